This is an optimization exercise on Yosys and OpenROAD, whose aim is small area, a short achievable clock period and few clock cycles per item, not a production implementation.
Only simulation tests tie the RTL to the original design; equivalence was not proved.
Runs are listed by start time; runs that overlapped did not see each other's results, and the first one shown may already differ from the original design.
Not every run is shown, and edits may drop behaviour that the tests do not exercise.

## flow/run.sh

```bash
#!/bin/bash
# synth_recipe.tcl (not shown) runs the flow's synth.tcl, then flattens the netlist and writes it again
# the make line also repeats each setting of config.mk as NAME=value (left out here)
make -C /OpenROAD-flow-scripts/flow DESIGN_CONFIG=/design/flow/config.mk WORK_HOME=/design/flow/orfs CLKGATE_MAP_FILE= SYNTH_SCRIPT=/design/flow/synth_recipe.tcl finish
```

## flow/constraint.sdc

```tcl
create_clock -name core_clock -period 17.0 [get_ports {clk}]
set_input_delay 3.4000 -clock core_clock [delete_from_list [all_inputs] [get_ports {clk}]]
set_output_delay 3.4000 -clock core_clock [all_outputs]
set_load 0.01 [all_outputs]
```

## flow/design.v

```verilog
module ghe_fadd (
    input  wire [63:0] a,
    input  wire [63:0] b,
    output reg  [63:0] sum,
    output reg         special
);
    reg        sa, sb, s_big, s_small;
    reg [10:0] ea, eb, e_big, e_small;
    reg [52:0] ma, mb, m_big, m_small;
    reg [10:0] dexp;
    reg [111:0] small_sh;
    reg [55:0] x_big, x_small;
    reg [56:0] raw;
    reg [55:0] norm;
    reg [12:0] e_norm;
    reg [5:0]  lz;
    reg [5:0]  lshift;
    reg [53:0] m_rnd;
    reg        rnd_up;
    reg [12:0] e_out;
    integer    i;
    always @* begin
        sa = a[63];
        sb = b[63];
        ea = (a[62:52] == 11'd0) ? 11'd1 : a[62:52];
        eb = (b[62:52] == 11'd0) ? 11'd1 : b[62:52];
        ma = {a[62:52] != 11'd0, a[51:0]};
        mb = {b[62:52] != 11'd0, b[51:0]};
        special = (a[62:52] == 11'h7FF) || (b[62:52] == 11'h7FF);
        if ({ea, ma} >= {eb, mb}) begin
            s_big = sa; e_big = ea; m_big = ma;
            s_small = sb; e_small = eb; m_small = mb;
        end else begin
            s_big = sb; e_big = eb; m_big = mb;
            s_small = sa; e_small = ea; m_small = ma;
        end
        dexp     = e_big - e_small;
        small_sh = {m_small, 3'b000, 56'd0} >> dexp;
        x_small  = {small_sh[111:57], small_sh[56] | (|small_sh[55:0])};
        x_big    = {m_big, 3'b000};
        if (s_big == s_small)
            raw = {1'b0, x_big} + {1'b0, x_small};
        else
            raw = {1'b0, x_big} - {1'b0, x_small};
        lz     = 6'd0;
        lshift = 6'd0;
        for (i = 0; i < 56; i = i + 1)
            if (raw[i]) lz = 6'd55 - i[5:0];
        if (raw[56]) begin
            norm   = {raw[56:2], raw[1] | raw[0]};
            e_norm = {2'b00, e_big} + 13'd1;
        end else begin
            if ({7'd0, lz} > {2'b00, e_big} - 13'd1)
                lshift = e_big[5:0] - 6'd1;
            else
                lshift = lz;
            norm   = raw[55:0] << lshift;
            e_norm = {2'b00, e_big} - {7'd0, lshift};
        end
        rnd_up = norm[2] & (norm[1] | norm[0] | norm[3]);
        m_rnd  = {1'b0, norm[55:3]} + {53'd0, rnd_up};
        e_out  = e_norm;
        if (m_rnd[53]) begin
            m_rnd = m_rnd >> 1;
            e_out = e_norm + 13'd1;
        end
        if (raw == 57'd0)
            sum = {s_big & s_small, 63'd0};
        else if (e_out >= 13'd2047) begin
            sum     = {s_big, 11'h7FF, 52'd0};
            special = 1'b1;
        end else
            sum = {s_big, (m_rnd[52] ? e_out[10:0] : 11'd0), m_rnd[51:0]};
    end
endmodule
module ghe_code #(
    parameter K = 2
) (
    input  wire        neg,       
    input  wire        zero,      
    input  wire        special,   
    input  wire [10:0] es,        
    input  wire [56:0] q,
    input  wire        rem_nz,
    output reg  [31:0] code
);
    reg [52:0] m;
    reg        g, st, up;
    reg [53:0] mr;
    reg signed [13:0] lsb;    
    reg signed [13:0] sh;     
    reg [13:0] n;
    reg [84:0] wide;
    reg [105:0] wide_r;
    reg [31:0] ipart;
    reg        frac;
    always @* begin
        if (q[56]) begin
            m   = q[56:4];
            g   = q[3];
            st  = (|q[2:0]) | rem_nz;
            lsb = $signed({3'b000, es}) - 14'sd1075 - 14'sd9 - K + 14'sd4;
        end else begin
            m   = q[55:3];
            g   = q[2];
            st  = (|q[1:0]) | rem_nz;
            lsb = $signed({3'b000, es}) - 14'sd1075 - 14'sd9 - K + 14'sd3;
        end
        up = g & (st | m[0]);
        mr = {1'b0, m} + {53'd0, up};
        if (mr[53]) begin
            mr  = mr >> 1;
            lsb = lsb + 14'sd1;
        end
        sh    = lsb + 14'sd32;
        ipart = 32'd0;
        frac  = 1'b0;
        wide  = 85'd0;
        wide_r = 106'd0;
        n     = 14'd0;
        if (sh >= 14'sd32) begin
            ipart = 32'd0;
        end else if (sh >= 14'sd0) begin
            wide  = {32'd0, mr[52:0]} << sh[4:0];
            ipart = wide[31:0];
        end else begin
            n = -sh;
            if (n >= 14'd53) begin
                ipart = 32'd0;
                frac  = 1'b1;
            end else begin
                wide_r = {mr[52:0], 53'd0} >> n[5:0];
                ipart  = wide_r[84:53];
                frac   = |wide_r[52:0];
            end
        end
        if (special || zero)
            code = 32'd0;
        else if (neg)
            code = 32'd0 - ipart - {31'd0, frac};
        else
            code = ipart;
    end
endmodule
module geohash_enc (
    input  wire        clk,
    input  wire        rst,
    input  wire        in_valid,
    output wire        in_ready,
    input  wire [63:0] in_lat,
    input  wire [63:0] in_lng,
    input  wire [6:0]  in_bits,
    output wire        out_valid,
    input  wire        out_ready,
    output reg  [63:0] out_hash
);
    localparam [63:0] R_LAT = 64'h4056800000000000;   
    localparam [63:0] R_LNG = 64'h4066800000000000;   
    localparam [5:0]  DIVISOR = 6'd45;
    localparam        DIV_STEPS = 62;                  
    localparam [2:0] S_IDLE = 3'd0, S_ADD = 3'd1, S_DIV = 3'd2,
                     S_PACK = 3'd3, S_OUT = 3'd4;
    reg [2:0]  state;
    reg [63:0] lat_r, lng_r;
    reg [6:0]  bits_r;
    wire [63:0] sum_lat, sum_lng;
    wire        spc_lat, spc_lng;
    ghe_fadd u_add_lat (.a(lat_r), .b(R_LAT), .sum(sum_lat), .special(spc_lat));
    ghe_fadd u_add_lng (.a(lng_r), .b(R_LNG), .sum(sum_lng), .special(spc_lng));
    reg        neg_lat, neg_lng, zero_lat, zero_lng, sp_lat, sp_lng;
    reg [10:0] es_lat, es_lng;
    reg [61:0] dvd_lat, dvd_lng;    
    reg [56:0] q_lat, q_lng;
    reg [5:0]  rem_lat, rem_lng;
    reg [5:0]  step;
    wire [6:0] trial_lat = {rem_lat, dvd_lat[61]};
    wire [6:0] trial_lng = {rem_lng, dvd_lng[61]};
    wire       ge_lat    = trial_lat >= {1'b0, DIVISOR};
    wire       ge_lng    = trial_lng >= {1'b0, DIVISOR};
    wire [6:0] diff_lat  = trial_lat - {1'b0, DIVISOR};
    wire [6:0] diff_lng  = trial_lng - {1'b0, DIVISOR};
    wire [31:0] code_lat, code_lng;
    ghe_code #(.K(2)) u_code_lat (
        .neg(neg_lat), .zero(zero_lat), .special(sp_lat), .es(es_lat),
        .q(q_lat), .rem_nz(rem_lat != 6'd0), .code(code_lat));
    ghe_code #(.K(3)) u_code_lng (
        .neg(neg_lng), .zero(zero_lng), .special(sp_lng), .es(es_lng),
        .q(q_lng), .rem_nz(rem_lng != 6'd0), .code(code_lng));
    reg [63:0] full;
    integer    i;
    always @* begin
        for (i = 0; i < 32; i = i + 1) begin
            full[2*i]     = code_lat[i];
            full[2*i + 1] = code_lng[i];
        end
    end
    wire [6:0]  rshift = 7'd64 - bits_r;
    wire [63:0] hash   = (bits_r == 7'd0) ? 64'd0 : (full >> rshift[5:0]);
    assign in_ready  = (state == S_IDLE);
    assign out_valid = (state == S_OUT);
    always @(posedge clk) begin
        if (rst) begin
            state    <= S_IDLE;
            lat_r    <= 64'd0;
            lng_r    <= 64'd0;
            bits_r   <= 7'd0;
            neg_lat  <= 1'b0; neg_lng  <= 1'b0;
            zero_lat <= 1'b0; zero_lng <= 1'b0;
            sp_lat   <= 1'b0; sp_lng   <= 1'b0;
            es_lat   <= 11'd0; es_lng  <= 11'd0;
            dvd_lat  <= 62'd0; dvd_lng <= 62'd0;
            q_lat    <= 57'd0; q_lng   <= 57'd0;
            rem_lat  <= 6'd0; rem_lng  <= 6'd0;
            step     <= 6'd0;
            out_hash <= 64'd0;
        end else begin
            case (state)
                S_IDLE: if (in_valid) begin
                    lat_r  <= in_lat;
                    lng_r  <= in_lng;
                    bits_r <= in_bits;
                    state  <= S_ADD;
                end
                S_ADD: begin
                    neg_lat  <= sum_lat[63];
                    neg_lng  <= sum_lng[63];
                    zero_lat <= (sum_lat[62:52] == 11'd0);
                    zero_lng <= (sum_lng[62:52] == 11'd0);
                    sp_lat   <= spc_lat;
                    sp_lng   <= spc_lng;
                    es_lat   <= sum_lat[62:52];
                    es_lng   <= sum_lng[62:52];
                    dvd_lat  <= {1'b1, sum_lat[51:0], 9'd0};
                    dvd_lng  <= {1'b1, sum_lng[51:0], 9'd0};
                    q_lat    <= 57'd0;
                    q_lng    <= 57'd0;
                    rem_lat  <= 6'd0;
                    rem_lng  <= 6'd0;
                    step     <= 6'd0;
                    state    <= S_DIV;
                end
                S_DIV: begin
                    dvd_lat <= dvd_lat << 1;
                    dvd_lng <= dvd_lng << 1;
                    q_lat   <= {q_lat[55:0], ge_lat};
                    q_lng   <= {q_lng[55:0], ge_lng};
                    rem_lat <= ge_lat ? diff_lat[5:0] : trial_lat[5:0];
                    rem_lng <= ge_lng ? diff_lng[5:0] : trial_lng[5:0];
                    step    <= step + 6'd1;
                    if (step == DIV_STEPS - 1)
                        state <= S_PACK;
                end
                S_PACK: begin
                    out_hash <= hash;
                    state    <= S_OUT;
                end
                S_OUT: if (out_ready) begin
                    state <= S_IDLE;
                end
                default: state <= S_IDLE;
            endcase
        end
    end
endmodule
```

## flow/config.mk

```make
export PLATFORM = sky130hd
export DESIGN_NAME = geohash_enc
export DESIGN_NICKNAME = geohash_enc
export VERILOG_FILES = /design/flow/design.v
export SDC_FILE = /design/flow/constraint.sdc
export NUM_CORES = 4
export LEC_CHECK = 0
export CAP_MARGIN = 20
export CORE_MARGIN = 2
export CORE_UTILIZATION = 30
export SETUP_SLACK_MARGIN = 1.0
export SLEW_MARGIN = 20
```

==> flow_results.xml, run 1 <==
<?xml version="1.0" encoding="UTF-8"?>
<metrics>
  <group name="run_status">
    <metric name="status" unit="">complete, no violations</metric>
  </group>
  <group name="routing">
    <metric name="first_drt_iteration_drcs" unit="">16600</metric>
    <metric name="avgRoutedWirePerCell" unit="µm">28.1</metric>
    <metric name="route.detailed.drc" unit="">0</metric>
    <metric name="vias" unit="">115000</metric>
    <metric name="drt_pass1_iterations" unit="">9</metric>
    <metric name="route.detailed.vias_per_inst" unit="">6.43</metric>
    <metric name="final_wirelength" unit="µm">504000</metric>
    <metric name="drt.antenna.violating_nets" unit="">0</metric>
  </group>
  <group name="synth">
    <metric name="post-synth-top-count-cell" unit="">sky130_fd_sc_hd__nand2_1</metric>
    <metric name="ranking_of_synthesized_cells_by_area" unit="">sky130_fd_sc_hd__dfxtp_1 (10%), sky130_fd_sc_hd__nand2_1 (6.9%), sky130_fd_sc_hd__a21oi_1 (6.8%)</metric>
    <metric name="synth_top_area_share" unit="%">10.3</metric>
    <metric name="post_synthesis_async_set_or_reset_flop_share" unit="%">0</metric>
    <metric name="synth.lib_cells_used.distinct" unit="">134</metric>
    <metric name="yosysTopAreaCell" unit="">sky130_fd_sc_hd__dfxtp_1</metric>
    <metric name="postSynthRegisterBits" unit="">468</metric>
    <metric name="syn_avg_cell_area" unit="µm²">6.48</metric>
    <metric name="number_of_synthesized_flops_with_an_enable_pin" unit="">0</metric>
    <metric name="count_of_warnings_emitted_by_yosys" unit="">4</metric>
    <metric name="synth-seq-area-share" unit="%">10.3</metric>
    <metric name="synth.top_cells.by_count" unit="">sky130_fd_sc_hd__nand2_1 (1,673), sky130_fd_sc_hd__nor2_1 (1,504), sky130_fd_sc_hd__a21oi_1 (1,227), sky130_fd_sc_hd__o21ai_0 (857), sky130_fd_sc_hd__clkbuf_1 (778)</metric>
    <metric name="syn-instance-count" unit="">14000</metric>
    <metric name="synth-main-ff-cell" unit="">sky130_fd_sc_hd__dfxtp_1</metric>
    <metric name="mappedNetlistArea" unit="µm²">90800</metric>
  </group>
  <group name="global_routing">
    <metric name="global_route.overflow_total" unit="">0</metric>
    <metric name="gr_util_met3" unit="%">5.49</metric>
    <metric name="grt_first_pass_wirelength" unit="µm">727000</metric>
    <metric name="global_route.usage.total" unit="%">30.9</metric>
    <metric name="antenna_found_initial" unit="">21</metric>
    <metric name="first_global_vias" unit="">104000</metric>
    <metric name="grt_start_max_net_pins" unit="">104</metric>
    <metric name="gr-usage-met2" unit="%">46.4</metric>
    <metric name="grt.met1_usage" unit="%">41.5</metric>
    <metric name="grt_most_used_layer" unit="">met2</metric>
  </group>
  <group name="timing">
    <metric name="setup_viol" unit="">0</metric>
    <metric name="timing.clock.skew" unit="ns">0.102</metric>
    <metric name="period_needed" unit="ns">15.83</metric>
    <metric name="final_max_slew_violation_count" unit="">0</metric>
    <metric name="period_utilisation_layout" unit="%">93.1</metric>
    <metric name="tightest_pin_transition" unit="ns">1.25</metric>
    <metric name="hold_viol" unit="">0</metric>
    <metric name="unrepaired_setup_endpoints_after_global_routing" unit="">yes</metric>
    <metric name="timing.max_slew.rel_slack" unit="%">15.8</metric>
    <metric name="setup_tns" unit="ns">0</metric>
    <metric name="achievable-frequency" unit="MHz">63.2</metric>
  </group>
  <group name="setup_path">
    <metric name="setup.reg_to_reg.worst_slack" unit="ns">1.17</metric>
    <metric name="r2r_end" unit="">es_lng[4]</metric>
    <metric name="critPathCaptureType" unit="">flop</metric>
    <metric name="cp_max_fo" unit="">33</metric>
    <metric name="cpMaxStageDelayCell" unit="">sky130_fd_sc_hd__a211oi_2</metric>
    <metric name="critical-path-top-delay-family" unit="">compound AO/OA/AOI/OAI gates</metric>
    <metric name="reg2reg_from" unit="">lng_r[62]</metric>
    <metric name="critical_path_buf_inv_count" unit="">6</metric>
    <metric name="worst-endpoint-required" unit="ns">17.66</metric>
    <metric name="worst-r2r-cell-count" unit="">44</metric>
    <metric name="timing.critical_path.depth" unit="">44</metric>
    <metric name="worst-setup-path-type" unit="">flop to flop</metric>
    <metric name="setup.worst_path.start_class" unit="">flop</metric>
    <metric name="cp_max_stage_delay" unit="ns">0.77</metric>
    <metric name="cp_data_arrival_time" unit="ns">16.49</metric>
  </group>
  <group name="hold_path">
    <metric name="worst_hold_path.endpoint" unit="">out_hash[46]</metric>
    <metric name="hold_class" unit="">flop to flop</metric>
    <metric name="holdCritStartpoint" unit="">out_hash[46]</metric>
    <metric name="holdPathStages" unit="">2</metric>
  </group>
  <group name="die">
    <metric name="chipWidth" unit="µm">554</metric>
    <metric name="start_util" unit="%">30.2</metric>
    <metric name="die_h" unit="µm">554</metric>
    <metric name="io-pin-count" unit="">205</metric>
    <metric name="die_area" unit="µm²">307000</metric>
    <metric name="area_inside_the_core_boundary" unit="µm²">301000</metric>
    <metric name="core.rowCount" unit="">201</metric>
  </group>
  <group name="clock_network">
    <metric name="htreeDepth" unit="">2</metric>
    <metric name="holdBufCountCts" unit="">0</metric>
    <metric name="clock_sink_count" unit="">468</metric>
    <metric name="total_cts_buffers" unit="">60</metric>
    <metric name="clk_latency" unit="ns">0.83</metric>
    <metric name="clk_path_buf_depth" unit="">3</metric>
    <metric name="clock_slew_at_reported_path_ffs" unit="ns">0.06</metric>
    <metric name="cts_tree" unit="">done</metric>
    <metric name="cts.root.buffer_cell" unit="">sky130_fd_sc_hd__clkbuf_16</metric>
  </group>
  <group name="layout">
    <metric name="layout.core_utilization" unit="%">33.9</metric>
    <metric name="multi_input_comb_area" unit="µm²">76200</metric>
    <metric name="final_net_count" unit="">14400</metric>
    <metric name="post_route_cells_drive_above_1_share" unit="%">9.47</metric>
    <metric name="syn2layout_area_growth" unit="%">12.2</metric>
    <metric name="postLayoutCellArea" unit="µm²">102000</metric>
    <metric name="n_fill_cell" unit="">33200</metric>
    <metric name="post_layout_nonfiller_instances" unit="">17900</metric>
    <metric name="layout.area.seq" unit="µm²">9390</metric>
  </group>
  <group name="place">
    <metric name="placement.cell_area" unit="µm²">99300</metric>
    <metric name="buffer_ports.inserted" unit="">204</metric>
    <metric name="placed_cells" unit="">17800</metric>
    <metric name="gpl.final_weighted_congestion" unit="">1.07</metric>
    <metric name="hpwlAfterDp" unit="µm">401000</metric>
  </group>
  <group name="flow_run">
    <metric name="maxCapViolations" unit="">0</metric>
  </group>
</metrics>
[cell type report]
class | instances | area share (%)
diodes | 24 | 0.0590
clock buffers | 79 | 1.65
clock inverters | 33 | 0.486
inverters | 470 | 1.73
multi-input cells | 12000 | 74.8
flip-flops and latches | 468 | 9.22
well taps | 3958 | 4.86
repair buffers | 878 | 7.17
[state kept, by name, indices dropped and copies added (netlist names), 3 cells and up]
signal / flops
bits_r: 7
lng_r: 64
out_hash: 64
rem_lng: 6
state: 3
es_lat: 11
q_lat: 57
lat_r: 64
rem_lat: 6
dvd_lat: 53
step: 6
q_lng: 57
es_lng: 11
dvd_lng: 53
[worst register-to-register path, delay by kind of cell (launching register included)]
| kind | cells | cell delay [ns] |
|---|---|---|
| xor gates and xnor gates | 1 | 0.18 |
| muxes | 1 | 0.37 |
| DFF | 1 | 0.59 |
| and+or+nand+nor | 16 | 5.47 |
| AOI/OAI and AO/OA | 19 | 6.62 |
| buffers and inverters | 6 | 2.18 |
| adders and majority gates | 1 | 0.30 |
[per-stage QoR]
stage                     setup slack [ns]  hold slack, ns
after floorplan                       3.51           0.436
after global placement               0.474           0.442
after detailed placement             0.576           0.447
after CTS                             1.06           0.459
after global routing                 0.988           0.485
final                                 1.17           0.451
[what timing repair did]
action / in CTS / in global routing
setup endpoints to repair: 65 / 153
pin swaps: 0 / 2
setup buffers: 0 / 9
hold endpoints to repair: 0 / 0
resized for setup: 4 / 28
[per-layer routing]
layer | vias to the layer above | part of all wire [%]
met5 | - | 0.023
met4 | 12 | 6.8
met3 | 1283 | 9.4
met2 | 6858 | 42
met1 | 54900 | 42
li1 | 52300 | -
[layout by cell type, fill, tap and decap left out, types with 122 or more instances in the layout]
master / netlist / final
sky130_fd_sc_hd__mux2i_1: 477 / 477
sky130_fd_sc_hd__nor4_1: 160 / 153
sky130_fd_sc_hd__nor3_1: 415 / 406
sky130_fd_sc_hd__mux2_2: 146 / 146
sky130_fd_sc_hd__o21ai_0: 857 / 856
sky130_fd_sc_hd__dfxtp_1: 468 / 458
sky130_fd_sc_hd__and3_1: 139 / 139
sky130_fd_sc_hd__o211ai_1: 206 / 206
sky130_fd_sc_hd__nor2b_1: 122 / 122
sky130_fd_sc_hd__ha_1: 328 / 325
sky130_fd_sc_hd__clkdlybuf4s50_1: 0 / 203
sky130_fd_sc_hd__a22oi_1: 350 / 348
sky130_fd_sc_hd__nand2b_1: 151 / 151
sky130_fd_sc_hd__nand3_1: 476 / 476
sky130_fd_sc_hd__a21oi_1: 1227 / 1223
sky130_fd_sc_hd__xor2_1: 159 / 149
sky130_fd_sc_hd__buf_4: 13 / 656
sky130_fd_sc_hd__a21o_1: 186 / 185
sky130_fd_sc_hd__a31oi_1: 191 / 186
sky130_fd_sc_hd__inv_1: 449 / 449
sky130_fd_sc_hd__a211oi_1: 266 / 263
sky130_fd_sc_hd__nand2_1: 1673 / 1669
sky130_fd_sc_hd__o22ai_1: 190 / 189
sky130_fd_sc_hd__and2_1: 240 / 237
sky130_fd_sc_hd__nand4_1: 188 / 188
sky130_fd_sc_hd__xnor2_1: 327 / 309
sky130_fd_sc_hd__nor2_1: 1504 / 1499
[worst max-delay path by stage]
stage	startpoint	endpoint	slack, ns
after floorplan	q_lng[56]	out_hash[12]	3.51
after CTS	lng_r[58]	es_lng[4]	1.06
final	lng_r[62]	es_lng[4]	1.17
after global routing	lng_r[62]	es_lng[4]	0.99
after global placement	lng_r[55]	es_lng[4]	0.47
after detailed placement	lng_r[55]	es_lng[2]	0.58
[cell families after synthesis]
group | share of synthesized area (%)
other cells | 0.00413
compound gates | 36.5
simple gates | 29.5
flops | 10.3
xor+xnor | 4.79
buf+inv | 6.58
mux | 7.67
fa+ha+maj | 4.61
Testbench counts, summed over its fixed seeds: cycles 198,000, items 3,000.
Power of run 1 is not shown: the default activity estimate is doubtful for this run.
==> run 2: changes to the inputs <==
==> flow/design.v (replaced) <==
module ghe_fadd #(
    parameter [10:0] ER = 11'h406
) (
    input  wire [63:0] v,
    output wire [57:0] S,
    output wire        slow,
    output wire        zero,
    output wire [5:0]  d
);
    localparam [55:0] RFX = 56'd45 << 50;    
    wire        sv  = v[63];
    wire [10:0] ev  = v[62:52];
    wire [52:0] mv  = {ev != 11'd0, v[51:0]};
    wire [10:0] eve = (ev == 11'd0) ? 11'd1 : ev;
    wire        special = (ev == 11'h7FF);
    wire        fast = (eve <= ER);
    wire [11:0] dd  = {1'b0, eve} - {1'b0, ER};
    assign d    = dd[5:0];
    assign slow = !fast && !special && (dd[11:6] == 6'd0);
    assign zero = special || (!fast && (dd[11:6] != 6'd0));
    wire [11:0] nf  = {1'b0, ER} - {1'b0, eve};
    wire [5:0]  n   = fast ? ((nf[11:6] != 6'd0) ? 6'd63 : nf[5:0]) : dd[5:0];
    wire [55:0] shin = fast ? {mv, 3'b000} : RFX;
    reg  [55:0] x;
    reg         st;
    integer     k;
    always @* begin
        x  = shin;
        st = 1'b0;
        for (k = 0; k < 6; k = k + 1)
            if (n[k]) begin
                st = st | (|(x & ((56'd1 << (1 << k)) - 56'd1)));
                x  = x >> (1 << k);
            end
    end
    wire [55:0] shout = {x[55:1], x[0] | st};
    wire [55:0] C = fast ? RFX : shout;
    wire [55:0] T = fast ? shout : {mv, 3'b000};
    assign S = {2'b00, C} + ({2'b00, T} ^ {58{sv}}) + {57'd0, sv};
endmodule
module ghe_rnd (
    input  wire [57:0] S,
    output wire [55:0] P,
    output wire [1:0]  mc,      
    output wire        ff       
);
    wire t54 = S[56] ^ S[57];
    wire t53 = S[55] ^ S[57];
    reg        up;
    reg [55:0] base, inc;
    always @* begin
        if (t54) begin
            up   = S[3] & (S[4] | S[2] | S[1] | S[0]);
            base = {S[57:4], 2'b00};
            inc  = 56'd4;
        end else if (t53) begin
            up   = S[2] & (S[3] | S[1] | S[0]);
            base = {S[57:3], 1'b0};
            inc  = 56'd2;
        end else begin
            up   = S[1] & (S[2] | S[0]);
            base = S[57:2];
            inc  = 56'd1;
        end
    end
    assign P = up ? base + inc : base;
    wire [55:0] Pm = S[57] ? ~S[57:2] : S[57:2];
    assign mc = Pm[54] ? 2'd3 : Pm[53] ? 2'd2 : Pm[52] ? 2'd1 : 2'd0;
    wire [4:0] fb = Pm[54] ? Pm[53:49] : Pm[53] ? Pm[52:48] :
                    Pm[52] ? Pm[51:47] : Pm[50:46];
    assign ff = (fb >= 5'd13);
endmodule
module ghe_div (
    input  wire [55:0] P,
    input  wire [5:0]  rem,
    input  wire        slow,
    output wire [9:0]  y3,
    output wire [12:0] p1,
    output wire [13:0] p0,
    output wire [1:0]  c,
    output reg  [5:0]  r        
);
    wire [7:0]  dtop = slow ? {2'b00, rem} : ({P[55], P[55:49]} + 8'd90);
    wire [39:0] D    = {dtop, P[48:17]};
    wire [45:0] Y  = D * 46'd91;
    wire [11:0] y0 = Y[11:0], y1 = Y[23:12], y2 = Y[35:24];
    assign y3 = Y[45:36];
    assign p1 = y2 + y3;
    assign p0 = y1 + p1;
    wire [14:0] sg = p0 + y0;
    assign c  = (sg >= 15'd12285) ? 2'd3 : (sg >= 15'd8190) ? 2'd2 :
                (sg >= 15'd4095) ? 2'd1 : 2'd0;
    wire [11:0] rho = sg[11:0] - {c, 12'd0} + {10'd0, c};    
    integer i;
    always @* begin
        r = 6'd0;
        for (i = 1; i < 45; i = i + 1)
            if (rho[11:5] == ((91 * i) >> 5)) r = i[5:0];
    end
endmodule
module ghe_code (
    input  wire [9:0]  y3,
    input  wire [12:0] p1,
    input  wire [13:0] p0,
    input  wire [1:0]  c,
    input  wire [5:0]  r,
    input  wire [16:0] lo17,
    input  wire        slow,
    input  wire        zero,
    input  wire [5:0]  d,
    input  wire [1:0]  mc,
    input  wire        ff,
    output wire [31:0] code
);
    wire [33:0] Q = {y3, 24'd0} + {p1, 12'd0} + p0 + c;
    wire [22:0] Z = {r, lo17};
    wire signed [8:0] us = $signed({7'd0, mc}) + $signed({3'd0, d})
                         + $signed({8'd0, ff}) - 9'sd24;
    wire signed [8:0] u  = slow ? us :
                           (Q[33:32] == 2'b11) ? -9'sd20 :
                           (Q[33:31] == 3'b101) ? -9'sd21 : -9'sd22;
    reg [31:0] mask, base;
    reg [22:0] thr;
    reg        up, g, st, lsb;
    reg [31:0] res;
    integer    k;
    always @* begin
        mask = 32'd0;
        thr  = 23'd0;
        g = 1'b0; st = 1'b0; lsb = 1'b0; up = 1'b0;
        if (u >= 9'sd1 && u <= 9'sd31) begin
            for (k = 0; k < 32; k = k + 1)
                if (k < u) mask[k] = 1'b1;
            lsb = Q[u[4:0]];
            g   = Q[u[4:0] - 5'd1];
            st  = (|(Q[31:0] & (mask >> 1))) | (Z != 23'd0);
            up  = g & (lsb | st);
        end else if (u <= 9'sd0) begin
            thr = 23'd5898240;    
            for (k = -22; k <= 0; k = k + 1)
                if (u == k) thr = 23'd5898240 - ((45 << 22) >> (6 - k));
            up = (Z > thr) || (Z == thr && (u != 9'sd0 || Q[0]));
        end
        base = up ? (Q[31:0] | mask) : (Q[31:0] & ~mask);
        res  = base + {31'd0, up};
    end
    assign code = (zero || (slow && u >= 9'sd32)) ? 32'd0 : res;
endmodule
module geohash_enc (
    input  wire        clk,
    input  wire        rst,
    input  wire        in_valid,
    output wire        in_ready,
    input  wire [63:0] in_lat,
    input  wire [63:0] in_lng,
    input  wire [6:0]  in_bits,
    output wire        out_valid,
    input  wire        out_ready,
    output wire [63:0] out_hash
);
    localparam [10:0] ER_LAT = 11'h405;    
    localparam [10:0] ER_LNG = 11'h406;    
    reg         en;                         
    reg  [63:0] lat0, lng0;
    reg  [6:0]  bits0;
    reg         v0;
    reg  [57:0] saA, sgA;
    reg  [5:0]  daA, dgA;
    reg         slaA, slgA, zaA, zgA;
    reg  [6:0]  bitsA;
    reg         vA;
    reg  [55:0] pa1, pg1;
    reg  [5:0]  ra1, rg1, da1, dg1;
    reg  [1:0]  mca1, mcg1;
    reg         ffa1, ffg1, sa1, sg1, za1, zg1;
    reg  [6:0]  bits1;
    reg         v1;
    reg  [6:0]  cnt;
    reg  [9:0]  y3a, y3g;
    reg  [12:0] p1a, p1g;
    reg  [13:0] p0a, p0g;
    reg  [1:0]  cca, ccg, mcaC, mcgC;
    reg  [5:0]  rra, rrg, daC, dgC;
    reg  [16:0] loa, log_;
    reg         saC, sgC, zaC, zgC, ffaC, ffgC;
    reg  [6:0]  bitsC;
    reg         vC;
    reg  [31:0] ca2, cg2;
    reg  [6:0]  bits2;
    reg         v2;
    reg  [63:0] oq, kq;
    reg         ov, kv;
    wire [57:0] sa, sg;
    wire [5:0]  da, dg;
    wire        sla, slg, za, zg;
    ghe_fadd #(.ER(ER_LAT)) u_sa (.v(lat0), .S(sa), .slow(sla), .zero(za), .d(da));
    ghe_fadd #(.ER(ER_LNG)) u_sg (.v(lng0), .S(sg), .slow(slg), .zero(zg), .d(dg));
    wire [55:0] pa, pg;
    wire [1:0]  mca, mcg;
    wire        ffa, ffg;
    ghe_rnd u_ra (.S(saA), .P(pa), .mc(mca), .ff(ffa));
    ghe_rnd u_rg (.S(sgA), .P(pg), .mc(mcg), .ff(ffg));
    wire [9:0]  y3a_c, y3g_c;
    wire [12:0] p1a_c, p1g_c;
    wire [13:0] p0a_c, p0g_c;
    wire [1:0]  ca_c, cg_c;
    wire [5:0]  ra_c, rg_c;
    ghe_div u_da (.P(pa1), .rem(ra1), .slow(sa1), .y3(y3a_c), .p1(p1a_c),
        .p0(p0a_c), .c(ca_c), .r(ra_c));
    ghe_div u_dg (.P(pg1), .rem(rg1), .slow(sg1), .y3(y3g_c), .p1(p1g_c),
        .p0(p0g_c), .c(cg_c), .r(rg_c));
    wire [31:0] ca, cg;
    ghe_code u_ca (.y3(y3a), .p1(p1a), .p0(p0a), .c(cca), .r(rra), .lo17(loa),
        .slow(saC), .zero(zaC), .d(daC), .mc(mcaC), .ff(ffaC), .code(ca));
    ghe_code u_cg (.y3(y3g), .p1(p1g), .p0(p0g), .c(ccg), .r(rrg), .lo17(log_),
        .slow(sgC), .zero(zgC), .d(dgC), .mc(mcgC), .ff(ffgC), .code(cg));
    reg [63:0] full;
    integer    i;
    always @* begin
        for (i = 0; i < 32; i = i + 1) begin
            full[2*i]     = ca2[i];
            full[2*i + 1] = cg2[i];
        end
    end
    wire [5:0]  rsh  = 6'd0 - bits2[5:0];
    wire [63:0] hash = (bits2 == 7'd0) ? 64'd0 : (full >> rsh);
    function [5:0] mod45_7;         
        input [6:0] x;
        reg [7:0] t;
        begin
            t = {x[6], x} + 8'd90;
            if (t >= 8'd135) t = t - 8'd135;
            else if (t >= 8'd90) t = t - 8'd90;
            else if (t >= 8'd45) t = t - 8'd45;
            mod45_7 = t[5:0];
        end
    endfunction
    function [5:0] dbl45;           
        input [5:0] r;
        input       b;
        reg [6:0] t;
        begin
            t = {r, b};
            dbl45 = (t >= 7'd45) ? t - 7'd45 : t[5:0];
        end
    endfunction
    wire busy = v1 && (sa1 || sg1) && !cnt[6];
    wire push = en && v2;
    wire pop  = ov && out_ready;
    reg kv_n, busy_n;
    always @* begin
        if (pop)       kv_n = 1'b0;             
        else if (push) kv_n = kv | ov;
        else           kv_n = kv;
        busy_n = en ? (vA && (slaA || slgA)) : (busy && cnt != 7'd63);
    end
    assign in_ready  = en;
    assign out_valid = ov;
    assign out_hash  = oq;
    always @(posedge clk) begin
        if (rst) begin
            en  <= 1'b1;
            v0  <= 1'b0;
            vA  <= 1'b0;
            v1  <= 1'b0;
            vC  <= 1'b0;
            v2  <= 1'b0;
            ov  <= 1'b0;
            kv  <= 1'b0;
            cnt <= 7'd0;
        end else begin
            en <= !kv_n && !busy_n;
            if (en) begin
                v0  <= in_valid;
                vA  <= v0;
                v1  <= vA;
                vC  <= v1;
                v2  <= vC;
                cnt <= 7'd0;
            end else if (busy)
                cnt <= cnt + 7'd1;
            if (!ov || pop) begin
                ov <= kv || push;
                kv <= 1'b0;
            end else if (push)
                kv <= 1'b1;
        end
    end
    always @(posedge clk) begin
        if (en) begin
            lat0  <= in_lat;
            lng0  <= in_lng;
            bits0 <= in_bits;
            saA <= sa;  sgA <= sg;
            daA <= da;  dgA <= dg;
            slaA <= sla; slgA <= slg;
            zaA <= za;  zgA <= zg;
            bitsA <= bits0;
            pa1 <= pa;  pg1 <= pg;
            da1 <= daA; dg1 <= dgA;
            mca1 <= mca; mcg1 <= mcg;
            ffa1 <= ffa; ffg1 <= ffg;
            sa1 <= slaA; sg1 <= slgA;
            za1 <= zaA; zg1 <= zgA;
            bits1 <= bitsA;
            y3a <= y3a_c; y3g <= y3g_c;
            p1a <= p1a_c; p1g <= p1g_c;
            p0a <= p0a_c; p0g <= p0g_c;
            cca <= ca_c;  ccg <= cg_c;
            rra <= ra_c;  rrg <= rg_c;
            loa <= pa1[16:0]; log_ <= pg1[16:0];
            saC <= sa1; sgC <= sg1;
            zaC <= za1; zgC <= zg1;
            daC <= da1; dgC <= dg1;
            mcaC <= mca1; mcgC <= mcg1;
            ffaC <= ffa1; ffgC <= ffg1;
            bitsC <= bits1;
            ca2 <= ca;  cg2 <= cg;
            bits2 <= bitsC;
        end else if (busy) begin
            if (cnt == 7'd0) begin
                ra1 <= mod45_7(pa1[55:49]);
                rg1 <= mod45_7(pg1[55:49]);
            end else begin
                if (sa1 && cnt[5:0] <= da1) begin
                    ra1 <= dbl45(ra1, pa1[48]);
                    pa1[48:0] <= {pa1[47:0], 1'b0};
                end
                if (sg1 && cnt[5:0] <= dg1) begin
                    rg1 <= dbl45(rg1, pg1[48]);
                    pg1[48:0] <= {pg1[47:0], 1'b0};
                end
            end
        end
        if (!ov || pop) begin
            if (kv) oq <= kq;
            else if (push) oq <= hash;
        end else if (push)
            kq <= hash;
    end
endmodule
==> run 2 against run 1 <==
  * Cell count fell by 28%
  * Worst hold slack got worse by 0.035 ns
  * Count of clock-buffer cells in the layout rose by 35
  * Sequential cell count rose by 326
  * Non-clock buffer count fell by 563
  * Critical endpoint is now rrg[3]
  * Critical path depth rose by 3
  * Critical path type unchanged
  * Largest cell class unchanged
  * Register-to-register slack improved by 2.2 ns
  * Synthesized cell count fell by 34%
==> flow_results.xml, run 2 <==
<?xml version="1.0" encoding="UTF-8"?>
<metrics>
  <group name="run_status">
    <metric name="status" unit="">complete, no violations</metric>
  </group>
  <group name="synth">
    <metric name="synth_comb_area_leader" unit="">compound AO/OA/AOI/OAI gates</metric>
    <metric name="post_synth_xor_area_fraction" unit="%">7.76</metric>
    <metric name="synth-compound-area-share" unit="%">20.1</metric>
    <metric name="post-synth-top-count-cell" unit="">sky130_fd_sc_hd__nor2_1</metric>
    <metric name="yosysTopAreaCell" unit="">sky130_fd_sc_hd__edfxtp_1</metric>
    <metric name="synth-seq-area-share" unit="%">29.5</metric>
    <metric name="synth.top_cells.by_count" unit="">sky130_fd_sc_hd__nor2_1 (895), sky130_fd_sc_hd__nand2_1 (843), sky130_fd_sc_hd__edfxtp_1 (779), sky130_fd_sc_hd__a21oi_1 (720), sky130_fd_sc_hd__inv_1 (708)</metric>
    <metric name="post_synth_mux_area_share" unit="%">6.54</metric>
    <metric name="post_synth_and_or_nand_nor_area_fraction" unit="%">17.2</metric>
    <metric name="synth.lib_cells_used.distinct" unit="">130</metric>
    <metric name="synth_top_area_share" unit="%">29.2</metric>
    <metric name="count_of_warnings_emitted_by_yosys" unit="">6</metric>
    <metric name="postSynthRegisterBits" unit="">794</metric>
    <metric name="post_synthesis_async_set_or_reset_flop_share" unit="%">0</metric>
    <metric name="syn-instance-count" unit="">9243</metric>
    <metric name="syn_avg_cell_area" unit="µm²">8.68</metric>
    <metric name="synthAdderAreaFrac" unit="%">13.2</metric>
    <metric name="synth-main-ff-cell" unit="">sky130_fd_sc_hd__edfxtp_1</metric>
    <metric name="ranking_of_synthesized_cells_by_area" unit="">sky130_fd_sc_hd__edfxtp_1 (29%), sky130_fd_sc_hd__ha_1 (8.4%), sky130_fd_sc_hd__xnor2_1 (5.5%)</metric>
    <metric name="number_of_synthesized_flops_with_an_enable_pin" unit="">779</metric>
    <metric name="mappedNetlistArea" unit="µm²">80200</metric>
  </group>
  <group name="die">
    <metric name="chipWidth" unit="µm">521</metric>
    <metric name="start_util" unit="%">30.2</metric>
    <metric name="core.rowCount" unit="">189</metric>
    <metric name="area_inside_the_core_boundary" unit="µm²">266000</metric>
    <metric name="die_area" unit="µm²">272000</metric>
    <metric name="die_h" unit="µm">521</metric>
    <metric name="io-pin-count" unit="">205</metric>
  </group>
  <group name="clock_network">
    <metric name="clk_path_buf_depth" unit="">3</metric>
    <metric name="cts_tree" unit="">done</metric>
    <metric name="total_cts_buffers" unit="">97</metric>
    <metric name="cts_resized" unit="">0</metric>
    <metric name="cts.root.buffer_cell" unit="">sky130_fd_sc_hd__clkbuf_16</metric>
    <metric name="clock_slew_at_reported_path_ffs" unit="ns">0.06</metric>
    <metric name="clk_latency" unit="ns">0.77</metric>
    <metric name="buffers_inserted_during_post_cts_setup_optimization" unit="">0</metric>
    <metric name="clock_sink_count" unit="">794</metric>
    <metric name="htreeDepth" unit="">3</metric>
    <metric name="holdBufCountCts" unit="">0</metric>
  </group>
  <group name="timing">
    <metric name="timing.max_slew.rel_slack" unit="%">18.3</metric>
    <metric name="worst_hold_margin" unit="ns">0.416</metric>
    <metric name="hold_viol" unit="">0</metric>
    <metric name="timing.clock.skew" unit="ns">0.0657</metric>
    <metric name="period_needed" unit="ns">13.66</metric>
    <metric name="achievable-frequency" unit="MHz">73.2</metric>
    <metric name="final_max_slew_violation_count" unit="">0</metric>
    <metric name="setup_viol" unit="">0</metric>
    <metric name="tightest_pin_transition" unit="ns">1.23</metric>
    <metric name="unrepaired_setup_endpoints_after_global_routing" unit="">no</metric>
    <metric name="setup_tns" unit="ns">0</metric>
    <metric name="period_utilisation_layout" unit="%">80.3</metric>
  </group>
  <group name="place">
    <metric name="placement.cell_area" unit="µm²">86000</metric>
    <metric name="placed_cells" unit="">12700</metric>
    <metric name="gpl.final_weighted_congestion" unit="">0.972</metric>
    <metric name="buffer_ports.inserted" unit="">204</metric>
    <metric name="hpwlAfterDp" unit="µm">208000</metric>
  </group>
  <group name="routing">
    <metric name="route.detailed.drc" unit="">0</metric>
    <metric name="vias" unit="">70200</metric>
    <metric name="drt.antenna.violating_nets" unit="">0</metric>
    <metric name="final_wirelength" unit="µm">265000</metric>
    <metric name="avgRoutedWirePerCell" unit="µm">20.6</metric>
    <metric name="drt_pass1_iterations" unit="">8</metric>
    <metric name="first_drt_iteration_drcs" unit="">6295</metric>
    <metric name="route.detailed.vias_per_inst" unit="">5.47</metric>
  </group>
  <group name="global_routing">
    <metric name="grt_first_pass_wirelength" unit="µm">407000</metric>
    <metric name="grt_start_max_net_pins" unit="">181</metric>
    <metric name="global_route.usage.total" unit="%">18.8</metric>
    <metric name="global_route.overflow_total" unit="">0</metric>
    <metric name="first_global_vias" unit="">68100</metric>
    <metric name="antenna_found_initial" unit="">7</metric>
  </group>
  <group name="setup_path">
    <metric name="worst-setup-path-type" unit="">flop to flop</metric>
    <metric name="cpMaxStageDelayCell" unit="">sky130_fd_sc_hd__a221oi_1</metric>
    <metric name="cp_data_arrival_time" unit="ns">14.10</metric>
    <metric name="cp_max_fo" unit="">12</metric>
    <metric name="worst-endpoint-required" unit="ns">17.44</metric>
    <metric name="setup.worst_path.start_class" unit="">flop</metric>
    <metric name="critPathCaptureType" unit="">flop</metric>
    <metric name="cp_max_stage_delay" unit="ns">0.70</metric>
    <metric name="setup.reg_to_reg.worst_slack" unit="ns">3.34</metric>
  </group>
  <group name="hold_path">
    <metric name="hold_class" unit="">flop to flop</metric>
  </group>
  <group name="layout">
    <metric name="post_layout_nonfiller_instances" unit="">12800</metric>
    <metric name="final_common_cell" unit="">sky130_fd_sc_hd__nor2_1</metric>
    <metric name="syn2layout_area_growth" unit="%">11.4</metric>
    <metric name="antenna_cells_inserted" unit="">0</metric>
    <metric name="layout.area.seq" unit="µm²">23700</metric>
    <metric name="n_fill_cell" unit="">27400</metric>
    <metric name="layout_common_cells" unit="">sky130_fd_sc_hd__nor2_1 (891), sky130_fd_sc_hd__nand2_1 (843), sky130_fd_sc_hd__edfxtp_1 (779)</metric>
    <metric name="multi_input_comb_area" unit="µm²">52300</metric>
    <metric name="post_route_cells_drive_above_1_share" unit="%">6.32</metric>
    <metric name="postLayoutCellArea" unit="µm²">89400</metric>
    <metric name="final_net_count" unit="">10100</metric>
  </group>
  <group name="flow_run">
    <metric name="maxCapViolations" unit="">0</metric>
  </group>
</metrics>
-- run 2: cell count changes after synthesis, moves of 259 or more --
cell                       change
sky130_fd_sc_hd__clkbuf_1    -452
sky130_fd_sc_hd__edfxtp_1    +779
sky130_fd_sc_hd__o21ai_0     -347
sky130_fd_sc_hd__a21oi_1     -507
sky130_fd_sc_hd__nand2_1     -830
sky130_fd_sc_hd__dfxtp_1     -453
sky130_fd_sc_hd__inv_1       +259
sky130_fd_sc_hd__a22oi_1     -298
sky130_fd_sc_hd__nor2_1      -609
-- run 2: area by class of cell --
cell class                      count  area share, %
Inverter                          714           3.00
Tap cell                         3533           4.95
Timing Repair Buffer              315           3.28
Sequential cell                   794           26.5
Multi-Input combinational cell   7296           58.5
Clock buffer                      114           2.83
Clock inverter                     68          0.914
-- run 2: through the flow --
step / worst slack (ns) / util, %
finish: 3.34 / 33.6
global route: 2.19 / 33.6
CTS: 3.35 / 33.6
detailed placement: 3.48 / 32.4
global placement: 3.58 / 32.4
floorplan: 5.73 / -
-- run 2: path summary, 6_finish.rpt --
kind / start / to / depth (start not counted)
setup / recovery: pg1[22] / rrg[3] / 47
hold / removal: bitsA[4] / bits1[4] / 0
setup reg to reg: pg1[22] / rrg[3] / 47
hold reg to reg: bitsA[4] / bits1[4] / 0
-- run 2: cells by family after synthesis --
logic type               count (synthesis)
AND/OR/NAND/NOR                       2944
AO/OA/AOI/OAI                         2479
buffers and inverters                 1153
flip-flops                             794
adder cells (fa/ha/maj)                733
XOR/XNOR                               708
multiplexers                           432
-- run 2: layer usage --
layer  vias to the layer above  part of all wire, %  track usage [%]
met2                      2561                   45             29.9
met3                       515                  5.6             2.23
met4                         0                  4.2             7.54
met5                         -                    0                0
met1                     33600                   46             25.8
li1                      33500                    -                -
-- run 2: critical path: cells and delay by family, from the launching register on --
family	cells	cell delay, ns
AOI/OAI and AO/OA	20	4.96
xor gates and xnor gates	7	2.38
adders and majority gates	9	3.46
buffers and inverters	6	0.67
DFF	1	0.53
muxes	1	0.49
and+or+nand+nor	4	0.82
Testbench counts for the RTL of run 2, summed over its fixed seeds: cycles 3,036, items 3,000.
Power of run 2 is left out: the tool's default activity adds up to more than one toggle a clock period on the data nets, which glitch-free logic cannot reach.
==> run 3: changes to the inputs <==
==> flow/design.v (replaced) <==
module ghe_fadd (
    input  wire        sv,
    input  wire [52:0] mv,      
    input  wire [5:0]  n,       
    output wire [36:0] D,
    output wire        c17,     
    output wire        loz,     
    output wire        lo1,     
    output wire        lo1h     
);
    wire [55:0] mx = {mv, 3'b000};
    wire [55:0] x  = mx >> n;
    wire [55:0] lm = ~(56'hFFFFFFFFFFFFFF << n);      
    wire        st = |(mx & lm);
    wire [55:0] A  = {x[55:1], x[0] | st};
    wire [1:0] j = sv ? ((A[55:50] < 6'd13) ? 2'd1 : 2'd0)
                      : ((A[55:50] >= 6'd19) ? 2'd2 : 2'd1);
    wire        up0 = A[1] & (A[2] | A[0]);
    wire        up1 = A[2] & (A[3] | A[1] | A[0]);
    wire        up2 = A[3] & (A[4] | A[2] | A[1] | A[0]);
    wire [16:0] l   = A[18:2];
    wire        h2  = &l[16:2], h1 = h2 & l[1], h0 = h1 & l[0];
    wire        z2  = ~|l[16:2], z1 = z2 & ~l[1], z0 = z1 & ~l[0];
    wire c0 = up0 & h0, c1 = up1 & h1, c2 = up2 & h2;
    wire lz0 = up0 ? h0 : z0, lz1 = up1 ? h1 : z1, lz2 = up2 ? h2 : z2;
    wire l10 = up0 ? (h1 & ~l[0]) : h0;                  
    wire lh0 = up0 ? (h2 & (l[1] ^ l[0])) : h1;           
    wire lh1 = up1 ? (h2 & ~l[1]) : h1;                   
    assign c17  = (j == 2'd2) ? c2 : (j == 2'd1) ? c1 : c0;
    assign loz  = (j == 2'd2) ? lz2 : (j == 2'd1) ? lz1 : lz0;
    assign lo1  = (j == 2'd0) && l10;
    assign lo1h = (j == 2'd1) ? lh1 : (j == 2'd0) && lh0;
    assign D    = A[55:19];
endmodule
module ghe_mul91 (
    input  wire [36:0] D,
    input  wire        c17,
    output wire [43:0] Y
);
    wire [43:0] a0 = {7'd0, D}, a1 = {6'd0, D, 1'b0}, a2 = {4'd0, D, 3'b0},
                a3 = {3'd0, D, 4'b0}, a4 = {1'd0, D, 6'b0};
    wire [43:0] a5 = c17 ? 44'd91 : 44'd0;
    wire [43:0] s1 = a0 ^ a1 ^ a2, c1 = {((a0 & a1) | (a0 & a2) | (a1 & a2)), 1'b0};
    wire [43:0] s2 = a3 ^ a4 ^ a5, c2 = {((a3 & a4) | (a3 & a5) | (a4 & a5)), 1'b0};
    wire [43:0] s3 = s1 ^ c1 ^ s2, c3 = {((s1 & c1) | (s1 & s2) | (c1 & s2)), 1'b0};
    wire [43:0] s4 = s3 ^ c3 ^ c2, c4 = {((s3 & c3) | (s3 & c2) | (c3 & c2)), 1'b0};
    assign Y = s4 + c4;
endmodule
module ghe_dsum (
    input  wire [43:0] Y,
    output wire [7:0]  y3,
    output wire [12:0] p1,
    output wire [13:0] p0,
    output wire [1:0]  c,
    output wire        r44,     
    output wire        r0       
);
    wire [11:0] y0 = Y[11:0], y1 = Y[23:12], y2 = Y[35:24];
    assign y3 = Y[43:36];
    assign p1 = y2 + y3;
    assign p0 = y1 + y2 + y3;
    wire [14:0] sg = y0 + y1 + y2 + y3;      
    assign c   = (sg >= 15'd12285) ? 2'd3 : (sg >= 15'd8190) ? 2'd2 :
                 (sg >= 15'd4095) ? 2'd1 : 2'd0;
    assign r0  = (sg == 15'd0) || (sg == 15'd4095) || (sg == 15'd8190) ||
                 (sg == 15'd12285);
    assign r44 = (sg == 15'd4004) || (sg == 15'd8099) || (sg == 15'd12194);
endmodule
module ghe_fin (
    input  wire [7:0]  y3,
    input  wire [12:0] p1,
    input  wire [13:0] p0,
    input  wire [1:0]  c,
    input  wire        r44,
    input  wire        r0,
    input  wire        loz,
    input  wire        lo1,
    input  wire        lo1h,
    input  wire        sv,
    input  wire        zero,
    output wire [31:0] code
);
    wire [31:0] Q = {y3, 24'd0} + {p1, 12'd0} + p0 + c;
    wire nz  = !r0 || !loz;
    wire crs = r44 && (Q[31] ? lo1h : lo1);
    wire [31:0] sum = (sv ? ~Q : Q) + (sv ? !nz : crs);
    assign code = zero ? 32'd0 : {~sum[31], sum[30:0]};
endmodule
module ghe_slow (
    input  wire        clk,
    input  wire        rst,
    input  wire        start,
    input  wire        do_a,     
    input  wire        do_g,     
    input  wire        sa,       
    input  wire [51:0] fra,
    input  wire [5:0]  da,
    input  wire        sg,       
    input  wire [51:0] frg,
    input  wire [5:0]  dg,
    output wire        busy,
    output reg         fin,      
    output reg  [31:0] code_a,
    output reg  [31:0] code_g
);
    localparam [2:0] IDLE = 3'd0, ADD = 3'd1, PREP = 3'd2, RND = 3'd3,
                     DINIT = 3'd4, DIV = 3'd5, FIX = 3'd6, SHL = 3'd7;
    reg [2:0]  ph;
    reg [57:0] W;
    reg [1:0]  cy;
    reg [5:0]  rem;
    reg [6:0]  cnt;
    reg signed [7:0] u;
    reg [5:0]  d;
    reg [1:0]  j;
    reg        up, tz, ax, pend;
    assign busy = (ph != IDLE);
    function in45;                  
        input signed [9:0] k;
        in45 = (k == 10'sd0) || (k == 10'sd2) || (k == 10'sd3) || (k == 10'sd5);
    endfunction
    wire        axn  = (ph == IDLE) ? !do_a : 1'b1;
    wire        vsn  = axn ? sg : sa;
    wire [51:0] vfr  = axn ? frg : fra;
    wire [5:0]  dn   = axn ? dg : da;
    wire signed [9:0] ka = $signed({3'd0, cnt}) + $signed({4'd0, d}) - 10'sd50;
    wire        kb  = (cnt == 7'd0) ? (d >= 6'd50) : in45(ka);
    wire [1:0]  sad = W[0] + kb + cy[0];
    wire        t54 = W[56] ^ W[57];
    wire        t53 = W[55] ^ W[57];
    wire [1:0]  jn  = t54 ? 2'd2 : t53 ? 2'd1 : 2'd0;
    wire        upn = t54 ? (W[3] & (W[4] | W[2] | W[1] | W[0])) :
                      t53 ? (W[2] & (W[3] | W[1] | W[0])) :
                            (W[1] & (W[2] | W[0]));
    wire [55:0] Pm  = W[57] ? ~W[57:2] : W[57:2];
    wire [1:0]  mc  = Pm[54] ? 2'd3 : Pm[53] ? 2'd2 : Pm[52] ? 2'd1 : 2'd0;
    wire [4:0]  fb  = Pm[54] ? Pm[53:49] : Pm[53] ? Pm[52:48] :
                      Pm[52] ? Pm[51:47] : Pm[50:46];
    wire signed [7:0] un = $signed({6'd0, mc}) + $signed({2'd0, d})
                         + $signed({7'd0, fb >= 5'd13}) - 8'sd24;
    wire [2:0]  jp2 = {1'b0, j} + 3'd2;
    wire        rb  = ({4'd0, cnt} < {5'd0, jp2}) ? 1'b0 : W[0];
    wire        k1  = ({4'd0, cnt} == {5'd0, jp2}) && up;
    wire signed [9:0] kr = $signed({3'd0, cnt}) + $signed({4'd0, d})
                         - 10'sd18 - $signed({{2{u[7]}}, u});
    wire [2:0]  sr  = rb + k1 + in45(kr) + cy;
    wire signed [9:0] kd = $signed({3'd0, cnt}) - 10'sd18 - $signed({{2{u[7]}}, u});
    wire        db  = (cnt >= {1'b0, d}) ? W[56] : in45(kd);
    wire [6:0]  tq  = {rem, db};
    wire        q   = (tq >= 7'd45);
    wire [6:0]  tr  = q ? tq - 7'd45 : tq;
    wire signed [9:0] f  = $signed({3'd0, cnt}) - 10'sd19;
    wire signed [9:0] um = u[7] ? 10'sd0 : {{2{u[7]}}, u};
    wire signed [7:0] cs = $signed({1'b0, cnt});
    always @(posedge clk) begin
        fin <= 1'b0;
        if (rst) begin
            ph <= IDLE;
        end else case (ph)
            IDLE: if (start) begin
                ax   <= axn;
                pend <= do_a && do_g;
                d    <= dn;
                W    <= {2'b00, 1'b1, vfr, 3'b000} ^ {58{vsn}};
                cy   <= {1'b0, vsn};
                cnt  <= 7'd0;
                ph   <= ADD;
            end
            ADD: begin
                W   <= {sad[0], W[57:1]};
                cy  <= {1'b0, sad[1]};
                cnt <= cnt + 7'd1;
                if (cnt == 7'd57) ph <= PREP;
            end
            PREP: begin
                j   <= jn;
                up  <= upn;
                u   <= un;
                cy  <= 2'd0;
                cnt <= 7'd0;
                ph  <= RND;
            end
            RND: begin
                W   <= {sr[0], W[57:1]};
                cy  <= sr[2:1];
                cnt <= cnt + 7'd1;
                if (cnt == 7'd57) ph <= DINIT;
            end
            DINIT: begin
                rem <= W[57] ? 6'd44 : 6'd0;
                cnt <= 7'd56 + {1'b0, d};
                tz  <= 1'b1;
                ph  <= DIV;
            end
            DIV: begin
                rem <= tr[5:0];
                W   <= {W[56:0], 1'b0};
                if (f >= um) begin
                    if (ax) code_g <= {code_g[30:0], q};
                    else    code_a <= {code_a[30:0], q};
                end else if (q)
                    tz <= 1'b0;
                if (cnt == 7'd0) ph <= FIX;
                else cnt <= cnt - 7'd1;
            end
            FIX: begin
                if (!u[7] && tz && rem == 6'd0) begin
                    if (ax) code_g[0] <= 1'b0;
                    else    code_a[0] <= 1'b0;
                end
                cnt <= 7'd0;
                ph  <= SHL;
            end
            SHL: begin
                if (cs < u) begin
                    if (ax) code_g <= {code_g[30:0], 1'b0};
                    else    code_a <= {code_a[30:0], 1'b0};
                    cnt <= cnt + 7'd1;
                end else if (pend) begin
                    pend <= 1'b0;
                    ax   <= 1'b1;
                    d    <= dn;
                    W    <= {2'b00, 1'b1, vfr, 3'b000} ^ {58{vsn}};
                    cy   <= {1'b0, vsn};
                    cnt  <= 7'd0;
                    ph   <= ADD;
                end else begin
                    fin <= 1'b1;
                    ph  <= IDLE;
                end
            end
            default: ph <= IDLE;
        endcase
    end
endmodule
module geohash_enc (
    input  wire        clk,
    input  wire        rst,
    input  wire        in_valid,
    output wire        in_ready,
    input  wire [63:0] in_lat,
    input  wire [63:0] in_lng,
    input  wire [6:0]  in_bits,
    output wire        out_valid,
    input  wire        out_ready,
    output wire [63:0] out_hash
);
    reg         en;                         
    reg  [52:0] ma0, mg0;                   
    reg  [5:0]  na0, ng0;                   
    reg         sa0, sg0, sla0, slg0, za0, zg0;
    reg  [6:0]  bits0;
    reg         v0, sdone, ir;
    reg  [36:0] DaA, DgA;
    reg  [5:0]  fa_A, fg_A;                 
    reg         c17a, c17g;
    reg  [6:0]  bitsA;
    reg         vA;
    reg  [43:0] YaB, YgB;
    reg  [5:0]  fa_B, fg_B;
    reg  [6:0]  bitsB;
    reg         vB;
    reg  [7:0]  y3a, y3g;
    reg  [12:0] p1a, p1g;
    reg  [13:0] p0a, p0g;
    reg  [1:0]  cca, ccg;
    reg         r44a, r44g, r0a, r0g;
    reg  [5:0]  fa_C, fg_C;
    reg  [6:0]  bitsC;
    reg         vC;
    reg  [31:0] ca2, cg2;
    reg  [6:0]  bits2;
    reg         v2;
    reg  [63:0] oq, kq;
    reg         ov, kv;
    function [8:0] cls;             
        input [10:0] ev;
        input [10:0] er;
        reg [10:0] eve;
        reg [11:0] nf, dd;
        begin
            eve = (ev == 11'd0) ? 11'd1 : ev;
            nf  = {1'b0, er} - {1'b0, eve};
            dd  = {1'b0, eve} - {1'b0, er};
            if (eve <= er)
                cls = {2'b00, 1'b0, (nf[11:6] != 6'd0) ? 6'd63 : nf[5:0]};
            else if (ev == 11'h7FF || dd[11:6] != 6'd0)
                cls = {2'b01, 1'b0, 6'd0};
            else
                cls = {2'b10, 1'b0, dd[5:0]};
        end
    endfunction
    wire [8:0] ka = cls(in_lat[62:52], 11'h405);
    wire [8:0] kg = cls(in_lng[62:52], 11'h406);
    wire sla = sla0, slg = slg0;
    wire [36:0] Da, Dg;
    wire        c17a_n, c17g_n, loza, lozg, lo1a, lo1g, lo1ha, lo1hg;
    ghe_fadd u_aa (.sv(sa0), .mv(ma0), .n(na0), .D(Da), .c17(c17a_n),
        .loz(loza), .lo1(lo1a), .lo1h(lo1ha));
    ghe_fadd u_ag (.sv(sg0), .mv(mg0), .n(ng0), .D(Dg), .c17(c17g_n),
        .loz(lozg), .lo1(lo1g), .lo1h(lo1hg));
    wire [43:0] Ya, Yg;
    ghe_mul91 u_ba (.D(DaA), .c17(c17a), .Y(Ya));
    ghe_mul91 u_bg (.D(DgA), .c17(c17g), .Y(Yg));
    wire [7:0]  y3a_n, y3g_n;
    wire [12:0] p1a_n, p1g_n;
    wire [13:0] p0a_n, p0g_n;
    wire [1:0]  ca_n, cg_n;
    wire        r44a_n, r44g_n, r0a_n, r0g_n;
    ghe_dsum u_ca (.Y(YaB), .y3(y3a_n), .p1(p1a_n), .p0(p0a_n), .c(ca_n),
        .r44(r44a_n), .r0(r0a_n));
    ghe_dsum u_cg (.Y(YgB), .y3(y3g_n), .p1(p1g_n), .p0(p0g_n), .c(cg_n),
        .r44(r44g_n), .r0(r0g_n));
    wire [31:0] fca, fcg;
    ghe_fin u_da (.y3(y3a), .p1(p1a), .p0(p0a), .c(cca), .r44(r44a), .r0(r0a),
        .loz(fa_C[0]), .lo1(fa_C[1]), .lo1h(fa_C[2]), .sv(fa_C[3]),
        .zero(fa_C[4]), .code(fca));
    ghe_fin u_dg (.y3(y3g), .p1(p1g), .p0(p0g), .c(ccg), .r44(r44g), .r0(r0g),
        .loz(fg_C[0]), .lo1(fg_C[1]), .lo1h(fg_C[2]), .sv(fg_C[3]),
        .zero(fg_C[4]), .code(fcg));
    wire        sbusy, sfin;
    wire [31:0] sca, scg;
    wire        hold0 = v0 && (sla || slg) && !sdone;
    wire        inflight = (vA && (fa_A[5] || fg_A[5])) ||
                           (vB && (fa_B[5] || fg_B[5])) ||
                           (vC && (fa_C[5] || fg_C[5]));
    wire        sstart = hold0 && !sbusy && !sfin && !inflight;
    ghe_slow u_slow (.clk(clk), .rst(rst), .start(sstart), .do_a(sla),
        .do_g(slg), .sa(sa0), .fra(ma0[51:0]), .da(na0),
        .sg(sg0), .frg(mg0[51:0]), .dg(ng0), .busy(sbusy), .fin(sfin),
        .code_a(sca), .code_g(scg));
    reg [63:0] full;
    integer    i;
    always @* begin
        for (i = 0; i < 32; i = i + 1) begin
            full[2*i]     = ca2[i];
            full[2*i + 1] = cg2[i];
        end
    end
    wire [5:0]  rsh  = 6'd0 - bits2[5:0];
    wire [63:0] hash = (bits2 == 7'd0) ? 64'd0 : (full >> rsh);
    wire en0  = en && !hold0;
    wire push = en && v2;
    wire pop  = ov && out_ready;
    reg  kv_n;
    always @* begin
        if (pop)       kv_n = 1'b0;             
        else if (push) kv_n = kv | ov;
        else           kv_n = kv;
    end
    assign in_ready  = ir;                  
    assign out_valid = ov;
    assign out_hash  = oq;
    always @(posedge clk) begin
        if (rst) begin
            en    <= 1'b1;
            ir    <= 1'b1;
            v0    <= 1'b0;
            vA    <= 1'b0;
            vB    <= 1'b0;
            vC    <= 1'b0;
            v2    <= 1'b0;
            ov    <= 1'b0;
            kv    <= 1'b0;
            sdone <= 1'b0;
        end else begin
            en <= !kv_n;
            ir <= !kv_n && !(en0 ? (in_valid && (ka[8] || kg[8]))
                                 : (hold0 && !sfin));
            if (en0) begin
                v0    <= in_valid;
                sdone <= 1'b0;
            end else if (sfin)
                sdone <= 1'b1;
            if (en) begin
                vA <= v0 && !hold0;
                vB <= vA;
                vC <= vB;
                v2 <= vC;
            end
            if (!ov || pop) begin
                ov <= kv || push;
                kv <= 1'b0;
            end else if (push)
                kv <= 1'b1;
        end
    end
    always @(posedge clk) begin
        if (en0) begin
            ma0   <= {in_lat[62:52] != 11'd0, in_lat[51:0]};
            mg0   <= {in_lng[62:52] != 11'd0, in_lng[51:0]};
            sa0   <= in_lat[63];
            sg0   <= in_lng[63];
            na0   <= ka[5:0];
            ng0   <= kg[5:0];
            sla0  <= ka[8];
            slg0  <= kg[8];
            za0   <= ka[7];
            zg0   <= kg[7];
            bits0 <= in_bits;
        end
        if (en) begin
            DaA <= Da;  DgA <= Dg;
            c17a <= c17a_n; c17g <= c17g_n;
            fa_A <= {sla0, za0, sa0, lo1ha, lo1a, loza};
            fg_A <= {slg0, zg0, sg0, lo1hg, lo1g, lozg};
            bitsA <= bits0;
            YaB <= Ya;  YgB <= Yg;
            fa_B <= fa_A; fg_B <= fg_A;
            bitsB <= bitsA;
            y3a <= y3a_n; y3g <= y3g_n;
            p1a <= p1a_n; p1g <= p1g_n;
            p0a <= p0a_n; p0g <= p0g_n;
            cca <= ca_n;  ccg <= cg_n;
            r44a <= r44a_n; r44g <= r44g_n;
            r0a <= r0a_n; r0g <= r0g_n;
            fa_C <= fa_B; fg_C <= fg_B;
            bitsC <= bitsB;
            ca2 <= fa_C[5] ? sca : fca;
            cg2 <= fg_C[5] ? scg : fcg;
            bits2 <= bitsC;
        end
        if (!ov || pop) begin
            if (kv) oq <= kq;
            else if (push) oq <= hash;
        end else if (push)
            kq <= hash;
    end
endmodule
==> run 3 against run 2 <==
  * Critical path depth decreased by 35
  * Sequential cell count increased by 6
  * Wire length decreased by 31%
  * Synthesized cell count decreased by 32%
  * Die area decreased by 19%
  * Non-clock buffer count decreased by 50
  * Design area decreased by 18%
  * Global-route usage decreased by 2.7 points
  * Worst hold slack improved by 0.0020 ns
  * Count of clock-buffer cells in the layout decreased by 10
==> flow_results.xml, run 3 <==
<?xml version="1.0" encoding="UTF-8"?>
<metrics>
  <group name="run_status">
    <metric name="status" unit="">complete, no violations</metric>
  </group>
  <group name="routing">
    <metric name="vias" unit="">48700</metric>
    <metric name="drt_pass1_iterations" unit="">7</metric>
    <metric name="route.detailed.drc" unit="">0</metric>
    <metric name="avgRoutedWirePerCell" unit="µm">19.8</metric>
    <metric name="drt.antenna.violating_nets" unit="">0</metric>
    <metric name="first_drt_iteration_drcs" unit="">4760</metric>
    <metric name="final_wirelength" unit="µm">183000</metric>
    <metric name="route.detailed.vias_per_inst" unit="">5.27</metric>
  </group>
  <group name="clock_network">
    <metric name="clk_latency" unit="ns">0.73</metric>
    <metric name="cts_resized" unit="">0</metric>
    <metric name="cts.root.buffer_cell" unit="">sky130_fd_sc_hd__clkbuf_16</metric>
    <metric name="htreeDepth" unit="">3</metric>
    <metric name="clk_path_buf_depth" unit="">3</metric>
    <metric name="clock_slew_at_reported_path_ffs" unit="ns">0.06</metric>
    <metric name="cts_tree" unit="">done</metric>
    <metric name="holdBufCountCts" unit="">0</metric>
    <metric name="clock_sink_count" unit="">800</metric>
    <metric name="buffers_inserted_during_post_cts_setup_optimization" unit="">0</metric>
    <metric name="total_cts_buffers" unit="">85</metric>
  </group>
  <group name="global_routing">
    <metric name="grt_start_max_net_pins" unit="">173</metric>
    <metric name="global_route.usage.total" unit="%">16.1</metric>
    <metric name="first_global_vias" unit="">47500</metric>
    <metric name="antenna_found_initial" unit="">5</metric>
    <metric name="global_route.overflow_total" unit="">0</metric>
    <metric name="grt_first_pass_wirelength" unit="µm">283000</metric>
  </group>
  <group name="timing">
    <metric name="timing.max_slew.rel_slack" unit="%">19.4</metric>
    <metric name="hold_viol" unit="">0</metric>
    <metric name="unrepaired_setup_endpoints_after_global_routing" unit="">no</metric>
    <metric name="period_needed" unit="ns">6.20</metric>
    <metric name="period_utilisation_layout" unit="%">36.5</metric>
    <metric name="timing.clock.skew" unit="ns">0.0313</metric>
    <metric name="tightest_pin_transition" unit="ns">1.20</metric>
    <metric name="final_max_slew_violation_count" unit="">0</metric>
    <metric name="setup_viol" unit="">0</metric>
    <metric name="setup_tns" unit="ns">0</metric>
    <metric name="achievable-frequency" unit="MHz">161</metric>
  </group>
  <group name="layout">
    <metric name="multi_input_comb_area" unit="µm²">37900</metric>
    <metric name="final_common_cell" unit="">sky130_fd_sc_hd__edfxtp_1</metric>
    <metric name="syn2layout_area_growth" unit="%">12.0</metric>
    <metric name="layout.area.seq" unit="µm²">23900</metric>
    <metric name="layout_common_cells" unit="">sky130_fd_sc_hd__edfxtp_1 (786), sky130_fd_sc_hd__inv_1 (583), sky130_fd_sc_hd__nand2_1 (488)</metric>
    <metric name="largest_registers" unit="">kq x64, oq x64, u_slow.W x58</metric>
    <metric name="postLayoutCellArea" unit="µm²">72900</metric>
    <metric name="post_route_cells_drive_above_1_share" unit="%">8.62</metric>
    <metric name="n_fill_cell" unit="">21800</metric>
    <metric name="final_net_count" unit="">7080</metric>
  </group>
  <group name="setup_path">
    <metric name="r2r_end" unit="">cg2[31]</metric>
    <metric name="cp_max_stage_delay" unit="ns">0.55</metric>
    <metric name="critical-path-top-delay-family" unit="">compound AO/OA/AOI/OAI gates</metric>
    <metric name="cpMaxStageDelayCell" unit="">sky130_fd_sc_hd__nor3_1</metric>
    <metric name="worst-setup-path-type" unit="">input port to flop</metric>
    <metric name="setup.reg_to_reg.worst_slack" unit="ns">11.20</metric>
    <metric name="crit_path_frequent_cell" unit="">sky130_fd_sc_hd__a21oi_1</metric>
    <metric name="setup.worst_path.start_class" unit="">input port</metric>
    <metric name="path_cells" unit="">clkdlybuf4s50_1, nor3_1, a41o_1, inv_1, ha_1, nor2b_1, and4b_1, o21ai_0, a21oi_1, nand2b_1, a21oi_1, o31ai_1</metric>
    <metric name="worst-r2r-cell-count" unit="">19</metric>
    <metric name="critPathCaptureType" unit="">flop</metric>
    <metric name="critical_path_buf_inv_count" unit="">2</metric>
    <metric name="reg2reg_from" unit="">p0g[1]</metric>
    <metric name="worst-endpoint-required" unit="ns">17.55</metric>
    <metric name="cp_data_arrival_time" unit="ns">6.75</metric>
    <metric name="cp_max_fo" unit="">8</metric>
  </group>
  <group name="die">
    <metric name="io-pin-count" unit="">205</metric>
    <metric name="die_h" unit="µm">470</metric>
    <metric name="area_inside_the_core_boundary" unit="µm²">217000</metric>
    <metric name="start_util" unit="%">30.1</metric>
    <metric name="chipWidth" unit="µm">470</metric>
    <metric name="die_area" unit="µm²">221000</metric>
    <metric name="core.rowCount" unit="">171</metric>
  </group>
  <group name="synth">
    <metric name="post-synth-top-count-cell" unit="">sky130_fd_sc_hd__edfxtp_1</metric>
    <metric name="number_of_synthesized_flops_with_an_enable_pin" unit="">786</metric>
    <metric name="yosysTopAreaCell" unit="">sky130_fd_sc_hd__edfxtp_1</metric>
    <metric name="synth_top_area_share" unit="%">36.2</metric>
    <metric name="mappedNetlistArea" unit="µm²">65100</metric>
    <metric name="syn-instance-count" unit="">6280</metric>
    <metric name="synth-main-ff-cell" unit="">sky130_fd_sc_hd__edfxtp_1</metric>
    <metric name="synth-seq-area-share" unit="%">36.7</metric>
    <metric name="syn_avg_cell_area" unit="µm²">10.4</metric>
    <metric name="ranking_of_synthesized_cells_by_area" unit="">sky130_fd_sc_hd__edfxtp_1 (36%), sky130_fd_sc_hd__fa_1 (7.7%), sky130_fd_sc_hd__ha_1 (7.3%)</metric>
    <metric name="count_of_warnings_emitted_by_yosys" unit="">2</metric>
    <metric name="synth.lib_cells_used.distinct" unit="">106</metric>
    <metric name="synth.top_cells.by_count" unit="">sky130_fd_sc_hd__edfxtp_1 (786), sky130_fd_sc_hd__inv_1 (584), sky130_fd_sc_hd__nand2_1 (488), sky130_fd_sc_hd__nor2_1 (431), sky130_fd_sc_hd__ha_1 (379)</metric>
    <metric name="postSynthRegisterBits" unit="">800</metric>
    <metric name="post_synthesis_async_set_or_reset_flop_share" unit="%">0</metric>
  </group>
  <group name="place">
    <metric name="gpl.final_weighted_congestion" unit="">0.922</metric>
    <metric name="hpwlAfterDp" unit="µm">141000</metric>
    <metric name="placement.cell_area" unit="µm²">70000</metric>
    <metric name="buffer_ports.inserted" unit="">204</metric>
  </group>
  <group name="hold_path">
    <metric name="worst_hold_path.endpoint" unit="">fa_C[4]</metric>
    <metric name="hold_class" unit="">flop to flop</metric>
    <metric name="holdCritStartpoint" unit="">fa_B[4]</metric>
    <metric name="holdPathStages" unit="">0</metric>
  </group>
  <group name="flow_run">
    <metric name="maxCapViolations" unit="">0</metric>
  </group>
</metrics>
run 3: cell types whose count changed in the layout (fill, tap and decap cells not counted), moves of 113 or more:
cell                      before  now
sky130_fd_sc_hd__nand2_1     843  488
sky130_fd_sc_hd__a21oi_1     718  331
sky130_fd_sc_hd__nand3_1     267  122
sky130_fd_sc_hd__mux4_2       64  177
sky130_fd_sc_hd__ha_1        536  378
sky130_fd_sc_hd__xnor2_1     496  328
sky130_fd_sc_hd__inv_1       708  583
sky130_fd_sc_hd__o21ai_0     510  335
sky130_fd_sc_hd__nor2_1      891  427
sky130_fd_sc_hd__nor3_1      219  105
run 3: layout make-up:
| type | instances | share of cell area, % |
|---|---|---|
| Sequential cell | 800 | 32.8 |
| Tap cell | 2854 | 4.90 |
| Timing Repair Buffer | 265 | 3.46 |
| Antenna cell | 2 | 0.00686 |
| Multi-Input combinational cell | 4567 | 51.9 |
| Clock inverter | 52 | 0.863 |
| Clock buffer | 104 | 3.04 |
| Inverter | 592 | 3.05 |
run 3: worst max path at each step:
stage                       end  depth (start not counted)       start
final                        ir                         12  in_lat[55]
after global routing         ir                         12  in_lat[55]
after CTS                    ir                         12  in_lat[55]
after detailed placement     ir                         12  in_lat[55]
after global placement       ir                         12  in_lat[55]
after floorplan           oq[0]                          3          en
run 3: cell families after synthesis:
kind of cell / synth area share (%)
flip-flops: 36.7
AND/OR/NAND/NOR: 11.5
buffers and inverters: 5.47
adder cells (fa/ha/maj): 15.0
XOR/XNOR: 6.13
AO/OA/AOI/OAI: 14.4
multiplexers: 10.9
run 3: metrics by stage:
stage / setup WS, ns / hold slack, ns / std cells / util [%]
after floorplan: 4.28 / 0.400 / 6280 / -
after global placement: 10.00 / 0.403 / 9077 / 32.3
after detailed placement: 10.07 / 0.405 / 9077 / 32.3
after CTS: 10.80 / 0.418 / 9233 / 33.7
after global routing: 10.51 / 0.423 / 9235 / 33.7
final: 10.80 / 0.418 / 9236 / 33.7
run 3: routing by layer:
| metal | vias up | global-route usage, % | share of wire (%) |
|---|---|---|---|
| li1 | 23000 | - | - |
| met1 | 23600 | 21.7 | 44 |
| met2 | 1795 | 26.4 | 46 |
| met3 | 353 | 2.23 | 5.9 |
| met4 | 2 | 5.95 | 4.0 |
| met5 | - | 0 | 0.0082 |
Testbench counts for the RTL of run 3, summed over its fixed seeds: cycles 3,036, items 3,000.
Power of run 3 is not shown: the default activity estimate is doubtful for this run.
==> run 4: changes to the inputs <==
--- a/flow/design.v
+++ b/flow/design.v
@@ -49,41 +49,40 @@
 module ghe_dsum (
     input  wire [43:0] Y,
-    output wire [7:0]  y3,
-    output wire [12:0] p1,
-    output wire [13:0] p0,
-    output wire [1:0]  c,
-    output wire        r44,     
-    output wire        r0       
+    input  wire        sv,
+    input  wire        loz,
+    input  wire        lo1,
+    input  wire        lo1h,
+    input  wire        qhi,     
+    output wire [20:0] H,
+    output wire [15:0] Ls,
+    output wire [2:0]  e
 );
     wire [11:0] y0 = Y[11:0], y1 = Y[23:12], y2 = Y[35:24];
-    assign y3 = Y[43:36];
-    assign p1 = y2 + y3;
-    assign p0 = y1 + y2 + y3;
+    wire [7:0]  y3 = Y[43:36];
+    wire [12:0] p1 = y2 + y3;
+    wire [13:0] p0 = y1 + y2 + y3;
     wire [14:0] sg = y0 + y1 + y2 + y3;      
-    assign c   = (sg >= 15'd12285) ? 2'd3 : (sg >= 15'd8190) ? 2'd2 :
-                 (sg >= 15'd4095) ? 2'd1 : 2'd0;
-    assign r0  = (sg == 15'd0) || (sg == 15'd4095) || (sg == 15'd8190) ||
-                 (sg == 15'd12285);
-    assign r44 = (sg == 15'd4004) || (sg == 15'd8099) || (sg == 15'd12194);
+    wire [1:0]  c  = (sg >= 15'd12285) ? 2'd3 : (sg >= 15'd8190) ? 2'd2 :
+                     (sg >= 15'd4095) ? 2'd1 : 2'd0;
+    wire r0  = (sg == 15'd0) || (sg == 15'd4095) || (sg == 15'd8190) ||
+               (sg == 15'd12285);
+    wire r44 = (sg == 15'd4004) || (sg == 15'd8099) || (sg == 15'd12194);
+    assign H   = {y3, 12'd0} + {8'd0, p1};
+    assign Ls  = {2'b00, p0} - {15'd0, sv};
+    wire crs = r44 && (qhi ? lo1h : lo1);
+    wire cin = sv ? !(r0 && loz) : crs;
+    assign e   = {1'b0, c} + {2'b00, cin};
 endmodule
 module ghe_fin (
-    input  wire [7:0]  y3,
-    input  wire [12:0] p1,
-    input  wire [13:0] p0,
-    input  wire [1:0]  c,
-    input  wire        r44,
-    input  wire        r0,
-    input  wire        loz,
-    input  wire        lo1,
-    input  wire        lo1h,
+    input  wire [20:0] H,
+    input  wire [15:0] Ls,
+    input  wire [2:0]  e,
     input  wire        sv,
     input  wire        zero,
     output wire [31:0] code
 );
-    wire [31:0] Q = {y3, 24'd0} + {p1, 12'd0} + p0 + c;
-    wire nz  = !r0 || !loz;
-    wire crs = r44 && (Q[31] ? lo1h : lo1);
-    wire [31:0] sum = (sv ? ~Q : Q) + (sv ? !nz : crs);
-    assign code = zero ? 32'd0 : {~sum[31], sum[30:0]};
+    wire [31:0] Qa = {H[19:0], 12'd0} + {{16{Ls[15]}}, Ls} + {29'd0, e};
+    wire [31:0] sm = sv ? ~Qa : Qa;
+    assign code = zero ? 32'd0 : {~sm[31], sm[30:0]};
 endmodule
 module ghe_slow (
@@ -102,5 +101,5 @@
     output reg         fin,      
     output reg  [31:0] code_a,
-    output reg  [31:0] code_g
+    output wire [31:0] code_g    
 );
     localparam [2:0] IDLE = 3'd0, ADD = 3'd1, PREP = 3'd2, RND = 3'd3,
@@ -115,5 +114,6 @@
     reg [1:0]  j;
     reg        up, tz, ax, pend;
-    assign busy = (ph != IDLE);
+    assign busy   = (ph != IDLE);
+    assign code_g = W[31:0];
     function in45;                  
         input signed [9:0] k;
@@ -151,5 +151,4 @@
     wire [6:0]  tr  = q ? tq - 7'd45 : tq;
     wire signed [9:0] f  = $signed({3'd0, cnt}) - 10'sd19;
-    wire signed [9:0] um = u[7] ? 10'sd0 : {{2{u[7]}}, u};
     wire signed [7:0] cs = $signed({1'b0, cnt});
     always @(posedge clk) begin
@@ -195,9 +194,7 @@
             DIV: begin
                 rem <= tr[5:0];
-                W   <= {W[56:0], 1'b0};
-                if (f >= um) begin
-                    if (ax) code_g <= {code_g[30:0], q};
-                    else    code_a <= {code_a[30:0], q};
-                end else if (q)
+                if (u[7] || f >= $signed({{2{u[7]}}, u}))
+                    W <= {W[56:0], q};
+                else if (q)
                     tz <= 1'b0;
                 if (cnt == 7'd0) ph <= FIX;
@@ -205,27 +202,26 @@
             end
             FIX: begin
-                if (!u[7] && tz && rem == 6'd0) begin
-                    if (ax) code_g[0] <= 1'b0;
-                    else    code_a[0] <= 1'b0;
-                end
+                if (!u[7] && tz && rem == 6'd0) W[0] <= 1'b0;
                 cnt <= 7'd0;
                 ph  <= SHL;
             end
             SHL: begin
-                if (cs < u) begin
-                    if (ax) code_g <= {code_g[30:0], 1'b0};
-                    else    code_a <= {code_a[30:0], 1'b0};
+                if (u[7] ? (cnt < 7'd19) : (cs < u)) begin
+                    W   <= u[7] ? {W[0], W[57:1]} : {W[56:0], 1'b0};
                     cnt <= cnt + 7'd1;
-                end else if (pend) begin
-                    pend <= 1'b0;
-                    ax   <= 1'b1;
-                    d    <= dn;
-                    W    <= {2'b00, 1'b1, vfr, 3'b000} ^ {58{vsn}};
-                    cy   <= {1'b0, vsn};
-                    cnt  <= 7'd0;
-                    ph   <= ADD;
                 end else begin
-                    fin <= 1'b1;
-                    ph  <= IDLE;
+                    if (!ax) code_a <= W[31:0];
+                    if (pend) begin
+                        pend <= 1'b0;
+                        ax   <= 1'b1;
+                        d    <= dn;
+                        W    <= {2'b00, 1'b1, vfr, 3'b000} ^ {58{vsn}};
+                        cy   <= {1'b0, vsn};
+                        cnt  <= 7'd0;
+                        ph   <= ADD;
+                    end else begin
+                        fin <= 1'b1;
+                        ph  <= IDLE;
+                    end
                 end
             end
@@ -258,13 +254,11 @@
     reg         vA;
     reg  [43:0] YaB, YgB;
-    reg  [5:0]  fa_B, fg_B;
+    reg  [6:0]  fa_B, fg_B;                 
     reg  [6:0]  bitsB;
     reg         vB;
-    reg  [7:0]  y3a, y3g;
-    reg  [12:0] p1a, p1g;
-    reg  [13:0] p0a, p0g;
-    reg  [1:0]  cca, ccg;
-    reg         r44a, r44g, r0a, r0g;
-    reg  [5:0]  fa_C, fg_C;
+    reg  [20:0] Ha, Hg;
+    reg  [15:0] Lsa, Lsg;
+    reg  [2:0]  cina, cing;
+    reg  [2:0]  fa_C, fg_C;                 
     reg  [6:0]  bitsC;
     reg         vC;
@@ -278,15 +272,14 @@
         input [10:0] er;
         reg [10:0] eve;
-        reg [11:0] nf, dd;
+        reg [11:0] nf;
+        reg        fst, slw;
         begin
             eve = (ev == 11'd0) ? 11'd1 : ev;
             nf  = {1'b0, er} - {1'b0, eve};
-            dd  = {1'b0, eve} - {1'b0, er};
-            if (eve <= er)
-                cls = {2'b00, 1'b0, (nf[11:6] != 6'd0) ? 6'd63 : nf[5:0]};
-            else if (ev == 11'h7FF || dd[11:6] != 6'd0)
-                cls = {2'b01, 1'b0, 6'd0};
-            else
-                cls = {2'b10, 1'b0, dd[5:0]};
+            fst = (ev <= er);
+            slw = (ev > er) && (ev <= er + 11'd63);
+            cls = {slw, !fst && !slw, 1'b0,
+                   slw ? ev[5:0] - er[5:0] :
+                   (nf[11:6] != 6'd0) ? 6'd63 : nf[5:0]};
         end
     endfunction
@@ -303,20 +296,19 @@
     ghe_mul91 u_ba (.D(DaA), .c17(c17a), .Y(Ya));
     ghe_mul91 u_bg (.D(DgA), .c17(c17g), .Y(Yg));
-    wire [7:0]  y3a_n, y3g_n;
-    wire [12:0] p1a_n, p1g_n;
-    wire [13:0] p0a_n, p0g_n;
-    wire [1:0]  ca_n, cg_n;
-    wire        r44a_n, r44g_n, r0a_n, r0g_n;
-    ghe_dsum u_ca (.Y(YaB), .y3(y3a_n), .p1(p1a_n), .p0(p0a_n), .c(ca_n),
-        .r44(r44a_n), .r0(r0a_n));
-    ghe_dsum u_cg (.Y(YgB), .y3(y3g_n), .p1(p1g_n), .p0(p0g_n), .c(cg_n),
-        .r44(r44g_n), .r0(r0g_n));
+    wire [20:0] Ha_n, Hg_n;
+    wire [15:0] Lsa_n, Lsg_n;
+    wire [2:0]  cina_n, cing_n;
+    ghe_dsum u_ca (.Y(YaB), .sv(fa_B[3]), .loz(fa_B[0]), .lo1(fa_B[1]),
+        .lo1h(fa_B[2]), .qhi(fa_B[6]), .H(Ha_n), .Ls(Lsa_n), .e(cina_n));
+    ghe_dsum u_cg (.Y(YgB), .sv(fg_B[3]), .loz(fg_B[0]), .lo1(fg_B[1]),
+        .lo1h(fg_B[2]), .qhi(fg_B[6]), .H(Hg_n), .Ls(Lsg_n), .e(cing_n));
     wire [31:0] fca, fcg;
-    ghe_fin u_da (.y3(y3a), .p1(p1a), .p0(p0a), .c(cca), .r44(r44a), .r0(r0a),
-        .loz(fa_C[0]), .lo1(fa_C[1]), .lo1h(fa_C[2]), .sv(fa_C[3]),
-        .zero(fa_C[4]), .code(fca));
-    ghe_fin u_dg (.y3(y3g), .p1(p1g), .p0(p0g), .c(ccg), .r44(r44g), .r0(r0g),
-        .loz(fg_C[0]), .lo1(fg_C[1]), .lo1h(fg_C[2]), .sv(fg_C[3]),
-        .zero(fg_C[4]), .code(fcg));
+    ghe_fin u_da (.H(Ha), .Ls(Lsa), .e(cina), .sv(fa_C[0]), .zero(fa_C[1]),
+        .code(fca));
+    ghe_fin u_dg (.H(Hg), .Ls(Lsg), .e(cing), .sv(fg_C[0]), .zero(fg_C[1]),
+        .code(fcg));
+    localparam [36:0] K31 = 37'd45 << 31;
+    wire qhia = (DaA >= K31) || (c17a && DaA == K31 - 37'd1);
+    wire qhig = (DgA >= K31) || (c17g && DgA == K31 - 37'd1);
     wire        sbusy, sfin;
     wire [31:0] sca, scg;
@@ -324,5 +316,5 @@
     wire        inflight = (vA && (fa_A[5] || fg_A[5])) ||
                            (vB && (fa_B[5] || fg_B[5])) ||
-                           (vC && (fa_C[5] || fg_C[5]));
+                           (vC && (fa_C[2] || fg_C[2]));
     wire        sstart = hold0 && !sbusy && !sfin && !inflight;
     ghe_slow u_slow (.clk(clk), .rst(rst), .start(sstart), .do_a(sla),
@@ -407,16 +399,13 @@
             bitsA <= bits0;
             YaB <= Ya;  YgB <= Yg;
-            fa_B <= fa_A; fg_B <= fg_A;
+            fa_B <= {qhia, fa_A}; fg_B <= {qhig, fg_A};
             bitsB <= bitsA;
-            y3a <= y3a_n; y3g <= y3g_n;
-            p1a <= p1a_n; p1g <= p1g_n;
-            p0a <= p0a_n; p0g <= p0g_n;
-            cca <= ca_n;  ccg <= cg_n;
-            r44a <= r44a_n; r44g <= r44g_n;
-            r0a <= r0a_n; r0g <= r0g_n;
-            fa_C <= fa_B; fg_C <= fg_B;
+            Ha <= Ha_n;  Hg <= Hg_n;
+            Lsa <= Lsa_n; Lsg <= Lsg_n;
+            cina <= cina_n; cing <= cing_n;
+            fa_C <= {fa_B[5:4], fa_B[3]}; fg_C <= {fg_B[5:4], fg_B[3]};
             bitsC <= bitsB;
-            ca2 <= fa_C[5] ? sca : fca;
-            cg2 <= fg_C[5] ? scg : fcg;
+            ca2 <= fa_C[2] ? sca : fca;
+            cg2 <= fg_C[2] ? scg : fcg;
             bits2 <= bitsC;
         end
==> run 4 against run 3 <==
  * Global-route usage rose by 0.77 points
  * Design area fell by 0.19%
  * Area after synthesis fell by 0.65%
  * Synthesized cell count rose by 0.65%
  * Still clean on timing, DRC and antenna
  * Sequential cell count fell by 38
  * Count of clock-buffer cells in the layout fell by 2
==> flow_results.xml, run 4 <==
<?xml version="1.0" encoding="UTF-8"?>
<metrics>
  <group name="clock_network">
    <metric name="cts_resized" unit="">0</metric>
    <metric name="clk_path_buf_depth" unit="">3</metric>
    <metric name="buffers_inserted_during_post_cts_setup_optimization" unit="">0</metric>
    <metric name="clock_sink_count" unit="">762</metric>
    <metric name="holdBufCountCts" unit="">0</metric>
    <metric name="htreeDepth" unit="">3</metric>
    <metric name="cts.root.buffer_cell" unit="">sky130_fd_sc_hd__clkbuf_16</metric>
    <metric name="clock_slew_at_reported_path_ffs" unit="ns">0.06</metric>
    <metric name="total_cts_buffers" unit="">87</metric>
    <metric name="cts_tree" unit="">done</metric>
    <metric name="clk_latency" unit="ns">0.74</metric>
  </group>
  <group name="synth">
    <metric name="yosysTopAreaCell" unit="">sky130_fd_sc_hd__edfxtp_1</metric>
    <metric name="syn-instance-count" unit="">6321</metric>
    <metric name="post_synthesis_async_set_or_reset_flop_share" unit="%">0</metric>
    <metric name="postSynthRegisterBits" unit="">762</metric>
    <metric name="post-synth-top-count-cell" unit="">sky130_fd_sc_hd__edfxtp_1</metric>
    <metric name="ranking_of_synthesized_cells_by_area" unit="">sky130_fd_sc_hd__edfxtp_1 (35%), sky130_fd_sc_hd__ha_1 (9.5%), sky130_fd_sc_hd__fa_1 (7.8%)</metric>
    <metric name="count_of_warnings_emitted_by_yosys" unit="">2</metric>
    <metric name="synth-seq-area-share" unit="%">35.1</metric>
    <metric name="synth.lib_cells_used.distinct" unit="">91</metric>
    <metric name="synth_top_area_share" unit="%">34.7</metric>
    <metric name="synth.top_cells.by_count" unit="">sky130_fd_sc_hd__edfxtp_1 (748), sky130_fd_sc_hd__inv_1 (594), sky130_fd_sc_hd__nand2_1 (496), sky130_fd_sc_hd__ha_1 (492), sky130_fd_sc_hd__nor2_1 (471)</metric>
    <metric name="mappedNetlistArea" unit="µm²">64700</metric>
    <metric name="number_of_synthesized_flops_with_an_enable_pin" unit="">748</metric>
    <metric name="syn_avg_cell_area" unit="µm²">10.2</metric>
    <metric name="synth-main-ff-cell" unit="">sky130_fd_sc_hd__edfxtp_1</metric>
  </group>
  <group name="timing">
    <metric name="setup_tns" unit="ns">0</metric>
    <metric name="unrepaired_setup_endpoints_after_global_routing" unit="">no</metric>
    <metric name="period_utilisation_layout" unit="%">34.8</metric>
    <metric name="final_max_slew_violation_count" unit="">0</metric>
    <metric name="setup_viol" unit="">0</metric>
    <metric name="setup_ws" unit="ns">11.09</metric>
    <metric name="timing.clock.skew" unit="ns">0.0543</metric>
    <metric name="period_needed" unit="ns">5.91</metric>
    <metric name="hold_viol" unit="">0</metric>
    <metric name="achievable-frequency" unit="MHz">169</metric>
    <metric name="timing.max_slew.rel_slack" unit="%">28.6</metric>
    <metric name="tightest_pin_transition" unit="ns">1.06</metric>
    <metric name="worst_hold_margin" unit="ns">0.398</metric>
  </group>
  <group name="hold_path">
    <metric name="hold_class" unit="">flop to flop</metric>
  </group>
  <group name="routing">
    <metric name="vias" unit="">49100</metric>
    <metric name="drt.antenna.violating_nets" unit="">0</metric>
    <metric name="drt_pass1_iterations" unit="">7</metric>
    <metric name="avgRoutedWirePerCell" unit="µm">20.3</metric>
    <metric name="route.detailed.drc" unit="">0</metric>
    <metric name="final_wirelength" unit="µm">189000</metric>
    <metric name="first_drt_iteration_drcs" unit="">5281</metric>
    <metric name="route.detailed.vias_per_inst" unit="">5.29</metric>
  </group>
  <group name="run_status">
    <metric name="status" unit="">complete, no violations</metric>
  </group>
  <group name="setup_path">
    <metric name="cp_max_fo" unit="">8</metric>
    <metric name="critPathCaptureType" unit="">flop</metric>
    <metric name="worst-setup-path-type" unit="">flop to flop</metric>
    <metric name="worst-endpoint-required" unit="ns">17.47</metric>
    <metric name="crit_path_frequent_cell" unit="">sky130_fd_sc_hd__ha_1</metric>
    <metric name="cpMaxStageDelayCell" unit="">sky130_fd_sc_hd__a311oi_1</metric>
    <metric name="critical-path-top-delay-family" unit="">compound AO/OA/AOI/OAI gates</metric>
    <metric name="critical_path_buf_inv_count" unit="">0</metric>
    <metric name="cp_data_arrival_time" unit="ns">6.38</metric>
    <metric name="cp_max_stage_delay" unit="ns">0.73</metric>
    <metric name="setup.worst_path.start_class" unit="">flop</metric>
  </group>
  <group name="global_routing">
    <metric name="grt_start_max_net_pins" unit="">177</metric>
    <metric name="global_route.overflow_total" unit="">0</metric>
    <metric name="grt_first_pass_wirelength" unit="µm">290000</metric>
    <metric name="antenna_found_initial" unit="">6</metric>
    <metric name="first_global_vias" unit="">47400</metric>
    <metric name="global_route.usage.total" unit="%">16.9</metric>
  </group>
  <group name="layout">
    <metric name="layout.core_utilization" unit="%">33.9</metric>
    <metric name="layout_common_cells" unit="">sky130_fd_sc_hd__edfxtp_1 (748), sky130_fd_sc_hd__inv_1 (594), sky130_fd_sc_hd__nand2_1 (496)</metric>
    <metric name="largest_registers" unit="">kq x64, oq x64, u_slow.W x58</metric>
    <metric name="final_net_count" unit="">7256</metric>
    <metric name="final_common_cell" unit="">sky130_fd_sc_hd__edfxtp_1</metric>
    <metric name="syn2layout_area_growth" unit="%">12.5</metric>
    <metric name="post_route_cells_drive_above_1_share" unit="%">8.17</metric>
  </group>
  <group name="place">
    <metric name="dp_slack" unit="ns">10.54</metric>
    <metric name="buffer_ports.inserted" unit="">204</metric>
    <metric name="gpl.final_weighted_congestion" unit="">0.931</metric>
    <metric name="hpwlAfterDp" unit="µm">146000</metric>
  </group>
  <group name="die">
    <metric name="die_area" unit="µm²">219000</metric>
    <metric name="chipWidth" unit="µm">468</metric>
    <metric name="area_inside_the_core_boundary" unit="µm²">215000</metric>
    <metric name="die_h" unit="µm">468</metric>
    <metric name="io-pin-count" unit="">205</metric>
    <metric name="start_util" unit="%">30.2</metric>
    <metric name="core.rowCount" unit="">170</metric>
  </group>
  <group name="flow_run">
    <metric name="maxCapViolations" unit="">0</metric>
  </group>
</metrics>
-- run 4: final timing paths --
kind              startpoint  endpoint  slack [ns]  cells after the start
setup / recovery     YgB[12]   cing[1]       11.09                     25
hold / removal      bits0[3]  bitsA[3]        0.40                      0
setup reg to reg     YgB[12]   cing[1]       11.09                     25
hold reg to reg     bits0[3]  bitsA[3]        0.40                      0
-- run 4: worst reg2reg max path: cells and delay by family, from the launching register on --
family                   cells  cell delay, ns
adder cells (fa/ha/maj)      6            1.69
AND/OR/NAND/NOR              3            0.36
AO/OA/AOI/OAI               15            3.06
flip-flops                   1            0.41
XOR/XNOR                     1            0.14
-- run 4: layout make-up --
class                   instances  area (µm²)
flip-flops and latches        762       22700
multi-input cells            4655       38700
clock buffers                 102        2250
diodes                          1        2.50
repair buffers                264        2550
inverters                     604        2270
fillers                     21300      142000
well taps                    2838        3550
clock inverters                54         751
-- run 4: per-stage QoR --
step,std cells,cell area (µm²)
global route,9279,72800
finish,9280,72800
global placement,9121,69700
detailed placement,9122,69700
CTS,9278,72700
floorplan,6321,64700
-- run 4: cell families (layout without fill, tap and decap cells) --
group,Yosys count,count (layout),share of synthesized area [%]
multiplexers,473,473,11.0
AND/OR/NAND/NOR,1547,1547,11.0
AO/OA/AOI/OAI,1478,1478,14.6
buffers and inverters,904,1024,5.43
XOR/XNOR,411,411,5.58
adder cells (fa/ha/maj),746,746,17.3
other,0,1,0
flip-flops,762,762,35.1
-- run 4: routing by layer --
layer  up-vias  wire, µm  GRT usage [%]
met5         -        12              0
met4         2      6180           5.35
met3       357     14300           2.74
met2      1971     83400           26.0
met1     23700     85000           24.1
li1      23100         -              -
Testbench counts for the RTL of run 4, summed over its fixed seeds: cycles 3,036, items 3,000.
Power of run 4 is not shown: the default activity estimate is doubtful for this run.
==> run 5: changes to the inputs <==
--- a/flow/design.v
+++ b/flow/design.v
@@ -38,12 +38,13 @@
     output wire [43:0] Y
 );
-    wire [43:0] a0 = {7'd0, D}, a1 = {6'd0, D, 1'b0}, a2 = {4'd0, D, 3'b0},
-                a3 = {3'd0, D, 4'b0}, a4 = {1'd0, D, 6'b0};
-    wire [43:0] a5 = c17 ? 44'd91 : 44'd0;
+    wire [43:0] a0 = {D, 7'd0};
+    wire [43:0] a1 = ~{2'd0, D, 5'd0};
+    wire [43:0] a2 = ~{5'd0, D, 2'd0};
+    wire [43:0] a3 = ~{7'd0, D};
+    wire [43:0] a4 = c17 ? 44'd94 : 44'd3;
     wire [43:0] s1 = a0 ^ a1 ^ a2, c1 = {((a0 & a1) | (a0 & a2) | (a1 & a2)), 1'b0};
-    wire [43:0] s2 = a3 ^ a4 ^ a5, c2 = {((a3 & a4) | (a3 & a5) | (a4 & a5)), 1'b0};
-    wire [43:0] s3 = s1 ^ c1 ^ s2, c3 = {((s1 & c1) | (s1 & s2) | (c1 & s2)), 1'b0};
-    wire [43:0] s4 = s3 ^ c3 ^ c2, c4 = {((s3 & c3) | (s3 & c2) | (c3 & c2)), 1'b0};
-    assign Y = s4 + c4;
+    wire [43:0] s2 = a3 ^ a4 ^ s1, c2 = {((a3 & a4) | (a3 & s1) | (a4 & s1)), 1'b0};
+    wire [43:0] s3 = s2 ^ c1 ^ c2, c3 = {((s2 & c1) | (s2 & c2) | (c1 & c2)), 1'b0};
+    assign Y = s3 + c3;
 endmodule
 module ghe_dsum (
@@ -263,7 +264,4 @@
     reg  [6:0]  bitsC;
     reg         vC;
-    reg  [31:0] ca2, cg2;
-    reg  [6:0]  bits2;
-    reg         v2;
     reg  [63:0] oq, kq;
     reg         ov, kv;
@@ -322,4 +320,7 @@
         .sg(sg0), .frg(mg0[51:0]), .dg(ng0), .busy(sbusy), .fin(sfin),
         .code_a(sca), .code_g(scg));
+    wire [31:0] ca2 = fa_C[2] ? sca : fca;
+    wire [31:0] cg2 = fg_C[2] ? scg : fcg;
+    wire [6:0]  bits2 = bitsC;
     reg [63:0] full;
     integer    i;
@@ -333,5 +334,5 @@
     wire [63:0] hash = (bits2 == 7'd0) ? 64'd0 : (full >> rsh);
     wire en0  = en && !hold0;
-    wire push = en && v2;
+    wire push = en && vC;
     wire pop  = ov && out_ready;
     reg  kv_n;
@@ -352,5 +353,4 @@
             vB    <= 1'b0;
             vC    <= 1'b0;
-            v2    <= 1'b0;
             ov    <= 1'b0;
             kv    <= 1'b0;
@@ -369,5 +369,4 @@
                 vB <= vA;
                 vC <= vB;
-                v2 <= vC;
             end
             if (!ov || pop) begin
@@ -406,7 +405,4 @@
             fa_C <= {fa_B[5:4], fa_B[3]}; fg_C <= {fg_B[5:4], fg_B[3]};
             bitsC <= bitsB;
-            ca2 <= fa_C[2] ? sca : fca;
-            cg2 <= fg_C[2] ? scg : fcg;
-            bits2 <= bitsC;
         end
         if (!ov || pop) begin
==> run 5 against run 4 <==
  * Still clean on timing, DRC and antenna
  * Sequential cell count shrank 72
  * Register-to-register slack is essentially flat
  * Sequential share of layout area shrank 1.7 points
  * Design area shrank 4.3%
  * Area after synthesis shrank 4.1%
  * Cell count grew 0.79%
  * Synthesized cell count grew 3.9%
  * Worst hold slack gained 0.0067 ns
  * Wire length grew 7.7%
  * Critical path type is now input port to flop
  * Critical endpoint is now na0[4]
  * Largest cell class unchanged
==> flow_results.xml, run 5 <==
<?xml version="1.0" encoding="UTF-8"?>
<metrics>
  <group name="global_routing">
    <metric name="antenna_found_initial" unit="">3</metric>
    <metric name="global_route.usage.total" unit="%">18.8</metric>
    <metric name="grt_first_pass_wirelength" unit="µm">308000</metric>
    <metric name="grt_start_max_net_pins" unit="">83</metric>
    <metric name="first_global_vias" unit="">49600</metric>
    <metric name="global_route.overflow_total" unit="">0</metric>
  </group>
  <group name="clock_network">
    <metric name="buffers_inserted_during_post_cts_setup_optimization" unit="">0</metric>
    <metric name="clk_latency" unit="ns">0.73</metric>
    <metric name="clk_path_buf_depth" unit="">3</metric>
    <metric name="holdBufCountCts" unit="">0</metric>
    <metric name="cts_tree" unit="">done</metric>
    <metric name="clock_sink_count" unit="">690</metric>
    <metric name="total_cts_buffers" unit="">85</metric>
    <metric name="cts_resized" unit="">0</metric>
    <metric name="clock_slew_at_reported_path_ffs" unit="ns">0.06</metric>
    <metric name="cts.root.buffer_cell" unit="">sky130_fd_sc_hd__clkbuf_16</metric>
    <metric name="htreeDepth" unit="">3</metric>
  </group>
  <group name="synth">
    <metric name="synth-main-ff-cell" unit="">sky130_fd_sc_hd__edfxtp_1</metric>
    <metric name="yosysTopAreaCell" unit="">sky130_fd_sc_hd__edfxtp_1</metric>
    <metric name="syn_avg_cell_area" unit="µm²">9.45</metric>
    <metric name="syn-instance-count" unit="">6565</metric>
    <metric name="ranking_of_synthesized_cells_by_area" unit="">sky130_fd_sc_hd__edfxtp_1 (33%), sky130_fd_sc_hd__ha_1 (8.5%), sky130_fd_sc_hd__fa_1 (6.0%)</metric>
    <metric name="mappedNetlistArea" unit="µm²">62000</metric>
    <metric name="post_synthesis_async_set_or_reset_flop_share" unit="%">0</metric>
    <metric name="postSynthRegisterBits" unit="">690</metric>
    <metric name="post-synth-top-count-cell" unit="">sky130_fd_sc_hd__edfxtp_1</metric>
    <metric name="number_of_synthesized_flops_with_an_enable_pin" unit="">677</metric>
    <metric name="synth.lib_cells_used.distinct" unit="">107</metric>
    <metric name="synth_top_area_share" unit="%">32.8</metric>
    <metric name="count_of_warnings_emitted_by_yosys" unit="">2</metric>
    <metric name="synth.top_cells.by_count" unit="">sky130_fd_sc_hd__edfxtp_1 (677), sky130_fd_sc_hd__inv_1 (635), sky130_fd_sc_hd__nand2_1 (513), sky130_fd_sc_hd__nor2_1 (472), sky130_fd_sc_hd__ha_1 (422)</metric>
    <metric name="synth-seq-area-share" unit="%">33.2</metric>
  </group>
  <group name="run_status">
    <metric name="status" unit="">complete, no violations</metric>
  </group>
  <group name="layout">
    <metric name="final_net_count" unit="">7344</metric>
    <metric name="largest_registers" unit="">kq x64, oq x64, u_slow.W x58</metric>
    <metric name="final_common_cell" unit="">sky130_fd_sc_hd__edfxtp_1</metric>
    <metric name="antenna_cells_inserted" unit="">0</metric>
    <metric name="post_route_cells_drive_above_1_share" unit="%">7.34</metric>
    <metric name="syn2layout_area_growth" unit="%">12.2</metric>
    <metric name="layout_common_cells" unit="">sky130_fd_sc_hd__edfxtp_1 (677), sky130_fd_sc_hd__inv_1 (634), sky130_fd_sc_hd__nand2_1 (513)</metric>
  </group>
  <group name="routing">
    <metric name="vias" unit="">51600</metric>
    <metric name="drt.antenna.violating_nets" unit="">0</metric>
    <metric name="final_wirelength" unit="µm">203000</metric>
    <metric name="avgRoutedWirePerCell" unit="µm">21.7</metric>
    <metric name="route.detailed.drc" unit="">0</metric>
    <metric name="drt_pass1_iterations" unit="">9</metric>
    <metric name="first_drt_iteration_drcs" unit="">5189</metric>
    <metric name="route.detailed.vias_per_inst" unit="">5.52</metric>
  </group>
  <group name="die">
    <metric name="chipWidth" unit="µm">459</metric>
    <metric name="area_inside_the_core_boundary" unit="µm²">205000</metric>
    <metric name="die_area" unit="µm²">210000</metric>
    <metric name="core.rowCount" unit="">166</metric>
    <metric name="start_util" unit="%">30.3</metric>
    <metric name="die_h" unit="µm">459</metric>
    <metric name="io-pin-count" unit="">205</metric>
  </group>
  <group name="hold_path">
    <metric name="holdCritStartpoint" unit="">bitsA[1]</metric>
    <metric name="hold_class" unit="">flop to flop</metric>
    <metric name="holdPathStages" unit="">0</metric>
    <metric name="worst_hold_path.endpoint" unit="">bitsB[1]</metric>
  </group>
  <group name="timing">
    <metric name="period_utilisation_layout" unit="%">36.3</metric>
    <metric name="period_needed" unit="ns">6.17</metric>
    <metric name="timing.max_slew.rel_slack" unit="%">27.7</metric>
    <metric name="setup_viol" unit="">0</metric>
    <metric name="setup_tns" unit="ns">0</metric>
    <metric name="final_max_slew_violation_count" unit="">0</metric>
    <metric name="unrepaired_setup_endpoints_after_global_routing" unit="">no</metric>
    <metric name="tightest_pin_transition" unit="ns">1.07</metric>
    <metric name="timing.clock.skew" unit="ns">0.0708</metric>
    <metric name="achievable-frequency" unit="MHz">162</metric>
    <metric name="hold_viol" unit="">0</metric>
  </group>
  <group name="setup_path">
    <metric name="setup.reg_to_reg.worst_slack" unit="ns">11.08</metric>
    <metric name="reg2reg_from" unit="">YaB[12]</metric>
    <metric name="cp_max_fo" unit="">8</metric>
    <metric name="worst-endpoint-required" unit="ns">17.47</metric>
    <metric name="worst-setup-path-type" unit="">input port to flop</metric>
    <metric name="critPathCaptureType" unit="">flop</metric>
    <metric name="path_cells" unit="">clkdlybuf4s50_1, nor3_1, a31oi_1, ha_1, nor2_1, nand2_1, a21oi_1, a31oi_1, a211oi_1, nand2_1, nor3b_1, a31oi_1, o21ai_0, a21oi_1</metric>
    <metric name="r2r_end" unit="">cina[1]</metric>
    <metric name="setup.worst_path.start_class" unit="">input port</metric>
    <metric name="worst-r2r-cell-count" unit="">20</metric>
    <metric name="crit_path_frequent_cell" unit="">sky130_fd_sc_hd__a31oi_1</metric>
    <metric name="cp_max_stage_delay" unit="ns">0.56</metric>
    <metric name="cpMaxStageDelayCell" unit="">sky130_fd_sc_hd__nor3_1</metric>
    <metric name="cp_data_arrival_time" unit="ns">6.63</metric>
  </group>
  <group name="place">
    <metric name="buffer_ports.inserted" unit="">204</metric>
    <metric name="gpl.final_weighted_congestion" unit="">0.947</metric>
    <metric name="hpwlAfterDp" unit="µm">157000</metric>
  </group>
  <group name="flow_run">
    <metric name="maxCapViolations" unit="">0</metric>
  </group>
</metrics>
## run 5: layer usage
layer / routed length [µm] / vias to the layer above / track usage [%]
li1: - / 24100 / -
met1: 88800 / 25000 / 25.6
met2: 93000 / 2195 / 30.2
met3: 14300 / 362 / 2.80
met4: 7280 / 0 / 6.36
met5: 0 / - / 0
## run 5: kinds of logic after synthesis
| group | count (synthesis) | share of synthesized area (%) |
|---|---|---|
| mux | 461 | 9.47 |
| xor+xnor | 402 | 5.67 |
| compound gates | 1711 | 17.9 |
| simple gates | 1720 | 13.3 |
| buf+inv | 969 | 5.92 |
| fa+ha+maj | 612 | 14.6 |
| flops | 690 | 33.2 |
## run 5: area by class of cell
cell class | instances | area (µm²)
clock buffer | 106 | 2260
clock inverter | 48 | 477
fill | 20700 | 135000
inverter | 647 | 2430
multi-input combinational | 4906 | 38000
sequential | 690 | 20600
tap | 2688 | 3360
timing repair buffer | 268 | 2520
## run 5: worst max-delay path by stage
stage,start,to,slack [ns],cells after the start
3_5_place_dp,in_lat[55],na0[4],10.08,14
3_3_place_gp,in_lat[55],na0[4],9.83,14
6_report,in_lat[56],na0[4],10.83,14
2_1_floorplan,en,oq[0],4.48,3
4_1_cts,in_lat[55],na0[4],10.88,14
5_1_grt,in_lat[55],na0[4],10.50,14
## run 5: worst max-delay path: cells and delay by family
family	cells	cell delay (ns)
AND/OR/NAND/NOR	5	1.23
adder cells (fa/ha/maj)	1	0.32
AO/OA/AOI/OAI	7	1.13
buffers and inverters	1	0.53
## run 5: stage by stage
stage	util [%]	setup WS, ns	hold slack (ns)	cells	area, µm²
final	34.0	10.83	0.405	9353	69600
after floorplan	-	4.48	0.400	6565	62000
after global placement	32.6	9.83	0.402	9199	66900
after global routing	34.0	10.50	0.423	9353	69600
after CTS	34.0	10.88	0.419	9353	69600
after detailed placement	32.6	10.08	0.405	9199	66900
Testbench counts for the RTL of run 5, summed over its fixed seeds: cycles 3,030, items 3,000.
Power of run 5 is not shown: the default activity estimate is doubtful for this run.
==> run 6: changes to the inputs <==
--- a/flow/design.v
+++ b/flow/design.v
@@ -246,4 +246,5 @@
     reg  [52:0] ma0, mg0;                   
     reg  [5:0]  na0, ng0;                   
+    reg         ta0, tg0;                   
     reg         sa0, sg0, sla0, slg0, za0, zg0;
     reg  [6:0]  bits0;
@@ -266,28 +267,25 @@
     reg  [63:0] oq, kq;
     reg         ov, kv;
-    function [8:0] cls;             
+    function [2:0] cls;             
         input [10:0] ev;
         input [10:0] er;
-        reg [10:0] eve;
-        reg [11:0] nf;
-        reg        fst, slw;
         begin
-            eve = (ev == 11'd0) ? 11'd1 : ev;
-            nf  = {1'b0, er} - {1'b0, eve};
-            fst = (ev <= er);
-            slw = (ev > er) && (ev <= er + 11'd63);
-            cls = {slw, !fst && !slw, 1'b0,
-                   slw ? ev[5:0] - er[5:0] :
-                   (nf[11:6] != 6'd0) ? 6'd63 : nf[5:0]};
+            cls = {(ev > er) && (ev <= er + 11'd63),
+                   (ev > er + 11'd63),
+                   (ev < er - 11'd63)};
         end
     endfunction
-    wire [8:0] ka = cls(in_lat[62:52], 11'h405);
-    wire [8:0] kg = cls(in_lng[62:52], 11'h406);
+    wire [2:0] ka = cls(in_lat[62:52], 11'h405);
+    wire [2:0] kg = cls(in_lng[62:52], 11'h406);
+    wire [5:0] sha = ta0 ? 6'd63 : 6'd5 - na0;
+    wire [5:0] shg = tg0 ? 6'd63 : 6'd6 - ng0;
+    wire [5:0] dsa = na0 - 6'd5;
+    wire [5:0] dsg = ng0 - 6'd6;
     wire sla = sla0, slg = slg0;
     wire [36:0] Da, Dg;
     wire        c17a_n, c17g_n, loza, lozg, lo1a, lo1g, lo1ha, lo1hg;
-    ghe_fadd u_aa (.sv(sa0), .mv(ma0), .n(na0), .D(Da), .c17(c17a_n),
+    ghe_fadd u_aa (.sv(sa0), .mv(ma0), .n(sha), .D(Da), .c17(c17a_n),
         .loz(loza), .lo1(lo1a), .lo1h(lo1ha));
-    ghe_fadd u_ag (.sv(sg0), .mv(mg0), .n(ng0), .D(Dg), .c17(c17g_n),
+    ghe_fadd u_ag (.sv(sg0), .mv(mg0), .n(shg), .D(Dg), .c17(c17g_n),
         .loz(lozg), .lo1(lo1g), .lo1h(lo1hg));
     wire [43:0] Ya, Yg;
@@ -317,6 +315,6 @@
     wire        sstart = hold0 && !sbusy && !sfin && !inflight;
     ghe_slow u_slow (.clk(clk), .rst(rst), .start(sstart), .do_a(sla),
-        .do_g(slg), .sa(sa0), .fra(ma0[51:0]), .da(na0),
-        .sg(sg0), .frg(mg0[51:0]), .dg(ng0), .busy(sbusy), .fin(sfin),
+        .do_g(slg), .sa(sa0), .fra(ma0[51:0]), .da(dsa),
+        .sg(sg0), .frg(mg0[51:0]), .dg(dsg), .busy(sbusy), .fin(sfin),
         .code_a(sca), .code_g(scg));
     wire [31:0] ca2 = fa_C[2] ? sca : fca;
@@ -358,5 +356,5 @@
         end else begin
             en <= !kv_n;
-            ir <= !kv_n && !(en0 ? (in_valid && (ka[8] || kg[8]))
+            ir <= !kv_n && !(en0 ? (in_valid && (ka[2] || kg[2]))
                                  : (hold0 && !sfin));
             if (en0) begin
@@ -383,10 +381,12 @@
             sa0   <= in_lat[63];
             sg0   <= in_lng[63];
-            na0   <= ka[5:0];
-            ng0   <= kg[5:0];
-            sla0  <= ka[8];
-            slg0  <= kg[8];
-            za0   <= ka[7];
-            zg0   <= kg[7];
+            na0   <= in_lat[57:52];
+            ng0   <= in_lng[57:52];
+            ta0   <= ka[0];
+            tg0   <= kg[0];
+            sla0  <= ka[2];
+            slg0  <= kg[2];
+            za0   <= ka[1];
+            zg0   <= kg[1];
             bits0 <= in_bits;
         end
==> run 6 against run 5 <==
  * Clock skew down 0.0082 ns
  * Register-to-register slack worse by 0.10 ns
  * Worst hold slack better by 0.00061 ns
  * Fmax up 2.5%
  * Area after synthesis up 2.2%
  * Critical path depth up 1
  * Count of clock-buffer cells in the layout down 9
  * Setup slack better by 0.15 ns
  * First-iteration DRC count up 16%
  * Die area up 2.2%
  * Sequential cell count up 2
  * Critical path type is now flop to flop
==> flow_results.xml, run 6 <==
<?xml version="1.0" encoding="UTF-8"?>
<metrics>
  <group name="global_routing">
    <metric name="grt_start_max_net_pins" unit="">157</metric>
    <metric name="global_route.usage.total" unit="%">20.1</metric>
    <metric name="antenna_found_initial" unit="">5</metric>
    <metric name="first_global_vias" unit="">52700</metric>
    <metric name="global_route.overflow_total" unit="">0</metric>
    <metric name="grt_first_pass_wirelength" unit="µm">335000</metric>
    <metric name="grt.met1_usage" unit="%">26.9</metric>
    <metric name="grt_most_used_layer" unit="">met2</metric>
    <metric name="gr_util_met3" unit="%">3.50</metric>
    <metric name="gr-usage-met2" unit="%">31.7</metric>
  </group>
  <group name="setup_path">
    <metric name="setup.reg_to_reg.worst_slack" unit="ns">10.98</metric>
    <metric name="critPathCaptureType" unit="">flop</metric>
    <metric name="critical-path-top-delay-family" unit="">compound AO/OA/AOI/OAI gates</metric>
    <metric name="cpMaxStageDelayCell" unit="">sky130_fd_sc_hd__a221oi_1</metric>
    <metric name="reg2reg_from" unit="">ng0[0]</metric>
    <metric name="worst-r2r-cell-count" unit="">15</metric>
    <metric name="cp_max_fo" unit="">41</metric>
    <metric name="worst-setup-path-type" unit="">flop to flop</metric>
    <metric name="cp_max_stage_delay" unit="ns">0.78</metric>
    <metric name="setup.worst_path.start_class" unit="">flop</metric>
    <metric name="worst-endpoint-required" unit="ns">17.55</metric>
    <metric name="cp_data_arrival_time" unit="ns">6.57</metric>
    <metric name="crit_path_frequent_cell" unit="">sky130_fd_sc_hd__buf_4</metric>
    <metric name="r2r_end" unit="">fg_A[0]</metric>
    <metric name="path_cells" unit="">buf_4, ha_1, xor2_2, buf_4, nand2_1, buf_4, a221oi_1, nor4_1, a221oi_1, a41oi_1, or3_1, or4_1, nand2_1, mux2_2, mux2i_1</metric>
    <metric name="timing.critical_path.depth" unit="">15</metric>
    <metric name="critical_path_buf_inv_count" unit="">3</metric>
  </group>
  <group name="timing">
    <metric name="hold_viol" unit="">0</metric>
    <metric name="setup_viol" unit="">0</metric>
    <metric name="worst_hold_margin" unit="ns">0.406</metric>
    <metric name="final_max_slew_violation_count" unit="">0</metric>
    <metric name="setup_ws" unit="ns">10.98</metric>
    <metric name="unrepaired_setup_endpoints_after_global_routing" unit="">no</metric>
    <metric name="period_utilisation_layout" unit="%">35.4</metric>
    <metric name="period_needed" unit="ns">6.02</metric>
    <metric name="setup_tns" unit="ns">0</metric>
    <metric name="achievable-frequency" unit="MHz">166</metric>
    <metric name="tightest_pin_transition" unit="ns">1.18</metric>
    <metric name="timing.max_slew.rel_slack" unit="%">21.0</metric>
    <metric name="timing.clock.skew" unit="ns">0.0627</metric>
  </group>
  <group name="synth">
    <metric name="post_synthesis_async_set_or_reset_flop_share" unit="%">0</metric>
    <metric name="count_of_warnings_emitted_by_yosys" unit="">2</metric>
    <metric name="synth.top_cells.by_count" unit="">sky130_fd_sc_hd__edfxtp_1 (679), sky130_fd_sc_hd__inv_1 (627), sky130_fd_sc_hd__nor2_1 (545), sky130_fd_sc_hd__nand2_1 (508), sky130_fd_sc_hd__ha_1 (421)</metric>
    <metric name="synth_top_area_share" unit="%">32.2</metric>
    <metric name="syn_avg_cell_area" unit="µm²">9.40</metric>
    <metric name="syn-instance-count" unit="">6744</metric>
    <metric name="post-synth-top-count-cell" unit="">sky130_fd_sc_hd__edfxtp_1</metric>
    <metric name="synth-seq-area-share" unit="%">32.6</metric>
    <metric name="ranking_of_synthesized_cells_by_area" unit="">sky130_fd_sc_hd__edfxtp_1 (32%), sky130_fd_sc_hd__ha_1 (8.3%), sky130_fd_sc_hd__fa_1 (5.8%)</metric>
    <metric name="synth.lib_cells_used.distinct" unit="">104</metric>
    <metric name="number_of_synthesized_flops_with_an_enable_pin" unit="">679</metric>
    <metric name="postSynthRegisterBits" unit="">692</metric>
    <metric name="synth-main-ff-cell" unit="">sky130_fd_sc_hd__edfxtp_1</metric>
    <metric name="yosysTopAreaCell" unit="">sky130_fd_sc_hd__edfxtp_1</metric>
    <metric name="mappedNetlistArea" unit="µm²">63400</metric>
  </group>
  <group name="clock_network">
    <metric name="cts_tree" unit="">done</metric>
    <metric name="clock_sink_count" unit="">692</metric>
    <metric name="clk_latency" unit="ns">0.74</metric>
    <metric name="cts.root.buffer_cell" unit="">sky130_fd_sc_hd__clkbuf_16</metric>
    <metric name="htreeDepth" unit="">3</metric>
    <metric name="buffers_inserted_during_post_cts_setup_optimization" unit="">0</metric>
    <metric name="clock_slew_at_reported_path_ffs" unit="ns">0.06</metric>
    <metric name="clk_path_buf_depth" unit="">3</metric>
    <metric name="total_cts_buffers" unit="">81</metric>
    <metric name="holdBufCountCts" unit="">0</metric>
    <metric name="cts_resized" unit="">0</metric>
  </group>
  <group name="place">
    <metric name="hpwlAfterDp" unit="µm">172000</metric>
    <metric name="gpl.final_weighted_congestion" unit="">0.984</metric>
    <metric name="buffer_ports.inserted" unit="">204</metric>
    <metric name="dp_slack" unit="ns">10.80</metric>
  </group>
  <group name="die">
    <metric name="area_inside_the_core_boundary" unit="µm²">210000</metric>
    <metric name="io-pin-count" unit="">205</metric>
    <metric name="die_h" unit="µm">464</metric>
    <metric name="core.rowCount" unit="">168</metric>
    <metric name="die_area" unit="µm²">215000</metric>
    <metric name="chipWidth" unit="µm">464</metric>
    <metric name="start_util" unit="%">30.2</metric>
  </group>
  <group name="layout">
    <metric name="post_route_cells_drive_above_1_share" unit="%">6.65</metric>
    <metric name="final_net_count" unit="">7534</metric>
    <metric name="layout_common_cells" unit="">sky130_fd_sc_hd__edfxtp_1 (679), sky130_fd_sc_hd__inv_1 (625), sky130_fd_sc_hd__nor2_1 (535)</metric>
    <metric name="syn2layout_area_growth" unit="%">12.3</metric>
    <metric name="n_fill_cell" unit="">21400</metric>
    <metric name="final_common_cell" unit="">sky130_fd_sc_hd__edfxtp_1</metric>
    <metric name="largest_registers" unit="">kq x64, oq x64, u_slow.W x58</metric>
  </group>
  <group name="routing">
    <metric name="vias" unit="">54300</metric>
    <metric name="first_drt_iteration_drcs" unit="">5996</metric>
    <metric name="route.detailed.vias_per_inst" unit="">5.62</metric>
    <metric name="avgRoutedWirePerCell" unit="µm">23.2</metric>
    <metric name="route.detailed.drc" unit="">0</metric>
    <metric name="final_wirelength" unit="µm">224000</metric>
    <metric name="drt_pass1_iterations" unit="">8</metric>
    <metric name="drt.antenna.violating_nets" unit="">0</metric>
  </group>
  <group name="run_status">
    <metric name="status" unit="">complete, no violations</metric>
  </group>
  <group name="hold_path">
    <metric name="holdCritStartpoint" unit="">fa_A[2]</metric>
    <metric name="hold_class" unit="">flop to flop</metric>
    <metric name="worst_hold_path.endpoint" unit="">fa_B[2]</metric>
    <metric name="holdPathStages" unit="">0</metric>
  </group>
  <group name="flow_run">
    <metric name="maxCapViolations" unit="">0</metric>
  </group>
</metrics>
## run 6: changes by cell type after synthesis, moves of 27 or more
cell | before | now
sky130_fd_sc_hd__a22oi_1 | 72 | 31
sky130_fd_sc_hd__mux2_2 | 115 | 59
sky130_fd_sc_hd__a221o_1 | 17 | 69
sky130_fd_sc_hd__o21ai_0 | 398 | 312
sky130_fd_sc_hd__nor2_1 | 472 | 545
sky130_fd_sc_hd__o22ai_1 | 75 | 48
sky130_fd_sc_hd__nand3_1 | 131 | 173
## run 6: final cells by class
cell class,instances,area (µm²),share of cell area [%]
diodes,1,2.50,0.00351
well taps,2805,3510,4.93
multi-input cells,5094,39200,55.1
flip-flops and latches,692,20700,29.0
inverters,628,2360,3.31
repair buffers,292,2720,3.81
clock buffers,97,2120,2.97
clock inverters,52,618,0.868
## run 6: cells by family (layout without fill, tap and decap cells)
family | Yosys count | count (layout) | share of synthesized area, %
flops | 692 | 692 | 32.6
xor+xnor | 407 | 407 | 5.65
mux | 410 | 410 | 8.17
other cells | 0 | 1 | 0
compound gates | 1758 | 1758 | 19.0
simple gates | 1913 | 1913 | 14.5
fa+ha+maj | 606 | 606 | 14.1
buf+inv | 958 | 1069 | 5.95
## run 6: worst register-to-register path, cell delays in order, from the launching register on
cell,delay (ns)
sky130_fd_sc_hd__edfxtp_1,0.34
sky130_fd_sc_hd__buf_4,0.42
sky130_fd_sc_hd__ha_1,0.35
sky130_fd_sc_hd__xor2_2,0.16
sky130_fd_sc_hd__buf_4,0.28
sky130_fd_sc_hd__nand2_1,0.35
sky130_fd_sc_hd__buf_4,0.40
sky130_fd_sc_hd__a221oi_1,0.72
sky130_fd_sc_hd__nor4_1,0.10
sky130_fd_sc_hd__a221oi_1,0.78
sky130_fd_sc_hd__a41oi_1,0.25
sky130_fd_sc_hd__or3_1,0.51
sky130_fd_sc_hd__or4_1,0.57
sky130_fd_sc_hd__nand2_1,0.12
sky130_fd_sc_hd__mux2_2,0.36
sky130_fd_sc_hd__mux2i_1,0.13
## run 6: metrics by stage
| step | cells | utilization [%] | instance area (µm²) |
|---|---|---|---|
| floorplan | 6744 | - | 63400 |
| CTS | 9660 | 33.9 | 71200 |
| global route | 9660 | 33.9 | 71200 |
| global placement | 9511 | 32.6 | 68500 |
| finish | 9661 | 34.0 | 71200 |
| detailed placement | 9511 | 32.6 | 68500 |
## run 6: worst max path at each step
stage	from	endpoint	slack, ns
5_1_grt	YgB[13]	cing[1]	10.83
6_report	ng0[0]	fg_A[0]	10.98
2_1_floorplan	en	ir	5.96
4_1_cts	ng0[0]	fg_A[0]	11.17
3_3_place_gp	in_lat[57]	ir	10.85
3_5_place_dp	rst	u_slow.W[42]	10.80
## run 6: layer usage
layer	up-vias	wire length [µm]
met5	-	0
met3	482	17000
met2	2387	99900
met4	0	10900
met1	26300	96000
li1	25100	-
Testbench counts for the RTL of run 6, summed over its fixed seeds: cycles 3,030, items 3,000.
Power of run 6 is not shown: the default activity estimate is doubtful for this run.
==> run 7: changes to the inputs <==
--- a/flow/design.v
+++ b/flow/design.v
@@ -57,5 +57,6 @@
     output wire [20:0] H,
     output wire [15:0] Ls,
-    output wire [2:0]  e
+    output wire [1:0]  c,
+    output wire        cin
 );
     wire [11:0] y0 = Y[11:0], y1 = Y[23:12], y2 = Y[35:24];
@@ -64,5 +65,5 @@
     wire [13:0] p0 = y1 + y2 + y3;
     wire [14:0] sg = y0 + y1 + y2 + y3;      
-    wire [1:0]  c  = (sg >= 15'd12285) ? 2'd3 : (sg >= 15'd8190) ? 2'd2 :
+    assign      c  = (sg >= 15'd12285) ? 2'd3 : (sg >= 15'd8190) ? 2'd2 :
                      (sg >= 15'd4095) ? 2'd1 : 2'd0;
     wire r0  = (sg == 15'd0) || (sg == 15'd4095) || (sg == 15'd8190) ||
@@ -72,16 +73,17 @@
     assign Ls  = {2'b00, p0} - {15'd0, sv};
     wire crs = r44 && (qhi ? lo1h : lo1);
-    wire cin = sv ? !(r0 && loz) : crs;
-    assign e   = {1'b0, c} + {2'b00, cin};
+    assign cin = sv ? !(r0 && loz) : crs;
 endmodule
 module ghe_fin (
     input  wire [20:0] H,
     input  wire [15:0] Ls,
-    input  wire [2:0]  e,
+    input  wire [1:0]  c,
+    input  wire        cin,
     input  wire        sv,
     input  wire        zero,
     output wire [31:0] code
 );
-    wire [31:0] Qa = {H[19:0], 12'd0} + {{16{Ls[15]}}, Ls} + {29'd0, e};
+    wire [31:0] Qa = {H[19:0], 12'd0} + {{16{Ls[15]}}, Ls} + {30'd0, c}
+                   + {31'd0, cin};
     wire [31:0] sm = sv ? ~Qa : Qa;
     assign code = zero ? 32'd0 : {~sm[31], sm[30:0]};
@@ -261,5 +263,6 @@
     reg  [20:0] Ha, Hg;
     reg  [15:0] Lsa, Lsg;
-    reg  [2:0]  cina, cing;
+    reg  [1:0]  cca, ccg;
+    reg         cina, cing;
     reg  [2:0]  fa_C, fg_C;                 
     reg  [6:0]  bitsC;
@@ -294,13 +297,14 @@
     wire [20:0] Ha_n, Hg_n;
     wire [15:0] Lsa_n, Lsg_n;
-    wire [2:0]  cina_n, cing_n;
+    wire [1:0]  cca_n, ccg_n;
+    wire        cina_n, cing_n;
     ghe_dsum u_ca (.Y(YaB), .sv(fa_B[3]), .loz(fa_B[0]), .lo1(fa_B[1]),
-        .lo1h(fa_B[2]), .qhi(fa_B[6]), .H(Ha_n), .Ls(Lsa_n), .e(cina_n));
+        .lo1h(fa_B[2]), .qhi(fa_B[6]), .H(Ha_n), .Ls(Lsa_n), .c(cca_n), .cin(cina_n));
     ghe_dsum u_cg (.Y(YgB), .sv(fg_B[3]), .loz(fg_B[0]), .lo1(fg_B[1]),
-        .lo1h(fg_B[2]), .qhi(fg_B[6]), .H(Hg_n), .Ls(Lsg_n), .e(cing_n));
+        .lo1h(fg_B[2]), .qhi(fg_B[6]), .H(Hg_n), .Ls(Lsg_n), .c(ccg_n), .cin(cing_n));
     wire [31:0] fca, fcg;
-    ghe_fin u_da (.H(Ha), .Ls(Lsa), .e(cina), .sv(fa_C[0]), .zero(fa_C[1]),
+    ghe_fin u_da (.H(Ha), .Ls(Lsa), .c(cca), .cin(cina), .sv(fa_C[0]), .zero(fa_C[1]),
         .code(fca));
-    ghe_fin u_dg (.H(Hg), .Ls(Lsg), .e(cing), .sv(fg_C[0]), .zero(fg_C[1]),
+    ghe_fin u_dg (.H(Hg), .Ls(Lsg), .c(ccg), .cin(cing), .sv(fg_C[0]), .zero(fg_C[1]),
         .code(fcg));
     localparam [36:0] K31 = 37'd45 << 31;
@@ -403,4 +407,5 @@
             Lsa <= Lsa_n; Lsg <= Lsg_n;
             cina <= cina_n; cing <= cing_n;
+            cca <= cca_n; ccg <= ccg_n;
             fa_C <= {fa_B[5:4], fa_B[3]}; fg_C <= {fg_B[5:4], fg_B[3]};
             bitsC <= bitsB;
--- a/flow/config.mk
+++ b/flow/config.mk
@@ -8,5 +8,5 @@
 export CAP_MARGIN = 20
 export CORE_MARGIN = 2
-export CORE_UTILIZATION = 30
+export CORE_UTILIZATION = 55
 export SETUP_SLACK_MARGIN = 1.0
 export SLEW_MARGIN = 20
==> run 7 against run 6 <==
  * Sequential cell count stayed put
  * Via count is 3.1% higher
  * Count of clock-buffer cells in the layout is 10 lower
  * Clock skew is 0.017 ns lower
  * Design area is 1.6% lower
  * Setup slack better by 0.10 ns
  * Wire length is 4.0% lower
  * Critical endpoint is now fa_A[0]
  * Die area is 45% lower
  * Synthesized cell count is 3.2% higher
  * Cell count is 12% lower
==> flow_results.xml, run 7 <==
<?xml version="1.0" encoding="UTF-8"?>
<metrics>
  <group name="global_routing">
    <metric name="grt.met1_usage" unit="%">48.5</metric>
    <metric name="grt_start_max_net_pins" unit="">159</metric>
    <metric name="grt_most_used_layer" unit="">met2</metric>
    <metric name="antenna_found_initial" unit="">1</metric>
    <metric name="gr_util_met3" unit="%">7.39</metric>
    <metric name="first_global_vias" unit="">53000</metric>
    <metric name="grt_first_pass_wirelength" unit="µm">326000</metric>
    <metric name="global_route.overflow_total" unit="">0</metric>
    <metric name="gr-usage-met2" unit="%">54.1</metric>
    <metric name="global_route.usage.total" unit="%">35.2</metric>
  </group>
  <group name="setup_path">
    <metric name="critical_path_buf_inv_count" unit="">3</metric>
    <metric name="cp_max_stage_delay" unit="ns">0.73</metric>
    <metric name="critical-path-top-delay-family" unit="">simple AND/OR/NAND/NOR gates</metric>
    <metric name="worst-r2r-cell-count" unit="">14</metric>
    <metric name="critPathCaptureType" unit="">flop</metric>
    <metric name="cp_data_arrival_time" unit="ns">6.39</metric>
    <metric name="cpMaxStageDelayCell" unit="">sky130_fd_sc_hd__ha_2</metric>
    <metric name="setup.worst_path.start_class" unit="">flop</metric>
    <metric name="worst-endpoint-required" unit="ns">17.47</metric>
    <metric name="cp_max_fo" unit="">44</metric>
    <metric name="path_cells" unit="">buf_4, inv_1, ha_2, buf_4, nand2_1, o211ai_1, mux2i_1, o2bb2ai_1, or4_1, or3_1, or4_1, a32oi_1, a21oi_1, a311oi_1</metric>
    <metric name="worst-setup-path-type" unit="">flop to flop</metric>
    <metric name="timing.critical_path.depth" unit="">14</metric>
  </group>
  <group name="routing">
    <metric name="first_drt_iteration_drcs" unit="">7136</metric>
    <metric name="route.detailed.drc" unit="">0</metric>
    <metric name="vias" unit="">55900</metric>
    <metric name="drt.antenna.violating_nets" unit="">0</metric>
    <metric name="drt_pass1_iterations" unit="">6</metric>
    <metric name="route.detailed.vias_per_inst" unit="">6.55</metric>
    <metric name="avgRoutedWirePerCell" unit="µm">25.2</metric>
    <metric name="final_wirelength" unit="µm">215000</metric>
  </group>
  <group name="die">
    <metric name="core.rowCount" unit="">125</metric>
    <metric name="area_inside_the_core_boundary" unit="µm²">116000</metric>
    <metric name="die_area" unit="µm²">119000</metric>
    <metric name="io-pin-count" unit="">205</metric>
    <metric name="die_h" unit="µm">345</metric>
    <metric name="start_util" unit="%">55.3</metric>
    <metric name="chipWidth" unit="µm">345</metric>
  </group>
  <group name="run_status">
    <metric name="status" unit="">complete, no violations</metric>
  </group>
  <group name="layout">
    <metric name="layout_common_cells" unit="">sky130_fd_sc_hd__edfxtp_1 (679), sky130_fd_sc_hd__inv_1 (678), sky130_fd_sc_hd__nand2_1 (536)</metric>
    <metric name="syn2layout_area_growth" unit="%">9.42</metric>
    <metric name="largest_registers" unit="">kq x64, oq x64, u_slow.W x58</metric>
    <metric name="post_route_cells_drive_above_1_share" unit="%">6.92</metric>
    <metric name="final_net_count" unit="">7684</metric>
    <metric name="final_common_cell" unit="">sky130_fd_sc_hd__edfxtp_1</metric>
  </group>
  <group name="synth">
    <metric name="synthAdderAreaFrac" unit="%">13.9</metric>
    <metric name="synth_top_area_share" unit="%">31.8</metric>
    <metric name="post_synthesis_async_set_or_reset_flop_share" unit="%">0</metric>
    <metric name="synth-main-ff-cell" unit="">sky130_fd_sc_hd__edfxtp_1</metric>
    <metric name="mappedNetlistArea" unit="µm²">64000</metric>
    <metric name="post_synth_and_or_nand_nor_area_fraction" unit="%">14.4</metric>
    <metric name="synth-seq-area-share" unit="%">32.2</metric>
    <metric name="number_of_synthesized_flops_with_an_enable_pin" unit="">679</metric>
    <metric name="post_synth_mux_area_share" unit="%">7.89</metric>
    <metric name="ranking_of_synthesized_cells_by_area" unit="">sky130_fd_sc_hd__edfxtp_1 (32%), sky130_fd_sc_hd__ha_1 (8.1%), sky130_fd_sc_hd__fa_1 (5.8%)</metric>
    <metric name="synth_comb_area_leader" unit="">compound AO/OA/AOI/OAI gates</metric>
    <metric name="synth.lib_cells_used.distinct" unit="">104</metric>
    <metric name="post_synth_xor_area_fraction" unit="%">5.61</metric>
    <metric name="synth.top_cells.by_count" unit="">sky130_fd_sc_hd__edfxtp_1 (679), sky130_fd_sc_hd__inv_1 (679), sky130_fd_sc_hd__nand2_1 (537), sky130_fd_sc_hd__nor2_1 (510), sky130_fd_sc_hd__ha_1 (412)</metric>
    <metric name="syn_avg_cell_area" unit="µm²">9.20</metric>
    <metric name="yosysTopAreaCell" unit="">sky130_fd_sc_hd__edfxtp_1</metric>
    <metric name="count_of_warnings_emitted_by_yosys" unit="">2</metric>
    <metric name="postSynthRegisterBits" unit="">692</metric>
    <metric name="synth-compound-area-share" unit="%">19.6</metric>
    <metric name="syn-instance-count" unit="">6963</metric>
  </group>
  <group name="clock_network">
    <metric name="buffers_inserted_during_post_cts_setup_optimization" unit="">0</metric>
    <metric name="cts_resized" unit="">0</metric>
    <metric name="cts_tree" unit="">done</metric>
    <metric name="clk_latency" unit="ns">0.69</metric>
    <metric name="total_cts_buffers" unit="">78</metric>
    <metric name="clk_path_buf_depth" unit="">3</metric>
    <metric name="clock_slew_at_reported_path_ffs" unit="ns">0.06</metric>
    <metric name="holdBufCountCts" unit="">0</metric>
    <metric name="htreeDepth" unit="">3</metric>
    <metric name="clock_sink_count" unit="">692</metric>
    <metric name="cts.root.buffer_cell" unit="">sky130_fd_sc_hd__clkbuf_16</metric>
  </group>
  <group name="place">
    <metric name="hpwlAfterDp" unit="µm">163000</metric>
    <metric name="gpl.final_weighted_congestion" unit="">1.01</metric>
    <metric name="buffer_ports.inserted" unit="">204</metric>
  </group>
  <group name="timing">
    <metric name="timing.max_slew.rel_slack" unit="%">21.8</metric>
    <metric name="final_max_slew_violation_count" unit="">0</metric>
    <metric name="setup_viol" unit="">0</metric>
    <metric name="period_needed" unit="ns">5.92</metric>
    <metric name="unrepaired_setup_endpoints_after_global_routing" unit="">no</metric>
    <metric name="hold_viol" unit="">0</metric>
    <metric name="timing.clock.skew" unit="ns">0.0461</metric>
    <metric name="period_utilisation_layout" unit="%">34.8</metric>
    <metric name="setup_tns" unit="ns">0</metric>
    <metric name="tightest_pin_transition" unit="ns">1.14</metric>
    <metric name="achievable-frequency" unit="MHz">169</metric>
  </group>
  <group name="flow_run">
    <metric name="maxCapViolations" unit="">0</metric>
  </group>
  <group name="hold_path">
    <metric name="hold_class" unit="">flop to flop</metric>
    <metric name="holdPathStages" unit="">0</metric>
  </group>
</metrics>
[run 7: cell count changes after synthesis, sizes merged, moves of 30 or more]
cell / delta
nand2: +30
nor2: -36
inv: +54
o21ai: +83
a22oi: +52
a221o: -53
o22ai: +33
clkbuf: +65
mux2: +36
[run 7: area by class of cell]
class,instances,area [µm²]
repair buffers,288,2710
flip-flops and latches,692,20700
diodes,2,5.00
fillers,9941,45800
inverters,683,2560
clock buffers,87,2000
clock inverters,58,698
well taps,1524,1910
multi-input cells,5203,39500
[run 7: kinds of logic (layout without fill, tap and decap cells)]
logic type,after synthesis,count (layout)
AOI/OAI and AO/OA,1867,1867
adders and majority gates,601,601
other,0,2
muxes,425,425
xor gates and xnor gates,410,410
buffers and inverters,1068,1116
and+or+nand+nor,1900,1900
DFF,692,692
[run 7: per-layer routing]
| layer | routed length (µm) | share of wire, % | vias up |
|---|---|---|---|
| met5 | 0 | 0 | - |
| met4 | 9190 | 4.3 | 0 |
| met3 | 20600 | 9.6 | 488 |
| met2 | 94600 | 44 | 2888 |
| met1 | 90500 | 42 | 27000 |
| li1 | - | - | 25500 |
[run 7: final timing paths]
kind                                from        to  slack [ns]
worst max-delay path              na0[1]   fa_A[0]       11.08
worst min-delay path            bits0[1]  bitsA[1]        0.41
worst max register to register    na0[1]   fa_A[0]       11.08
worst min register to register  bits0[1]  bitsA[1]        0.41
[run 7: metrics by stage]
step / worst slack [ns] / cells / hold WS (ns) / area, µm² / util [%]
4_1_cts: 11.36 / 8533 / 0.411 / 70000 / 60.4
5_1_grt: 10.94 / 8535 / 0.414 / 70100 / 60.5
2_1_floorplan: 4.48 / 6963 / 0.400 / 64000 / -
3_5_place_dp: 10.98 / 8388 / 0.405 / 67300 / 58.1
6_report: 11.08 / 8537 / 0.411 / 70100 / 60.5
3_3_place_gp: 11.06 / 8388 / 0.401 / 67300 / 58.1
Testbench counts for the RTL of run 7, summed over its fixed seeds: cycles 3,030, items 3,000.
Power of run 7 is not shown: the default activity estimate is doubtful for this run.
==> run 8: changes to the inputs <==
--- a/flow/design.v
+++ b/flow/design.v
@@ -57,6 +57,5 @@
     output wire [20:0] H,
     output wire [15:0] Ls,
-    output wire [1:0]  c,
-    output wire        cin
+    output wire [2:0]  e
 );
     wire [11:0] y0 = Y[11:0], y1 = Y[23:12], y2 = Y[35:24];
@@ -65,25 +64,25 @@
     wire [13:0] p0 = y1 + y2 + y3;
     wire [14:0] sg = y0 + y1 + y2 + y3;      
-    assign      c  = (sg >= 15'd12285) ? 2'd3 : (sg >= 15'd8190) ? 2'd2 :
+    wire [1:0]  c  = (sg >= 15'd12285) ? 2'd3 : (sg >= 15'd8190) ? 2'd2 :
                      (sg >= 15'd4095) ? 2'd1 : 2'd0;
     wire r0  = (sg == 15'd0) || (sg == 15'd4095) || (sg == 15'd8190) ||
                (sg == 15'd12285);
     wire r44 = (sg == 15'd4004) || (sg == 15'd8099) || (sg == 15'd12194);
-    assign H   = {y3, 12'd0} + {8'd0, p1};
+    wire        neg = sv && (y1 == 12'd0) && (y2 == 12'd0) && (y3 == 8'd0);
+    assign H   = neg ? 21'h1FFFF0 : {y3, 12'd0} + {8'd0, p1};
     assign Ls  = {2'b00, p0} - {15'd0, sv};
     wire crs = r44 && (qhi ? lo1h : lo1);
-    assign cin = sv ? !(r0 && loz) : crs;
+    wire cin = sv ? !(r0 && loz) : crs;
+    assign e   = {1'b0, c} + {2'b00, cin};
 endmodule
 module ghe_fin (
     input  wire [20:0] H,
     input  wire [15:0] Ls,
-    input  wire [1:0]  c,
-    input  wire        cin,
+    input  wire [2:0]  e,
     input  wire        sv,
     input  wire        zero,
     output wire [31:0] code
 );
-    wire [31:0] Qa = {H[19:0], 12'd0} + {{16{Ls[15]}}, Ls} + {30'd0, c}
-                   + {31'd0, cin};
+    wire [31:0] Qa = {H[19:0], 12'd0} + {16'd0, Ls} + {29'd0, e};
     wire [31:0] sm = sv ? ~Qa : Qa;
     assign code = zero ? 32'd0 : {~sm[31], sm[30:0]};
@@ -248,5 +247,4 @@
     reg  [52:0] ma0, mg0;                   
     reg  [5:0]  na0, ng0;                   
-    reg         ta0, tg0;                   
     reg         sa0, sg0, sla0, slg0, za0, zg0;
     reg  [6:0]  bits0;
@@ -263,6 +261,5 @@
     reg  [20:0] Ha, Hg;
     reg  [15:0] Lsa, Lsg;
-    reg  [1:0]  cca, ccg;
-    reg         cina, cing;
+    reg  [2:0]  cina, cing;
     reg  [2:0]  fa_C, fg_C;                 
     reg  [6:0]  bitsC;
@@ -281,8 +278,8 @@
     wire [2:0] ka = cls(in_lat[62:52], 11'h405);
     wire [2:0] kg = cls(in_lng[62:52], 11'h406);
-    wire [5:0] sha = ta0 ? 6'd63 : 6'd5 - na0;
-    wire [5:0] shg = tg0 ? 6'd63 : 6'd6 - ng0;
-    wire [5:0] dsa = na0 - 6'd5;
-    wire [5:0] dsg = ng0 - 6'd6;
+    wire [5:0] sha = na0;
+    wire [5:0] shg = ng0;
+    wire [5:0] dsa = 6'd0 - na0;
+    wire [5:0] dsg = 6'd0 - ng0;
     wire sla = sla0, slg = slg0;
     wire [36:0] Da, Dg;
@@ -297,14 +294,13 @@
     wire [20:0] Ha_n, Hg_n;
     wire [15:0] Lsa_n, Lsg_n;
-    wire [1:0]  cca_n, ccg_n;
-    wire        cina_n, cing_n;
+    wire [2:0]  cina_n, cing_n;
     ghe_dsum u_ca (.Y(YaB), .sv(fa_B[3]), .loz(fa_B[0]), .lo1(fa_B[1]),
-        .lo1h(fa_B[2]), .qhi(fa_B[6]), .H(Ha_n), .Ls(Lsa_n), .c(cca_n), .cin(cina_n));
+        .lo1h(fa_B[2]), .qhi(fa_B[6]), .H(Ha_n), .Ls(Lsa_n), .e(cina_n));
     ghe_dsum u_cg (.Y(YgB), .sv(fg_B[3]), .loz(fg_B[0]), .lo1(fg_B[1]),
-        .lo1h(fg_B[2]), .qhi(fg_B[6]), .H(Hg_n), .Ls(Lsg_n), .c(ccg_n), .cin(cing_n));
+        .lo1h(fg_B[2]), .qhi(fg_B[6]), .H(Hg_n), .Ls(Lsg_n), .e(cing_n));
     wire [31:0] fca, fcg;
-    ghe_fin u_da (.H(Ha), .Ls(Lsa), .c(cca), .cin(cina), .sv(fa_C[0]), .zero(fa_C[1]),
+    ghe_fin u_da (.H(Ha), .Ls(Lsa), .e(cina), .sv(fa_C[0]), .zero(fa_C[1]),
         .code(fca));
-    ghe_fin u_dg (.H(Hg), .Ls(Lsg), .c(ccg), .cin(cing), .sv(fg_C[0]), .zero(fg_C[1]),
+    ghe_fin u_dg (.H(Hg), .Ls(Lsg), .e(cing), .sv(fg_C[0]), .zero(fg_C[1]),
         .code(fcg));
     localparam [36:0] K31 = 37'd45 << 31;
@@ -385,8 +381,6 @@
             sa0   <= in_lat[63];
             sg0   <= in_lng[63];
-            na0   <= in_lat[57:52];
-            ng0   <= in_lng[57:52];
-            ta0   <= ka[0];
-            tg0   <= kg[0];
+            na0   <= ka[0] ? 6'd63 : 6'd5 - in_lat[57:52];
+            ng0   <= kg[0] ? 6'd63 : 6'd6 - in_lng[57:52];
             sla0  <= ka[2];
             slg0  <= kg[2];
@@ -407,5 +401,4 @@
             Lsa <= Lsa_n; Lsg <= Lsg_n;
             cina <= cina_n; cing <= cing_n;
-            cca <= cca_n; ccg <= ccg_n;
             fa_C <= {fa_B[5:4], fa_B[3]}; fg_C <= {fg_B[5:4], fg_B[3]};
             bitsC <= bitsB;
--- a/flow/config.mk
+++ b/flow/config.mk
@@ -8,5 +8,5 @@
 export CAP_MARGIN = 20
 export CORE_MARGIN = 2
-export CORE_UTILIZATION = 55
+export CORE_UTILIZATION = 30
 export SETUP_SLACK_MARGIN = 1.0
 export SLEW_MARGIN = 20
==> run 8 against run 7 <==
  * Clock skew rose by 0.0081 ns
  * Largest cell class unchanged
  * Sequential cell count is 2 lower
  * Still clean on timing, DRC and antenna
  * Cell count is 13% higher
  * First-iteration DRC count shrank 9.1%
  * Non-clock buffer count decreased by 3
  * Area after synthesis decreased by 0.71%
  * Count of clock-buffer cells in the layout rose by 6
  * Register-to-register slack worse by 0.43 ns
  * Die area rose by 81%
  * Critical path depth rose by 8
  * Design area rose by 1.5%
  * Via count down 1.4%
==> flow_results.xml, run 8 <==
<?xml version="1.0" encoding="UTF-8"?>
<metrics>
  <group name="layout">
    <metric name="n_fill_cell" unit="">21500</metric>
    <metric name="final_net_count" unit="">7474</metric>
    <metric name="largest_registers" unit="">kq x64, oq x64, u_slow.W x58</metric>
    <metric name="post_route_cells_drive_above_1_share" unit="%">7.77</metric>
    <metric name="layout_common_cells" unit="">sky130_fd_sc_hd__inv_1 (682), sky130_fd_sc_hd__edfxtp_1 (677), sky130_fd_sc_hd__nand2_1 (527)</metric>
    <metric name="multi_input_comb_area" unit="µm²">39100</metric>
    <metric name="layout.core_utilization" unit="%">33.8</metric>
    <metric name="final_common_cell" unit="">sky130_fd_sc_hd__inv_1</metric>
    <metric name="layout.area.seq" unit="µm²">20600</metric>
    <metric name="syn2layout_area_growth" unit="%">11.9</metric>
  </group>
  <group name="timing">
    <metric name="period_needed" unit="ns">6.35</metric>
    <metric name="final_max_slew_violation_count" unit="">0</metric>
    <metric name="period_utilisation_layout" unit="%">37.4</metric>
    <metric name="timing.clock.skew" unit="ns">0.0542</metric>
    <metric name="setup_viol" unit="">0</metric>
    <metric name="tightest_pin_transition" unit="ns">1.18</metric>
    <metric name="hold_viol" unit="">0</metric>
    <metric name="achievable-frequency" unit="MHz">157</metric>
    <metric name="unrepaired_setup_endpoints_after_global_routing" unit="">no</metric>
    <metric name="setup_tns" unit="ns">0</metric>
    <metric name="timing.max_slew.rel_slack" unit="%">20.9</metric>
  </group>
  <group name="routing">
    <metric name="drt.antenna.violating_nets" unit="">0</metric>
    <metric name="route.detailed.vias_per_inst" unit="">5.73</metric>
    <metric name="first_drt_iteration_drcs" unit="">6488</metric>
    <metric name="drt_pass1_iterations" unit="">9</metric>
    <metric name="vias" unit="">55100</metric>
    <metric name="route.detailed.drc" unit="">0</metric>
    <metric name="avgRoutedWirePerCell" unit="µm">23.6</metric>
    <metric name="final_wirelength" unit="µm">228000</metric>
  </group>
  <group name="clock_network">
    <metric name="buffers_inserted_during_post_cts_setup_optimization" unit="">0</metric>
    <metric name="cts_tree" unit="">done</metric>
    <metric name="total_cts_buffers" unit="">81</metric>
    <metric name="clk_path_buf_depth" unit="">3</metric>
    <metric name="cts.root.buffer_cell" unit="">sky130_fd_sc_hd__clkbuf_16</metric>
    <metric name="htreeDepth" unit="">3</metric>
    <metric name="clock_sink_count" unit="">690</metric>
    <metric name="clock_slew_at_reported_path_ffs" unit="ns">0.06</metric>
    <metric name="cts_resized" unit="">0</metric>
    <metric name="clk_latency" unit="ns">0.73</metric>
    <metric name="holdBufCountCts" unit="">0</metric>
  </group>
  <group name="setup_path">
    <metric name="worst-setup-path-type" unit="">flop to flop</metric>
    <metric name="cp_data_arrival_time" unit="ns">6.82</metric>
    <metric name="cpMaxStageDelayCell" unit="">sky130_fd_sc_hd__or4b_2</metric>
    <metric name="crit_path_frequent_cell" unit="">sky130_fd_sc_hd__ha_1</metric>
    <metric name="path_cells" unit="">ha_1, fa_1, a21o_1, a21oi_1, o21bai_1, a21oi_1, xor2_1, fa_1, inv_1, ha_1, nand3_1, o2111ai_1, o211ai_1, o211ai_1, xor2_1, nand3_1, or4_1, or4b_2, a21boi_0, o22ai_1, ha_1, ha_1</metric>
    <metric name="critPathCaptureType" unit="">flop</metric>
    <metric name="cp_max_fo" unit="">5</metric>
    <metric name="setup.worst_path.start_class" unit="">flop</metric>
    <metric name="cp_max_stage_delay" unit="ns">0.70</metric>
    <metric name="worst-endpoint-required" unit="ns">17.47</metric>
    <metric name="worst-r2r-cell-count" unit="">22</metric>
  </group>
  <group name="die">
    <metric name="chipWidth" unit="µm">464</metric>
    <metric name="die_area" unit="µm²">216000</metric>
    <metric name="io-pin-count" unit="">205</metric>
    <metric name="die_h" unit="µm">464</metric>
    <metric name="start_util" unit="%">30.2</metric>
    <metric name="core.rowCount" unit="">168</metric>
    <metric name="area_inside_the_core_boundary" unit="µm²">210000</metric>
  </group>
  <group name="synth">
    <metric name="post-synth-top-count-cell" unit="">sky130_fd_sc_hd__inv_1</metric>
    <metric name="syn-instance-count" unit="">6741</metric>
    <metric name="syn_avg_cell_area" unit="µm²">9.43</metric>
    <metric name="synth-seq-area-share" unit="%">32.4</metric>
    <metric name="synth-main-ff-cell" unit="">sky130_fd_sc_hd__edfxtp_1</metric>
    <metric name="number_of_synthesized_flops_with_an_enable_pin" unit="">677</metric>
    <metric name="count_of_warnings_emitted_by_yosys" unit="">2</metric>
    <metric name="postSynthRegisterBits" unit="">690</metric>
    <metric name="yosysTopAreaCell" unit="">sky130_fd_sc_hd__edfxtp_1</metric>
    <metric name="mappedNetlistArea" unit="µm²">63600</metric>
    <metric name="synth_top_area_share" unit="%">32.0</metric>
    <metric name="ranking_of_synthesized_cells_by_area" unit="">sky130_fd_sc_hd__edfxtp_1 (32%), sky130_fd_sc_hd__ha_1 (7.7%), sky130_fd_sc_hd__fa_1 (5.8%)</metric>
    <metric name="synth.lib_cells_used.distinct" unit="">107</metric>
    <metric name="post_synthesis_async_set_or_reset_flop_share" unit="%">0</metric>
    <metric name="synth.top_cells.by_count" unit="">sky130_fd_sc_hd__inv_1 (683), sky130_fd_sc_hd__edfxtp_1 (677), sky130_fd_sc_hd__nand2_1 (529), sky130_fd_sc_hd__nor2_1 (472), sky130_fd_sc_hd__ha_1 (392)</metric>
  </group>
  <group name="place">
    <metric name="buffer_ports.inserted" unit="">204</metric>
    <metric name="gpl.final_weighted_congestion" unit="">1.01</metric>
    <metric name="hpwlAfterDp" unit="µm">174000</metric>
  </group>
  <group name="flow_run">
    <metric name="maxCapViolations" unit="">0</metric>
  </group>
  <group name="global_routing">
    <metric name="gr-usage-met2" unit="%">32.1</metric>
    <metric name="antenna_found_initial" unit="">6</metric>
    <metric name="global_route.overflow_total" unit="">0</metric>
    <metric name="grt_most_used_layer" unit="">met2</metric>
    <metric name="grt_start_max_net_pins" unit="">159</metric>
    <metric name="gr_util_met3" unit="%">3.57</metric>
    <metric name="global_route.usage.total" unit="%">20.3</metric>
    <metric name="grt.met1_usage" unit="%">27.2</metric>
    <metric name="grt_first_pass_wirelength" unit="µm">339000</metric>
    <metric name="first_global_vias" unit="">52800</metric>
  </group>
  <group name="run_status">
    <metric name="status" unit="">complete, no violations</metric>
  </group>
  <group name="hold_path">
    <metric name="hold_class" unit="">flop to flop</metric>
    <metric name="holdPathStages" unit="">0</metric>
  </group>
</metrics>
## run 8: stage by stage
stage               hold slack (ns)  setup slack [ns]  instance area, µm²  instances
floorplan                     0.400              4.48               63600       6741
global placement              0.403             10.78               68500       9480
detailed placement            0.405             10.69               68500       9480
CTS                           0.416             10.67               71100       9626
global route                  0.422             10.24               71100       9626
finish                        0.416             10.65               71100       9627
## run 8: final cells by class
| class | instances | share of cell area (%) |
|---|---|---|
| multi-input combinational | 5011 | 55.0 |
| clock inverter | 53 | 0.721 |
| timing repair buffer | 285 | 3.74 |
| clock buffer | 93 | 3.02 |
| inverter | 689 | 3.64 |
| sequential | 690 | 29.0 |
| tap | 2805 | 4.93 |
| antenna | 1 | 0.00352 |
## run 8: kinds of logic after synthesis
| family | after synthesis | share of synthesized area [%] |
|---|---|---|
| simple gates | 1872 | 14.2 |
| compound gates | 1738 | 19.0 |
| buf+inv | 1040 | 6.38 |
| flops | 690 | 32.4 |
| fa+ha+maj | 579 | 13.6 |
| mux | 438 | 9.23 |
| xor+xnor | 384 | 5.29 |
## run 8: metal layers
layer	vias up	wire [µm]	share of wire (%)
li1	25100	-	-
met1	26900	95800	42
met2	2649	102000	45
met3	523	18300	8.0
met4	6	11400	5.0
met5	-	39	0.017
## run 8: worst paths after layout
path / startpoint / to / slack [ns]
worst max-delay path: YaB[12] / cina[1] / 10.65
worst min-delay path: fg_A[1] / fg_B[1] / 0.42
worst max register to register: YaB[12] / cina[1] / 10.65
worst min register to register: fg_A[1] / fg_B[1] / 0.42
## run 8: critical path, delay by kind of cell (launching register included)
kind            cells  cell delay [ns]
compound gates      9             1.78
xor+xnor            2             0.32
fa+ha+maj           6             1.99
buf+inv             1             0.04
flops               1             0.43
simple gates        4             1.54
Testbench counts for the RTL of run 8, summed over its fixed seeds: cycles 3,030, items 3,000.
Power of run 8 is not shown: the default activity estimate is doubtful for this run.
==> run 9: changes to the inputs <==
--- a/flow/design.v
+++ b/flow/design.v
@@ -57,5 +57,6 @@
     output wire [20:0] H,
     output wire [15:0] Ls,
-    output wire [2:0]  e
+    output wire [1:0]  c,
+    output wire        cin
 );
     wire [11:0] y0 = Y[11:0], y1 = Y[23:12], y2 = Y[35:24];
@@ -64,5 +65,5 @@
     wire [13:0] p0 = y1 + y2 + y3;
     wire [14:0] sg = y0 + y1 + y2 + y3;      
-    wire [1:0]  c  = (sg >= 15'd12285) ? 2'd3 : (sg >= 15'd8190) ? 2'd2 :
+    assign      c  = (sg >= 15'd12285) ? 2'd3 : (sg >= 15'd8190) ? 2'd2 :
                      (sg >= 15'd4095) ? 2'd1 : 2'd0;
     wire r0  = (sg == 15'd0) || (sg == 15'd4095) || (sg == 15'd8190) ||
@@ -73,16 +74,17 @@
     assign Ls  = {2'b00, p0} - {15'd0, sv};
     wire crs = r44 && (qhi ? lo1h : lo1);
-    wire cin = sv ? !(r0 && loz) : crs;
-    assign e   = {1'b0, c} + {2'b00, cin};
+    assign cin = sv ? !(r0 && loz) : crs;
 endmodule
 module ghe_fin (
     input  wire [20:0] H,
     input  wire [15:0] Ls,
-    input  wire [2:0]  e,
+    input  wire [1:0]  c,
+    input  wire        cin,
     input  wire        sv,
     input  wire        zero,
     output wire [31:0] code
 );
-    wire [31:0] Qa = {H[19:0], 12'd0} + {16'd0, Ls} + {29'd0, e};
+    wire [31:0] Qa = {H[19:0], 12'd0} + {16'd0, Ls} + {30'd0, c}
+                   + {31'd0, cin};
     wire [31:0] sm = sv ? ~Qa : Qa;
     assign code = zero ? 32'd0 : {~sm[31], sm[30:0]};
@@ -261,5 +263,6 @@
     reg  [20:0] Ha, Hg;
     reg  [15:0] Lsa, Lsg;
-    reg  [2:0]  cina, cing;
+    reg  [1:0]  cca, ccg;
+    reg         cina, cing;
     reg  [2:0]  fa_C, fg_C;                 
     reg  [6:0]  bitsC;
@@ -294,13 +297,14 @@
     wire [20:0] Ha_n, Hg_n;
     wire [15:0] Lsa_n, Lsg_n;
-    wire [2:0]  cina_n, cing_n;
+    wire [1:0]  cca_n, ccg_n;
+    wire        cina_n, cing_n;
     ghe_dsum u_ca (.Y(YaB), .sv(fa_B[3]), .loz(fa_B[0]), .lo1(fa_B[1]),
-        .lo1h(fa_B[2]), .qhi(fa_B[6]), .H(Ha_n), .Ls(Lsa_n), .e(cina_n));
+        .lo1h(fa_B[2]), .qhi(fa_B[6]), .H(Ha_n), .Ls(Lsa_n), .c(cca_n), .cin(cina_n));
     ghe_dsum u_cg (.Y(YgB), .sv(fg_B[3]), .loz(fg_B[0]), .lo1(fg_B[1]),
-        .lo1h(fg_B[2]), .qhi(fg_B[6]), .H(Hg_n), .Ls(Lsg_n), .e(cing_n));
+        .lo1h(fg_B[2]), .qhi(fg_B[6]), .H(Hg_n), .Ls(Lsg_n), .c(ccg_n), .cin(cing_n));
     wire [31:0] fca, fcg;
-    ghe_fin u_da (.H(Ha), .Ls(Lsa), .e(cina), .sv(fa_C[0]), .zero(fa_C[1]),
+    ghe_fin u_da (.H(Ha), .Ls(Lsa), .c(cca), .cin(cina), .sv(fa_C[0]), .zero(fa_C[1]),
         .code(fca));
-    ghe_fin u_dg (.H(Hg), .Ls(Lsg), .e(cing), .sv(fg_C[0]), .zero(fg_C[1]),
+    ghe_fin u_dg (.H(Hg), .Ls(Lsg), .c(ccg), .cin(cing), .sv(fg_C[0]), .zero(fg_C[1]),
         .code(fcg));
     localparam [36:0] K31 = 37'd45 << 31;
@@ -401,4 +405,5 @@
             Lsa <= Lsa_n; Lsg <= Lsg_n;
             cina <= cina_n; cing <= cing_n;
+            cca <= cca_n; ccg <= ccg_n;
             fa_C <= {fa_B[5:4], fa_B[3]}; fg_C <= {fg_B[5:4], fg_B[3]};
             bitsC <= bitsB;
==> run 9 against run 8 <==
  * Clock skew fell by 0.0055 ns
  * Design area fell by 2.5%
  * Die area fell by 2.7%
  * Largest cell class unchanged
==> flow_results.xml, run 9 <==
<?xml version="1.0" encoding="UTF-8"?>
<metrics>
  <group name="timing">
    <metric name="tightest_pin_transition" unit="ns">1.15</metric>
    <metric name="period_utilisation_layout" unit="%">32.8</metric>
    <metric name="achievable-frequency" unit="MHz">179</metric>
    <metric name="unrepaired_setup_endpoints_after_global_routing" unit="">no</metric>
    <metric name="hold_viol" unit="">0</metric>
    <metric name="timing.max_slew.rel_slack" unit="%">23.0</metric>
    <metric name="setup_ws" unit="ns">11.42</metric>
    <metric name="timing.clock.skew" unit="ns">0.0487</metric>
    <metric name="final_max_slew_violation_count" unit="">0</metric>
    <metric name="period_needed" unit="ns">5.58</metric>
    <metric name="setup_tns" unit="ns">0</metric>
    <metric name="setup_viol" unit="">0</metric>
  </group>
  <group name="global_routing">
    <metric name="antenna_found_initial" unit="">5</metric>
    <metric name="first_global_vias" unit="">49800</metric>
    <metric name="global_route.overflow_total" unit="">0</metric>
    <metric name="global_route.usage.total" unit="%">19.1</metric>
    <metric name="grt_start_max_net_pins" unit="">166</metric>
    <metric name="grt_first_pass_wirelength" unit="µm">312000</metric>
  </group>
  <group name="die">
    <metric name="die_h" unit="µm">458</metric>
    <metric name="die_area" unit="µm²">210000</metric>
    <metric name="start_util" unit="%">30.2</metric>
    <metric name="chipWidth" unit="µm">458</metric>
    <metric name="core.rowCount" unit="">166</metric>
    <metric name="area_inside_the_core_boundary" unit="µm²">205000</metric>
    <metric name="io-pin-count" unit="">205</metric>
  </group>
  <group name="setup_path">
    <metric name="setup.reg_to_reg.worst_slack" unit="ns">11.42</metric>
    <metric name="r2r_end" unit="">YgB[39]</metric>
    <metric name="cpMaxStageDelayCell" unit="">sky130_fd_sc_hd__fa_1</metric>
    <metric name="path_cells" unit="">inv_1, fa_1, ha_1, inv_1, fa_1, inv_1, ha_1, a211oi_1, o221ai_1, a221oi_1, o311ai_0, a31o_2, o21ai_0, o311ai_0, a41oi_1, o31ai_1, xor2_1</metric>
    <metric name="worst-endpoint-required" unit="ns">17.47</metric>
    <metric name="cp_data_arrival_time" unit="ns">6.05</metric>
    <metric name="worst-setup-path-type" unit="">flop to flop</metric>
    <metric name="critPathCaptureType" unit="">flop</metric>
    <metric name="crit_path_frequent_cell" unit="">sky130_fd_sc_hd__inv_1</metric>
    <metric name="cp_max_fo" unit="">5</metric>
    <metric name="reg2reg_from" unit="">DgA[7]</metric>
    <metric name="cp_max_stage_delay" unit="ns">0.53</metric>
    <metric name="setup.worst_path.start_class" unit="">flop</metric>
    <metric name="worst-r2r-cell-count" unit="">17</metric>
  </group>
  <group name="place">
    <metric name="placed_cells" unit="">9148</metric>
    <metric name="gpl.final_weighted_congestion" unit="">0.984</metric>
    <metric name="dp_slack" unit="ns">11.18</metric>
    <metric name="buffer_ports.inserted" unit="">204</metric>
    <metric name="hpwlAfterDp" unit="µm">160000</metric>
  </group>
  <group name="hold_path">
    <metric name="holdCritStartpoint" unit="">bits0[3]</metric>
    <metric name="worst_hold_path.endpoint" unit="">bitsA[3]</metric>
    <metric name="hold_class" unit="">flop to flop</metric>
    <metric name="holdPathStages" unit="">0</metric>
  </group>
  <group name="flow_run">
    <metric name="maxCapViolations" unit="">0</metric>
  </group>
  <group name="clock_network">
    <metric name="cts_resized" unit="">0</metric>
    <metric name="clk_latency" unit="ns">0.72</metric>
    <metric name="holdBufCountCts" unit="">0</metric>
    <metric name="clock_sink_count" unit="">690</metric>
    <metric name="cts_tree" unit="">done</metric>
    <metric name="clk_path_buf_depth" unit="">3</metric>
    <metric name="htreeDepth" unit="">3</metric>
    <metric name="total_cts_buffers" unit="">82</metric>
    <metric name="buffers_inserted_during_post_cts_setup_optimization" unit="">0</metric>
    <metric name="clock_slew_at_reported_path_ffs" unit="ns">0.07</metric>
    <metric name="cts.root.buffer_cell" unit="">sky130_fd_sc_hd__clkbuf_16</metric>
  </group>
  <group name="run_status">
    <metric name="status" unit="">complete, no violations</metric>
  </group>
  <group name="routing">
    <metric name="drt_pass1_iterations" unit="">9</metric>
    <metric name="final_wirelength" unit="µm">207000</metric>
    <metric name="avgRoutedWirePerCell" unit="µm">22.3</metric>
    <metric name="route.detailed.vias_per_inst" unit="">5.58</metric>
    <metric name="drt.antenna.violating_nets" unit="">0</metric>
    <metric name="vias" unit="">51900</metric>
    <metric name="first_drt_iteration_drcs" unit="">5761</metric>
    <metric name="route.detailed.drc" unit="">0</metric>
  </group>
  <group name="synth">
    <metric name="yosysTopAreaCell" unit="">sky130_fd_sc_hd__edfxtp_1</metric>
    <metric name="post-synth-top-count-cell" unit="">sky130_fd_sc_hd__edfxtp_1</metric>
    <metric name="synth-main-ff-cell" unit="">sky130_fd_sc_hd__edfxtp_1</metric>
    <metric name="ranking_of_synthesized_cells_by_area" unit="">sky130_fd_sc_hd__edfxtp_1 (33%), sky130_fd_sc_hd__ha_1 (7.7%), sky130_fd_sc_hd__fa_1 (6.1%)</metric>
    <metric name="count_of_warnings_emitted_by_yosys" unit="">2</metric>
    <metric name="synth_top_area_share" unit="%">32.9</metric>
    <metric name="synth.lib_cells_used.distinct" unit="">107</metric>
    <metric name="syn-instance-count" unit="">6496</metric>
    <metric name="mappedNetlistArea" unit="µm²">61800</metric>
    <metric name="post_synthesis_async_set_or_reset_flop_share" unit="%">0</metric>
    <metric name="synth-seq-area-share" unit="%">33.3</metric>
    <metric name="number_of_synthesized_flops_with_an_enable_pin" unit="">677</metric>
    <metric name="synth.top_cells.by_count" unit="">sky130_fd_sc_hd__edfxtp_1 (677), sky130_fd_sc_hd__inv_1 (666), sky130_fd_sc_hd__nand2_1 (551), sky130_fd_sc_hd__nor2_1 (481), sky130_fd_sc_hd__ha_1 (382)</metric>
    <metric name="syn_avg_cell_area" unit="µm²">9.52</metric>
    <metric name="postSynthRegisterBits" unit="">690</metric>
  </group>
  <group name="layout">
    <metric name="largest_registers" unit="">kq x64, oq x64, u_slow.W x58</metric>
    <metric name="post_route_cells_drive_above_1_share" unit="%">7.85</metric>
    <metric name="antenna_cells_inserted" unit="">0</metric>
    <metric name="syn2layout_area_growth" unit="%">12.1</metric>
    <metric name="layout_common_cells" unit="">sky130_fd_sc_hd__edfxtp_1 (677), sky130_fd_sc_hd__inv_1 (666), sky130_fd_sc_hd__nand2_1 (551)</metric>
    <metric name="final_common_cell" unit="">sky130_fd_sc_hd__edfxtp_1</metric>
    <metric name="final_net_count" unit="">7253</metric>
    <metric name="post_layout_nonfiller_instances" unit="">9298</metric>
  </group>
</metrics>
## run 9: final cells by class
class / count / area (µm²)
Multi-Input combinational cell: 4819 / 37600
Sequential cell: 690 / 20600
Tap cell: 2688 / 3360
Inverter: 674 / 2530
Clock inverter: 49 / 442
Fill cell: 20800 / 135000
Clock buffer: 100 / 2140
Timing Repair Buffer: 278 / 2620
## run 9: worst max path at each step
stage,start,endpoint,slack (ns)
detailed placement,rst,u_slow.W[40],11.18
global route,DgA[7],YgB[39],11.04
floorplan,en,oq[0],4.48
finish,DgA[7],YgB[39],11.42
global placement,out_ready,oq[30],11.20
CTS,DgA[7],YgB[39],11.39
## run 9: cells by family (layout without fill, tap and decap cells)
kind of cell,after synthesis,count (layout),synth area share (%)
flip-flops,690,690,33.3
XOR/XNOR,383,383,5.42
adder cells (fa/ha/maj),573,573,13.8
multiplexers,407,407,9.45
AND/OR/NAND/NOR,1874,1874,14.6
buffers and inverters,987,1101,6.16
AO/OA/AOI/OAI,1582,1582,17.2
## run 9: layer usage
metal | up-vias | routed length, µm | track usage [%]
met5 | - | 0 | 0
met4 | 0 | 9450 | 8.01
met3 | 434 | 14300 | 2.65
met2 | 2239 | 92300 | 29.9
met1 | 25200 | 91300 | 26.4
li1 | 24100 | - | -
## run 9: critical path, delay by kind of cell (launching register included)
| kind | cells | cell delay [ns] |
|---|---|---|
| AOI/OAI and AO/OA | 9 | 2.83 |
| adders and majority gates | 4 | 1.58 |
| DFF | 1 | 0.47 |
| buffers and inverters | 3 | 0.28 |
| xor gates and xnor gates | 1 | 0.15 |
## run 9: per-stage QoR
step	hold WS, ns	util (%)	instance area (µm²)
floorplan	0.400	-	61800
global placement	0.401	32.6	66700
detailed placement	0.405	32.6	66700
CTS	0.406	33.8	69300
global route	0.415	33.9	69300
finish	0.410	33.9	69300
Testbench counts for the RTL of run 9, summed over its fixed seeds: cycles 3,030, items 3,000.
Power of run 9 is not shown: the default activity estimate is doubtful for this run.
==> run 10: changes to the inputs <==
--- a/flow/design.v
+++ b/flow/design.v
@@ -62,7 +62,8 @@
     wire [11:0] y0 = Y[11:0], y1 = Y[23:12], y2 = Y[35:24];
     wire [7:0]  y3 = Y[43:36];
-    wire [12:0] p1 = y2 + y3;
-    wire [13:0] p0 = y1 + y2 + y3;
-    wire [14:0] sg = y0 + y1 + y2 + y3;      
+    wire [12:0] p1  = y2 + y3;
+    wire [13:0] p0  = y1 + p1;
+    wire [12:0] s01 = y0 + y1;
+    wire [14:0] sg  = s01 + p1;              
     assign      c  = (sg >= 15'd12285) ? 2'd3 : (sg >= 15'd8190) ? 2'd2 :
                      (sg >= 15'd4095) ? 2'd1 : 2'd0;
==> run 10 against run 9 <==
  * Still clean
  * Global-route usage grew 0.72 points
  * Die area shrank 0.15%
  * Setup slack got worse by 0.14 ns
  * Count of clock-buffer cells in the layout is 9 lower
  * Largest cell class unchanged
==> flow_results.xml, run 10 <==
<?xml version="1.0" encoding="UTF-8"?>
<metrics>
  <group name="run_status">
    <metric name="status" unit="">complete, no violations</metric>
  </group>
  <group name="setup_path">
    <metric name="path_cells" unit="">ha_1, a21o_1, a21oi_1, o21ai_0, a21oi_1, o21ai_0, a21oi_1, nor2b_1, o21ai_0, xor2_1, inv_1, fa_1, ha_1, and2_1, a311oi_1, a211oi_1, xor2_1, nor3b_1, o21ai_0, a2111o_1, mux2i_1</metric>
    <metric name="critPathLaunch" unit="">YgB[37]</metric>
    <metric name="cp_max_fo" unit="">7</metric>
    <metric name="reg2reg_from" unit="">YgB[37]</metric>
    <metric name="worst-setup-path-type" unit="">flop to flop</metric>
    <metric name="worst-r2r-cell-count" unit="">21</metric>
    <metric name="critical-path-top-delay-family" unit="">compound AO/OA/AOI/OAI gates</metric>
    <metric name="setup.worst_path.start_class" unit="">flop</metric>
    <metric name="setup.reg_to_reg.worst_slack" unit="ns">11.27</metric>
    <metric name="worst-endpoint-required" unit="ns">17.55</metric>
    <metric name="r2r_end" unit="">cing</metric>
    <metric name="cp_max_stage_delay" unit="ns">0.54</metric>
    <metric name="crit_path_frequent_cell" unit="">sky130_fd_sc_hd__o21ai_0</metric>
    <metric name="critical_path_buf_inv_count" unit="">1</metric>
    <metric name="cp_data_arrival_time" unit="ns">6.28</metric>
    <metric name="critPathCaptureType" unit="">flop</metric>
    <metric name="cpMaxStageDelayCell" unit="">sky130_fd_sc_hd__a211oi_1</metric>
  </group>
  <group name="timing">
    <metric name="unrepaired_setup_endpoints_after_global_routing" unit="">no</metric>
    <metric name="timing.max_slew.rel_slack" unit="%">24.9</metric>
    <metric name="setup_viol" unit="">0</metric>
    <metric name="timing.clock.skew" unit="ns">0.0493</metric>
    <metric name="period_needed" unit="ns">5.73</metric>
    <metric name="achievable-frequency" unit="MHz">175</metric>
    <metric name="tightest_pin_transition" unit="ns">1.12</metric>
    <metric name="setup_tns" unit="ns">0</metric>
    <metric name="hold_viol" unit="">0</metric>
    <metric name="period_utilisation_layout" unit="%">33.7</metric>
    <metric name="final_max_slew_violation_count" unit="">0</metric>
  </group>
  <group name="layout">
    <metric name="n_fill_cell" unit="">20700</metric>
    <metric name="layout_common_cells" unit="">sky130_fd_sc_hd__inv_1 (718), sky130_fd_sc_hd__edfxtp_1 (677), sky130_fd_sc_hd__nand2_1 (481)</metric>
    <metric name="largest_registers" unit="">kq x64, oq x64, u_slow.W x58</metric>
    <metric name="post_layout_nonfiller_instances" unit="">9173</metric>
    <metric name="final_net_count" unit="">7114</metric>
    <metric name="final_common_cell" unit="">sky130_fd_sc_hd__inv_1</metric>
    <metric name="post_route_cells_drive_above_1_share" unit="%">8.54</metric>
    <metric name="syn2layout_area_growth" unit="%">12.4</metric>
  </group>
  <group name="clock_network">
    <metric name="total_cts_buffers" unit="">80</metric>
    <metric name="cts.root.buffer_cell" unit="">sky130_fd_sc_hd__clkbuf_16</metric>
    <metric name="clk_latency" unit="ns">0.74</metric>
    <metric name="clock_slew_at_reported_path_ffs" unit="ns">0.06</metric>
    <metric name="buffers_inserted_during_post_cts_setup_optimization" unit="">0</metric>
    <metric name="cts_tree" unit="">done</metric>
    <metric name="clk_path_buf_depth" unit="">3</metric>
    <metric name="holdBufCountCts" unit="">0</metric>
    <metric name="clock_sink_count" unit="">690</metric>
    <metric name="htreeDepth" unit="">3</metric>
    <metric name="cts_resized" unit="">0</metric>
  </group>
  <group name="routing">
    <metric name="first_drt_iteration_drcs" unit="">5880</metric>
    <metric name="avgRoutedWirePerCell" unit="µm">23.3</metric>
    <metric name="drt.antenna.violating_nets" unit="">0</metric>
    <metric name="drt_pass1_iterations" unit="">6</metric>
    <metric name="final_wirelength" unit="µm">214000</metric>
    <metric name="route.detailed.vias_per_inst" unit="">5.63</metric>
    <metric name="vias" unit="">51700</metric>
    <metric name="route.detailed.drc" unit="">0</metric>
  </group>
  <group name="synth">
    <metric name="synth_top_area_share" unit="%">32.9</metric>
    <metric name="synth-seq-area-share" unit="%">33.3</metric>
    <metric name="syn-instance-count" unit="">6403</metric>
    <metric name="synth.top_cells.by_count" unit="">sky130_fd_sc_hd__inv_1 (721), sky130_fd_sc_hd__edfxtp_1 (677), sky130_fd_sc_hd__nand2_1 (481), sky130_fd_sc_hd__nor2_1 (469), sky130_fd_sc_hd__ha_1 (364)</metric>
    <metric name="syn_avg_cell_area" unit="µm²">9.64</metric>
    <metric name="post-synth-top-count-cell" unit="">sky130_fd_sc_hd__inv_1</metric>
    <metric name="count_of_warnings_emitted_by_yosys" unit="">2</metric>
    <metric name="synth-main-ff-cell" unit="">sky130_fd_sc_hd__edfxtp_1</metric>
    <metric name="mappedNetlistArea" unit="µm²">61800</metric>
    <metric name="synth.lib_cells_used.distinct" unit="">112</metric>
    <metric name="ranking_of_synthesized_cells_by_area" unit="">sky130_fd_sc_hd__edfxtp_1 (33%), sky130_fd_sc_hd__ha_1 (7.4%), sky130_fd_sc_hd__mux4_2 (6.3%)</metric>
    <metric name="number_of_synthesized_flops_with_an_enable_pin" unit="">677</metric>
    <metric name="post_synthesis_async_set_or_reset_flop_share" unit="%">0</metric>
    <metric name="postSynthRegisterBits" unit="">690</metric>
    <metric name="yosysTopAreaCell" unit="">sky130_fd_sc_hd__edfxtp_1</metric>
  </group>
  <group name="die">
    <metric name="io-pin-count" unit="">205</metric>
    <metric name="core.rowCount" unit="">166</metric>
    <metric name="chipWidth" unit="µm">458</metric>
    <metric name="die_h" unit="µm">458</metric>
    <metric name="start_util" unit="%">30.2</metric>
    <metric name="area_inside_the_core_boundary" unit="µm²">205000</metric>
    <metric name="die_area" unit="µm²">209000</metric>
  </group>
  <group name="global_routing">
    <metric name="antenna_found_initial" unit="">9</metric>
    <metric name="global_route.overflow_total" unit="">0</metric>
    <metric name="grt.met1_usage" unit="%">26.6</metric>
    <metric name="grt_most_used_layer" unit="">met2</metric>
    <metric name="gr_util_met3" unit="%">3.14</metric>
    <metric name="gr-usage-met2" unit="%">31.8</metric>
    <metric name="grt_first_pass_wirelength" unit="µm">320000</metric>
    <metric name="grt_start_max_net_pins" unit="">90</metric>
    <metric name="global_route.usage.total" unit="%">19.8</metric>
    <metric name="first_global_vias" unit="">49900</metric>
  </group>
  <group name="place">
    <metric name="gpl.final_weighted_congestion" unit="">0.975</metric>
    <metric name="placed_cells" unit="">9024</metric>
    <metric name="hpwlAfterDp" unit="µm">165000</metric>
    <metric name="buffer_ports.inserted" unit="">204</metric>
  </group>
  <group name="flow_run">
    <metric name="maxCapViolations" unit="">0</metric>
  </group>
  <group name="hold_path">
    <metric name="worst_hold_path.endpoint" unit="">bitsC[2]</metric>
    <metric name="holdPathStages" unit="">0</metric>
    <metric name="holdCritStartpoint" unit="">bitsB[2]</metric>
    <metric name="hold_class" unit="">flop to flop</metric>
  </group>
</metrics>
## run 10: cells by family after synthesis
family | after synthesis | synth area share, %
buf+inv | 1080 | 6.72
mux | 427 | 10.6
flops | 690 | 33.3
compound gates | 1576 | 17.3
xor+xnor | 335 | 4.78
fa+ha+maj | 559 | 13.6
simple gates | 1736 | 13.6
## run 10: per-layer routing
metal / vias up / share of wire (%)
met5: - / 0.0065
met4: 2 / 4.6
met3: 518 / 7.8
met2: 2494 / 46
met1: 25000 / 42
li1: 23600 / -
## run 10: worst max-delay path by stage
stage | to | slack (ns) | depth (start not counted)
finish | cing | 11.27 | 21
global route | cing | 10.93 | 21
CTS | cing | 11.28 | 21
detailed placement | u_slow.W[38] | 10.81 | 6
global placement | u_slow.W[44] | 10.82 | 6
floorplan | oq[0] | 4.48 | 3
## run 10: final cells by class
type	instances	area [µm²]	share of cell area, %
Multi-Input combinational cell	4633	37200	53.6
Tap cell	2688	3360	4.84
Sequential cell	690	20600	29.7
Clock inverter	55	768	1.11
Clock buffer	91	2070	2.99
Inverter	727	2730	3.93
Antenna cell	1	2.50	0.00360
Timing Repair Buffer	288	2700	3.89
## run 10: through the flow
| step | util (%) | cell area (µm²) | hold slack (ns) | setup WS, ns |
|---|---|---|---|---|
| final | 33.9 | 69400 | 0.413 | 11.27 |
| after global routing | 33.9 | 69400 | 0.422 | 10.93 |
| after CTS | 33.9 | 69400 | 0.414 | 11.28 |
| after detailed placement | 32.5 | 66500 | 0.405 | 10.81 |
| after global placement | 32.5 | 66500 | 0.401 | 10.82 |
| after floorplan | - | 61800 | 0.400 | 4.48 |
Testbench counts for the RTL of run 10, summed over its fixed seeds: cycles 3,030, items 3,000.
Power of run 10 is not shown: the default activity estimate is doubtful for this run.
==> run 11: changes to the inputs <==
--- a/flow/design.v
+++ b/flow/design.v
@@ -266,5 +266,5 @@
     reg  [1:0]  cca, ccg;
     reg         cina, cing;
-    reg  [2:0]  fa_C, fg_C;                 
+    reg  [1:0]  fa_C, fg_C;                 
     reg  [6:0]  bitsC;
     reg         vC;
@@ -316,6 +316,5 @@
     wire        hold0 = v0 && (sla || slg) && !sdone;
     wire        inflight = (vA && (fa_A[5] || fg_A[5])) ||
-                           (vB && (fa_B[5] || fg_B[5])) ||
-                           (vC && (fa_C[2] || fg_C[2]));
+                           (vB && (fa_B[5] || fg_B[5]));
     wire        sstart = hold0 && !sbusy && !sfin && !inflight;
     ghe_slow u_slow (.clk(clk), .rst(rst), .start(sstart), .do_a(sla),
@@ -323,6 +322,6 @@
         .sg(sg0), .frg(mg0[51:0]), .dg(dsg), .busy(sbusy), .fin(sfin),
         .code_a(sca), .code_g(scg));
-    wire [31:0] ca2 = fa_C[2] ? sca : fca;
-    wire [31:0] cg2 = fg_C[2] ? scg : fcg;
+    wire [31:0] ca2 = fca;
+    wire [31:0] cg2 = fcg;
     wire [6:0]  bits2 = bitsC;
     reg [63:0] full;
@@ -403,9 +402,18 @@
             fa_B <= {qhia, fa_A}; fg_B <= {qhig, fg_A};
             bitsB <= bitsA;
-            Ha <= Ha_n;  Hg <= Hg_n;
-            Lsa <= Lsa_n; Lsg <= Lsg_n;
-            cina <= cina_n; cing <= cing_n;
-            cca <= cca_n; ccg <= ccg_n;
-            fa_C <= {fa_B[5:4], fa_B[3]}; fg_C <= {fg_B[5:4], fg_B[3]};
+            if (fa_B[5]) begin
+                Ha <= {1'b0, ~sca[31], sca[30:12]}; Lsa <= {4'd0, sca[11:0]};
+                cina <= 1'b0; cca <= 2'd0; fa_C <= 2'b00;
+            end else begin
+                Ha <= Ha_n; Lsa <= Lsa_n;
+                cina <= cina_n; cca <= cca_n; fa_C <= {fa_B[4], fa_B[3]};
+            end
+            if (fg_B[5]) begin
+                Hg <= {1'b0, ~scg[31], scg[30:12]}; Lsg <= {4'd0, scg[11:0]};
+                cing <= 1'b0; ccg <= 2'd0; fg_C <= 2'b00;
+            end else begin
+                Hg <= Hg_n; Lsg <= Lsg_n;
+                cing <= cing_n; ccg <= ccg_n; fg_C <= {fg_B[4], fg_B[3]};
+            end
             bitsC <= bitsB;
         end
==> run 11 against run 10 <==
  * Count of clock-buffer cells in the layout grew 6
  * Core utilization grew 0.077 points
  * Sequential cell count shrank 2
  * Worst hold slack lost 0.0019 ns
  * Critical path depth is the same
  * Fmax grew 1.7%
  * Wire length shrank 11%
  * Cell count shrank 1.4%
  * Critical endpoint is now cing
  * Via count shrank 4.3%
  * Register-to-register slack gained 0.098 ns
  * Clock skew grew 0.0086 ns
==> flow_results.xml, run 11 <==
<?xml version="1.0" encoding="UTF-8"?>
<metrics>
  <group name="synth">
    <metric name="yosysTopAreaCell" unit="">sky130_fd_sc_hd__edfxtp_1</metric>
    <metric name="post_synthesis_async_set_or_reset_flop_share" unit="%">0</metric>
    <metric name="synth.lib_cells_used.distinct" unit="">100</metric>
    <metric name="synth.top_cells.by_count" unit="">sky130_fd_sc_hd__inv_1 (717), sky130_fd_sc_hd__edfxtp_1 (675), sky130_fd_sc_hd__nand2_1 (561), sky130_fd_sc_hd__nor2_1 (531), sky130_fd_sc_hd__ha_1 (366)</metric>
    <metric name="synth_top_area_share" unit="%">33.9</metric>
    <metric name="syn-instance-count" unit="">6299</metric>
    <metric name="synth-main-ff-cell" unit="">sky130_fd_sc_hd__edfxtp_1</metric>
    <metric name="post-synth-top-count-cell" unit="">sky130_fd_sc_hd__inv_1</metric>
    <metric name="synth-seq-area-share" unit="%">34.3</metric>
    <metric name="ranking_of_synthesized_cells_by_area" unit="">sky130_fd_sc_hd__edfxtp_1 (34%), sky130_fd_sc_hd__ha_1 (7.7%), sky130_fd_sc_hd__fa_1 (6.4%)</metric>
    <metric name="mappedNetlistArea" unit="µm²">59800</metric>
    <metric name="count_of_warnings_emitted_by_yosys" unit="">2</metric>
    <metric name="number_of_synthesized_flops_with_an_enable_pin" unit="">675</metric>
    <metric name="postSynthRegisterBits" unit="">688</metric>
    <metric name="syn_avg_cell_area" unit="µm²">9.49</metric>
  </group>
  <group name="routing">
    <metric name="route.detailed.drc" unit="">0</metric>
    <metric name="drt.antenna.violating_nets" unit="">0</metric>
    <metric name="avgRoutedWirePerCell" unit="µm">21.1</metric>
    <metric name="route.detailed.vias_per_inst" unit="">5.46</metric>
    <metric name="vias" unit="">49400</metric>
    <metric name="drt_pass1_iterations" unit="">6</metric>
    <metric name="first_drt_iteration_drcs" unit="">5493</metric>
    <metric name="final_wirelength" unit="µm">191000</metric>
  </group>
  <group name="place">
    <metric name="buffer_ports.inserted" unit="">204</metric>
    <metric name="gpl.final_weighted_congestion" unit="">0.962</metric>
    <metric name="hpwlAfterDp" unit="µm">147000</metric>
  </group>
  <group name="layout">
    <metric name="antenna_cells_inserted" unit="">0</metric>
    <metric name="largest_registers" unit="">kq x64, oq x64, u_slow.W x58</metric>
    <metric name="final_common_cell" unit="">sky130_fd_sc_hd__inv_1</metric>
    <metric name="n_fill_cell" unit="">20000</metric>
    <metric name="layout_common_cells" unit="">sky130_fd_sc_hd__inv_1 (715), sky130_fd_sc_hd__edfxtp_1 (675), sky130_fd_sc_hd__nand2_1 (561)</metric>
    <metric name="final_net_count" unit="">7042</metric>
    <metric name="syn2layout_area_growth" unit="%">12.4</metric>
    <metric name="post_route_cells_drive_above_1_share" unit="%">6.99</metric>
  </group>
  <group name="clock_network">
    <metric name="htreeDepth" unit="">3</metric>
    <metric name="total_cts_buffers" unit="">78</metric>
    <metric name="cts_tree" unit="">done</metric>
    <metric name="cts_resized" unit="">0</metric>
    <metric name="clock_slew_at_reported_path_ffs" unit="ns">0.06</metric>
    <metric name="cts.root.buffer_cell" unit="">sky130_fd_sc_hd__clkbuf_16</metric>
    <metric name="buffers_inserted_during_post_cts_setup_optimization" unit="">0</metric>
    <metric name="clk_path_buf_depth" unit="">3</metric>
    <metric name="holdBufCountCts" unit="">0</metric>
    <metric name="clock_sink_count" unit="">688</metric>
    <metric name="clk_latency" unit="ns">0.70</metric>
  </group>
  <group name="timing">
    <metric name="period_needed" unit="ns">5.63</metric>
    <metric name="final_max_slew_violation_count" unit="">0</metric>
    <metric name="hold_viol" unit="">0</metric>
    <metric name="timing.clock.skew" unit="ns">0.0579</metric>
    <metric name="unrepaired_setup_endpoints_after_global_routing" unit="">no</metric>
    <metric name="tightest_pin_transition" unit="ns">1.13</metric>
    <metric name="achievable-frequency" unit="MHz">178</metric>
    <metric name="setup_viol" unit="">0</metric>
    <metric name="period_utilisation_layout" unit="%">33.1</metric>
    <metric name="setup_tns" unit="ns">0</metric>
    <metric name="timing.max_slew.rel_slack" unit="%">24.2</metric>
  </group>
  <group name="die">
    <metric name="start_util" unit="%">30.3</metric>
    <metric name="die_area" unit="µm²">203000</metric>
    <metric name="die_h" unit="µm">450</metric>
    <metric name="area_inside_the_core_boundary" unit="µm²">198000</metric>
    <metric name="io-pin-count" unit="">205</metric>
    <metric name="chipWidth" unit="µm">450</metric>
    <metric name="core.rowCount" unit="">163</metric>
  </group>
  <group name="setup_path">
    <metric name="cp_max_fo" unit="">9</metric>
    <metric name="setup.worst_path.start_class" unit="">flop</metric>
    <metric name="r2r_end" unit="">cing</metric>
    <metric name="worst-endpoint-required" unit="ns">17.43</metric>
    <metric name="worst-r2r-cell-count" unit="">21</metric>
    <metric name="critPathCaptureType" unit="">flop</metric>
    <metric name="setup.reg_to_reg.worst_slack" unit="ns">11.37</metric>
    <metric name="worst-setup-path-type" unit="">flop to flop</metric>
    <metric name="reg2reg_from" unit="">YgB[24]</metric>
    <metric name="cp_data_arrival_time" unit="ns">6.06</metric>
  </group>
  <group name="flow_run">
    <metric name="maxCapViolations" unit="">0</metric>
  </group>
  <group name="hold_path">
    <metric name="holdCritStartpoint" unit="">bitsB[3]</metric>
    <metric name="holdPathStages" unit="">0</metric>
    <metric name="hold_class" unit="">flop to flop</metric>
    <metric name="worst_hold_path.endpoint" unit="">bitsC[3]</metric>
  </group>
  <group name="run_status">
    <metric name="status" unit="">complete, no violations</metric>
  </group>
  <group name="global_routing">
    <metric name="grt_first_pass_wirelength" unit="µm">290000</metric>
    <metric name="antenna_found_initial" unit="">3</metric>
    <metric name="grt_most_used_layer" unit="">met2</metric>
    <metric name="grt_start_max_net_pins" unit="">91</metric>
    <metric name="global_route.overflow_total" unit="">0</metric>
    <metric name="gr-usage-met2" unit="%">28.3</metric>
    <metric name="first_global_vias" unit="">47400</metric>
    <metric name="grt.met1_usage" unit="%">24.9</metric>
    <metric name="global_route.usage.total" unit="%">18.2</metric>
    <metric name="gr_util_met3" unit="%">3.07</metric>
  </group>
</metrics>
==> run 11: cell count changes after synthesis, moves of 33 or more <==
cell / delta
sky130_fd_sc_hd__nand2_1: +80
sky130_fd_sc_hd__o21ai_0: -76
sky130_fd_sc_hd__mux4_2: -62
sky130_fd_sc_hd__nor2_1: +62
sky130_fd_sc_hd__a221o_1: +55
sky130_fd_sc_hd__a22oi_1: -40
sky130_fd_sc_hd__a211oi_1: -33
==> run 11: layer usage <==
layer / up-vias / part of all wire [%]
met2: 2189 / 44
li1: 23000 / -
met1: 23800 / 44
met3: 430 / 7.5
met4: 0 / 4.6
met5: - / 0
==> run 11: through the flow <==
stage | instance area [µm²] | setup WS [ns] | utilization, % | std cells | hold WS, ns
detailed placement | 64700 | 10.96 | 32.7 | 8905 | 0.405
finish | 67200 | 11.37 | 34.0 | 9049 | 0.411
floorplan | 59800 | 4.52 | - | 6299 | 0.400
global route | 67200 | 10.99 | 34.0 | 9049 | 0.418
CTS | 67200 | 11.37 | 34.0 | 9048 | 0.413
global placement | 64700 | 10.93 | 32.7 | 8905 | 0.402
==> run 11: cell families (layout without fill, tap and decap cells) <==
logic type               count (synthesis)  in the layout  synth area share (%)
adder cells (fa/ha/maj)                560            560                  14.1
buffers and inverters                 1034           1144                  6.57
multiplexers                           358            358                  8.45
AND/OR/NAND/NOR                       1842           1842                  14.6
XOR/XNOR                               368            368                  5.39
flip-flops                             688            688                  34.3
AO/OA/AOI/OAI                         1449           1449                  16.6
==> run 11: critical path, cell delays in order, from the launching register on <==
cell and delay [ns]:
sky130_fd_sc_hd__edfxtp_1 0.41, sky130_fd_sc_hd__ha_1 0.25, sky130_fd_sc_hd__fa_1 0.40, sky130_fd_sc_hd__a21o_1 0.17
sky130_fd_sc_hd__a21oi_1 0.24, sky130_fd_sc_hd__o21bai_1 0.09, sky130_fd_sc_hd__a21oi_1 0.22, sky130_fd_sc_hd__o21bai_1 0.10
sky130_fd_sc_hd__a21oi_1 0.22, sky130_fd_sc_hd__xor2_1 0.34, sky130_fd_sc_hd__fa_1 0.47, sky130_fd_sc_hd__inv_1 0.06
sky130_fd_sc_hd__ha_1 0.27, sky130_fd_sc_hd__a21oi_1 0.16, sky130_fd_sc_hd__nor2_1 0.05, sky130_fd_sc_hd__a311o_1 0.36
sky130_fd_sc_hd__o31ai_1 0.25, sky130_fd_sc_hd__xnor2_1 0.40, sky130_fd_sc_hd__mux2i_1 0.29, sky130_fd_sc_hd__o211a_1 0.19
sky130_fd_sc_hd__nor2_1 0.04, sky130_fd_sc_hd__a211oi_1 0.38
==> run 11: how the worst max path moves through the flow <==
stage,from,end,slack (ns),cells after the start
global route,YgB[36],cing,10.99,21
finish,YgB[24],cing,11.37,21
floorplan,en,oq[0],4.52,3
CTS,YgB[24],cing,11.37,21
global placement,in_lat[55],ir,10.93,8
detailed placement,in_lat[55],ir,10.96,8
==> run 11: final cells by class <==
type	count	area [µm²]	area share (%)
Clock buffer	97	2020	3.01
Tap cell	2640	3300	4.91
Inverter	723	2710	4.04
Timing Repair Buffer	278	2610	3.89
Sequential cell	688	20500	30.5
Multi-Input combinational cell	4577	35500	52.9
Clock inverter	46	487	0.724
Testbench counts for the RTL of run 11, summed over its fixed seeds: cycles 3,030, items 3,000.
Power of run 11 is not shown: the default activity estimate is doubtful for this run.

-- what the ideal ports hide --
No port has a modelled driver above. Below, the same layouts with a new extraction and two added sets of constraints.
Step 1: set_driving_cell puts a clkbuf_16 on clk and a buf_2 on each other input, an assumption about the parent block.
Step 2 adds t to the input delays and takes it off the output delays; t is the mean of the earliest and latest rising clock arrival at the registers after step 1. Input paths then give back, and output paths get back, about the clock's delay inside the block.
a / b / c = ideal / step 1 / step 2; a / b = the first two.
run	shift t [ns]	setup slack, ns	worst setup path at the end	worst slew at a driven data input, ns	cell pins on the clock port's net
run 1	0.874	1.175 / 1.175 / 1.175	register to register	0.34	1
run 2	0.827	3.344 / 3.344 / 3.344	register to register	0.05	1
run 3	0.798	10.803 / 10.865 / 10.067	input to register	0.12	1
run 4	0.796	11.091 / 11.091 / 10.489	input to register	0.07	1
run 5	0.784	10.830 / 10.890 / 10.106	input to register	0.11	1
run 6	0.790	10.979 / 10.979 / 10.780	input to register	0.10	1
run 7	0.744	11.081 / 11.081 / 10.968	input to register	0.06	1
run 8	0.783	10.650 / 10.650 / 10.650	register to register	0.16	1
run 9	0.780	11.417 / 11.417 / 11.167	input to register	0.09	1
run 10	0.798	11.272 / 11.272 / 10.811	input to register	0.14	1
run 11	0.756	11.370 / 11.370 / 10.918	input to register	0.06	1
After both steps setup and hold are still met in every run listed. For run 3, which loses most, drivers alone change the setup slack by +0.062 ns; drivers and shift together by -0.736 ns.
